Background: an optimization exercise with open tools, aiming at small area, a short achievable clock period and few clock cycles. Do not read the settings as production practice.
Only simulation tests tie the RTL to the original design; equivalence was not proved.
Order is by start time. A run may have started before the one above it ended, and the first run may already hold edits.
The series may have gaps, and a smaller design here may also do less where the tests do not look.

## design/flow/constraint.sdc

```tcl
create_clock -name core_clock -period 110.0 [get_ports {clk}]
set_input_delay 22.0000 -clock core_clock [delete_from_list [all_inputs] [get_ports {clk}]]
set_output_delay 22.0000 -clock core_clock [all_outputs]
set_load 0.01 [all_outputs]
```

## design/flow/design.v

```verilog
module perm_table (
    input  wire [7:0] addr,
    output wire [7:0] data
);
    reg [7:0] rom [0:255];
    initial $readmemh("perm_table.hex", rom);
    assign data = rom[addr];
endmodule
module ck_mix (
    input  wire [31:0] h,
    input  wire [31:0] c,
    input  wire [31:0] n,
    output wire [31:0] m
);
    localparam [31:0] CK_MOD = 32'd104851;
    wire [31:0] sum  = c + n;
    wire [31:0] diff = c - n;
    wire [31:0] prod = (h * sum) * diff;
    wire [31:0] p    = prod % CK_MOD;
    wire [7:0] t1, t2, t3, t4;
    perm_table u_t1 (.addr(h[7:0] ^ c[7:0]),  .data(t1));
    perm_table u_t2 (.addr(h[15:8] ^ n[7:0]), .data(t2));
    perm_table u_t3 (.addr(p[7:0]),           .data(t3));
    perm_table u_t4 (.addr(c[7:0] ^ n[7:0]),  .data(t4));
    wire [31:0] s1 = {24'd0, t1};
    wire [31:0] s2 = {24'd0, t2};
    wire [31:0] s3 = {24'd0, t3};
    wire [31:0] s4 = h ^ {24'd0, t4};
    assign m = {s1[7:0], s1[31:8]} ^ {s2[15:0], s2[31:16]}
             ^ {s3[23:0], s3[31:24]} ^ s4;
endmodule
module custom_checksum_engine (
    input  wire [31:0] c1,
    input  wire [31:0] c2,
    input  wire [7:0]  b,
    input  wire [31:0] i,
    output wire [31:0] c1_next,
    output wire [31:0] c2_next
);
    wire [31:0] b32 = {24'd0, b};
    wire [31:0] m1, m2;
    ck_mix u_mix1 (.h(c1 ^ c2), .c(b32 + i), .n(i), .m(m1));
    assign c1_next = {c1[24:0], c1[31:25]} ^ m1;
    ck_mix u_mix2 (.h(c1_next + c2), .c(b32 ^ i), .n(b32), .m(m2));
    assign c2_next = {c2[22:0], c2[31:23]} ^ m2;
endmodule
module jenkins_checksum_engine (
    input  wire [31:0] h,
    input  wire [7:0]  b,
    input  wire [31:0] len,
    output wire [31:0] h_byte,    
    output wire [31:0] h_final    
);
    wire [31:0] a1 = h + ({24'd0, b} ^ len);
    wire [31:0] a2 = a1 + (a1 << 10);
    assign h_byte = a2 ^ (a2 >> 6);
    wire [31:0] f1 = h + (h << 3);
    wire [31:0] f2 = f1 ^ ((f1 >> 11) + len);
    assign h_final = f2 + (f2 << 15);
endmodule
module fnv_checksum_engine (
    input  wire [63:0] hv,
    input  wire [7:0]  b,
    output wire [63:0] hv_next
);
    localparam [63:0] FNV_PRIME = 64'h00000100000001b3;
    wire [63:0] b64 = {56'd0, b};
    wire [63:0] s1  = hv + ((b64 << 11) | (b64 << 31) | (b64 << 53));
    wire [63:0] s2  = s1 ^ (b64 | (b64 << 23) | (b64 << 43));
    assign hv_next = s2 * FNV_PRIME;
endmodule
module hash_result_folder (
    input  wire [63:0] x,
    input  wire [1:0]  wsel,
    input  wire        fold,
    output reg  [63:0] result
);
    wire [31:0] x32 = fold ? (x[63:32] ^ x[31:0]) : x[31:0];
    wire [15:0] x16 = x32[31:16] ^ x32[15:0];
    always @(*) begin
        case (wsel)
            2'd1:    result = {{48{x16[15]}}, x16};
            2'd2:    result = {{32{x32[31]}}, x32};
            default: result = x;
        endcase
    end
endmodule
module permutation_table_rom (
    input  wire        clk,
    input  wire        rst,           
    input  wire        host_we,
    input  wire [1:0]  host_addr,
    input  wire [15:0] host_wdata,
    output wire [1:0]  state,
    output wire [1:0]  ecode,
    output wire [63:0] result,
    output wire [15:0] arg_rd,
    output wire [15:0] cmd_rd,
    output wire        mem_req,
    output wire [15:0] mem_addr,
    input  wire        mem_gnt,
    input  wire [7:0]  mem_rdata
);
    localparam [1:0] S_IDLE = 2'd0, S_BUSY = 2'd1, S_DONE = 2'd2, S_ERROR = 2'd3;
    localparam [1:0] A_CK = 2'd0, A_JK = 2'd1, A_FN = 2'd2, A_TL = 2'd3;
    localparam [1:0] E_NONE = 2'd0, E_RESERVED = 2'd1, E_BUSY = 2'd2;
    localparam [31:0] CK_SEED1  = 32'hfab1c0e1;
    localparam [31:0] CK_SEED2  = 32'hca140be5;
    localparam [63:0] FNV_BASIS = 64'hcbf29ce484222325;
    localparam [31:0] JK_RESEED = 32'h1234abcd;
    localparam [15:0] JK_NULL16 = 16'h3c29;
    localparam [31:0] JK_NULL32 = 32'h3b9aca07;
    localparam [63:0] JK_NULL64 = 64'h0de0b6b3a7640003;
    reg [1:0]  state_q;
    reg [1:0]  ecode_q;
    reg [15:0] arg_q;
    reg [15:0] cmd_q;
    reg [63:0] result_q;
    reg [15:0] len_q;    
    reg [15:0] idx_q;
    reg [1:0]  alg_q;
    reg [1:0]  wsel_q;
    reg        pass_q;
    reg [31:0] c1_q, c2_q;
    reg [31:0] h_q, h1l_q;
    reg [63:0] hv_q;
    assign state  = state_q;
    assign ecode  = ecode_q;
    assign result = result_q;
    assign arg_rd = arg_q;
    assign cmd_rd = cmd_q;
    wire [15:0] w       = host_wdata;
    wire [1:0]  w_asel  = w[1:0];
    wire [1:0]  w_wsel  = w[3:2];
    wire        w_abs   = w[4];
    wire [7:0]  w_idx8  = w[15:8];
    wire        w_hash  = (w[7:5] == 3'd0) && (w_asel != A_TL) && (w_wsel != 2'd0) && (w_idx8 == 8'd0);
    wire        w_tlkup = (w[7:5] == 3'd0) && (w_asel == A_TL) && (w_wsel == 2'd0) && !w_abs;
    wire        w_legal = w_hash || w_tlkup;
    wire [7:0] tl_data;
    perm_table u_tlkup (.addr(w_idx8), .data(tl_data));
    reg [63:0] absent_result;
    always @(*) begin
        absent_result = 64'd0;
        if (w_asel == A_JK) begin
            case (w_wsel)
                2'd1:    absent_result = {48'd0, JK_NULL16};
                2'd2:    absent_result = {32'd0, JK_NULL32};
                default: absent_result = JK_NULL64;
            endcase
        end
    end
    wire busy     = (state_q == S_BUSY);
    wire at_end   = (idx_q == len_q);
    wire step     = busy && !at_end && mem_gnt;
    assign mem_req  = busy && !at_end;
    assign mem_addr = idx_q;
    wire [31:0] c1_next, c2_next;
    custom_checksum_engine u_ck (
        .c1(c1_q), .c2(c2_q), .b(mem_rdata), .i({16'd0, idx_q}),
        .c1_next(c1_next), .c2_next(c2_next)
    );
    wire [31:0] jk_byte, jk_final;
    jenkins_checksum_engine u_jk (
        .h(h_q), .b(mem_rdata), .len({16'd0, len_q}),
        .h_byte(jk_byte), .h_final(jk_final)
    );
    wire [63:0] hv_next;
    fnv_checksum_engine u_fn (.hv(hv_q), .b(mem_rdata), .hv_next(hv_next));
    reg [63:0] wide;
    always @(*) begin
        case (alg_q)
            A_CK:    wide = {c1_q, c2_q};
            A_FN:    wide = hv_q;
            default: begin
                if (wsel_q != 2'd3) wide = {32'd0, jk_final};
                else if (pass_q)    wide = {h1l_q, jk_final};
                else                wide = {jk_final, 32'd0};    
            end
        endcase
    end
    wire [63:0] folded;
    hash_result_folder u_fold (
        .x(wide), .wsel(wsel_q), .fold(alg_q != A_JK), .result(folded)
    );
    wire jk64_reseed = (alg_q == A_JK) && (wsel_q == 2'd3) && !pass_q && (len_q != 16'd0);
    always @(posedge clk) begin
        if (rst) begin
            state_q <= S_IDLE;
            ecode_q <= E_NONE;
            arg_q   <= 16'd0;
            cmd_q   <= 16'd0;
        end else if (busy) begin
            if (host_we && (host_addr == 2'd0 || host_addr == 2'd1)) begin
                state_q <= S_ERROR;
                ecode_q <= E_BUSY;
            end else if (!at_end) begin
                if (step) begin
                    case (alg_q)
                        A_CK: begin
                            c1_q <= c1_next;
                            c2_q <= c2_next;
                        end
                        A_JK:    h_q  <= jk_byte;
                        default: hv_q <= hv_next;
                    endcase
                    idx_q <= idx_q + 16'd1;
                end
            end else if (jk64_reseed) begin
                h1l_q  <= jk_final;
                h_q    <= jk_final ^ JK_RESEED;
                idx_q  <= 16'd0;
                pass_q <= 1'b1;
            end else begin
                result_q <= folded;
                state_q  <= S_DONE;
            end
        end else if (state_q != S_ERROR && host_we) begin
            if (host_addr == 2'd0) begin
                arg_q <= host_wdata;
            end else if (host_addr == 2'd1) begin
                cmd_q <= w;
                if (!w_legal) begin
                    state_q <= S_ERROR;
                    ecode_q <= E_RESERVED;
                end else if (w_tlkup) begin
                    result_q <= {56'd0, tl_data};
                    state_q  <= S_DONE;
                end else if (w_abs) begin
                    result_q <= absent_result;
                    state_q  <= S_DONE;
                end else begin
                    len_q   <= arg_q;
                    idx_q   <= 16'd0;
                    alg_q   <= w_asel;
                    wsel_q  <= w_wsel;
                    pass_q  <= 1'b0;
                    c1_q    <= CK_SEED1;
                    c2_q    <= CK_SEED2;
                    h_q     <= 32'd0;
                    hv_q    <= FNV_BASIS;
                    state_q <= S_BUSY;
                end
            end
        end
    end
endmodule
```

## design/flow/perm_table.hex

```
0d
b4
5b
02
a9
50
f7
9e
45
ec
93
3a
e1
88
2f
d6
7d
24
cb
72
19
c0
67
0e
b5
5c
03
aa
51
f8
9f
46
ed
94
3b
e2
89
30
d7
7e
25
cc
73
1a
c1
68
0f
b6
5d
04
ab
52
f9
a0
47
ee
95
3c
e3
8a
31
d8
7f
26
cd
74
1b
c2
69
10
b7
5e
05
ac
53
fa
a1
48
ef
96
3d
e4
8b
32
d9
80
27
ce
75
1c
c3
6a
11
b8
5f
06
ad
54
fb
a2
49
f0
97
3e
e5
8c
33
da
81
28
cf
76
1d
c4
6b
12
b9
60
07
ae
55
fc
a3
4a
f1
98
3f
e6
8d
34
db
82
29
d0
77
1e
c5
6c
13
ba
61
08
af
56
fd
a4
4b
f2
99
40
e7
8e
35
dc
83
2a
d1
78
1f
c6
6d
14
bb
62
09
b0
57
fe
a5
4c
f3
9a
41
e8
8f
36
dd
84
2b
d2
79
20
c7
6e
15
bc
63
0a
b1
58
ff
a6
4d
f4
9b
42
e9
90
37
de
85
2c
d3
7a
21
c8
6f
16
bd
64
0b
b2
59
00
a7
4e
f5
9c
43
ea
91
38
df
86
2d
d4
7b
22
c9
70
17
be
65
0c
b3
5a
01
a8
4f
f6
9d
44
eb
92
39
e0
87
2e
d5
7c
23
ca
71
18
bf
66
```

## design/flow/run.sh

```bash
#!/bin/bash
# synth_recipe.tcl (not shown) runs the flow's synth.tcl, then flattens the netlist and writes it again
# the make line also repeats each setting of config.mk as NAME=value (left out here)
make -C /OpenROAD-flow-scripts/flow DESIGN_CONFIG=/design/flow/config.mk WORK_HOME=/design/flow/orfs CLKGATE_MAP_FILE= SYNTH_SCRIPT=/design/flow/synth_recipe.tcl finish
```

## design/flow/config.mk

```make
export PLATFORM = sky130hd
export DESIGN_NAME = permutation_table_rom
export DESIGN_NICKNAME = permutation_table_rom
export VERILOG_FILES = /design/flow/design.v
export SDC_FILE = /design/flow/constraint.sdc
export NUM_CORES = 4
export LEC_CHECK = 0
export CAP_MARGIN = 20
export CORE_MARGIN = 2
export CORE_UTILIZATION = 40
export SLEW_MARGIN = 20
```

==> results of run 1 <==
[critical path, delay by kind of cell]
kind	cells	cell delay (ns)
AOI/OAI and AO/OA	111	33.46
adders and majority gates	41	19.80
muxes	13	4.62
and+or+nand+nor	45	13.42
buffers and inverters	30	4.97
xor gates and xnor gates	23	7.19
[layout make-up]
cell class,count,area (µm²)
diodes,1,2.50
clock inverters,28,294
well taps,4325,5410
repair buffers,528,4330
fillers,32855,185000
clock buffers,53,1220
multi-input cells,12326,109000
flip-flops and latches,329,9520
inverters,2463,9250
[per-stage QoR]
stage / hold WS [ns] / util, % / setup slack (ns) / setup TNS [ns]
final: 0.454 / 42.9 / 4.63 / 0
after global routing: 0.474 / 42.9 / 0.0132 / 0
after CTS: 0.455 / 42.7 / 0.0473 / 0
after detailed placement: 0.447 / 42.2 / -0.919 / -3.19
after global placement: 0.442 / 42.2 / 0.829 / 0
after floorplan: 0.481 / - / 15.90 / 0
[state kept, by name, summed over array words and instances, names as in the netlist]
register,cells
alg_q,2
pass_q,1
cmd_q,16
wsel_q,2
h_q,32
state_q,2
c2_q,32
hv_q,64
h1l_q,32
len_q,16
result_q,64
c1_q,32
arg_q,16
ecode_q,2
idx_q,16
[worst paths after layout]
kind | slack [ns] | endpoint | from | cells after the start
worst max-delay path | 4.63 | c2_q[15]$_SDFFCE_PN0P_ | mem_rdata[0] | 263
worst min register to register | 0.45 | cmd_q[13]$_SDFFE_PP0P_ | cmd_q[13]$_SDFFE_PP0P_ | 2
worst max register to register | 26.26 | c2_q[15]$_SDFFCE_PN0P_ | idx_q[2]$_SDFFCE_PN0P_ | 261
worst min-delay path | 0.45 | cmd_q[13]$_SDFFE_PP0P_ | cmd_q[13]$_SDFFE_PP0P_ | 2
[synth_stat cells, types with 122 or more instances]
library cell	instances
and2_1	215
ha_1	1072
a21oi_1	796
o21ai_0	525
nor2_1	1655
inv_1	2449
nand2b_1	187
nand2_1	1520
nor3_1	244
o21a_1	132
xnor2_1	1033
mux2i_1	217
clkbuf_1	428
fa_1	1722
nand3_1	211
or2_2	122
a21o_1	152
xor2_1	345
edfxtp_1	293
a211oi_1	133
[timing repair]
item                                   CTS  global route
setup endpoints to repair                5             8
resized for setup                        6            66
cloned                                   1             1
endpoints found under the hold margin    0             0
setup buffers                            0            28
pin swaps                                1             8
[metal layers]
layer,track usage [%],up-vias
met5,0,-
met4,9.98,4
met3,3.27,861
met2,42.3,4057
met1,34.5,55685
li1,-,51700
[logic make-up (layout without fill, tap and decap cells)]
family / Yosys count / after routing / share of synthesized area (%)
fa+ha+maj: 2806 / 2806 / 36.9
mux: 298 / 298 / 2.51
flops: 329 / 329 / 7.32
other cells: 0 / 1 / 0
xor+xnor: 1426 / 1426 / 10.0
buf+inv: 3146 / 3072 / 10.1
simple gates: 4764 / 4764 / 16.9
compound gates: 3030 / 3032 / 16.3
==> flow_metrics.env, run 1 <==
export IMPL_floorplan_io_pins=147
export IMPL_route_antenna_remaining_nets=0
export IMPL_yosys_register_bits=329
export IMPL_ctsHtreeMaxLevel=2
export IMPL_timing_critical_path_required_ns=110.35
export IMPL_synth_flop_cell="edfxtp_1"
export IMPL_status="timing/DRC/antenna clean"
export IMPL_synthDominantCellAreaShare_pct=26.5
export IMPL_place_inst=19941
export IMPL_grt_pass1_vias=111469
export IMPL_slew_limit_headroom_pct=15.4
export IMPL_timing_critical_path_slowest_stage_cell="clkdlybuf4s50_1"
export IMPL_ys_async_rst_share_pct=0
export IMPL_clk_insertion_delay_late_ns=0.64
export IMPL_clk_root_buffer_cell="clkbuf_16"
export IMPL_route_top_layer_used="met5"
export IMPL_timing_critical_path_to_type="flop"
export IMPL_areaGrowthSynthToFinish_pct=6.73
export IMPL_die_width_um=574
export IMPL_yosys_cell_types_count=197
export IMPL_final_cell_mix="inv_1 (2449), fa_1 (1722), nor2_1 (1649)"
export IMPL_synth_yosys_seq_area_share_pct=7.32
export IMPL_final_layout_size_suffix_gt1_share_pct=8.00
export IMPL_final_design_area_no_fill_um2=139000
export IMPL_nets=18516
export IMPL_least_margin_pin_slew_ns=1.26
export IMPL_port_buffers=146
export IMPL_first_pass_iters=6
export IMPL_worst_setup_path_start_kind="input port"
export IMPL_die_area_um2=330000
export IMPL_drt_wirelength_per_cell_um=21.5
export IMPL_met2_wirelength_um=199000
export IMPL_worst_path_most_repeated_cell="fa_1"
export IMPL_cts_hold_buffers=0
export IMPL_setup_violations_final=0
export IMPL_crit_path_max_incr_delay_ns=0.79
export IMPL_violation_count_after_the_first_detailed_routing_iteration=9697
export IMPL_crit_fanout=31
export IMPL_placed_area_um2=137000
export IMPL_globalRouteTotalUtil_pct=25.8
export IMPL_detail_route_vias_per_cell=5.60
export IMPL_synth_top_cells_by_area="fa_1 (27%), ha_1 (10%), inv_1 (7.1%)"
export IMPL_route_layer_met1_wl_um=182000
export IMPL_edff_count_synth=293
export IMPL_period_needed_ns=105.37
export IMPL_detailroute_wirelength_met3_um=30300
export IMPL_drv_cap=0
export IMPL_min_path_type="flop to flop"
export IMPL_report_final_hold_viol_count=0
export IMPL_achievable_frequency_mhz=9.49
export IMPL_clkSlewWorstSetupHoldPaths_ns=0.06
export IMPL_place_hpwl_um=348000
export IMPL_cell_type_with_the_highest_aggregate_area_in_the_netlist="fa_1"
export IMPL_fin_cells=20053
export IMPL_placeableCoreArea_um2=324000
export IMPL_synthesis_area_um2=130000
export IMPL_synthCells=15799
export IMPL_cts_buffers_inserted=44
export IMPL_fp_dieH_um=574
export IMPL_antenna_violations_before_repair=8
export IMPL_final_setup_skew_ns=0.0274
export IMPL_grt_setup_unrepaired="no"
export IMPL_layout_cells_most_common="inv_1"
export IMPL_drt_drc_violations_left=0
export IMPL_grt_overflow=0
export IMPL_cp_arrival_ns=105.73
export IMPL_slew_violations=0
export IMPL_tritoncts="built"
export IMPL_yosysWarnings=3
export IMPL_fp_row_count=209
export IMPL_min_period_over_period_pct=95.8
export IMPL_critical_path_class="input port to flop"
export IMPL_synth_avg_cell_area_um2=8.23
export IMPL_detailroute_via_count=112307
export IMPL_grt_pass1_wl_um=668000
export IMPL_drt_total_wl_um=432000
export IMPL_initial_utilization_pct=40.2
export IMPL_cts_sink_count=329
export IMPL_place_gp_congestion=0.985
export IMPL_maximum_clock_path_buffer_count=3
export IMPL_grt_start_max_net_pins=83
Testbench counts, summed over its fixed seeds: cycles 48,337.
Power of run 1 is left out: the tool's default activity adds up to more than one toggle a clock period on the data nets, which glitch-free logic cannot reach.
==> run 2, diff against run 1 <==
==> design/flow/design.v (replaced) <==
module perm_table (
    input  wire [7:0] addr,
    output wire [7:0] data
);
    wire [4:0] f = addr[4:0] + {addr[2:0], 2'd0};              
    assign data = {f + {addr[0], 4'd0}, 3'd0} + ~addr + 8'd14;
endmodule
module ck_mix (
    input  wire [31:0] h,
    input  wire [7:0]  c8,      
    input  wire [7:0]  n8,      
    input  wire [31:0] k,
    output wire [31:0] m
);
    wire [31:0] prod = h * k;
    wire [19:0] y    = {prod[31:19], 5'd0} + {7'd0, prod[31:19]} + {1'b0, prod[18:0]};
    wire ge1 = (y >= 20'd104851);
    wire ge2 = (y >= 20'd209702);
    wire ge3 = (y >= 20'd314553);
    wire ge4 = (y >= 20'd419404);
    wire ge5 = (y >= 20'd524255);
    wire ge6 = (y >= 20'd629106);
    wire ge7 = (y >= 20'd733957);
    reg [7:0] qc;    
    always @(*) begin
        case ({ge7, ge6, ge5, ge4, ge3, ge2, ge1})
            7'b0000001: qc = 8'd229;
            7'b0000011: qc = 8'd202;
            7'b0000111: qc = 8'd175;
            7'b0001111: qc = 8'd148;
            7'b0011111: qc = 8'd121;
            7'b0111111: qc = 8'd94;
            7'b1111111: qc = 8'd67;
            default:    qc = 8'd0;
        endcase
    end
    wire [7:0] t1, t2, ty, t4;
    perm_table u_t1 (.addr(h[7:0] ^ c8),  .data(t1));
    perm_table u_t2 (.addr(h[15:8] ^ n8), .data(t2));
    perm_table u_t3 (.addr(y[7:0]),       .data(ty));
    perm_table u_t4 (.addr(c8 ^ n8),      .data(t4));
    wire [7:0] t3 = ty - qc;
    assign m = h ^ {t1, t2, t3, t4};
endmodule
module custom_checksum_engine (
    input  wire [31:0] c1,
    input  wire [31:0] c2,
    input  wire [7:0]  b,
    input  wire [15:0] i,
    input  wire        ph,
    output wire [31:0] cn
);
    wire [15:0] u  = i ^ {8'd0, b};
    wire [7:0]  c8 = ph ? (b ^ i[7:0]) : (b + i[7:0]);
    wire [7:0]  n8 = ph ? b : i[7:0];
    wire [31:0] h  = ph ? (c1 + c2) : (c1 ^ c2);
    wire [17:0] s  = ph ? ({2'd0, u} + {10'd0, b}) : ({1'b0, i, 1'b0} + {10'd0, b});
    wire [17:0] d  = ph ? ({2'd0, u} - {10'd0, b}) : {10'd0, b};        
    wire [31:0] k  = s * d[16:0] - ({32{d[17]}} & {s[14:0], 17'd0});
    wire [31:0] m;
    ck_mix u_mix (.h(h), .c8(c8), .n8(n8), .k(k), .m(m));
    assign cn = (ph ? {c2[22:0], c2[31:23]} : {c1[24:0], c1[31:25]}) ^ m;
endmodule
module jenkins_checksum_engine (
    input  wire [31:0] h,
    input  wire [7:0]  b,
    input  wire [31:0] len,
    output wire [31:0] h_byte,    
    output wire [31:0] h_final    
);
    wire [31:0] a1 = h + ({24'd0, b} ^ len);
    wire [31:0] a2 = a1 + (a1 << 10);
    assign h_byte = a2 ^ (a2 >> 6);
    wire [31:0] f1 = h_byte + (h_byte << 3);
    wire [31:0] f2 = f1 ^ ((f1 >> 11) + len);
    assign h_final = f2 + (f2 << 15);
endmodule
module fnv_checksum_engine (
    input  wire [63:0] s,
    input  wire [7:0]  b,
    output wire [63:0] s_next
);
    wire [63:0] b64 = {56'd0, b};
    wire [63:0] x   = s + (s << 1) + (s << 4) + (s << 5) + (s << 7) + (s << 8) + (s << 40)
                    + ((b64 << 11) | (b64 << 31) | (b64 << 53));
    assign s_next = x ^ (b64 | (b64 << 23) | (b64 << 43));
endmodule
module hash_result_folder (
    input  wire [63:0] x,
    input  wire [1:0]  wsel,
    input  wire        fold,
    output reg  [63:0] result
);
    wire [31:0] x32 = fold ? (x[63:32] ^ x[31:0]) : x[31:0];
    wire [15:0] x16 = x32[31:16] ^ x32[15:0];
    always @(*) begin
        case (wsel)
            2'd1:    result = {{48{x16[15]}}, x16};
            2'd2:    result = {{32{x32[31]}}, x32};
            default: result = x;
        endcase
    end
endmodule
module permutation_table_rom (
    input  wire        clk,
    input  wire        rst,           
    input  wire        host_we,
    input  wire [1:0]  host_addr,
    input  wire [15:0] host_wdata,
    output wire [1:0]  state,
    output wire [1:0]  ecode,
    output wire [63:0] result,
    output wire [15:0] arg_rd,
    output wire [15:0] cmd_rd,
    output wire        mem_req,
    output wire [15:0] mem_addr,
    input  wire        mem_gnt,
    input  wire [7:0]  mem_rdata
);
    localparam [1:0] S_IDLE = 2'd0, S_BUSY = 2'd1, S_DONE = 2'd2, S_ERROR = 2'd3;
    localparam [1:0] A_CK = 2'd0, A_JK = 2'd1, A_FN = 2'd2, A_TL = 2'd3;
    localparam [1:0] E_NONE = 2'd0, E_RESERVED = 2'd1, E_BUSY = 2'd2;
    localparam [31:0] CK_SEED1  = 32'hfab1c0e1;
    localparam [31:0] CK_SEED2  = 32'hca140be5;
    localparam [63:0] FNV_BASIS = 64'hcbf29ce484222325;
    localparam [63:0] FNV_START = 64'h1d10331a6b696bc7;    
    localparam [31:0] JK_RESEED = 32'h1234abcd;
    localparam [15:0] JK_NULL16 = 16'h3c29;
    localparam [31:0] JK_NULL32 = 32'h3b9aca07;
    localparam [63:0] JK_NULL64 = 64'h0de0b6b3a7640003;
    reg [1:0]  state_q;
    reg [1:0]  ecode_q;
    reg [15:0] arg_q;
    reg [15:0] cmd_q;
    reg [63:0] acc;
    reg        st;         
    reg [15:0] ra;         
    reg        mreq_q;
    reg [7:0]  breg;       
    reg [15:0] bi;         
    reg        bv;         
    reg        bfin;       
    reg        bres;       
    reg        rdone;      
    reg        ph;         
    reg        pass;       
    reg        fl;         
    assign state    = state_q;
    assign ecode    = ecode_q;
    assign result   = acc;
    assign arg_rd   = arg_q;
    assign cmd_rd   = cmd_q;
    assign mem_req  = mreq_q;
    assign mem_addr = ra;
    wire [1:0] alg   = cmd_q[1:0];
    wire [1:0] wsel  = cmd_q[3:2];
    wire       c_abs = cmd_q[4];
    wire       is_ck = (alg == A_CK);
    wire       is_jk = (alg == A_JK);
    wire       is_fn = (alg == A_FN);
    wire       is_tl = (alg == A_TL);
    wire       jk64  = is_jk && (wsel == 2'd3);
    wire       len0  = (arg_q == 16'd0);
    wire [15:0] w       = host_wdata;
    wire        w_hash  = (w[7:5] == 3'd0) && (w[1:0] != A_TL) && (w[3:2] != 2'd0) && (w[15:8] == 8'd0);
    wire        w_tlkup = (w[7:5] == 3'd0) && (w[1:0] == A_TL) && (w[3:2] == 2'd0) && !w[4];
    wire        w_legal = w_hash || w_tlkup;
    wire        w_reads = w_hash && !w[4] && !len0;
    wire [7:0] tl_data;
    perm_table u_tlkup (.addr(cmd_q[15:8]), .data(tl_data));
    localparam [63:0] CK_W0  = {CK_SEED1, CK_SEED2};
    localparam [31:0] CK_F32 = CK_W0[63:32] ^ CK_W0[31:0];
    localparam [15:0] CK_F16 = CK_F32[31:16] ^ CK_F32[15:0];
    localparam [31:0] FN_F32 = FNV_BASIS[63:32] ^ FNV_BASIS[31:0];
    localparam [15:0] FN_F16 = FN_F32[31:16] ^ FN_F32[15:0];
    reg [63:0] const_result;
    always @(*) begin
        const_result = 64'd0;
        if (is_tl) begin
            const_result = {56'd0, tl_data};
        end else if (c_abs) begin
            if (is_jk) begin
                case (wsel)
                    2'd1:    const_result = {48'd0, JK_NULL16};
                    2'd2:    const_result = {32'd0, JK_NULL32};
                    default: const_result = JK_NULL64;
                endcase
            end
        end else if (is_ck) begin
            case (wsel)
                2'd1:    const_result = {{48{CK_F16[15]}}, CK_F16};
                2'd2:    const_result = {{32{CK_F32[31]}}, CK_F32};
                default: const_result = CK_W0;
            endcase
        end else if (is_fn) begin
            case (wsel)
                2'd1:    const_result = {{48{FN_F16[15]}}, FN_F16};
                2'd2:    const_result = {{32{FN_F32[31]}}, FN_F32};
                default: const_result = FNV_BASIS;
            endcase
        end
    end
    wire no_read = is_tl || c_abs || len0;
    wire busy = (state_q == S_BUSY);
    wire rd   = mreq_q && mem_gnt;              
    wire [15:0] ra_inc = ra + 16'd1;
    wire rd_end = (ra_inc == arg_q);           
    wire [31:0] ck_n;
    custom_checksum_engine u_ck (
        .c1(acc[63:32]), .c2(acc[31:0]), .b(breg), .i(bi), .ph(ph), .cn(ck_n)
    );
    wire [31:0] jk_byte, jk_final;
    jenkins_checksum_engine u_jk (
        .h(acc[31:0]), .b(breg), .len({16'd0, arg_q}),
        .h_byte(jk_byte), .h_final(jk_final)
    );
    wire [63:0] fn_next;
    fnv_checksum_engine u_fn (.s(acc), .b(fl ? 8'd0 : breg), .s_next(fn_next));
    wire [63:0] wide = is_ck ? {acc[63:32], ck_n} : is_jk ? {acc[63:32], jk_final} : fn_next;
    wire [63:0] folded;
    hash_result_folder u_fold (.x(wide), .wsel(wsel), .fold(!is_jk), .result(folded));
    always @(posedge clk) begin
        if (rst) begin
            state_q <= S_IDLE;
            ecode_q <= E_NONE;
            arg_q   <= 16'd0;
            cmd_q   <= 16'd0;
            mreq_q  <= 1'b0;
        end else if (busy) begin
            if (host_we && (host_addr == 2'd0 || host_addr == 2'd1)) begin
                state_q <= S_ERROR;
                ecode_q <= E_BUSY;
                mreq_q  <= 1'b0;
            end else if (st && no_read) begin
                state_q <= S_DONE;
            end else begin
                if (is_ck) begin
                    if (!bv) mreq_q <= !rd && !rdone;
                    else if (!ph) mreq_q <= !rdone;
                    else mreq_q <= !rd && !rdone;
                end else if (rd && rd_end && !(jk64 && !pass)) begin
                    mreq_q <= 1'b0;
                end
                if (bv && bfin && !(is_ck && !ph) && !is_fn) state_q <= S_DONE;
                if (fl) state_q <= S_DONE;
            end
        end else if (state_q != S_ERROR && host_we) begin
            if (host_addr == 2'd0) begin
                arg_q <= host_wdata;
            end else if (host_addr == 2'd1) begin
                cmd_q  <= w;
                mreq_q <= w_reads;
                if (!w_legal) begin
                    state_q <= S_ERROR;
                    ecode_q <= E_RESERVED;
                end else begin
                    state_q <= S_BUSY;
                end
            end
        end
    end
    always @(posedge clk) begin
        st <= !rst && !busy && state_q != S_ERROR && host_we && host_addr == 2'd1;
        if (!busy) begin
            ra    <= 16'd0;
            bv    <= 1'b0;
            rdone <= 1'b0;
            ph    <= 1'b0;
            pass  <= 1'b0;
            fl    <= 1'b0;
        end else begin
            if (rd) begin
                breg <= mem_rdata;
                bi   <= ra;
            end
            if (st) begin
                acc <= no_read ? const_result :
                       is_ck   ? {CK_SEED1, CK_SEED2} :
                       is_jk   ? 64'd0 : FNV_START;
            end
            if (is_ck) begin
                if (rd) begin
                    bfin  <= rd_end;
                    ra    <= ra_inc;
                    rdone <= rd_end;
                end
                if (bv && !ph) begin
                    acc[63:32] <= ck_n;
                    ph         <= 1'b1;
                end else begin
                    if (bv) begin
                        ph <= 1'b0;
                        if (bfin) acc       <= folded;
                        else      acc[31:0] <= ck_n;
                    end
                    bv <= rd;
                end
            end else begin
                if (rd) begin
                    if (rd_end && jk64 && !pass) begin
                        bfin <= 1'b0;
                        bres <= 1'b1;
                        ra   <= 16'd0;
                        pass <= 1'b1;
                    end else begin
                        bfin <= rd_end;
                        bres <= 1'b0;
                        ra   <= ra_inc;
                    end
                end
                bv <= rd;
                if (fl) begin
                    acc <= folded;
                end else if (bv) begin
                    if (is_fn) begin
                        acc <= fn_next;
                        fl  <= bfin;
                    end else if (bfin) begin
                        acc <= folded;
                    end else if (bres) begin
                        acc <= {jk_final, jk_final ^ JK_RESEED};
                    end else begin
                        acc[31:0] <= jk_byte;
                    end
                end
            end
        end
    end
endmodule
removed: design/flow/perm_table.hex
==> flow_metrics.env, run 2 <==
export IMPL_status="timing/DRC/antenna clean"
export IMPL_multiInputGateArea_um2=53900
export IMPL_synth_comb_area_leader="adder cells"
export IMPL_timing_critical_path_slowest_stage_cell="nor2_1"
export IMPL_place_hpwl_um=211000
export IMPL_layout_cells_most_common="inv_1"
export IMPL_cts_buffers_inserted=17
export IMPL_crit_reg2reg_launch="breg[1]$_DFFE_PP_"
export IMPL_nets=9513
export IMPL_drt_total_wl_um=269000
export IMPL_setup_tns_ns=0
export IMPL_route_top_layer_used="met5"
export IMPL_netlist_top_cells_count="inv_1 (1285), fa_1 (971), nand2_1 (848)"
export IMPL_grt_start_max_net_pins=66
export IMPL_synth_top_cells_by_area="fa_1 (31%), ha_1 (12%), inv_1 (7.6%)"
export IMPL_tritoncts="built"
export IMPL_cts_sink_count=149
export IMPL_synth_yosys_seq_area_share_pct=6.11
export IMPL_synthesis_area_um2=63500
export IMPL_drv_cap=0
export IMPL_synth_simple_gate_area_share_pct=15.0
export IMPL_muxShareOfSynthArea_pct=1.59
export IMPL_crit_path_max_incr_delay_ns=0.72
export IMPL_slew_violations=0
export IMPL_grt_pass1_wl_um=394000
export IMPL_final_layout_size_suffix_gt1_share_pct=4.92
export IMPL_timing_critical_path_to_type="flop"
export IMPL_cts_resized=0
export IMPL_first_pass_iters=6
export IMPL_largest_register="acc"
export IMPL_maximum_clock_path_buffer_count=2
export IMPL_path_buf_inv=14
export IMPL_crit_fanout=25
export IMPL_detailroute_via_count=58627
export IMPL_placeableCoreArea_um2=158000
export IMPL_synth_flop_cell="edfxtp_1"
export IMPL_n_fill_cell=15814
export IMPL_synthMostInstantiatedCell="inv_1"
export IMPL_edff_count_synth=90
export IMPL_detail_route_vias_per_cell=5.85
export IMPL_critical_path_class="flop to flop"
export IMPL_die_area_um2=162000
export IMPL_worst_setup_path_start_kind="flop"
export IMPL_drt_drc_violations_left=0
export IMPL_cts_hold_buffers=0
export IMPL_cell_type_with_the_highest_aggregate_area_in_the_netlist="fa_1"
export IMPL_synth_avg_cell_area_um2=8.12
export IMPL_grt_setup_unrepaired="no"
export IMPL_timing_critical_path_max_delay_family="adder cells"
export IMPL_least_margin_pin_slew_ns=1.24
export IMPL_yosys_register_bits=149
export IMPL_grt_pass1_vias=58490
export IMPL_antenna_violations_before_repair=21
export IMPL_synthDominantCellAreaShare_pct=30.6
export IMPL_route_layer_met1_wl_um=101000
export IMPL_areaGrowthSynthToFinish_pct=8.83
export IMPL_yosys_area_share_adder_pct=42.3
export IMPL_final_setup_skew_ns=0.0167
export IMPL_clk_insertion_delay_late_ns=0.50
export IMPL_die_width_um=402
export IMPL_cts_setup_buffers=0
export IMPL_final_cell_mix="inv_1 (1284), fa_1 (971), nand2_1 (847)"
export IMPL_report_final_hold_viol_count=0
export IMPL_timing_hold_worst_start="cmd_q[7]$_SDFFE_PP0P_"
export IMPL_route_antenna_remaining_nets=0
export IMPL_min_period_over_period_pct=23.6
export IMPL_synth_xor_xnor_area_share_pct=9.83
export IMPL_ys_async_rst_share_pct=0
export IMPL_violation_count_after_the_first_detailed_routing_iteration=6421
export IMPL_floorplan_io_pins=147
export IMPL_port_buffers=146
export IMPL_initial_utilization_pct=40.2
export IMPL_synth_compound_gate_area_share_pct=15.6
export IMPL_largest_register_ff_count=64
export IMPL_slew_limit_headroom_pct=17.1
export IMPL_register_area_um2=3900
export IMPL_setup_violations_final=0
export IMPL_fp_dieH_um=402
export IMPL_globalRouteTotalUtil_pct=32.9
export IMPL_cp_arrival_ns=26.26
export IMPL_met2_wirelength_um=120000
export IMPL_clk_root_buffer_cell="clkbuf_16"
export IMPL_grt_overflow=0
export IMPL_timing_critical_path_from="breg[1]$_DFFE_PP_"
export IMPL_fp_row_count=146
export IMPL_detailroute_wirelength_met3_um=25700
export IMPL_yosys_cell_types_count=95
export IMPL_ctsHtreeMaxLevel=4
export IMPL_min_path_type="flop to flop"
export IMPL_timing_critical_path_required_ns=110.32
export IMPL_synthCells=7825
export IMPL_yosysWarnings=3
export IMPL_drt_wirelength_per_cell_um=26.8
export IMPL_place_gp_congestion=1.08
export IMPL_achievable_frequency_mhz=38.5
export IMPL_period_needed_ns=25.94
export IMPL_clkSlewWorstSetupHoldPaths_ns=0.08
[run 2: cell types whose count changed after synthesis, sizes merged, moves of 249 or more]
| cell | before | now |
|---|---|---|
| xnor2 | 1049 | 496 |
| fa | 1722 | 971 |
| a21oi | 821 | 461 |
| ha | 1072 | 593 |
| nand2 | 1524 | 848 |
| inv | 2461 | 1286 |
| o21ai | 601 | 352 |
| nor2 | 1670 | 647 |
[run 2: cell type report]
class                           count  share of cell area, %
Tap cell                         2072                   3.75
Inverter                         1290                   7.00
Timing Repair Buffer              387                   4.73
Antenna cell                       14                 0.0507
Multi-Input combinational cell   6074                   77.9
Sequential cell                   149                   5.64
Clock buffer                       17                  0.615
Clock inverter                     15                  0.277
[run 2: through the flow]
step                utilization [%]  instance area, µm²  setup WS (ns)  cells  hold WS (ns)
floorplan                         -               63600          86.20   7840         0.446
global placement               43.3               68400          84.62   9971         0.452
detailed placement             43.3               68400          84.34   9971         0.447
CTS                            43.7               69000          84.27  10003         0.456
global route                   43.7               69100          82.33  10005         0.480
finish                         43.7               69100          84.06  10018         0.453
[run 2: layer usage]
layer  up-vias  GRT usage [%]
li1      25632              -
met1     28976           40.5
met2      3173           51.6
met3       830           7.55
met4        16           22.1
met5         -              0
[run 2: worst paths after layout]
check	endpoint	slack (ns)	depth (start not counted)
worst min-delay path	cmd_q[7]$_SDFFE_PP0P_	0.45	2
worst max register to register	acc[63]$_DFFE_PP_	84.06	100
worst min register to register	cmd_q[7]$_SDFFE_PP0P_	0.45	2
worst max-delay path	acc[63]$_DFFE_PP_	84.06	100
[run 2: cells by family (layout without fill, tap and decap cells)]
| kind of cell | after synthesis | count (layout) |
|---|---|---|
| AOI/OAI and AO/OA | 1555 | 1555 |
| xor gates and xnor gates | 702 | 702 |
| adders and majority gates | 1564 | 1564 |
| buffers and inverters | 1617 | 1709 |
| DFF | 149 | 149 |
| muxes | 99 | 99 |
| other | 2 | 31 |
| and+or+nand+nor | 2137 | 2137 |
[run 2: worst min-delay path: stages (launching register included)]
cell     delay, ns
dfxtp_1       0.31
nand2_1       0.05
a21oi_1       0.05
Testbench counts for the RTL of run 2, summed over its fixed seeds: cycles 63,654.
Power of run 2 is left out for the same reason.
==> run 3, diff against run 2 <==
--- a/design/flow/design.v
+++ b/design/flow/design.v
@@ -10,10 +10,13 @@
     input  wire [7:0]  c8,      
     input  wire [7:0]  n8,      
     input  wire [31:0] k,
-    output wire [31:0] m
+    output wire [31:0] m,
+    output wire [7:0]  t4       
 );
-    wire [31:0] prod = h * k;
-    wire [19:0] y    = {prod[31:19], 5'd0} + {7'd0, prod[31:19]} + {1'b0, prod[18:0]};
+    wire [31:0] prod;
+    ck_mul32 u_mul (.a(h), .b(k), .p(prod));
+    wire [19:0] y;
+    ck_fold19 u_fold (.x(prod), .sum(y));
     wire ge1 = (y >= 20'd104851);
     wire ge2 = (y >= 20'd209702);
     wire ge3 = (y >= 20'd314553);
@@ -34,7 +37,7 @@
             default:    qc = 8'd0;
         endcase
     end
-    wire [7:0] t1, t2, ty, t4;
+    wire [7:0] t1, t2, ty;
     perm_table u_t1 (.addr(h[7:0] ^ c8),  .data(t1));
     perm_table u_t2 (.addr(h[15:8] ^ n8), .data(t2));
     perm_table u_t3 (.addr(y[7:0]),       .data(ty));
@@ -42,25 +45,300 @@
     wire [7:0] t3 = ty - qc;
     assign m = h ^ {t1, t2, t3, t4};
 endmodule
+module ck_mul32 (input wire [31:0] a, input wire [31:0] b, output wire [31:0] p);
+    wire [5:0] _ma1 = {(a[25] & b[6]), (a[28] & b[3]), (a[31] & b[0]), (a[27] & b[3]), (a[30] & b[0]), (a[29] & b[0])};
+    wire [5:0] _mb1 = {(a[24] & b[7]), (a[27] & b[4]), (a[30] & b[1]), (a[26] & b[4]), (a[29] & b[1]), (a[28] & b[1])};
+    wire [5:0] _mc1 = {(a[23] & b[8]), (a[26] & b[5]), (a[29] & b[2]), (a[25] & b[5]), (a[28] & b[2]), (a[27] & b[2])};
+    wire [5:0] _ms1 = _ma1 ^ _mb1 ^ _mc1;
+    wire [5:0] _mo1 = (_ma1 & _mb1) | (_ma1 & _mc1) | (_mb1 & _mc1);
+    wire [3:0] _mx1 = {(a[22] & b[9]), (a[24] & b[6]), (a[26] & b[3]), (a[28] & b[0])};
+    wire [3:0] _my1 = {(a[21] & b[10]), (a[23] & b[7]), (a[25] & b[4]), (a[27] & b[1])};
+    wire [3:0] _mt1 = _mx1 ^ _my1;
+    wire [3:0] _mu1 = _mx1 & _my1;
+    wire [71:0] _ma2 = {(a[3] & b[28]), (a[6] & b[25]), (a[9] & b[22]), (a[12] & b[19]), (a[15] & b[16]), (a[18] & b[13]), _mt1[3], _ms1[3], _mo1[1], (a[3] & b[27]), (a[6] & b[24]), (a[9] & b[21]), (a[12] & b[18]), (a[15] & b[15]), (a[18] & b[12]), (a[21] & b[9]), _ms1[2], _mo1[0], (a[3] & b[26]), (a[6] & b[23]), (a[9] & b[20]), (a[12] & b[17]), (a[15] & b[14]), (a[18] & b[11]), (a[21] & b[8]), (a[24] & b[5]), _mu1[0], (a[3] & b[25]), (a[6] & b[22]), (a[9] & b[19]), (a[12] & b[16]), (a[15] & b[13]), (a[18] & b[10]), (a[21] & b[7]), (a[24] & b[4]), _mt1[0], (a[6] & b[21]), (a[9] & b[18]), (a[12] & b[15]), (a[15] & b[12]), (a[18] & b[9]), (a[21] & b[6]), (a[24] & b[3]), (a[27] & b[0]), (a[8] & b[18]), (a[11] & b[15]), (a[14] & b[12]), (a[17] & b[9]), (a[20] & b[6]), (a[23] & b[3]), (a[26] & b[0]), (a[10] & b[15]), (a[13] & b[12]), (a[16] & b[9]), (a[19] & b[6]), (a[22] & b[3]), (a[25] & b[0]), (a[12] & b[12]), (a[15] & b[9]), (a[18] & b[6]), (a[21] & b[3]), (a[24] & b[0]), (a[14] & b[9]), (a[17] & b[6]), (a[20] & b[3]), (a[23] & b[0]), (a[16] & b[6]), (a[19] & b[3]), (a[22] & b[0]), (a[18] & b[3]), (a[21] & b[0]), (a[20] & b[0])};
+    wire [71:0] _mb2 = {(a[2] & b[29]), (a[5] & b[26]), (a[8] & b[23]), (a[11] & b[20]), (a[14] & b[17]), (a[17] & b[14]), (a[20] & b[11]), _ms1[4], _mo1[2], (a[2] & b[28]), (a[5] & b[25]), (a[8] & b[22]), (a[11] & b[19]), (a[14] & b[16]), (a[17] & b[13]), (a[20] & b[10]), _mt1[2], _mu1[1], (a[2] & b[27]), (a[5] & b[24]), (a[8] & b[21]), (a[11] & b[18]), (a[14] & b[15]), (a[17] & b[12]), (a[20] & b[9]), (a[23] & b[6]), _ms1[0], (a[2] & b[26]), (a[5] & b[23]), (a[8] & b[20]), (a[11] & b[17]), (a[14] & b[14]), (a[17] & b[11]), (a[20] & b[8]), (a[23] & b[5]), (a[26] & b[2]), (a[5] & b[22]), (a[8] & b[19]), (a[11] & b[16]), (a[14] & b[13]), (a[17] & b[10]), (a[20] & b[7]), (a[23] & b[4]), (a[26] & b[1]), (a[7] & b[19]), (a[10] & b[16]), (a[13] & b[13]), (a[16] & b[10]), (a[19] & b[7]), (a[22] & b[4]), (a[25] & b[1]), (a[9] & b[16]), (a[12] & b[13]), (a[15] & b[10]), (a[18] & b[7]), (a[21] & b[4]), (a[24] & b[1]), (a[11] & b[13]), (a[14] & b[10]), (a[17] & b[7]), (a[20] & b[4]), (a[23] & b[1]), (a[13] & b[10]), (a[16] & b[7]), (a[19] & b[4]), (a[22] & b[1]), (a[15] & b[7]), (a[18] & b[4]), (a[21] & b[1]), (a[17] & b[4]), (a[20] & b[1]), (a[19] & b[1])};
+    wire [71:0] _mc2 = {(a[1] & b[30]), (a[4] & b[27]), (a[7] & b[24]), (a[10] & b[21]), (a[13] & b[18]), (a[16] & b[15]), (a[19] & b[12]), _ms1[5], _mu1[2], (a[1] & b[29]), (a[4] & b[26]), (a[7] & b[23]), (a[10] & b[20]), (a[13] & b[17]), (a[16] & b[14]), (a[19] & b[11]), (a[22] & b[8]), _ms1[1], (a[1] & b[28]), (a[4] & b[25]), (a[7] & b[22]), (a[10] & b[19]), (a[13] & b[16]), (a[16] & b[13]), (a[19] & b[10]), (a[22] & b[7]), _mt1[1], (a[1] & b[27]), (a[4] & b[24]), (a[7] & b[21]), (a[10] & b[18]), (a[13] & b[15]), (a[16] & b[12]), (a[19] & b[9]), (a[22] & b[6]), (a[25] & b[3]), (a[4] & b[23]), (a[7] & b[20]), (a[10] & b[17]), (a[13] & b[14]), (a[16] & b[11]), (a[19] & b[8]), (a[22] & b[5]), (a[25] & b[2]), (a[6] & b[20]), (a[9] & b[17]), (a[12] & b[14]), (a[15] & b[11]), (a[18] & b[8]), (a[21] & b[5]), (a[24] & b[2]), (a[8] & b[17]), (a[11] & b[14]), (a[14] & b[11]), (a[17] & b[8]), (a[20] & b[5]), (a[23] & b[2]), (a[10] & b[14]), (a[13] & b[11]), (a[16] & b[8]), (a[19] & b[5]), (a[22] & b[2]), (a[12] & b[11]), (a[15] & b[8]), (a[18] & b[5]), (a[21] & b[2]), (a[14] & b[8]), (a[17] & b[5]), (a[20] & b[2]), (a[16] & b[5]), (a[19] & b[2]), (a[18] & b[2])};
+    wire [71:0] _ms2 = _ma2 ^ _mb2 ^ _mc2;
+    wire [71:0] _mo2 = (_ma2 & _mb2) | (_ma2 & _mc2) | (_mb2 & _mc2);
+    wire [8:0] _mx2 = {(a[3] & b[24]), (a[5] & b[21]), (a[7] & b[18]), (a[9] & b[15]), (a[11] & b[12]), (a[13] & b[9]), (a[15] & b[6]), (a[17] & b[3]), (a[19] & b[0])};
+    wire [8:0] _my2 = {(a[2] & b[25]), (a[4] & b[22]), (a[6] & b[19]), (a[8] & b[16]), (a[10] & b[13]), (a[12] & b[10]), (a[14] & b[7]), (a[16] & b[4]), (a[18] & b[1])};
+    wire [8:0] _mt2 = _mx2 ^ _my2;
+    wire [8:0] _mu2 = _mx2 & _my2;
+    wire [92:0] _ma3 = {_ms2[69], _ms2[66], _ms2[63], _mo2[60], _mo2[57], _mo2[54], _ms2[60], _ms2[57], _ms2[54], _mo2[51], _mo2[48], _mo2[45], _ms2[51], _ms2[48], _ms2[45], _mo2[42], _mo2[39], _mo2[36], _ms2[42], _ms2[39], _ms2[36], _mo2[34], _mo2[31], _mo2[28], _ms2[35], _ms2[32], _ms2[29], _mo2[27], _mo2[24], _mo2[21], (a[3] & b[23]), _ms2[26], _ms2[23], _mu2[6], _mo2[18], _mo2[15], (a[3] & b[22]), _mt2[6], _ms2[18], _ms2[15], _mo2[13], _mo2[10], (a[3] & b[21]), (a[6] & b[18]), _ms2[14], _ms2[11], _mo2[9], _mo2[6], (a[3] & b[20]), (a[6] & b[17]), (a[9] & b[14]), _ms2[8], _mu2[3], _mo2[3], (a[3] & b[19]), (a[6] & b[16]), (a[9] & b[13]), _mt2[3], _ms2[3], _mo2[1], (a[3] & b[18]), (a[6] & b[15]), (a[9] & b[12]), (a[12] & b[9]), _ms2[2], _mo2[0], (a[3] & b[17]), (a[6] & b[14]), (a[9] & b[11]), (a[12] & b[8]), (a[15] & b[5]), _mu2[0], (a[3] & b[16]), (a[6] & b[13]), (a[9] & b[10]), (a[12] & b[7]), (a[15] & b[4]), _mt2[0], (a[6] & b[12]), (a[9] & b[9]), (a[12] & b[6]), (a[15] & b[3]), (a[18] & b[0]), (a[8] & b[9]), (a[11] & b[6]), (a[14] & b[3]), (a[17] & b[0]), (a[10] & b[6]), (a[13] & b[3]), (a[16] & b[0]), (a[12] & b[3]), (a[15] & b[0]), (a[14] & b[0])};
+    wire [92:0] _mb3 = {_ms2[70], _ms2[67], _ms2[64], _mo2[61], _mo2[58], _mo2[55], _ms2[61], _ms2[58], _ms2[55], _mo2[52], _mo2[49], _mo2[46], _ms2[52], _ms2[49], _ms2[46], _mo2[43], _mo2[40], _mo2[37], _ms2[43], _ms2[40], _ms2[37], _mo2[35], _mo2[32], _mo2[29], _mt2[8], _ms2[33], _ms2[30], _mu2[7], _mo2[25], _mo2[22], (a[2] & b[24]), _ms2[27], _ms2[24], _ms2[21], _mo2[19], _mo2[16], (a[2] & b[23]), (a[5] & b[20]), _ms2[19], _ms2[16], _mo2[14], _mo2[11], (a[2] & b[22]), (a[5] & b[19]), _mt2[5], _ms2[12], _mu2[4], _mo2[7], (a[2] & b[21]), (a[5] & b[18]), (a[8] & b[15]), _ms2[9], _ms2[6], _mo2[4], (a[2] & b[20]), (a[5] & b[17]), (a[8] & b[14]), (a[11] & b[11]), _ms2[4], _mo2[2], (a[2] & b[19]), (a[5] & b[16]), (a[8] & b[13]), (a[11] & b[10]), _mt2[2], _mu2[1], (a[2] & b[18]), (a[5] & b[15]), (a[8] & b[12]), (a[11] & b[9]), (a[14] & b[6]), _ms2[0], (a[2] & b[17]), (a[5] & b[14]), (a[8] & b[11]), (a[11] & b[8]), (a[14] & b[5]), (a[17] & b[2]), (a[5] & b[13]), (a[8] & b[10]), (a[11] & b[7]), (a[14] & b[4]), (a[17] & b[1]), (a[7] & b[10]), (a[10] & b[7]), (a[13] & b[4]), (a[16] & b[1]), (a[9] & b[7]), (a[12] & b[4]), (a[15] & b[1]), (a[11] & b[4]), (a[14] & b[1]), (a[13] & b[1])};
+    wire [92:0] _mc3 = {_ms2[71], _ms2[68], _ms2[65], _mo2[62], _mo2[59], _mo2[56], _ms2[62], _ms2[59], _ms2[56], _mo2[53], _mo2[50], _mo2[47], _ms2[53], _ms2[50], _ms2[47], _mo2[44], _mo2[41], _mo2[38], _ms2[44], _ms2[41], _ms2[38], _mu2[8], _mo2[33], _mo2[30], (a[1] & b[26]), _ms2[34], _ms2[31], _ms2[28], _mo2[26], _mo2[23], (a[1] & b[25]), _mt2[7], _ms2[25], _ms2[22], _mo2[20], _mo2[17], (a[1] & b[24]), (a[4] & b[21]), _ms2[20], _ms2[17], _mu2[5], _mo2[12], (a[1] & b[23]), (a[4] & b[20]), (a[7] & b[17]), _ms2[13], _ms2[10], _mo2[8], (a[1] & b[22]), (a[4] & b[19]), (a[7] & b[16]), _mt2[4], _ms2[7], _mo2[5], (a[1] & b[21]), (a[4] & b[18]), (a[7] & b[15]), (a[10] & b[12]), _ms2[5], _mu2[2], (a[1] & b[20]), (a[4] & b[17]), (a[7] & b[14]), (a[10] & b[11]), (a[13] & b[8]), _ms2[1], (a[1] & b[19]), (a[4] & b[16]), (a[7] & b[13]), (a[10] & b[10]), (a[13] & b[7]), _mt2[1], (a[1] & b[18]), (a[4] & b[15]), (a[7] & b[12]), (a[10] & b[9]), (a[13] & b[6]), (a[16] & b[3]), (a[4] & b[14]), (a[7] & b[11]), (a[10] & b[8]), (a[13] & b[5]), (a[16] & b[2]), (a[6] & b[11]), (a[9] & b[8]), (a[12] & b[5]), (a[15] & b[2]), (a[8] & b[8]), (a[11] & b[5]), (a[14] & b[2]), (a[10] & b[5]), (a[13] & b[2]), (a[12] & b[2])};
+    wire [92:0] _ms3 = _ma3 ^ _mb3 ^ _mc3;
+    wire [92:0] _mo3 = (_ma3 & _mb3) | (_ma3 & _mc3) | (_mb3 & _mc3);
+    wire [5:0] _mx3 = {(a[3] & b[15]), (a[5] & b[12]), (a[7] & b[9]), (a[9] & b[6]), (a[11] & b[3]), (a[13] & b[0])};
+    wire [5:0] _my3 = {(a[2] & b[16]), (a[4] & b[13]), (a[6] & b[10]), (a[8] & b[7]), (a[10] & b[4]), (a[12] & b[1])};
+    wire [5:0] _mt3 = _mx3 ^ _my3;
+    wire [5:0] _mu3 = _mx3 & _my3;
+    wire [81:0] _ma4 = {_ms3[90], _ms3[87], _mo3[84], _mo3[81], _ms3[84], _ms3[81], _mo3[78], _mo3[75], _ms3[78], _ms3[75], _mo3[72], _mo3[69], _ms3[72], _ms3[69], _mo3[66], _mo3[63], _ms3[66], _ms3[63], _mo3[60], _mo3[57], _ms3[60], _ms3[57], _mo3[54], _mo3[51], _ms3[54], _ms3[51], _mo3[48], _mo3[45], _ms3[48], _ms3[45], _mo3[42], _mo3[39], _ms3[42], _ms3[39], _mo3[36], _mo3[33], _ms3[36], _ms3[33], _mo3[30], _mo3[27], _ms3[30], _ms3[27], _mo3[24], _mo3[21], _ms3[24], _ms3[21], _mo3[18], _mo3[15], _ms3[18], _ms3[15], _mo3[13], _mo3[10], _ms3[14], _ms3[11], _mo3[9], _mo3[6], (a[3] & b[14]), _ms3[8], _mu3[3], _mo3[3], (a[3] & b[13]), _mt3[3], _ms3[3], _mo3[1], (a[3] & b[12]), (a[6] & b[9]), _ms3[2], _mo3[0], (a[3] & b[11]), (a[6] & b[8]), (a[9] & b[5]), _mu3[0], (a[3] & b[10]), (a[6] & b[7]), (a[9] & b[4]), _mt3[0], (a[6] & b[6]), (a[9] & b[3]), (a[12] & b[0]), (a[8] & b[3]), (a[11] & b[0]), (a[10] & b[0])};
+    wire [81:0] _mb4 = {_ms3[91], _ms3[88], _mo3[85], _mo3[82], _ms3[85], _ms3[82], _mo3[79], _mo3[76], _ms3[79], _ms3[76], _mo3[73], _mo3[70], _ms3[73], _ms3[70], _mo3[67], _mo3[64], _ms3[67], _ms3[64], _mo3[61], _mo3[58], _ms3[61], _ms3[58], _mo3[55], _mo3[52], _ms3[55], _ms3[52], _mo3[49], _mo3[46], _ms3[49], _ms3[46], _mo3[43], _mo3[40], _ms3[43], _ms3[40], _mo3[37], _mo3[34], _ms3[37], _ms3[34], _mo3[31], _mo3[28], _ms3[31], _ms3[28], _mo3[25], _mo3[22], _ms3[25], _ms3[22], _mo3[19], _mo3[16], _ms3[19], _ms3[16], _mo3[14], _mo3[11], _mt3[5], _ms3[12], _mu3[4], _mo3[7], (a[2] & b[15]), _ms3[9], _ms3[6], _mo3[4], (a[2] & b[14]), (a[5] & b[11]), _ms3[4], _mo3[2], (a[2] & b[13]), (a[5] & b[10]), _mt3[2], _mu3[1], (a[2] & b[12]), (a[5] & b[9]), (a[8] & b[6]), _ms3[0], (a[2] & b[11]), (a[5] & b[8]), (a[8] & b[5]), (a[11] & b[2]), (a[5] & b[7]), (a[8] & b[4]), (a[11] & b[1]), (a[7] & b[4]), (a[10] & b[1]), (a[9] & b[1])};
+    wire [81:0] _mc4 = {_ms3[92], _ms3[89], _mo3[86], _mo3[83], _ms3[86], _ms3[83], _mo3[80], _mo3[77], _ms3[80], _ms3[77], _mo3[74], _mo3[71], _ms3[74], _ms3[71], _mo3[68], _mo3[65], _ms3[68], _ms3[65], _mo3[62], _mo3[59], _ms3[62], _ms3[59], _mo3[56], _mo3[53], _ms3[56], _ms3[53], _mo3[50], _mo3[47], _ms3[50], _ms3[47], _mo3[44], _mo3[41], _ms3[44], _ms3[41], _mo3[38], _mo3[35], _ms3[38], _ms3[35], _mo3[32], _mo3[29], _ms3[32], _ms3[29], _mo3[26], _mo3[23], _ms3[26], _ms3[23], _mo3[20], _mo3[17], _ms3[20], _ms3[17], _mu3[5], _mo3[12], (a[1] & b[17]), _ms3[13], _ms3[10], _mo3[8], (a[1] & b[16]), _mt3[4], _ms3[7], _mo3[5], (a[1] & b[15]), (a[4] & b[12]), _ms3[5], _mu3[2], (a[1] & b[14]), (a[4] & b[11]), (a[7] & b[8]), _ms3[1], (a[1] & b[13]), (a[4] & b[10]), (a[7] & b[7]), _mt3[1], (a[1] & b[12]), (a[4] & b[9]), (a[7] & b[6]), (a[10] & b[3]), (a[4] & b[8]), (a[7] & b[5]), (a[10] & b[2]), (a[6] & b[5]), (a[9] & b[2]), (a[8] & b[2])};
+    wire [81:0] _ms4 = _ma4 ^ _mb4 ^ _mc4;
+    wire [81:0] _mo4 = (_ma4 & _mb4) | (_ma4 & _mc4) | (_mb4 & _mc4);
+    wire [3:0] _mx4 = {(a[3] & b[9]), (a[5] & b[6]), (a[7] & b[3]), (a[9] & b[0])};
+    wire [3:0] _my4 = {(a[2] & b[10]), (a[4] & b[7]), (a[6] & b[4]), (a[8] & b[1])};
+    wire [3:0] _mt4 = _mx4 ^ _my4;
+    wire [3:0] _mu4 = _mx4 & _my4;
+    wire [71:0] _ma5 = {_ms4[80], _mo4[77], _mo4[74], _ms4[76], _mo4[73], _mo4[70], _ms4[72], _mo4[69], _mo4[66], _ms4[68], _mo4[65], _mo4[62], _ms4[64], _mo4[61], _mo4[58], _ms4[60], _mo4[57], _mo4[54], _ms4[56], _mo4[53], _mo4[50], _ms4[52], _mo4[49], _mo4[46], _ms4[48], _mo4[45], _mo4[42], _ms4[44], _mo4[41], _mo4[38], _ms4[40], _mo4[37], _mo4[34], _ms4[36], _mo4[33], _mo4[30], _ms4[32], _mo4[29], _mo4[26], _ms4[28], _mo4[25], _mo4[22], _ms4[24], _mo4[21], _mo4[18], _ms4[20], _mo4[17], _mo4[14], _ms4[16], _mo4[13], _mo4[10], _ms4[12], _mo4[9], _mo4[6], _ms4[8], _mu4[3], _mo4[3], _mt4[3], _ms4[3], _mo4[1], (a[2] & b[9]), _ms4[2], _mo4[0], (a[2] & b[8]), (a[5] & b[5]), _mu4[0], (a[2] & b[7]), (a[5] & b[4]), _mt4[0], (a[5] & b[3]), (a[8] & b[0]), (a[7] & b[0])};
+    wire [71:0] _mb5 = {_ms4[81], _ms4[78], _mo4[75], _ms4[77], _ms4[74], _mo4[71], _ms4[73], _ms4[70], _mo4[67], _ms4[69], _ms4[66], _mo4[63], _ms4[65], _ms4[62], _mo4[59], _ms4[61], _ms4[58], _mo4[55], _ms4[57], _ms4[54], _mo4[51], _ms4[53], _ms4[50], _mo4[47], _ms4[49], _ms4[46], _mo4[43], _ms4[45], _ms4[42], _mo4[39], _ms4[41], _ms4[38], _mo4[35], _ms4[37], _ms4[34], _mo4[31], _ms4[33], _ms4[30], _mo4[27], _ms4[29], _ms4[26], _mo4[23], _ms4[25], _ms4[22], _mo4[19], _ms4[21], _ms4[18], _mo4[15], _ms4[17], _ms4[14], _mo4[11], _ms4[13], _ms4[10], _mo4[7], _ms4[9], _ms4[6], _mo4[4], (a[1] & b[11]), _ms4[4], _mo4[2], (a[1] & b[10]), _mt4[2], _mu4[1], (a[1] & b[9]), (a[4] & b[6]), _ms4[0], (a[1] & b[8]), (a[4] & b[5]), (a[7] & b[2]), (a[4] & b[4]), (a[7] & b[1]), (a[6] & b[1])};
+    wire [71:0] _mc5 = {(a[0] & b[31]), _ms4[79], _mo4[76], (a[0] & b[30]), _ms4[75], _mo4[72], (a[0] & b[29]), _ms4[71], _mo4[68], (a[0] & b[28]), _ms4[67], _mo4[64], (a[0] & b[27]), _ms4[63], _mo4[60], (a[0] & b[26]), _ms4[59], _mo4[56], (a[0] & b[25]), _ms4[55], _mo4[52], (a[0] & b[24]), _ms4[51], _mo4[48], (a[0] & b[23]), _ms4[47], _mo4[44], (a[0] & b[22]), _ms4[43], _mo4[40], (a[0] & b[21]), _ms4[39], _mo4[36], (a[0] & b[20]), _ms4[35], _mo4[32], (a[0] & b[19]), _ms4[31], _mo4[28], (a[0] & b[18]), _ms4[27], _mo4[24], (a[0] & b[17]), _ms4[23], _mo4[20], (a[0] & b[16]), _ms4[19], _mo4[16], (a[0] & b[15]), _ms4[15], _mo4[12], (a[0] & b[14]), _ms4[11], _mo4[8], (a[0] & b[13]), _ms4[7], _mo4[5], (a[0] & b[12]), _ms4[5], _mu4[2], (a[0] & b[11]), (a[3] & b[8]), _ms4[1], (a[0] & b[10]), (a[3] & b[7]), _mt4[1], (a[0] & b[9]), (a[3] & b[6]), (a[6] & b[3]), (a[3] & b[5]), (a[6] & b[2]), (a[5] & b[2])};
+    wire [71:0] _ms5 = _ma5 ^ _mb5 ^ _mc5;
+    wire [71:0] _mo5 = (_ma5 & _mb5) | (_ma5 & _mc5) | (_mb5 & _mc5);
+    wire [2:0] _mx5 = {(a[2] & b[6]), (a[4] & b[3]), (a[6] & b[0])};
+    wire [2:0] _my5 = {(a[1] & b[7]), (a[3] & b[4]), (a[5] & b[1])};
+    wire [2:0] _mt5 = _mx5 ^ _my5;
+    wire [2:0] _mu5 = _mx5 & _my5;
+    wire [52:0] _ma6 = {_ms5[69], _mo5[66], _ms5[66], _mo5[63], _ms5[63], _mo5[60], _ms5[60], _mo5[57], _ms5[57], _mo5[54], _ms5[54], _mo5[51], _ms5[51], _mo5[48], _ms5[48], _mo5[45], _ms5[45], _mo5[42], _ms5[42], _mo5[39], _ms5[39], _mo5[36], _ms5[36], _mo5[33], _ms5[33], _mo5[30], _ms5[30], _mo5[27], _ms5[27], _mo5[24], _ms5[24], _mo5[21], _ms5[21], _mo5[18], _ms5[18], _mo5[15], _ms5[15], _mo5[12], _ms5[12], _mo5[9], _ms5[9], _mo5[6], _ms5[6], _mo5[3], _ms5[3], _mo5[1], _ms5[2], _mo5[0], (a[2] & b[5]), _mu5[0], (a[2] & b[4]), _mt5[0], (a[5] & b[0])};
+    wire [52:0] _mb6 = {_ms5[70], _mo5[67], _ms5[67], _mo5[64], _ms5[64], _mo5[61], _ms5[61], _mo5[58], _ms5[58], _mo5[55], _ms5[55], _mo5[52], _ms5[52], _mo5[49], _ms5[49], _mo5[46], _ms5[46], _mo5[43], _ms5[43], _mo5[40], _ms5[40], _mo5[37], _ms5[37], _mo5[34], _ms5[34], _mo5[31], _ms5[31], _mo5[28], _ms5[28], _mo5[25], _ms5[25], _mo5[22], _ms5[22], _mo5[19], _ms5[19], _mo5[16], _ms5[16], _mo5[13], _ms5[13], _mo5[10], _ms5[10], _mo5[7], _ms5[7], _mo5[4], _ms5[4], _mo5[2], _mt5[2], _mu5[1], (a[1] & b[6]), _ms5[0], (a[1] & b[5]), (a[4] & b[2]), (a[4] & b[1])};
+    wire [52:0] _mc6 = {_ms5[71], _mo5[68], _ms5[68], _mo5[65], _ms5[65], _mo5[62], _ms5[62], _mo5[59], _ms5[59], _mo5[56], _ms5[56], _mo5[53], _ms5[53], _mo5[50], _ms5[50], _mo5[47], _ms5[47], _mo5[44], _ms5[44], _mo5[41], _ms5[41], _mo5[38], _ms5[38], _mo5[35], _ms5[35], _mo5[32], _ms5[32], _mo5[29], _ms5[29], _mo5[26], _ms5[26], _mo5[23], _ms5[23], _mo5[20], _ms5[20], _mo5[17], _ms5[17], _mo5[14], _ms5[14], _mo5[11], _ms5[11], _mo5[8], _ms5[8], _mo5[5], _ms5[5], _mu5[2], (a[0] & b[8]), _ms5[1], (a[0] & b[7]), _mt5[1], (a[0] & b[6]), (a[3] & b[3]), (a[3] & b[2])};
+    wire [52:0] _ms6 = _ma6 ^ _mb6 ^ _mc6;
+    wire [52:0] _mo6 = (_ma6 & _mb6) | (_ma6 & _mc6) | (_mb6 & _mc6);
+    wire [1:0] _mx6 = {(a[2] & b[3]), (a[4] & b[0])};
+    wire [1:0] _my6 = {(a[1] & b[4]), (a[3] & b[1])};
+    wire [1:0] _mt6 = _mx6 ^ _my6;
+    wire [1:0] _mu6 = _mx6 & _my6;
+    wire [27:0] _ma7 = {_mo6[49], _mo6[47], _mo6[45], _mo6[43], _mo6[41], _mo6[39], _mo6[37], _mo6[35], _mo6[33], _mo6[31], _mo6[29], _mo6[27], _mo6[25], _mo6[23], _mo6[21], _mo6[19], _mo6[17], _mo6[15], _mo6[13], _mo6[11], _mo6[9], _mo6[7], _mo6[5], _mo6[3], _mo6[1], _mo6[0], _mu6[0], _mt6[0]};
+    wire [27:0] _mb7 = {_mo6[50], _mo6[48], _mo6[46], _mo6[44], _mo6[42], _mo6[40], _mo6[38], _mo6[36], _mo6[34], _mo6[32], _mo6[30], _mo6[28], _mo6[26], _mo6[24], _mo6[22], _mo6[20], _mo6[18], _mo6[16], _mo6[14], _mo6[12], _mo6[10], _mo6[8], _mo6[6], _mo6[4], _mo6[2], _mu6[1], _ms6[0], (a[2] & b[2])};
+    wire [27:0] _mc7 = {_ms6[51], _ms6[49], _ms6[47], _ms6[45], _ms6[43], _ms6[41], _ms6[39], _ms6[37], _ms6[35], _ms6[33], _ms6[31], _ms6[29], _ms6[27], _ms6[25], _ms6[23], _ms6[21], _ms6[19], _ms6[17], _ms6[15], _ms6[13], _ms6[11], _ms6[9], _ms6[7], _ms6[5], _ms6[3], _ms6[1], _mt6[1], (a[1] & b[3])};
+    wire [27:0] _ms7 = _ma7 ^ _mb7 ^ _mc7;
+    wire [27:0] _mo7 = (_ma7 & _mb7) | (_ma7 & _mc7) | (_mb7 & _mc7);
+    wire [0:0] _mx7 = {(a[3] & b[0])};
+    wire [0:0] _my7 = {(a[2] & b[1])};
+    wire [0:0] _mt7 = _mx7 ^ _my7;
+    wire [0:0] _mu7 = _mx7 & _my7;
+    wire [28:0] _ma8 = {_mo7[26], _mo7[25], _mo7[24], _mo7[23], _mo7[22], _mo7[21], _mo7[20], _mo7[19], _mo7[18], _mo7[17], _mo7[16], _mo7[15], _mo7[14], _mo7[13], _mo7[12], _mo7[11], _mo7[10], _mo7[9], _mo7[8], _mo7[7], _mo7[6], _mo7[5], _mo7[4], _mo7[3], _mo7[2], _mo7[1], _mo7[0], _mu7[0], _mt7[0]};
+    wire [28:0] _mb8 = {_ms7[27], _ms7[26], _ms7[25], _ms7[24], _ms7[23], _ms7[22], _ms7[21], _ms7[20], _ms7[19], _ms7[18], _ms7[17], _ms7[16], _ms7[15], _ms7[14], _ms7[13], _ms7[12], _ms7[11], _ms7[10], _ms7[9], _ms7[8], _ms7[7], _ms7[6], _ms7[5], _ms7[4], _ms7[3], _ms7[2], _ms7[1], _ms7[0], (a[1] & b[2])};
+    wire [28:0] _mc8 = {_ms6[52], _ms6[50], _ms6[48], _ms6[46], _ms6[44], _ms6[42], _ms6[40], _ms6[38], _ms6[36], _ms6[34], _ms6[32], _ms6[30], _ms6[28], _ms6[26], _ms6[24], _ms6[22], _ms6[20], _ms6[18], _ms6[16], _ms6[14], _ms6[12], _ms6[10], _ms6[8], _ms6[6], _ms6[4], _ms6[2], (a[0] & b[5]), (a[0] & b[4]), (a[0] & b[3])};
+    wire [28:0] _ms8 = _ma8 ^ _mb8 ^ _mc8;
+    wire [28:0] _mo8 = (_ma8 & _mb8) | (_ma8 & _mc8) | (_mb8 & _mc8);
+    wire [0:0] _mx8 = {(a[2] & b[0])};
+    wire [0:0] _my8 = {(a[1] & b[1])};
+    wire [0:0] _mt8 = _mx8 ^ _my8;
+    wire [0:0] _mu8 = _mx8 & _my8;
+    wire [31:0] r0 = {_mo8[27], _mo8[26], _mo8[25], _mo8[24], _mo8[23], _mo8[22], _mo8[21], _mo8[20], _mo8[19], _mo8[18], _mo8[17], _mo8[16], _mo8[15], _mo8[14], _mo8[13], _mo8[12], _mo8[11], _mo8[10], _mo8[9], _mo8[8], _mo8[7], _mo8[6], _mo8[5], _mo8[4], _mo8[3], _mo8[2], _mo8[1], _mo8[0], _mu8[0], _mt8[0], (a[1] & b[0]), (a[0] & b[0])};
+    wire [31:0] r1 = {_ms8[28], _ms8[27], _ms8[26], _ms8[25], _ms8[24], _ms8[23], _ms8[22], _ms8[21], _ms8[20], _ms8[19], _ms8[18], _ms8[17], _ms8[16], _ms8[15], _ms8[14], _ms8[13], _ms8[12], _ms8[11], _ms8[10], _ms8[9], _ms8[8], _ms8[7], _ms8[6], _ms8[5], _ms8[4], _ms8[3], _ms8[2], _ms8[1], _ms8[0], (a[0] & b[2]), (a[0] & b[1]), 1'b0};
+    ck_mul32_add u_add (.a(r0), .b(r1), .s(p));
+endmodule
+module ck_mul32_add (input wire [31:0] a, input wire [31:0] b, output wire [31:0] s);
+    wire [31:0] p0 = a ^ b;
+    wire [31:0] g_0 = a & b;
+    wire [31:0] p_0 = p0;
+    localparam [31:0] M1 = 32'haaaaaaaa;
+    wire [31:0] g_1 = g_0 | (M1 & p_0 & (g_0 << 1));
+    wire [31:0] p_1 = p_0 & (~M1 | (p_0 << 1));
+    localparam [31:0] M2 = 32'h88888888;
+    wire [31:0] g_2 = g_1 | (M2 & p_1 & (g_1 << 2));
+    wire [31:0] p_2 = p_1 & (~M2 | (p_1 << 2));
+    localparam [31:0] M3 = 32'h80808080;
+    wire [31:0] g_3 = g_2 | (M3 & p_2 & (g_2 << 4));
+    wire [31:0] p_3 = p_2 & (~M3 | (p_2 << 4));
+    localparam [31:0] M4 = 32'h80008000;
+    wire [31:0] g_4 = g_3 | (M4 & p_3 & (g_3 << 8));
+    wire [31:0] p_4 = p_3 & (~M4 | (p_3 << 8));
+    localparam [31:0] M5 = 32'h80000000;
+    wire [31:0] g_5 = g_4 | (M5 & p_4 & (g_4 << 16));
+    wire [31:0] p_5 = p_4 & (~M5 | (p_4 << 16));
+    localparam [31:0] M6 = 32'h800000;
+    wire [31:0] g_6 = g_5 | (M6 & p_5 & (g_5 << 8));
+    wire [31:0] p_6 = p_5 & (~M6 | (p_5 << 8));
+    localparam [31:0] M7 = 32'h8080800;
+    wire [31:0] g_7 = g_6 | (M7 & p_6 & (g_6 << 4));
+    wire [31:0] p_7 = p_6 & (~M7 | (p_6 << 4));
+    localparam [31:0] M8 = 32'h22222220;
+    wire [31:0] g_8 = g_7 | (M8 & p_7 & (g_7 << 2));
+    wire [31:0] p_8 = p_7 & (~M8 | (p_7 << 2));
+    localparam [31:0] M9 = 32'h55555554;
+    wire [31:0] g_9 = g_8 | (M9 & p_8 & (g_8 << 1));
+    wire [31:0] p_9 = p_8 & (~M9 | (p_8 << 1));
+    assign s = p0 ^ {g_9[30:0], 1'b0};
+endmodule
+module ck_fold19 (input wire [31:0] x, output wire [19:0] sum);
+    wire [6:0] _ca1 = {x[26], x[25], x[24], x[23], x[22], x[21], x[20]};
+    wire [6:0] _cb1 = {x[31], x[30], x[29], x[28], x[27], x[26], x[25]};
+    wire [6:0] _cc1 = {x[12], x[11], x[10], x[9], x[8], x[7], x[6]};
+    wire [6:0] _cs1 = _ca1 ^ _cb1 ^ _cc1;
+    wire [6:0] _co1 = (_ca1 & _cb1) | (_ca1 & _cc1) | (_cb1 & _cc1);
+    wire [5:0] _cx1 = {x[31], x[30], x[29], x[28], x[27], x[19]};
+    wire [5:0] _cy1 = {x[17], x[16], x[15], x[14], x[13], x[24]};
+    wire [5:0] _ct1 = _cx1 ^ _cy1;
+    wire [5:0] _cu1 = _cx1 & _cy1;
+    wire [19:0] r0 = {1'b0, _cu1[5], _cu1[4], _cu1[3], _cu1[2], _cu1[1], _co1[6], _co1[5], _co1[4], _co1[3], _co1[2], _co1[1], _co1[0], _cu1[0], _ct1[0], x[23], x[22], x[21], x[20], x[19]};
+    wire [19:0] r1 = {1'b0, x[18], _ct1[5], _ct1[4], _ct1[3], _ct1[2], _ct1[1], _cs1[6], _cs1[5], _cs1[4], _cs1[3], _cs1[2], _cs1[1], _cs1[0], x[5], x[4], x[3], x[2], x[1], x[0]};
+    ck_fold19_add u_add (.a(r0), .b(r1), .s(sum));
+endmodule
+module ck_fold19_add (input wire [19:0] a, input wire [19:0] b, output wire [19:0] s);
+    wire [19:0] p0 = a ^ b;
+    wire [19:0] g_0 = a & b;
+    wire [19:0] p_0 = p0;
+    localparam [19:0] M1 = 20'haaaaa;
+    wire [19:0] g_1 = g_0 | (M1 & p_0 & (g_0 << 1));
+    wire [19:0] p_1 = p_0 & (~M1 | (p_0 << 1));
+    localparam [19:0] M2 = 20'h88888;
+    wire [19:0] g_2 = g_1 | (M2 & p_1 & (g_1 << 2));
+    wire [19:0] p_2 = p_1 & (~M2 | (p_1 << 2));
+    localparam [19:0] M3 = 20'h8080;
+    wire [19:0] g_3 = g_2 | (M3 & p_2 & (g_2 << 4));
+    wire [19:0] p_3 = p_2 & (~M3 | (p_2 << 4));
+    localparam [19:0] M4 = 20'h8000;
+    wire [19:0] g_4 = g_3 | (M4 & p_3 & (g_3 << 8));
+    wire [19:0] p_4 = p_3 & (~M4 | (p_3 << 8));
+    localparam [19:0] M5 = 20'h80800;
+    wire [19:0] g_5 = g_4 | (M5 & p_4 & (g_4 << 4));
+    wire [19:0] p_5 = p_4 & (~M5 | (p_4 << 4));
+    localparam [19:0] M6 = 20'h22220;
+    wire [19:0] g_6 = g_5 | (M6 & p_5 & (g_5 << 2));
+    wire [19:0] p_6 = p_5 & (~M6 | (p_5 << 2));
+    localparam [19:0] M7 = 20'h55554;
+    wire [19:0] g_7 = g_6 | (M7 & p_6 & (g_6 << 1));
+    wire [19:0] p_7 = p_6 & (~M7 | (p_6 << 1));
+    assign s = p0 ^ {g_7[18:0], 1'b0};
+endmodule
 module custom_checksum_engine (
     input  wire [31:0] c1,
     input  wire [31:0] c2,
     input  wire [7:0]  b,
     input  wire [15:0] i,
     input  wire        ph,
-    output wire [31:0] cn
+    input  wire        tl,        
+    input  wire [7:0]  tidx,
+    output wire [31:0] cn,
+    output wire [7:0]  t4
 );
-    wire [15:0] u  = i ^ {8'd0, b};
-    wire [7:0]  c8 = ph ? (b ^ i[7:0]) : (b + i[7:0]);
-    wire [7:0]  n8 = ph ? b : i[7:0];
-    wire [31:0] h  = ph ? (c1 + c2) : (c1 ^ c2);
-    wire [17:0] s  = ph ? ({2'd0, u} + {10'd0, b}) : ({1'b0, i, 1'b0} + {10'd0, b});
-    wire [17:0] d  = ph ? ({2'd0, u} - {10'd0, b}) : {10'd0, b};        
-    wire [31:0] k  = s * d[16:0] - ({32{d[17]}} & {s[14:0], 17'd0});
+    wire [7:0]  c8 = tl ? tidx : ph ? (b ^ i[7:0]) : (b + i[7:0]);
+    wire [7:0]  n8 = tl ? 8'd0 : ph ? b : i[7:0];
+    wire [31:0] sum12;
+    add32 u_add (.a(c1), .b(c2), .s(sum12));
+    wire [31:0] h  = ph ? sum12 : (c1 ^ c2);
+    wire [31:0] k;
+    ck_kunit u_k (.b(b), .i(i), .ph(ph), .k(k));
     wire [31:0] m;
-    ck_mix u_mix (.h(h), .c8(c8), .n8(n8), .k(k), .m(m));
+    ck_mix u_mix (.h(h), .c8(c8), .n8(n8), .k(k), .m(m), .t4(t4));
     assign cn = (ph ? {c2[22:0], c2[31:23]} : {c1[24:0], c1[31:25]}) ^ m;
 endmodule
+module ck_kunit (input wire [7:0] b, input wire [15:0] i, input wire ph, output wire [31:0] k);
+    wire [15:0] u = i ^ {8'd0, b};
+    wire [0:0] _kx1 = {((b[0] & b[7]) ^ ph)};
+    wire [0:0] _ky1 = {((b[1] & b[6]) ^ ph)};
+    wire [0:0] _kt1 = _kx1 ^ _ky1;
+    wire [0:0] _ku1 = _kx1 & _ky1;
+    wire [16:0] _ka2 = {((b[6] & b[7]) ^ ph), ((b[5] & b[7]) ^ ph), (ph ? (u[0] & u[11]) : (b[0] & i[11])), ((b[4] & b[7]) ^ ph), (ph ? (u[1] & u[9]) : (b[1] & i[9])), ((b[3] & b[7]) ^ ph), (ph ? (u[2] & u[7]) : (b[2] & i[7])), (b[5] ^ ph), ((b[2] & b[7]) ^ ph), (ph ? (u[2] & u[6]) : (b[2] & i[6])), ((b[3] & b[5]) ^ ph), _ku1[0], (ph ? (u[2] & u[5]) : (b[2] & i[5])), (b[4] ^ ph), _kt1[0], ((b[0] & b[6]) ^ ph), ((b[0] & b[5]) ^ ph)};
+    wire [16:0] _kb2 = {(b[7] ^ ph), (ph ? (u[0] & u[12]) : (b[0] & i[12])), (ph ? (u[1] & u[10]) : (b[1] & i[10])), ((b[5] & b[6]) ^ ph), (ph ? (u[2] & u[8]) : (b[2] & i[8])), ((b[4] & b[6]) ^ ph), (ph ? (u[3] & u[6]) : (b[3] & i[6])), (ph ? (u[0] & u[9]) : (b[0] & i[9])), ((b[3] & b[6]) ^ ph), (ph ? (u[3] & u[5]) : (b[3] & i[5])), (ph ? (u[0] & u[8]) : (b[0] & i[8])), ((b[1] & b[7]) ^ ph), (ph ? (u[3] & u[4]) : (b[3] & i[4])), (ph ? (u[0] & u[7]) : (b[0] & i[7])), ((b[2] & b[5]) ^ ph), ((b[1] & b[5]) ^ ph), ((b[1] & b[4]) ^ ph)};
+    wire [16:0] _kc2 = {(ph ? (u[0] & u[13]) : (b[0] & i[13])), (ph ? (u[1] & u[11]) : (b[1] & i[11])), (ph ? (u[2] & u[9]) : (b[2] & i[9])), (b[6] ^ ph), (ph ? (u[3] & u[7]) : (b[3] & i[7])), (ph ? (u[0] & u[10]) : (b[0] & i[10])), (ph ? (u[4] & u[5]) : (b[4] & i[5])), (ph ? (u[1] & u[8]) : (b[1] & i[8])), ((b[4] & b[5]) ^ ph), (~ph & (b[4] & i[4])), (ph ? (u[1] & u[7]) : (b[1] & i[7])), ((b[2] & b[6]) ^ ph), (ph ? u[4] : (b[4] & i[3])), (ph ? (u[1] & u[6]) : (b[1] & i[6])), ((b[3] & b[4]) ^ ph), ((b[2] & b[4]) ^ ph), ((b[2] & b[3]) ^ ph)};
+    wire [16:0] _ks2 = _ka2 ^ _kb2 ^ _kc2;
+    wire [16:0] _ko2 = (_ka2 & _kb2) | (_ka2 & _kc2) | (_kb2 & _kc2);
+    wire [1:0] _kx2 = {(ph ? (u[0] & u[15]) : (b[0] & i[15])), (ph ? (u[0] & u[6]) : (b[0] & i[6]))};
+    wire [1:0] _ky2 = {(ph ? (u[1] & u[14]) : (b[1] & i[14])), (ph ? (u[1] & u[5]) : (b[1] & i[5]))};
+    wire [1:0] _kt2 = _kx2 ^ _ky2;
+    wire [1:0] _ku2 = _kx2 & _ky2;
+    wire [45:0] _ka3 = {(ph ? (u[6] & u[15]) : (b[6] & i[15])), (ph ? (u[5] & u[15]) : (b[5] & i[15])), (ph ? (u[7] & u[12]) : (b[7] & i[12])), (ph ? (u[4] & u[15]) : (b[4] & i[15])), (ph ? (u[6] & u[12]) : (b[6] & i[12])), (ph ? (u[3] & u[15]) : (b[3] & i[15])), (ph & (u[8] & u[9])), (ph ? (u[5] & u[12]) : (b[5] & i[12])), (ph ? (u[2] & u[15]) : (b[2] & i[15])), (ph ? (u[6] & u[10]) : (b[6] & i[10])), (ph ? (u[3] & u[13]) : (b[3] & i[13])), _ku2[1], (ph ? (u[7] & u[8]) : (b[7] & i[8])), (ph ? (u[4] & u[11]) : (b[4] & i[11])), _kt2[1], (ph ? (u[5] & u[9]) : (b[5] & i[9])), (ph ? (u[2] & u[12]) : (b[2] & i[12])), _ko2[16], (ph ? (u[5] & u[8]) : (b[5] & i[8])), (ph ? (u[2] & u[11]) : (b[2] & i[11])), _ko2[15], (ph ? (u[5] & u[7]) : (b[5] & i[7])), (ph ? (u[2] & u[10]) : (b[2] & i[10])), _ko2[13], (ph ? (u[5] & u[6]) : (b[5] & i[6])), _ks2[14], _ko2[11], (~ph & (b[5] & i[5])), _ks2[11], _ko2[8], (ph ? u[5] : (b[5] & i[4])), _ks2[8], _ko2[5], (~ph & (b[5] & i[3])), _ks2[5], _ko2[2], (~ph & (b[6] & i[1])), _ks2[3], _ko2[1], (~ph & (b[5] & i[1])), (ph ? (u[2] & u[4]) : (b[2] & i[4])), _ko2[0], (ph ? (u[1] & u[4]) : (b[1] & i[4])), _ks2[0], ((b[0] & b[4]) ^ ph), ((b[0] & b[3]) ^ ph)};
+    wire [45:0] _kb3 = {(ph ? (u[7] & u[14]) : (b[7] & i[14])), (ph ? (u[6] & u[14]) : (b[6] & i[14])), (ph & (u[8] & u[11])), (ph ? (u[5] & u[14]) : (b[5] & i[14])), (ph ? (u[7] & u[11]) : (b[7] & i[11])), (ph ? (u[4] & u[14]) : (b[4] & i[14])), (ph & u[9]), (ph ? (u[6] & u[11]) : (b[6] & i[11])), (ph ? (u[3] & u[14]) : (b[3] & i[14])), (ph ? (u[7] & u[9]) : (b[7] & i[9])), (ph ? (u[4] & u[12]) : (b[4] & i[12])), (ph ? (u[1] & u[15]) : (b[1] & i[15])), (ph & u[8]), (ph ? (u[5] & u[10]) : (b[5] & i[10])), (ph ? (u[2] & u[13]) : (b[2] & i[13])), (ph ? (u[6] & u[8]) : (b[6] & i[8])), (ph ? (u[3] & u[11]) : (b[3] & i[11])), (ph ? (u[0] & u[14]) : (b[0] & i[14])), (ph ? (u[6] & u[7]) : (b[6] & i[7])), (ph ? (u[3] & u[10]) : (b[3] & i[10])), _ks2[16], (~ph & (b[6] & i[6])), (ph ? (u[3] & u[9]) : (b[3] & i[9])), _ko2[14], (ph ? u[6] : (b[6] & i[5])), (ph ? (u[3] & u[8]) : (b[3] & i[8])), _ko2[12], (~ph & (b[6] & i[4])), _ks2[12], _ko2[9], (~ph & (b[6] & i[3])), _ks2[9], _ko2[6], (~ph & (b[6] & i[2])), _ks2[6], _ko2[3], (~ph & (b[7] & i[0])), _ks2[4], _ku2[0], (~ph & (b[6] & i[0])), (~ph & (b[3] & i[3])), _ks2[1], (ph ? (u[2] & u[3]) : (b[2] & i[3])), (b[3] ^ ph), ((b[1] & b[3]) ^ ph), ((b[1] & b[2]) ^ ph)};
+    wire [45:0] _kc3 = {(ph & (u[8] & u[13])), (ph ? (u[7] & u[13]) : (b[7] & i[13])), (ph & (u[9] & u[10])), (ph ? (u[6] & u[13]) : (b[6] & i[13])), (ph & (u[8] & u[10])), (ph ? (u[5] & u[13]) : (b[5] & i[13])), ph, (ph ? (u[7] & u[10]) : (b[7] & i[10])), (ph ? (u[4] & u[13]) : (b[4] & i[13])), ph, (ph ? (u[5] & u[11]) : (b[5] & i[11])), (ph ? (u[2] & u[14]) : (b[2] & i[14])), ph, (ph ? (u[6] & u[9]) : (b[6] & i[9])), (ph ? (u[3] & u[12]) : (b[3] & i[12])), (~ph & (b[7] & i[7])), (ph ? (u[4] & u[10]) : (b[4] & i[10])), (ph ? (u[1] & u[13]) : (b[1] & i[13])), (ph ? u[7] : (b[7] & i[6])), (ph ? (u[4] & u[9]) : (b[4] & i[9])), (ph ? (u[1] & u[12]) : (b[1] & i[12])), (~ph & (b[7] & i[5])), (ph ? (u[4] & u[8]) : (b[4] & i[8])), _ks2[15], (~ph & (b[7] & i[4])), (ph ? (u[4] & u[7]) : (b[4] & i[7])), _ks2[13], (~ph & (b[7] & i[3])), (ph ? (u[4] & u[6]) : (b[4] & i[6])), _ko2[10], (~ph & (b[7] & i[2])), _ks2[10], _ko2[7], (~ph & (b[7] & i[1])), _ks2[7], _ko2[4], ph, (~ph & (b[5] & i[2])), _ks2[2], ph, (~ph & (b[4] & i[2])), _kt2[0], (ph ? u[3] : (b[3] & i[2])), (ph ? (u[0] & u[5]) : (b[0] & i[5])), (ph ? (u[0] & u[4]) : (b[0] & i[4])), (b[2] ^ ph)};
+    wire [45:0] _ks3 = _ka3 ^ _kb3 ^ _kc3;
+    wire [45:0] _ko3 = (_ka3 & _kb3) | (_ka3 & _kc3) | (_kb3 & _kc3);
+    wire [1:0] _kx3 = {(~ph & (b[4] & i[1])), (ph ? (u[1] & u[3]) : (b[1] & i[3]))};
+    wire [1:0] _ky3 = {(~ph & (b[5] & i[0])), (~ph & (b[2] & i[2]))};
+    wire [1:0] _kt3 = _kx3 ^ _ky3;
+    wire [1:0] _ku3 = _kx3 & _ky3;
+    wire [43:0] _ka4 = {(ph & (u[10] & u[15])), (ph & (u[9] & u[15])), (ph & (u[11] & u[12])), (ph & (u[8] & u[15])), (ph & (u[9] & u[13])), _ko3[45], (ph & (u[10] & u[11])), _ko3[44], (ph & (u[8] & u[12])), _ko3[42], _ks3[43], _ko3[40], _ks3[40], _ko3[37], _ks3[37], _ko3[34], _ks3[34], _ko3[31], _ks3[31], _ko3[28], _ks3[28], _ko3[25], _ks3[25], _ko3[22], _ks3[22], _ko3[19], _ks3[19], _ko3[16], _ks3[16], _ko3[13], _ks3[13], _ko3[10], _ks3[10], _ko3[7], _ks3[7], _ko3[4], _ks3[4], _ko3[2], _ks3[3], _ko3[1], (~ph & (b[3] & i[1])), _ko3[0], _ks3[0], ((b[0] & b[2]) ^ ph)};
+    wire [43:0] _kb4 = {(ph & (u[11] & u[14])), (ph & (u[10] & u[14])), (ph & u[12]), (ph & (u[9] & u[14])), (ph & (u[10] & u[12])), (ph ? (u[7] & u[15]) : (b[7] & i[15])), (ph & u[11]), _ks3[45], (ph & (u[9] & u[11])), _ko3[43], (ph & u[10]), _ko3[41], _ks3[41], _ko3[38], _ks3[38], _ko3[35], _ks3[35], _ko3[32], _ks3[32], _ko3[29], _ks3[29], _ko3[26], _ks3[26], _ko3[23], _ks3[23], _ko3[20], _ks3[20], _ko3[17], _ks3[17], _ko3[14], _ks3[14], _ko3[11], _ks3[11], _ko3[8], _ks3[8], _ko3[5], _ks3[5], _ko3[3], _kt3[1], _ku3[0], (~ph & (b[4] & i[0])), _ks3[1], (ph ? (u[0] & u[3]) : (b[0] & i[3])), (ph ? (u[0] & u[2]) : (b[0] & i[2]))};
+    wire [43:0] _kc4 = {(ph & (u[12] & u[13])), (ph & (u[11] & u[13])), ph, (ph & (u[10] & u[13])), ph, (ph & (u[8] & u[14])), ph, (ph & (u[9] & u[12])), ph, _ks3[44], ph, _ks3[42], ph, _ko3[39], _ks3[39], _ko3[36], _ks3[36], _ko3[33], _ks3[33], _ko3[30], _ks3[30], _ko3[27], _ks3[27], _ko3[24], _ks3[24], _ko3[21], _ks3[21], _ko3[18], _ks3[18], _ko3[15], _ks3[15], _ko3[12], _ks3[12], _ko3[9], _ks3[9], _ko3[6], _ks3[6], _ku3[1], ph, _ks3[2], ph, _kt3[0], (ph ? (u[1] & u[2]) : (b[1] & i[2])), (~ph & (b[1] & i[1]))};
+    wire [43:0] _ks4 = _ka4 ^ _kb4 ^ _kc4;
+    wire [43:0] _ko4 = (_ka4 & _kb4) | (_ka4 & _kc4) | (_kb4 & _kc4);
+    wire [1:0] _kx4 = {(ph ? u[2] : (b[2] & i[1])), ((b[0] & b[1]) ^ ph)};
+    wire [1:0] _ky4 = {(~ph & (b[3] & i[0])), (b[1] ^ ph)};
+    wire [1:0] _kt4 = _kx4 ^ _ky4;
+    wire [1:0] _ku4 = _kx4 & _ky4;
+    wire [25:0] _ka5 = {(ph & (u[12] & u[15])), _ko4[43], _ko4[42], _ko4[40], _ko4[38], _ko4[36], _ko4[34], _ko4[32], _ko4[30], _ko4[28], _ko4[26], _ko4[24], _ko4[22], _ko4[20], _ko4[18], _ko4[16], _ko4[14], _ko4[12], _ko4[10], _ko4[8], _ko4[6], _ko4[4], _ko4[2], _ko4[1], _ko4[0], _ku4[0]};
+    wire [25:0] _kb5 = {(ph & (u[13] & u[14])), (ph & (u[11] & u[15])), _ks4[43], _ko4[41], _ko4[39], _ko4[37], _ko4[35], _ko4[33], _ko4[31], _ko4[29], _ko4[27], _ko4[25], _ko4[23], _ko4[21], _ko4[19], _ko4[17], _ko4[15], _ko4[13], _ko4[11], _ko4[9], _ko4[7], _ko4[5], _ko4[3], _ku4[1], _ks4[1], _ks4[0]};
+    wire [25:0] _kc5 = {(ph & u[14]), (ph & (u[12] & u[14])), (ph & u[13]), _ks4[42], _ks4[40], _ks4[38], _ks4[36], _ks4[34], _ks4[32], _ks4[30], _ks4[28], _ks4[26], _ks4[24], _ks4[22], _ks4[20], _ks4[18], _ks4[16], _ks4[14], _ks4[12], _ks4[10], _ks4[8], _ks4[6], _ks4[4], _ks4[2], _kt4[1], (~ph & (b[2] & i[0]))};
+    wire [25:0] _ks5 = _ka5 ^ _kb5 ^ _kc5;
+    wire [25:0] _ko5 = (_ka5 & _kb5) | (_ka5 & _kc5) | (_kb5 & _kc5);
+    wire [0:0] _kx5 = {_kt4[0]};
+    wire [0:0] _ky5 = {(ph ? (u[0] & u[1]) : (b[0] & i[1]))};
+    wire [0:0] _kt5 = _kx5 ^ _ky5;
+    wire [0:0] _ku5 = _kx5 & _ky5;
+    wire [28:0] _ka6 = {(ph & (u[14] & u[15])), _ko5[25], _ko5[24], _ko5[23], _ko5[22], _ko5[21], _ko5[20], _ko5[19], _ko5[18], _ko5[17], _ko5[16], _ko5[15], _ko5[14], _ko5[13], _ko5[12], _ko5[11], _ko5[10], _ko5[9], _ko5[8], _ko5[7], _ko5[6], _ko5[5], _ko5[4], _ko5[3], _ko5[2], _ko5[1], _ko5[0], _ku5[0], _kt5[0]};
+    wire [28:0] _kb6 = {(ph & u[15]), (ph & (u[13] & u[15])), _ks5[25], _ks5[24], _ks5[23], _ks5[22], _ks5[21], _ks5[20], _ks5[19], _ks5[18], _ks5[17], _ks5[16], _ks5[15], _ks5[14], _ks5[13], _ks5[12], _ks5[11], _ks5[10], _ks5[9], _ks5[8], _ks5[7], _ks5[6], _ks5[5], _ks5[4], _ks5[3], _ks5[2], _ks5[1], _ks5[0], (ph ? u[1] : (b[1] & i[0]))};
+    wire [28:0] _kc6 = {ph, ph, ph, ph, ph, ph, _ks4[41], _ks4[39], _ks4[37], _ks4[35], _ks4[33], _ks4[31], _ks4[29], _ks4[27], _ks4[25], _ks4[23], _ks4[21], _ks4[19], _ks4[17], _ks4[15], _ks4[13], _ks4[11], _ks4[9], _ks4[7], _ks4[5], _ks4[3], ph, ph, ph};
+    wire [28:0] _ks6 = _ka6 ^ _kb6 ^ _kc6;
+    wire [28:0] _ko6 = (_ka6 & _kb6) | (_ka6 & _kc6) | (_kb6 & _kc6);
+    wire [1:0] _kx6 = {(~ph & (b[0] & i[0])), (b[0] ^ ph)};
+    wire [1:0] _ky6 = {ph, (ph & u[0])};
+    wire [1:0] _kt6 = _kx6 ^ _ky6;
+    wire [1:0] _ku6 = _kx6 & _ky6;
+    wire [31:0] r0 = {_ko6[28], _ko6[27], _ko6[26], _ko6[25], _ko6[24], _ko6[23], _ko6[22], _ko6[21], _ko6[20], _ko6[19], _ko6[18], _ko6[17], _ko6[16], _ko6[15], _ko6[14], _ko6[13], _ko6[12], _ko6[11], _ko6[10], _ko6[9], _ko6[8], _ko6[7], _ko6[6], _ko6[5], _ko6[4], _ko6[3], _ko6[2], _ko6[1], _ko6[0], _ku6[1], _ku6[0], _kt6[0]};
+    wire [31:0] r1 = {ph, _ks6[28], _ks6[27], _ks6[26], _ks6[25], _ks6[24], _ks6[23], _ks6[22], _ks6[21], _ks6[20], _ks6[19], _ks6[18], _ks6[17], _ks6[16], _ks6[15], _ks6[14], _ks6[13], _ks6[12], _ks6[11], _ks6[10], _ks6[9], _ks6[8], _ks6[7], _ks6[6], _ks6[5], _ks6[4], _ks6[3], _ks6[2], _ks6[1], _ks6[0], _kt6[1], ph};
+    ck_kunit_add u_add (.a(r0), .b(r1), .s(k));
+endmodule
+module ck_kunit_add (input wire [31:0] a, input wire [31:0] b, output wire [31:0] s);
+    wire [31:0] p0 = a ^ b;
+    wire [31:0] g_0 = a & b;
+    wire [31:0] p_0 = p0;
+    localparam [31:0] M1 = 32'haaaaaaaa;
+    wire [31:0] g_1 = g_0 | (M1 & p_0 & (g_0 << 1));
+    wire [31:0] p_1 = p_0 & (~M1 | (p_0 << 1));
+    localparam [31:0] M2 = 32'h88888888;
+    wire [31:0] g_2 = g_1 | (M2 & p_1 & (g_1 << 2));
+    wire [31:0] p_2 = p_1 & (~M2 | (p_1 << 2));
+    localparam [31:0] M3 = 32'h80808080;
+    wire [31:0] g_3 = g_2 | (M3 & p_2 & (g_2 << 4));
+    wire [31:0] p_3 = p_2 & (~M3 | (p_2 << 4));
+    localparam [31:0] M4 = 32'h80008000;
+    wire [31:0] g_4 = g_3 | (M4 & p_3 & (g_3 << 8));
+    wire [31:0] p_4 = p_3 & (~M4 | (p_3 << 8));
+    localparam [31:0] M5 = 32'h80000000;
+    wire [31:0] g_5 = g_4 | (M5 & p_4 & (g_4 << 16));
+    wire [31:0] p_5 = p_4 & (~M5 | (p_4 << 16));
+    localparam [31:0] M6 = 32'h800000;
+    wire [31:0] g_6 = g_5 | (M6 & p_5 & (g_5 << 8));
+    wire [31:0] p_6 = p_5 & (~M6 | (p_5 << 8));
+    localparam [31:0] M7 = 32'h8080800;
+    wire [31:0] g_7 = g_6 | (M7 & p_6 & (g_6 << 4));
+    wire [31:0] p_7 = p_6 & (~M7 | (p_6 << 4));
+    localparam [31:0] M8 = 32'h22222220;
+    wire [31:0] g_8 = g_7 | (M8 & p_7 & (g_7 << 2));
+    wire [31:0] p_8 = p_7 & (~M8 | (p_7 << 2));
+    localparam [31:0] M9 = 32'h55555554;
+    wire [31:0] g_9 = g_8 | (M9 & p_8 & (g_8 << 1));
+    wire [31:0] p_9 = p_8 & (~M9 | (p_8 << 1));
+    assign s = p0 ^ {g_9[30:0], 1'b0};
+endmodule
+module add32 (input wire [31:0] a, input wire [31:0] b, output wire [31:0] s);
+    wire [31:0] p0 = a ^ b;
+    wire [31:0] g_0 = a & b;
+    wire [31:0] p_0 = p0;
+    localparam [31:0] M1 = 32'haaaaaaaa;
+    wire [31:0] g_1 = g_0 | (M1 & p_0 & (g_0 << 1));
+    wire [31:0] p_1 = p_0 & (~M1 | (p_0 << 1));
+    localparam [31:0] M2 = 32'h88888888;
+    wire [31:0] g_2 = g_1 | (M2 & p_1 & (g_1 << 2));
+    wire [31:0] p_2 = p_1 & (~M2 | (p_1 << 2));
+    localparam [31:0] M3 = 32'h80808080;
+    wire [31:0] g_3 = g_2 | (M3 & p_2 & (g_2 << 4));
+    wire [31:0] p_3 = p_2 & (~M3 | (p_2 << 4));
+    localparam [31:0] M4 = 32'h80008000;
+    wire [31:0] g_4 = g_3 | (M4 & p_3 & (g_3 << 8));
+    wire [31:0] p_4 = p_3 & (~M4 | (p_3 << 8));
+    localparam [31:0] M5 = 32'h80000000;
+    wire [31:0] g_5 = g_4 | (M5 & p_4 & (g_4 << 16));
+    wire [31:0] p_5 = p_4 & (~M5 | (p_4 << 16));
+    localparam [31:0] M6 = 32'h800000;
+    wire [31:0] g_6 = g_5 | (M6 & p_5 & (g_5 << 8));
+    wire [31:0] p_6 = p_5 & (~M6 | (p_5 << 8));
+    localparam [31:0] M7 = 32'h8080800;
+    wire [31:0] g_7 = g_6 | (M7 & p_6 & (g_6 << 4));
+    wire [31:0] p_7 = p_6 & (~M7 | (p_6 << 4));
+    localparam [31:0] M8 = 32'h22222220;
+    wire [31:0] g_8 = g_7 | (M8 & p_7 & (g_7 << 2));
+    wire [31:0] p_8 = p_7 & (~M8 | (p_7 << 2));
+    localparam [31:0] M9 = 32'h55555554;
+    wire [31:0] g_9 = g_8 | (M9 & p_8 & (g_8 << 1));
+    wire [31:0] p_9 = p_8 & (~M9 | (p_8 << 1));
+    assign s = p0 ^ {g_9[30:0], 1'b0};
+endmodule
 module jenkins_checksum_engine (
     input  wire [31:0] h,
     input  wire [7:0]  b,
@@ -68,12 +346,162 @@
     output wire [31:0] h_byte,    
     output wire [31:0] h_final    
 );
-    wire [31:0] a1 = h + ({24'd0, b} ^ len);
-    wire [31:0] a2 = a1 + (a1 << 10);
+    wire [31:0] a1, a2, f1, f2;
+    jk_add32 u_a1 (.a(h), .b({24'd0, b} ^ len), .s(a1));                         
+    jk_add22 u_a2 (.a(a1[31:10]), .b(a1[21:0]), .s(a2[31:10]));                  
+    assign a2[9:0] = a1[9:0];
     assign h_byte = a2 ^ (a2 >> 6);
-    wire [31:0] f1 = h_byte + (h_byte << 3);
-    wire [31:0] f2 = f1 ^ ((f1 >> 11) + len);
-    assign h_final = f2 + (f2 << 15);
+    jk_add29 u_f1 (.a(h_byte[31:3]), .b(h_byte[28:0]), .s(f1[31:3]));            
+    assign f1[2:0] = h_byte[2:0];
+    wire [20:0] t;
+    jk_add21 u_f2 (.a(f1[31:11]), .b(len[20:0]), .s(t));                         
+    assign f2 = f1 ^ {11'd0, t};
+    jk_add17 u_f3 (.a(f2[31:15]), .b(f2[16:0]), .s(h_final[31:15]));             
+    assign h_final[14:0] = f2[14:0];
+endmodule
+module jk_add32 (input wire [31:0] a, input wire [31:0] b, output wire [31:0] s);
+    wire [31:0] p0 = a ^ b;
+    wire [31:0] g_0 = a & b;
+    wire [31:0] p_0 = p0;
+    localparam [31:0] M1 = 32'haaaaaaaa;
+    wire [31:0] g_1 = g_0 | (M1 & p_0 & (g_0 << 1));
+    wire [31:0] p_1 = p_0 & (~M1 | (p_0 << 1));
+    localparam [31:0] M2 = 32'h88888888;
+    wire [31:0] g_2 = g_1 | (M2 & p_1 & (g_1 << 2));
+    wire [31:0] p_2 = p_1 & (~M2 | (p_1 << 2));
+    localparam [31:0] M3 = 32'h80808080;
+    wire [31:0] g_3 = g_2 | (M3 & p_2 & (g_2 << 4));
+    wire [31:0] p_3 = p_2 & (~M3 | (p_2 << 4));
+    localparam [31:0] M4 = 32'h80008000;
+    wire [31:0] g_4 = g_3 | (M4 & p_3 & (g_3 << 8));
+    wire [31:0] p_4 = p_3 & (~M4 | (p_3 << 8));
+    localparam [31:0] M5 = 32'h80000000;
+    wire [31:0] g_5 = g_4 | (M5 & p_4 & (g_4 << 16));
+    wire [31:0] p_5 = p_4 & (~M5 | (p_4 << 16));
+    localparam [31:0] M6 = 32'h800000;
+    wire [31:0] g_6 = g_5 | (M6 & p_5 & (g_5 << 8));
+    wire [31:0] p_6 = p_5 & (~M6 | (p_5 << 8));
+    localparam [31:0] M7 = 32'h8080800;
+    wire [31:0] g_7 = g_6 | (M7 & p_6 & (g_6 << 4));
+    wire [31:0] p_7 = p_6 & (~M7 | (p_6 << 4));
+    localparam [31:0] M8 = 32'h22222220;
+    wire [31:0] g_8 = g_7 | (M8 & p_7 & (g_7 << 2));
+    wire [31:0] p_8 = p_7 & (~M8 | (p_7 << 2));
+    localparam [31:0] M9 = 32'h55555554;
+    wire [31:0] g_9 = g_8 | (M9 & p_8 & (g_8 << 1));
+    wire [31:0] p_9 = p_8 & (~M9 | (p_8 << 1));
+    assign s = p0 ^ {g_9[30:0], 1'b0};
+endmodule
+module jk_add29 (input wire [28:0] a, input wire [28:0] b, output wire [28:0] s);
+    wire [28:0] p0 = a ^ b;
+    wire [28:0] g_0 = a & b;
+    wire [28:0] p_0 = p0;
+    localparam [28:0] M1 = 29'haaaaaaa;
+    wire [28:0] g_1 = g_0 | (M1 & p_0 & (g_0 << 1));
+    wire [28:0] p_1 = p_0 & (~M1 | (p_0 << 1));
+    localparam [28:0] M2 = 29'h8888888;
+    wire [28:0] g_2 = g_1 | (M2 & p_1 & (g_1 << 2));
+    wire [28:0] p_2 = p_1 & (~M2 | (p_1 << 2));
+    localparam [28:0] M3 = 29'h808080;
+    wire [28:0] g_3 = g_2 | (M3 & p_2 & (g_2 << 4));
+    wire [28:0] p_3 = p_2 & (~M3 | (p_2 << 4));
+    localparam [28:0] M4 = 29'h8000;
+    wire [28:0] g_4 = g_3 | (M4 & p_3 & (g_3 << 8));
+    wire [28:0] p_4 = p_3 & (~M4 | (p_3 << 8));
+    localparam [28:0] M5 = 29'h800000;
+    wire [28:0] g_5 = g_4 | (M5 & p_4 & (g_4 << 8));
+    wire [28:0] p_5 = p_4 & (~M5 | (p_4 << 8));
+    localparam [28:0] M6 = 29'h8080800;
+    wire [28:0] g_6 = g_5 | (M6 & p_5 & (g_5 << 4));
+    wire [28:0] p_6 = p_5 & (~M6 | (p_5 << 4));
+    localparam [28:0] M7 = 29'h2222220;
+    wire [28:0] g_7 = g_6 | (M7 & p_6 & (g_6 << 2));
+    wire [28:0] p_7 = p_6 & (~M7 | (p_6 << 2));
+    localparam [28:0] M8 = 29'h15555554;
+    wire [28:0] g_8 = g_7 | (M8 & p_7 & (g_7 << 1));
+    wire [28:0] p_8 = p_7 & (~M8 | (p_7 << 1));
+    assign s = p0 ^ {g_8[27:0], 1'b0};
+endmodule
+module jk_add22 (input wire [21:0] a, input wire [21:0] b, output wire [21:0] s);
+    wire [21:0] p0 = a ^ b;
+    wire [21:0] g_0 = a & b;
+    wire [21:0] p_0 = p0;
+    localparam [21:0] M1 = 22'h2aaaaa;
+    wire [21:0] g_1 = g_0 | (M1 & p_0 & (g_0 << 1));
+    wire [21:0] p_1 = p_0 & (~M1 | (p_0 << 1));
+    localparam [21:0] M2 = 22'h88888;
+    wire [21:0] g_2 = g_1 | (M2 & p_1 & (g_1 << 2));
+    wire [21:0] p_2 = p_1 & (~M2 | (p_1 << 2));
+    localparam [21:0] M3 = 22'h8080;
+    wire [21:0] g_3 = g_2 | (M3 & p_2 & (g_2 << 4));
+    wire [21:0] p_3 = p_2 & (~M3 | (p_2 << 4));
+    localparam [21:0] M4 = 22'h8000;
+    wire [21:0] g_4 = g_3 | (M4 & p_3 & (g_3 << 8));
+    wire [21:0] p_4 = p_3 & (~M4 | (p_3 << 8));
+    localparam [21:0] M5 = 22'h80800;
+    wire [21:0] g_5 = g_4 | (M5 & p_4 & (g_4 << 4));
+    wire [21:0] p_5 = p_4 & (~M5 | (p_4 << 4));
+    localparam [21:0] M6 = 22'h222220;
+    wire [21:0] g_6 = g_5 | (M6 & p_5 & (g_5 << 2));
+    wire [21:0] p_6 = p_5 & (~M6 | (p_5 << 2));
+    localparam [21:0] M7 = 22'h155554;
+    wire [21:0] g_7 = g_6 | (M7 & p_6 & (g_6 << 1));
+    wire [21:0] p_7 = p_6 & (~M7 | (p_6 << 1));
+    assign s = p0 ^ {g_7[20:0], 1'b0};
+endmodule
+module jk_add21 (input wire [20:0] a, input wire [20:0] b, output wire [20:0] s);
+    wire [20:0] p0 = a ^ b;
+    wire [20:0] g_0 = a & b;
+    wire [20:0] p_0 = p0;
+    localparam [20:0] M1 = 21'haaaaa;
+    wire [20:0] g_1 = g_0 | (M1 & p_0 & (g_0 << 1));
+    wire [20:0] p_1 = p_0 & (~M1 | (p_0 << 1));
+    localparam [20:0] M2 = 21'h88888;
+    wire [20:0] g_2 = g_1 | (M2 & p_1 & (g_1 << 2));
+    wire [20:0] p_2 = p_1 & (~M2 | (p_1 << 2));
+    localparam [20:0] M3 = 21'h8080;
+    wire [20:0] g_3 = g_2 | (M3 & p_2 & (g_2 << 4));
+    wire [20:0] p_3 = p_2 & (~M3 | (p_2 << 4));
+    localparam [20:0] M4 = 21'h8000;
+    wire [20:0] g_4 = g_3 | (M4 & p_3 & (g_3 << 8));
+    wire [20:0] p_4 = p_3 & (~M4 | (p_3 << 8));
+    localparam [20:0] M5 = 21'h80800;
+    wire [20:0] g_5 = g_4 | (M5 & p_4 & (g_4 << 4));
+    wire [20:0] p_5 = p_4 & (~M5 | (p_4 << 4));
+    localparam [20:0] M6 = 21'h22220;
+    wire [20:0] g_6 = g_5 | (M6 & p_5 & (g_5 << 2));
+    wire [20:0] p_6 = p_5 & (~M6 | (p_5 << 2));
+    localparam [20:0] M7 = 21'h155554;
+    wire [20:0] g_7 = g_6 | (M7 & p_6 & (g_6 << 1));
+    wire [20:0] p_7 = p_6 & (~M7 | (p_6 << 1));
+    assign s = p0 ^ {g_7[19:0], 1'b0};
+endmodule
+module jk_add17 (input wire [16:0] a, input wire [16:0] b, output wire [16:0] s);
+    wire [16:0] p0 = a ^ b;
+    wire [16:0] g_0 = a & b;
+    wire [16:0] p_0 = p0;
+    localparam [16:0] M1 = 17'haaaa;
+    wire [16:0] g_1 = g_0 | (M1 & p_0 & (g_0 << 1));
+    wire [16:0] p_1 = p_0 & (~M1 | (p_0 << 1));
+    localparam [16:0] M2 = 17'h8888;
+    wire [16:0] g_2 = g_1 | (M2 & p_1 & (g_1 << 2));
+    wire [16:0] p_2 = p_1 & (~M2 | (p_1 << 2));
+    localparam [16:0] M3 = 17'h8080;
+    wire [16:0] g_3 = g_2 | (M3 & p_2 & (g_2 << 4));
+    wire [16:0] p_3 = p_2 & (~M3 | (p_2 << 4));
+    localparam [16:0] M4 = 17'h8000;
+    wire [16:0] g_4 = g_3 | (M4 & p_3 & (g_3 << 8));
+    wire [16:0] p_4 = p_3 & (~M4 | (p_3 << 8));
+    localparam [16:0] M5 = 17'h800;
+    wire [16:0] g_5 = g_4 | (M5 & p_4 & (g_4 << 4));
+    wire [16:0] p_5 = p_4 & (~M5 | (p_4 << 4));
+    localparam [16:0] M6 = 17'h2220;
+    wire [16:0] g_6 = g_5 | (M6 & p_5 & (g_5 << 2));
+    wire [16:0] p_6 = p_5 & (~M6 | (p_5 << 2));
+    localparam [16:0] M7 = 17'h15554;
+    wire [16:0] g_7 = g_6 | (M7 & p_6 & (g_6 << 1));
+    wire [16:0] p_7 = p_6 & (~M7 | (p_6 << 1));
+    assign s = p0 ^ {g_7[15:0], 1'b0};
 endmodule
 module fnv_checksum_engine (
     input  wire [63:0] s,
@@ -81,25 +509,104 @@
     output wire [63:0] s_next
 );
     wire [63:0] b64 = {56'd0, b};
-    wire [63:0] x   = s + (s << 1) + (s << 4) + (s << 5) + (s << 7) + (s << 8) + (s << 40)
-                    + ((b64 << 11) | (b64 << 31) | (b64 << 53));
+    wire [63:0] x;
+    fn_mul u_mul (.s(s), .b(b), .sum(x));
     assign s_next = x ^ (b64 | (b64 << 23) | (b64 << 43));
 endmodule
+module fn_mul (input wire [63:0] s, input wire [7:0] b, output wire [63:0] sum);
+    wire [6:0] _ca1 = {s[51], s[50], s[49], s[48], s[47], s[46], s[45]};
+    wire [6:0] _cb1 = {~s[54], ~s[53], ~s[52], ~s[51], ~s[50], ~s[49], ~s[48]};
+    wire [6:0] _cc1 = {~s[56], ~s[55], ~s[54], ~s[53], ~s[52], ~s[51], ~s[50]};
+    wire [6:0] _cs1 = _ca1 ^ _cb1 ^ _cc1;
+    wire [6:0] _co1 = (_ca1 & _cb1) | (_ca1 & _cc1) | (_cb1 & _cc1);
+    wire [3:0] _cx1 = {s[54], s[53], s[52], s[44]};
+    wire [3:0] _cy1 = {~s[57], ~s[56], ~s[55], ~s[47]};
+    wire [3:0] _ct1 = _cx1 ^ _cy1;
+    wire [3:0] _cu1 = _cx1 & _cy1;
+    wire [93:0] _ca2 = {s[61], _cu1[2], s[60], _cu1[1], s[59], _co1[6], ~s[60], _co1[5], ~s[59], _co1[4], ~s[58], _co1[3], ~s[57], _co1[2], ~s[56], _co1[1], ~s[55], _co1[0], ~s[54], _cu1[0], ~s[53], _ct1[0], s[50], s[43], s[49], s[42], s[48], s[41], s[47], s[40], s[46], s[39], s[45], s[38], s[44], s[37], s[43], s[36], s[42], s[35], s[41], s[34], s[40], s[33], s[39], s[32], s[38], s[31], s[30], s[36], s[29], s[35], s[28], s[34], s[27], s[33], s[26], s[32], s[25], s[31], s[24], s[30], s[23], s[29], s[22], s[21], s[20], s[19], s[18], s[17], s[16], s[15], s[14], s[13], s[12], s[11], s[10], s[16], s[9], s[15], s[8], s[14], s[7], s[13], s[6], s[12], s[5], s[11], s[4], s[10], s[3], s[2], s[1], s[0]};
+    wire [93:0] _cb2 = {~s[63], _ct1[3], ~s[62], _ct1[2], ~s[61], _ct1[1], s[20], _cs1[6], s[19], _cs1[5], s[18], _cs1[4], s[17], _cs1[3], s[16], _cs1[2], s[15], _cs1[1], s[14], _cs1[0], s[13], ~s[49], ~s[52], ~s[46], ~s[51], ~s[45], ~s[50], ~s[44], ~s[49], ~s[43], ~s[48], ~s[42], ~s[47], ~s[41], ~s[46], ~s[40], ~s[45], ~s[39], ~s[44], ~s[38], ~s[43], ~s[37], ~s[42], ~s[36], ~s[41], ~s[35], ~s[40], ~s[34], ~s[33], ~s[38], ~s[32], ~s[37], ~s[31], ~s[36], ~s[30], ~s[35], ~s[29], ~s[34], ~s[28], ~s[33], ~s[27], ~s[32], ~s[26], ~s[31], ~s[25], ~s[24], ~s[23], ~s[22], ~s[21], ~s[20], ~s[19], ~s[18], ~s[17], ~s[16], ~s[15], ~s[14], ~s[13], ~s[18], ~s[12], ~s[17], ~s[11], ~s[16], ~s[10], ~s[15], ~s[9], ~s[14], ~s[8], ~s[13], ~s[7], ~s[12], ~s[6], ~s[5], ~s[4], ~s[3]};
+    wire [93:0] _cc2 = {s[23], ~s[59], s[22], ~s[58], s[21], ~s[57], b[7], s[58], b[6], s[57], b[5], s[56], b[4], s[55], b[3], s[54], b[2], s[53], b[1], s[52], b[0], s[51], s[12], ~s[48], s[11], ~s[47], s[10], ~s[46], s[9], ~s[45], s[8], ~s[44], s[7], ~s[43], s[6], ~s[42], s[5], ~s[41], s[4], ~s[40], s[3], ~s[39], s[2], ~s[38], s[1], ~s[37], s[0], ~s[36], ~s[35], b[7], ~s[34], b[6], ~s[33], b[5], ~s[32], b[4], ~s[31], b[3], ~s[30], b[2], ~s[29], b[1], ~s[28], b[0], ~s[27], ~s[26], ~s[25], ~s[24], ~s[23], ~s[22], ~s[21], ~s[20], ~s[19], ~s[18], ~s[17], ~s[16], ~s[15], b[7], ~s[14], b[6], ~s[13], b[5], ~s[12], b[4], ~s[11], b[3], ~s[10], b[2], ~s[9], b[1], ~s[8], ~s[7], ~s[6], ~s[5]};
+    wire [93:0] _cs2 = _ca2 ^ _cb2 ^ _cc2;
+    wire [93:0] _co2 = (_ca2 & _cb2) | (_ca2 & _cc2) | (_cb2 & _cc2);
+    wire [16:0] _cx2 = {s[37], s[28], s[27], s[26], s[25], s[24], s[23], s[22], s[21], s[20], s[19], s[18], s[17], s[9], ~s[2], ~s[1], ~s[0]};
+    wire [16:0] _cy2 = {~s[39], ~s[30], ~s[29], ~s[28], ~s[27], ~s[26], ~s[25], ~s[24], ~s[23], ~s[22], ~s[21], ~s[20], ~s[19], ~s[11], ~s[4], ~s[3], ~s[2]};
+    wire [16:0] _ct2 = _cx2 ^ _cy2;
+    wire [16:0] _cu2 = _cx2 & _cy2;
+    wire [57:0] _ca3 = {_co2[90], _co2[88], _co2[86], _co2[84], _co2[82], _co2[80], _co2[78], _co2[76], _co2[74], _co2[72], _co2[70], _co2[68], _co2[66], _co2[64], _co2[62], _co2[60], _co2[58], _co2[56], _co2[54], _co2[52], _co2[50], _co2[48], _co2[46], _co2[45], _co2[43], _co2[41], _co2[39], _co2[37], _co2[35], _co2[33], _co2[31], _co2[29], _co2[28], _co2[27], _co2[26], _co2[25], _co2[24], _co2[23], _co2[22], _co2[21], _co2[20], _co2[19], _co2[18], _co2[17], _co2[15], _co2[13], _co2[11], _co2[9], _co2[7], _co2[5], _co2[3], _co2[2], _co2[1], _co2[0], _cu2[2], _cu2[1], _cu2[0], _ct2[0]};
+    wire [57:0] _cb3 = {_co2[91], _co2[89], _co2[87], _co2[85], _co2[83], _co2[81], _co2[79], _co2[77], _co2[75], _co2[73], _co2[71], _co2[69], _co2[67], _co2[65], _co2[63], _co2[61], _co2[59], _co2[57], _co2[55], _co2[53], _co2[51], _co2[49], _co2[47], _cu2[16], _co2[44], _co2[42], _co2[40], _co2[38], _co2[36], _co2[34], _co2[32], _co2[30], _cu2[15], _cu2[14], _cu2[13], _cu2[12], _cu2[11], _cu2[10], _cu2[9], _cu2[8], _cu2[7], _cu2[6], _cu2[5], _cu2[4], _co2[16], _co2[14], _co2[12], _co2[10], _co2[8], _co2[6], _co2[4], _cu2[3], _cs2[2], _cs2[1], _cs2[0], _ct2[2], _ct2[1], s[4]};
+    wire [57:0] _cc3 = {_cs2[92], _cs2[90], _cs2[88], _cs2[86], _cs2[84], _cs2[82], _cs2[80], _cs2[78], _cs2[76], _cs2[74], _cs2[72], _cs2[70], _cs2[68], _cs2[66], _cs2[64], _cs2[62], _cs2[60], _cs2[58], _cs2[56], _cs2[54], _cs2[52], _cs2[50], _cs2[48], _cs2[46], _cs2[45], _cs2[43], _cs2[41], _cs2[39], _cs2[37], _cs2[35], _cs2[33], _cs2[31], _cs2[29], _cs2[28], _cs2[27], _cs2[26], _cs2[25], _cs2[24], _cs2[23], _cs2[22], _cs2[21], _cs2[20], _cs2[19], _cs2[18], _cs2[17], _cs2[15], _cs2[13], _cs2[11], _cs2[9], _cs2[7], _cs2[5], _cs2[3], _ct2[3], s[8], s[7], s[6], s[5], ~s[6]};
+    wire [57:0] _cs3 = _ca3 ^ _cb3 ^ _cc3;
+    wire [57:0] _co3 = (_ca3 & _cb3) | (_ca3 & _cc3) | (_cb3 & _cc3);
+    wire [1:0] _cx3 = {~s[1], ~s[0]};
+    wire [1:0] _cy3 = {s[3], s[2]};
+    wire [1:0] _ct3 = _cx3 ^ _cy3;
+    wire [1:0] _cu3 = _cx3 & _cy3;
+    wire [58:0] _ca4 = {_co3[56], _co3[55], _co3[54], _co3[53], _co3[52], _co3[51], _co3[50], _co3[49], _co3[48], _co3[47], _co3[46], _co3[45], _co3[44], _co3[43], _co3[42], _co3[41], _co3[40], _co3[39], _co3[38], _co3[37], _co3[36], _co3[35], _co3[34], _co3[33], _co3[32], _co3[31], _co3[30], _co3[29], _co3[28], _co3[27], _co3[26], _co3[25], _co3[24], _co3[23], _co3[22], _co3[21], _co3[20], _co3[19], _co3[18], _co3[17], _co3[16], _co3[15], _co3[14], _co3[13], _co3[12], _co3[11], _co3[10], _co3[9], _co3[8], _co3[7], _co3[6], _co3[5], _co3[4], _co3[3], _co3[2], _co3[1], _co3[0], _cu3[1], _cu3[0]};
+    wire [58:0] _cb4 = {_cs3[57], _cs3[56], _cs3[55], _cs3[54], _cs3[53], _cs3[52], _cs3[51], _cs3[50], _cs3[49], _cs3[48], _cs3[47], _cs3[46], _cs3[45], _cs3[44], _cs3[43], _cs3[42], _cs3[41], _cs3[40], _cs3[39], _cs3[38], _cs3[37], _cs3[36], _cs3[35], _cs3[34], _cs3[33], _cs3[32], _cs3[31], _cs3[30], _cs3[29], _cs3[28], _cs3[27], _cs3[26], _cs3[25], _cs3[24], _cs3[23], _cs3[22], _cs3[21], _cs3[20], _cs3[19], _cs3[18], _cs3[17], _cs3[16], _cs3[15], _cs3[14], _cs3[13], _cs3[12], _cs3[11], _cs3[10], _cs3[9], _cs3[8], _cs3[7], _cs3[6], _cs3[5], _cs3[4], _cs3[3], _cs3[2], _cs3[1], _cs3[0], _ct3[1]};
+    wire [58:0] _cc4 = {_cs2[93], _cs2[91], _cs2[89], _cs2[87], _cs2[85], _cs2[83], _cs2[81], _cs2[79], _cs2[77], _cs2[75], _cs2[73], _cs2[71], _cs2[69], _cs2[67], _cs2[65], _cs2[63], _cs2[61], _cs2[59], _cs2[57], _cs2[55], _cs2[53], _cs2[51], _cs2[49], _cs2[47], _ct2[16], _cs2[44], _cs2[42], _cs2[40], _cs2[38], _cs2[36], _cs2[34], _cs2[32], _cs2[30], _ct2[15], _ct2[14], _ct2[13], _ct2[12], _ct2[11], _ct2[10], _ct2[9], _ct2[8], _ct2[7], _ct2[6], _ct2[5], _ct2[4], _cs2[16], _cs2[14], _cs2[12], _cs2[10], _cs2[8], _cs2[6], _cs2[4], b[0], ~s[10], ~s[9], ~s[8], ~s[7], 1'b1, ~s[5]};
+    wire [58:0] _cs4 = _ca4 ^ _cb4 ^ _cc4;
+    wire [58:0] _co4 = (_ca4 & _cb4) | (_ca4 & _cc4) | (_cb4 & _cc4);
+    wire [0:0] _cx4 = {_ct3[0]};
+    wire [0:0] _cy4 = {~s[4]};
+    wire [0:0] _ct4 = _cx4 ^ _cy4;
+    wire [0:0] _cu4 = _cx4 & _cy4;
+    wire [63:0] r0 = {_co4[57], _co4[56], _co4[55], _co4[54], _co4[53], _co4[52], _co4[51], _co4[50], _co4[49], _co4[48], _co4[47], _co4[46], _co4[45], _co4[44], _co4[43], _co4[42], _co4[41], _co4[40], _co4[39], _co4[38], _co4[37], _co4[36], _co4[35], _co4[34], _co4[33], _co4[32], _co4[31], _co4[30], _co4[29], _co4[28], _co4[27], _co4[26], _co4[25], _co4[24], _co4[23], _co4[22], _co4[21], _co4[20], _co4[19], _co4[18], _co4[17], _co4[16], _co4[15], _co4[14], _co4[13], _co4[12], _co4[11], _co4[10], _co4[9], _co4[8], _co4[7], _co4[6], _co4[5], _co4[4], _co4[3], _co4[2], _co4[1], _co4[0], _cu4[0], _ct4[0], s[1], s[0], ~s[1], ~s[0]};
+    wire [63:0] r1 = {_cs4[58], _cs4[57], _cs4[56], _cs4[55], _cs4[54], _cs4[53], _cs4[52], _cs4[51], _cs4[50], _cs4[49], _cs4[48], _cs4[47], _cs4[46], _cs4[45], _cs4[44], _cs4[43], _cs4[42], _cs4[41], _cs4[40], _cs4[39], _cs4[38], _cs4[37], _cs4[36], _cs4[35], _cs4[34], _cs4[33], _cs4[32], _cs4[31], _cs4[30], _cs4[29], _cs4[28], _cs4[27], _cs4[26], _cs4[25], _cs4[24], _cs4[23], _cs4[22], _cs4[21], _cs4[20], _cs4[19], _cs4[18], _cs4[17], _cs4[16], _cs4[15], _cs4[14], _cs4[13], _cs4[12], _cs4[11], _cs4[10], _cs4[9], _cs4[8], _cs4[7], _cs4[6], _cs4[5], _cs4[4], _cs4[3], _cs4[2], _cs4[1], _cs4[0], 1'b1, ~s[3], ~s[2], 1'b0, 1'b1};
+    fn_mul_add u_add (.a(r0), .b(r1), .s(sum));
+endmodule
+module fn_mul_add (input wire [63:0] a, input wire [63:0] b, output wire [63:0] s);
+    wire [63:0] p0 = a ^ b;
+    wire [63:0] g_0 = a & b;
+    wire [63:0] p_0 = p0;
+    localparam [63:0] M1 = 64'haaaaaaaaaaaaaaaa;
+    wire [63:0] g_1 = g_0 | (M1 & p_0 & (g_0 << 1));
+    wire [63:0] p_1 = p_0 & (~M1 | (p_0 << 1));
+    localparam [63:0] M2 = 64'h8888888888888888;
+    wire [63:0] g_2 = g_1 | (M2 & p_1 & (g_1 << 2));
+    wire [63:0] p_2 = p_1 & (~M2 | (p_1 << 2));
+    localparam [63:0] M3 = 64'h8080808080808080;
+    wire [63:0] g_3 = g_2 | (M3 & p_2 & (g_2 << 4));
+    wire [63:0] p_3 = p_2 & (~M3 | (p_2 << 4));
+    localparam [63:0] M4 = 64'h8000800080008000;
+    wire [63:0] g_4 = g_3 | (M4 & p_3 & (g_3 << 8));
+    wire [63:0] p_4 = p_3 & (~M4 | (p_3 << 8));
+    localparam [63:0] M5 = 64'h8000000080000000;
+    wire [63:0] g_5 = g_4 | (M5 & p_4 & (g_4 << 16));
+    wire [63:0] p_5 = p_4 & (~M5 | (p_4 << 16));
+    localparam [63:0] M6 = 64'h8000000000000000;
+    wire [63:0] g_6 = g_5 | (M6 & p_5 & (g_5 << 32));
+    wire [63:0] p_6 = p_5 & (~M6 | (p_5 << 32));
+    localparam [63:0] M7 = 64'h800000000000;
+    wire [63:0] g_7 = g_6 | (M7 & p_6 & (g_6 << 16));
+    wire [63:0] p_7 = p_6 & (~M7 | (p_6 << 16));
+    localparam [63:0] M8 = 64'h80008000800000;
+    wire [63:0] g_8 = g_7 | (M8 & p_7 & (g_7 << 8));
+    wire [63:0] p_8 = p_7 & (~M8 | (p_7 << 8));
+    localparam [63:0] M9 = 64'h808080808080800;
+    wire [63:0] g_9 = g_8 | (M9 & p_8 & (g_8 << 4));
+    wire [63:0] p_9 = p_8 & (~M9 | (p_8 << 4));
+    localparam [63:0] M10 = 64'h2222222222222220;
+    wire [63:0] g_10 = g_9 | (M10 & p_9 & (g_9 << 2));
+    wire [63:0] p_10 = p_9 & (~M10 | (p_9 << 2));
+    localparam [63:0] M11 = 64'h5555555555555554;
+    wire [63:0] g_11 = g_10 | (M11 & p_10 & (g_10 << 1));
+    wire [63:0] p_11 = p_10 & (~M11 | (p_10 << 1));
+    assign s = p0 ^ {g_11[62:0], 1'b0};
+endmodule
 module hash_result_folder (
     input  wire [63:0] x,
     input  wire [1:0]  wsel,
     input  wire        fold,
-    output reg  [63:0] result
+    output wire [63:0] result
 );
-    wire [31:0] x32 = fold ? (x[63:32] ^ x[31:0]) : x[31:0];
+    wire        w64 = wsel[1] & wsel[0];
+    wire        w32 = wsel[1] & ~wsel[0];
+    wire [31:0] x32 = x[31:0] ^ ({32{fold}} & x[63:32]);
     wire [15:0] x16 = x32[31:16] ^ x32[15:0];
-    always @(*) begin
-        case (wsel)
-            2'd1:    result = {{48{x16[15]}}, x16};
-            2'd2:    result = {{32{x32[31]}}, x32};
-            default: result = x;
-        endcase
-    end
+    wire        sgn = w32 ? x32[31] : x16[15];
+    assign result[15:0]  = w64 ? x[15:0]  : w32 ? x32[15:0]  : x16;
+    assign result[31:16] = w64 ? x[31:16] : w32 ? x32[31:16] : {16{x16[15]}};
+    assign result[63:32] = w64 ? x[63:32] : {32{sgn}};
 endmodule
 module permutation_table_rom (
     input  wire        clk,
@@ -166,8 +673,7 @@
     wire        w_tlkup = (w[7:5] == 3'd0) && (w[1:0] == A_TL) && (w[3:2] == 2'd0) && !w[4];
     wire        w_legal = w_hash || w_tlkup;
     wire        w_reads = w_hash && !w[4] && !len0;
-    wire [7:0] tl_data;
-    perm_table u_tlkup (.addr(cmd_q[15:8]), .data(tl_data));
+    wire [7:0] tl_data;    
     localparam [63:0] CK_W0  = {CK_SEED1, CK_SEED2};
     localparam [31:0] CK_F32 = CK_W0[63:32] ^ CK_W0[31:0];
     localparam [15:0] CK_F16 = CK_F32[31:16] ^ CK_F32[15:0];
@@ -207,7 +713,8 @@
     wire rd_end = (ra_inc == arg_q);           
     wire [31:0] ck_n;
     custom_checksum_engine u_ck (
-        .c1(acc[63:32]), .c2(acc[31:0]), .b(breg), .i(bi), .ph(ph), .cn(ck_n)
+        .c1(acc[63:32]), .c2(acc[31:0]), .b(breg), .i(bi), .ph(ph),
+        .tl(is_tl), .tidx(cmd_q[15:8]), .cn(ck_n), .t4(tl_data)
     );
     wire [31:0] jk_byte, jk_final;
     jenkins_checksum_engine u_jk (
@@ -216,9 +723,14 @@
     );
     wire [63:0] fn_next;
     fnv_checksum_engine u_fn (.s(acc), .b(fl ? 8'd0 : breg), .s_next(fn_next));
-    wire [63:0] wide = is_ck ? {acc[63:32], ck_n} : is_jk ? {acc[63:32], jk_final} : fn_next;
+    wire [63:0] eng_next = is_ck ? (ph ? {acc[63:32], ck_n} : {ck_n, acc[31:0]}) :
+                           is_jk ? (bres ? {jk_final, jk_final ^ JK_RESEED} :
+                                           {acc[63:32], bfin ? jk_final : jk_byte}) :
+                           fn_next;
     wire [63:0] folded;
-    hash_result_folder u_fold (.x(wide), .wsel(wsel), .fold(!is_jk), .result(folded));
+    hash_result_folder u_fold (.x(eng_next), .wsel(wsel), .fold(!is_jk), .result(folded));
+    wire fin  = is_fn ? fl : (bv && bfin && (ph || !is_ck));
+    wire step = bv || fl;
     always @(posedge clk) begin
         if (rst) begin
             state_q <= S_IDLE;
@@ -273,11 +785,10 @@
                 breg <= mem_rdata;
                 bi   <= ra;
             end
-            if (st) begin
-                acc <= no_read ? const_result :
-                       is_ck   ? {CK_SEED1, CK_SEED2} :
-                       is_jk   ? 64'd0 : FNV_START;
-            end
+            if (st)        acc <= no_read ? const_result :
+                                  is_ck   ? {CK_SEED1, CK_SEED2} :
+                                  is_jk   ? 64'd0 : FNV_START;
+            else if (step) acc <= fin ? folded : eng_next;
             if (is_ck) begin
                 if (rd) begin
                     bfin  <= rd_end;
@@ -285,14 +796,9 @@
                     rdone <= rd_end;
                 end
                 if (bv && !ph) begin
-                    acc[63:32] <= ck_n;
-                    ph         <= 1'b1;
+                    ph <= 1'b1;
                 end else begin
-                    if (bv) begin
-                        ph <= 1'b0;
-                        if (bfin) acc       <= folded;
-                        else      acc[31:0] <= ck_n;
-                    end
+                    if (bv) ph <= 1'b0;
                     bv <= rd;
                 end
             end else begin
@@ -309,20 +815,7 @@
                     end
                 end
                 bv <= rd;
-                if (fl) begin
-                    acc <= folded;
-                end else if (bv) begin
-                    if (is_fn) begin
-                        acc <= fn_next;
-                        fl  <= bfin;
-                    end else if (bfin) begin
-                        acc <= folded;
-                    end else if (bres) begin
-                        acc <= {jk_final, jk_final ^ JK_RESEED};
-                    end else begin
-                        acc[31:0] <= jk_byte;
-                    end
-                end
+                if (bv && is_fn) fl <= bfin;
             end
         end
     end
--- a/design/flow/config.mk
+++ b/design/flow/config.mk
@@ -7,5 +7,5 @@
 export LEC_CHECK = 0
 export CAP_MARGIN = 20
 export CORE_MARGIN = 2
-export CORE_UTILIZATION = 40
+export CORE_UTILIZATION = 55
 export SLEW_MARGIN = 20
==> flow_metrics.env, run 3 <==
export IMPL_grt_start_max_net_pins=115
export IMPL_fp_dieH_um=311
export IMPL_edff_count_synth=90
export IMPL_synth_flop_cell="edfxtp_1"
export IMPL_n_fill_cell=8465
export IMPL_ys_async_rst_share_pct=0
export IMPL_fin_cells=7305
export IMPL_first_pass_iters=9
export IMPL_netlist_top_cells_count="inv_1 (1141), fa_1 (922), nor2_1 (507)"
export IMPL_period_needed_ns=24.14
export IMPL_synthMostInstantiatedCell="inv_1"
export IMPL_min_path_type="flop to flop"
export IMPL_die_area_um2=96800
export IMPL_least_margin_pin_slew_ns=1.17
export IMPL_largest_register="acc"
export IMPL_worst_setup_path_start_kind="flop"
export IMPL_timing_critical_path_depth=1
export IMPL_ff2ff_setup_slack_ns=86.49
export IMPL_cts_sink_count=149
export IMPL_multiInputGateArea_um2=42900
export IMPL_placeableCoreArea_um2=93300
export IMPL_synthesis_area_um2=51900
export IMPL_nets=7406
export IMPL_report_final_hold_viol_count=0
export IMPL_drt_wirelength_per_cell_um=27.8
export IMPL_cts_resized=0
export IMPL_fin_worst_hold_slack_ns=0.468
export IMPL_status="timing/DRC/antenna clean"
export IMPL_path_cells="clkdlybuf4s50_1"
export IMPL_min_period_over_period_pct=21.9
export IMPL_grt_setup_unrepaired="no"
export IMPL_tritoncts="built"
export IMPL_synth_yosys_seq_area_share_pct=7.49
export IMPL_port_buffers=146
export IMPL_place_gp_congestion=1.09
export IMPL_final_cell_mix="inv_1 (1141), fa_1 (922), nor2_1 (504)"
export IMPL_violation_count_after_the_first_detailed_routing_iteration=4790
export IMPL_yosys_register_bits=149
export IMPL_critical_path_class="flop to output port"
export IMPL_grt_pass1_vias=45161
export IMPL_crit_end="result[30]"
export IMPL_cts_buffers_inserted=17
export IMPL_cell_type_with_the_highest_aggregate_area_in_the_netlist="fa_1"
export IMPL_ctsHtreeMaxLevel=4
export IMPL_timing_hold_worst_path_depth=2
export IMPL_detailroute_via_count=44229
export IMPL_drv_cap=0
export IMPL_rr_worst_depth=81
export IMPL_crit_reg2reg_launch="breg[4]$_DFFE_PP_"
export IMPL_synth_avg_cell_area_um2=8.71
export IMPL_initial_utilization_pct=55.6
export IMPL_timing_critical_path_max_delay_family="flip-flops"
export IMPL_drt_total_wl_um=203000
export IMPL_grt_pass1_wl_um=301000
export IMPL_synth_top_cells_by_area="fa_1 (36%), ha_1 (10%), inv_1 (8.3%)"
export IMPL_largest_register_ff_count=64
export IMPL_setup_violations_final=0
export IMPL_timing_critical_path_to_type="output port"
export IMPL_clk_insertion_delay_late_ns=0.51
export IMPL_crit_path_max_incr_delay_ns=0.95
export IMPL_place_inst=7268
export IMPL_synthDominantCellAreaShare_pct=35.6
export IMPL_fp_row_count=112
export IMPL_final_layout_size_suffix_gt1_share_pct=5.43
export IMPL_maximum_clock_path_buffer_count=2
export IMPL_final_setup_skew_ns=0.0202
export IMPL_drt_drc_violations_left=0
export IMPL_register_area_um2=3890
export IMPL_die_width_um=311
export IMPL_cts_setup_buffers=0
export IMPL_setup_tns_ns=0
export IMPL_clkSlewWorstSetupHoldPaths_ns=0.07
export IMPL_grt_overflow=0
export IMPL_detail_route_vias_per_cell=6.05
export IMPL_antenna_violations_before_repair=8
export IMPL_crit_fanout=9
export IMPL_cts_hold_buffers=0
export IMPL_timing_critical_path_slowest_stage_cell="edfxtp_1"
export IMPL_layout_cells_most_common="inv_1"
export IMPL_timing_critical_path_from="acc[30]$_DFFE_PP_"
export IMPL_areaGrowthSynthToFinish_pct=7.89
export IMPL_yosysWarnings=2
export IMPL_synthCells=5958
export IMPL_clk_root_buffer_cell="clkbuf_16"
export IMPL_cp_arrival_ns=2.14
export IMPL_floorplan_io_pins=147
export IMPL_route_antenna_remaining_nets=0
export IMPL_slew_violations=0
export IMPL_crit_reg2reg_capture="acc[35]$_DFFE_PP_"
export IMPL_yosys_cell_types_count=93
export IMPL_globalRouteTotalUtil_pct=42.5
export IMPL_timing_hold_worst_start="cmd_q[6]$_SDFFE_PP0P_"
export IMPL_place_hpwl_um=162000
export IMPL_achievable_frequency_mhz=41.4
export IMPL_slew_limit_headroom_pct=19.5
export IMPL_path_buf_inv=1
export IMPL_timing_critical_path_required_ns=88.00
run 3: cell families (layout without fill, tap and decap cells):
group                      count (synthesis)  after routing  synth area share (%)
AOI/OAI and AO/OA                        915            915                  11.6
xor gates and xnor gates                 553            553                  9.62
adders and majority gates               1343           1343                  45.7
buffers and inverters                   1389           1477                  10.2
DFF                                      149            149                  7.49
muxes                                     68             68                  1.35
other                                      2              7                0.0145
and+or+nand+nor                         1539           1539                  14.0
run 3: layer usage:
metal / vias to the layer above / wire, µm / track usage [%]
met5: - / 56 / 0
met4: 8 / 17800 / 29.7
met3: 742 / 18500 / 8.29
met2: 2374 / 91200 / 67.0
met1: 22124 / 75600 / 52.9
li1: 18981 / - / -
run 3: final cells by class:
cell class                 count  share of cell area (%)
multi-input combinational   4420                    76.7
inverter                    1144                    7.67
sequential                   149                    6.96
timing repair buffer         301                    4.71
tap                         1254                    2.80
clock buffer                  17                   0.760
clock inverter                15                   0.355
antenna                        5                  0.0224
run 3: worst min-delay path by stage:
stage                            endpoint  slack [ns]
floorplan               pass$_SDFFE_PN0P_        0.44
global placement    cmd_q[7]$_SDFFE_PP0P_        0.45
detailed placement  cmd_q[6]$_SDFFE_PP0P_        0.45
CTS                 cmd_q[6]$_SDFFE_PP0P_        0.46
global route        cmd_q[6]$_SDFFE_PP0P_        0.50
finish              cmd_q[6]$_SDFFE_PP0P_        0.47
run 3: per-stage QoR:
stage	utilization (%)	area, µm²	worst slack (ns)
finish	60.0	56000	85.86
global route	59.9	55900	85.31
CTS	59.9	55900	85.88
detailed placement	59.3	55300	85.98
global placement	59.3	55300	85.87
floorplan	-	51900	86.20
Testbench counts for the RTL of run 3, summed over its fixed seeds: cycles 63,654.
Power of run 3 is left out for the same reason.
==> run 4, diff against run 3 <==
--- a/design/flow/design.v
+++ b/design/flow/design.v
@@ -49,8 +49,9 @@
     wire [5:0] _ma1 = {(a[25] & b[6]), (a[28] & b[3]), (a[31] & b[0]), (a[27] & b[3]), (a[30] & b[0]), (a[29] & b[0])};
     wire [5:0] _mb1 = {(a[24] & b[7]), (a[27] & b[4]), (a[30] & b[1]), (a[26] & b[4]), (a[29] & b[1]), (a[28] & b[1])};
     wire [5:0] _mc1 = {(a[23] & b[8]), (a[26] & b[5]), (a[29] & b[2]), (a[25] & b[5]), (a[28] & b[2]), (a[27] & b[2])};
-    wire [5:0] _ms1 = _ma1 ^ _mb1 ^ _mc1;
-    wire [5:0] _mo1 = (_ma1 & _mb1) | (_ma1 & _mc1) | (_mb1 & _mc1);
+    wire [5:0] _mh1 = _ma1 ^ _mb1;
+    wire [5:0] _ms1 = _mh1 ^ _mc1;
+    wire [5:0] _mo1 = (_ma1 & _mb1) | (_mc1 & _mh1);
     wire [3:0] _mx1 = {(a[22] & b[9]), (a[24] & b[6]), (a[26] & b[3]), (a[28] & b[0])};
     wire [3:0] _my1 = {(a[21] & b[10]), (a[23] & b[7]), (a[25] & b[4]), (a[27] & b[1])};
     wire [3:0] _mt1 = _mx1 ^ _my1;
@@ -58,8 +59,9 @@
     wire [71:0] _ma2 = {(a[3] & b[28]), (a[6] & b[25]), (a[9] & b[22]), (a[12] & b[19]), (a[15] & b[16]), (a[18] & b[13]), _mt1[3], _ms1[3], _mo1[1], (a[3] & b[27]), (a[6] & b[24]), (a[9] & b[21]), (a[12] & b[18]), (a[15] & b[15]), (a[18] & b[12]), (a[21] & b[9]), _ms1[2], _mo1[0], (a[3] & b[26]), (a[6] & b[23]), (a[9] & b[20]), (a[12] & b[17]), (a[15] & b[14]), (a[18] & b[11]), (a[21] & b[8]), (a[24] & b[5]), _mu1[0], (a[3] & b[25]), (a[6] & b[22]), (a[9] & b[19]), (a[12] & b[16]), (a[15] & b[13]), (a[18] & b[10]), (a[21] & b[7]), (a[24] & b[4]), _mt1[0], (a[6] & b[21]), (a[9] & b[18]), (a[12] & b[15]), (a[15] & b[12]), (a[18] & b[9]), (a[21] & b[6]), (a[24] & b[3]), (a[27] & b[0]), (a[8] & b[18]), (a[11] & b[15]), (a[14] & b[12]), (a[17] & b[9]), (a[20] & b[6]), (a[23] & b[3]), (a[26] & b[0]), (a[10] & b[15]), (a[13] & b[12]), (a[16] & b[9]), (a[19] & b[6]), (a[22] & b[3]), (a[25] & b[0]), (a[12] & b[12]), (a[15] & b[9]), (a[18] & b[6]), (a[21] & b[3]), (a[24] & b[0]), (a[14] & b[9]), (a[17] & b[6]), (a[20] & b[3]), (a[23] & b[0]), (a[16] & b[6]), (a[19] & b[3]), (a[22] & b[0]), (a[18] & b[3]), (a[21] & b[0]), (a[20] & b[0])};
     wire [71:0] _mb2 = {(a[2] & b[29]), (a[5] & b[26]), (a[8] & b[23]), (a[11] & b[20]), (a[14] & b[17]), (a[17] & b[14]), (a[20] & b[11]), _ms1[4], _mo1[2], (a[2] & b[28]), (a[5] & b[25]), (a[8] & b[22]), (a[11] & b[19]), (a[14] & b[16]), (a[17] & b[13]), (a[20] & b[10]), _mt1[2], _mu1[1], (a[2] & b[27]), (a[5] & b[24]), (a[8] & b[21]), (a[11] & b[18]), (a[14] & b[15]), (a[17] & b[12]), (a[20] & b[9]), (a[23] & b[6]), _ms1[0], (a[2] & b[26]), (a[5] & b[23]), (a[8] & b[20]), (a[11] & b[17]), (a[14] & b[14]), (a[17] & b[11]), (a[20] & b[8]), (a[23] & b[5]), (a[26] & b[2]), (a[5] & b[22]), (a[8] & b[19]), (a[11] & b[16]), (a[14] & b[13]), (a[17] & b[10]), (a[20] & b[7]), (a[23] & b[4]), (a[26] & b[1]), (a[7] & b[19]), (a[10] & b[16]), (a[13] & b[13]), (a[16] & b[10]), (a[19] & b[7]), (a[22] & b[4]), (a[25] & b[1]), (a[9] & b[16]), (a[12] & b[13]), (a[15] & b[10]), (a[18] & b[7]), (a[21] & b[4]), (a[24] & b[1]), (a[11] & b[13]), (a[14] & b[10]), (a[17] & b[7]), (a[20] & b[4]), (a[23] & b[1]), (a[13] & b[10]), (a[16] & b[7]), (a[19] & b[4]), (a[22] & b[1]), (a[15] & b[7]), (a[18] & b[4]), (a[21] & b[1]), (a[17] & b[4]), (a[20] & b[1]), (a[19] & b[1])};
     wire [71:0] _mc2 = {(a[1] & b[30]), (a[4] & b[27]), (a[7] & b[24]), (a[10] & b[21]), (a[13] & b[18]), (a[16] & b[15]), (a[19] & b[12]), _ms1[5], _mu1[2], (a[1] & b[29]), (a[4] & b[26]), (a[7] & b[23]), (a[10] & b[20]), (a[13] & b[17]), (a[16] & b[14]), (a[19] & b[11]), (a[22] & b[8]), _ms1[1], (a[1] & b[28]), (a[4] & b[25]), (a[7] & b[22]), (a[10] & b[19]), (a[13] & b[16]), (a[16] & b[13]), (a[19] & b[10]), (a[22] & b[7]), _mt1[1], (a[1] & b[27]), (a[4] & b[24]), (a[7] & b[21]), (a[10] & b[18]), (a[13] & b[15]), (a[16] & b[12]), (a[19] & b[9]), (a[22] & b[6]), (a[25] & b[3]), (a[4] & b[23]), (a[7] & b[20]), (a[10] & b[17]), (a[13] & b[14]), (a[16] & b[11]), (a[19] & b[8]), (a[22] & b[5]), (a[25] & b[2]), (a[6] & b[20]), (a[9] & b[17]), (a[12] & b[14]), (a[15] & b[11]), (a[18] & b[8]), (a[21] & b[5]), (a[24] & b[2]), (a[8] & b[17]), (a[11] & b[14]), (a[14] & b[11]), (a[17] & b[8]), (a[20] & b[5]), (a[23] & b[2]), (a[10] & b[14]), (a[13] & b[11]), (a[16] & b[8]), (a[19] & b[5]), (a[22] & b[2]), (a[12] & b[11]), (a[15] & b[8]), (a[18] & b[5]), (a[21] & b[2]), (a[14] & b[8]), (a[17] & b[5]), (a[20] & b[2]), (a[16] & b[5]), (a[19] & b[2]), (a[18] & b[2])};
-    wire [71:0] _ms2 = _ma2 ^ _mb2 ^ _mc2;
-    wire [71:0] _mo2 = (_ma2 & _mb2) | (_ma2 & _mc2) | (_mb2 & _mc2);
+    wire [71:0] _mh2 = _ma2 ^ _mb2;
+    wire [71:0] _ms2 = _mh2 ^ _mc2;
+    wire [71:0] _mo2 = (_ma2 & _mb2) | (_mc2 & _mh2);
     wire [8:0] _mx2 = {(a[3] & b[24]), (a[5] & b[21]), (a[7] & b[18]), (a[9] & b[15]), (a[11] & b[12]), (a[13] & b[9]), (a[15] & b[6]), (a[17] & b[3]), (a[19] & b[0])};
     wire [8:0] _my2 = {(a[2] & b[25]), (a[4] & b[22]), (a[6] & b[19]), (a[8] & b[16]), (a[10] & b[13]), (a[12] & b[10]), (a[14] & b[7]), (a[16] & b[4]), (a[18] & b[1])};
     wire [8:0] _mt2 = _mx2 ^ _my2;
@@ -67,8 +69,9 @@
     wire [92:0] _ma3 = {_ms2[69], _ms2[66], _ms2[63], _mo2[60], _mo2[57], _mo2[54], _ms2[60], _ms2[57], _ms2[54], _mo2[51], _mo2[48], _mo2[45], _ms2[51], _ms2[48], _ms2[45], _mo2[42], _mo2[39], _mo2[36], _ms2[42], _ms2[39], _ms2[36], _mo2[34], _mo2[31], _mo2[28], _ms2[35], _ms2[32], _ms2[29], _mo2[27], _mo2[24], _mo2[21], (a[3] & b[23]), _ms2[26], _ms2[23], _mu2[6], _mo2[18], _mo2[15], (a[3] & b[22]), _mt2[6], _ms2[18], _ms2[15], _mo2[13], _mo2[10], (a[3] & b[21]), (a[6] & b[18]), _ms2[14], _ms2[11], _mo2[9], _mo2[6], (a[3] & b[20]), (a[6] & b[17]), (a[9] & b[14]), _ms2[8], _mu2[3], _mo2[3], (a[3] & b[19]), (a[6] & b[16]), (a[9] & b[13]), _mt2[3], _ms2[3], _mo2[1], (a[3] & b[18]), (a[6] & b[15]), (a[9] & b[12]), (a[12] & b[9]), _ms2[2], _mo2[0], (a[3] & b[17]), (a[6] & b[14]), (a[9] & b[11]), (a[12] & b[8]), (a[15] & b[5]), _mu2[0], (a[3] & b[16]), (a[6] & b[13]), (a[9] & b[10]), (a[12] & b[7]), (a[15] & b[4]), _mt2[0], (a[6] & b[12]), (a[9] & b[9]), (a[12] & b[6]), (a[15] & b[3]), (a[18] & b[0]), (a[8] & b[9]), (a[11] & b[6]), (a[14] & b[3]), (a[17] & b[0]), (a[10] & b[6]), (a[13] & b[3]), (a[16] & b[0]), (a[12] & b[3]), (a[15] & b[0]), (a[14] & b[0])};
     wire [92:0] _mb3 = {_ms2[70], _ms2[67], _ms2[64], _mo2[61], _mo2[58], _mo2[55], _ms2[61], _ms2[58], _ms2[55], _mo2[52], _mo2[49], _mo2[46], _ms2[52], _ms2[49], _ms2[46], _mo2[43], _mo2[40], _mo2[37], _ms2[43], _ms2[40], _ms2[37], _mo2[35], _mo2[32], _mo2[29], _mt2[8], _ms2[33], _ms2[30], _mu2[7], _mo2[25], _mo2[22], (a[2] & b[24]), _ms2[27], _ms2[24], _ms2[21], _mo2[19], _mo2[16], (a[2] & b[23]), (a[5] & b[20]), _ms2[19], _ms2[16], _mo2[14], _mo2[11], (a[2] & b[22]), (a[5] & b[19]), _mt2[5], _ms2[12], _mu2[4], _mo2[7], (a[2] & b[21]), (a[5] & b[18]), (a[8] & b[15]), _ms2[9], _ms2[6], _mo2[4], (a[2] & b[20]), (a[5] & b[17]), (a[8] & b[14]), (a[11] & b[11]), _ms2[4], _mo2[2], (a[2] & b[19]), (a[5] & b[16]), (a[8] & b[13]), (a[11] & b[10]), _mt2[2], _mu2[1], (a[2] & b[18]), (a[5] & b[15]), (a[8] & b[12]), (a[11] & b[9]), (a[14] & b[6]), _ms2[0], (a[2] & b[17]), (a[5] & b[14]), (a[8] & b[11]), (a[11] & b[8]), (a[14] & b[5]), (a[17] & b[2]), (a[5] & b[13]), (a[8] & b[10]), (a[11] & b[7]), (a[14] & b[4]), (a[17] & b[1]), (a[7] & b[10]), (a[10] & b[7]), (a[13] & b[4]), (a[16] & b[1]), (a[9] & b[7]), (a[12] & b[4]), (a[15] & b[1]), (a[11] & b[4]), (a[14] & b[1]), (a[13] & b[1])};
     wire [92:0] _mc3 = {_ms2[71], _ms2[68], _ms2[65], _mo2[62], _mo2[59], _mo2[56], _ms2[62], _ms2[59], _ms2[56], _mo2[53], _mo2[50], _mo2[47], _ms2[53], _ms2[50], _ms2[47], _mo2[44], _mo2[41], _mo2[38], _ms2[44], _ms2[41], _ms2[38], _mu2[8], _mo2[33], _mo2[30], (a[1] & b[26]), _ms2[34], _ms2[31], _ms2[28], _mo2[26], _mo2[23], (a[1] & b[25]), _mt2[7], _ms2[25], _ms2[22], _mo2[20], _mo2[17], (a[1] & b[24]), (a[4] & b[21]), _ms2[20], _ms2[17], _mu2[5], _mo2[12], (a[1] & b[23]), (a[4] & b[20]), (a[7] & b[17]), _ms2[13], _ms2[10], _mo2[8], (a[1] & b[22]), (a[4] & b[19]), (a[7] & b[16]), _mt2[4], _ms2[7], _mo2[5], (a[1] & b[21]), (a[4] & b[18]), (a[7] & b[15]), (a[10] & b[12]), _ms2[5], _mu2[2], (a[1] & b[20]), (a[4] & b[17]), (a[7] & b[14]), (a[10] & b[11]), (a[13] & b[8]), _ms2[1], (a[1] & b[19]), (a[4] & b[16]), (a[7] & b[13]), (a[10] & b[10]), (a[13] & b[7]), _mt2[1], (a[1] & b[18]), (a[4] & b[15]), (a[7] & b[12]), (a[10] & b[9]), (a[13] & b[6]), (a[16] & b[3]), (a[4] & b[14]), (a[7] & b[11]), (a[10] & b[8]), (a[13] & b[5]), (a[16] & b[2]), (a[6] & b[11]), (a[9] & b[8]), (a[12] & b[5]), (a[15] & b[2]), (a[8] & b[8]), (a[11] & b[5]), (a[14] & b[2]), (a[10] & b[5]), (a[13] & b[2]), (a[12] & b[2])};
-    wire [92:0] _ms3 = _ma3 ^ _mb3 ^ _mc3;
-    wire [92:0] _mo3 = (_ma3 & _mb3) | (_ma3 & _mc3) | (_mb3 & _mc3);
+    wire [92:0] _mh3 = _ma3 ^ _mb3;
+    wire [92:0] _ms3 = _mh3 ^ _mc3;
+    wire [92:0] _mo3 = (_ma3 & _mb3) | (_mc3 & _mh3);
     wire [5:0] _mx3 = {(a[3] & b[15]), (a[5] & b[12]), (a[7] & b[9]), (a[9] & b[6]), (a[11] & b[3]), (a[13] & b[0])};
     wire [5:0] _my3 = {(a[2] & b[16]), (a[4] & b[13]), (a[6] & b[10]), (a[8] & b[7]), (a[10] & b[4]), (a[12] & b[1])};
     wire [5:0] _mt3 = _mx3 ^ _my3;
@@ -76,8 +79,9 @@
     wire [81:0] _ma4 = {_ms3[90], _ms3[87], _mo3[84], _mo3[81], _ms3[84], _ms3[81], _mo3[78], _mo3[75], _ms3[78], _ms3[75], _mo3[72], _mo3[69], _ms3[72], _ms3[69], _mo3[66], _mo3[63], _ms3[66], _ms3[63], _mo3[60], _mo3[57], _ms3[60], _ms3[57], _mo3[54], _mo3[51], _ms3[54], _ms3[51], _mo3[48], _mo3[45], _ms3[48], _ms3[45], _mo3[42], _mo3[39], _ms3[42], _ms3[39], _mo3[36], _mo3[33], _ms3[36], _ms3[33], _mo3[30], _mo3[27], _ms3[30], _ms3[27], _mo3[24], _mo3[21], _ms3[24], _ms3[21], _mo3[18], _mo3[15], _ms3[18], _ms3[15], _mo3[13], _mo3[10], _ms3[14], _ms3[11], _mo3[9], _mo3[6], (a[3] & b[14]), _ms3[8], _mu3[3], _mo3[3], (a[3] & b[13]), _mt3[3], _ms3[3], _mo3[1], (a[3] & b[12]), (a[6] & b[9]), _ms3[2], _mo3[0], (a[3] & b[11]), (a[6] & b[8]), (a[9] & b[5]), _mu3[0], (a[3] & b[10]), (a[6] & b[7]), (a[9] & b[4]), _mt3[0], (a[6] & b[6]), (a[9] & b[3]), (a[12] & b[0]), (a[8] & b[3]), (a[11] & b[0]), (a[10] & b[0])};
     wire [81:0] _mb4 = {_ms3[91], _ms3[88], _mo3[85], _mo3[82], _ms3[85], _ms3[82], _mo3[79], _mo3[76], _ms3[79], _ms3[76], _mo3[73], _mo3[70], _ms3[73], _ms3[70], _mo3[67], _mo3[64], _ms3[67], _ms3[64], _mo3[61], _mo3[58], _ms3[61], _ms3[58], _mo3[55], _mo3[52], _ms3[55], _ms3[52], _mo3[49], _mo3[46], _ms3[49], _ms3[46], _mo3[43], _mo3[40], _ms3[43], _ms3[40], _mo3[37], _mo3[34], _ms3[37], _ms3[34], _mo3[31], _mo3[28], _ms3[31], _ms3[28], _mo3[25], _mo3[22], _ms3[25], _ms3[22], _mo3[19], _mo3[16], _ms3[19], _ms3[16], _mo3[14], _mo3[11], _mt3[5], _ms3[12], _mu3[4], _mo3[7], (a[2] & b[15]), _ms3[9], _ms3[6], _mo3[4], (a[2] & b[14]), (a[5] & b[11]), _ms3[4], _mo3[2], (a[2] & b[13]), (a[5] & b[10]), _mt3[2], _mu3[1], (a[2] & b[12]), (a[5] & b[9]), (a[8] & b[6]), _ms3[0], (a[2] & b[11]), (a[5] & b[8]), (a[8] & b[5]), (a[11] & b[2]), (a[5] & b[7]), (a[8] & b[4]), (a[11] & b[1]), (a[7] & b[4]), (a[10] & b[1]), (a[9] & b[1])};
     wire [81:0] _mc4 = {_ms3[92], _ms3[89], _mo3[86], _mo3[83], _ms3[86], _ms3[83], _mo3[80], _mo3[77], _ms3[80], _ms3[77], _mo3[74], _mo3[71], _ms3[74], _ms3[71], _mo3[68], _mo3[65], _ms3[68], _ms3[65], _mo3[62], _mo3[59], _ms3[62], _ms3[59], _mo3[56], _mo3[53], _ms3[56], _ms3[53], _mo3[50], _mo3[47], _ms3[50], _ms3[47], _mo3[44], _mo3[41], _ms3[44], _ms3[41], _mo3[38], _mo3[35], _ms3[38], _ms3[35], _mo3[32], _mo3[29], _ms3[32], _ms3[29], _mo3[26], _mo3[23], _ms3[26], _ms3[23], _mo3[20], _mo3[17], _ms3[20], _ms3[17], _mu3[5], _mo3[12], (a[1] & b[17]), _ms3[13], _ms3[10], _mo3[8], (a[1] & b[16]), _mt3[4], _ms3[7], _mo3[5], (a[1] & b[15]), (a[4] & b[12]), _ms3[5], _mu3[2], (a[1] & b[14]), (a[4] & b[11]), (a[7] & b[8]), _ms3[1], (a[1] & b[13]), (a[4] & b[10]), (a[7] & b[7]), _mt3[1], (a[1] & b[12]), (a[4] & b[9]), (a[7] & b[6]), (a[10] & b[3]), (a[4] & b[8]), (a[7] & b[5]), (a[10] & b[2]), (a[6] & b[5]), (a[9] & b[2]), (a[8] & b[2])};
-    wire [81:0] _ms4 = _ma4 ^ _mb4 ^ _mc4;
-    wire [81:0] _mo4 = (_ma4 & _mb4) | (_ma4 & _mc4) | (_mb4 & _mc4);
+    wire [81:0] _mh4 = _ma4 ^ _mb4;
+    wire [81:0] _ms4 = _mh4 ^ _mc4;
+    wire [81:0] _mo4 = (_ma4 & _mb4) | (_mc4 & _mh4);
     wire [3:0] _mx4 = {(a[3] & b[9]), (a[5] & b[6]), (a[7] & b[3]), (a[9] & b[0])};
     wire [3:0] _my4 = {(a[2] & b[10]), (a[4] & b[7]), (a[6] & b[4]), (a[8] & b[1])};
     wire [3:0] _mt4 = _mx4 ^ _my4;
@@ -85,8 +89,9 @@
     wire [71:0] _ma5 = {_ms4[80], _mo4[77], _mo4[74], _ms4[76], _mo4[73], _mo4[70], _ms4[72], _mo4[69], _mo4[66], _ms4[68], _mo4[65], _mo4[62], _ms4[64], _mo4[61], _mo4[58], _ms4[60], _mo4[57], _mo4[54], _ms4[56], _mo4[53], _mo4[50], _ms4[52], _mo4[49], _mo4[46], _ms4[48], _mo4[45], _mo4[42], _ms4[44], _mo4[41], _mo4[38], _ms4[40], _mo4[37], _mo4[34], _ms4[36], _mo4[33], _mo4[30], _ms4[32], _mo4[29], _mo4[26], _ms4[28], _mo4[25], _mo4[22], _ms4[24], _mo4[21], _mo4[18], _ms4[20], _mo4[17], _mo4[14], _ms4[16], _mo4[13], _mo4[10], _ms4[12], _mo4[9], _mo4[6], _ms4[8], _mu4[3], _mo4[3], _mt4[3], _ms4[3], _mo4[1], (a[2] & b[9]), _ms4[2], _mo4[0], (a[2] & b[8]), (a[5] & b[5]), _mu4[0], (a[2] & b[7]), (a[5] & b[4]), _mt4[0], (a[5] & b[3]), (a[8] & b[0]), (a[7] & b[0])};
     wire [71:0] _mb5 = {_ms4[81], _ms4[78], _mo4[75], _ms4[77], _ms4[74], _mo4[71], _ms4[73], _ms4[70], _mo4[67], _ms4[69], _ms4[66], _mo4[63], _ms4[65], _ms4[62], _mo4[59], _ms4[61], _ms4[58], _mo4[55], _ms4[57], _ms4[54], _mo4[51], _ms4[53], _ms4[50], _mo4[47], _ms4[49], _ms4[46], _mo4[43], _ms4[45], _ms4[42], _mo4[39], _ms4[41], _ms4[38], _mo4[35], _ms4[37], _ms4[34], _mo4[31], _ms4[33], _ms4[30], _mo4[27], _ms4[29], _ms4[26], _mo4[23], _ms4[25], _ms4[22], _mo4[19], _ms4[21], _ms4[18], _mo4[15], _ms4[17], _ms4[14], _mo4[11], _ms4[13], _ms4[10], _mo4[7], _ms4[9], _ms4[6], _mo4[4], (a[1] & b[11]), _ms4[4], _mo4[2], (a[1] & b[10]), _mt4[2], _mu4[1], (a[1] & b[9]), (a[4] & b[6]), _ms4[0], (a[1] & b[8]), (a[4] & b[5]), (a[7] & b[2]), (a[4] & b[4]), (a[7] & b[1]), (a[6] & b[1])};
     wire [71:0] _mc5 = {(a[0] & b[31]), _ms4[79], _mo4[76], (a[0] & b[30]), _ms4[75], _mo4[72], (a[0] & b[29]), _ms4[71], _mo4[68], (a[0] & b[28]), _ms4[67], _mo4[64], (a[0] & b[27]), _ms4[63], _mo4[60], (a[0] & b[26]), _ms4[59], _mo4[56], (a[0] & b[25]), _ms4[55], _mo4[52], (a[0] & b[24]), _ms4[51], _mo4[48], (a[0] & b[23]), _ms4[47], _mo4[44], (a[0] & b[22]), _ms4[43], _mo4[40], (a[0] & b[21]), _ms4[39], _mo4[36], (a[0] & b[20]), _ms4[35], _mo4[32], (a[0] & b[19]), _ms4[31], _mo4[28], (a[0] & b[18]), _ms4[27], _mo4[24], (a[0] & b[17]), _ms4[23], _mo4[20], (a[0] & b[16]), _ms4[19], _mo4[16], (a[0] & b[15]), _ms4[15], _mo4[12], (a[0] & b[14]), _ms4[11], _mo4[8], (a[0] & b[13]), _ms4[7], _mo4[5], (a[0] & b[12]), _ms4[5], _mu4[2], (a[0] & b[11]), (a[3] & b[8]), _ms4[1], (a[0] & b[10]), (a[3] & b[7]), _mt4[1], (a[0] & b[9]), (a[3] & b[6]), (a[6] & b[3]), (a[3] & b[5]), (a[6] & b[2]), (a[5] & b[2])};
-    wire [71:0] _ms5 = _ma5 ^ _mb5 ^ _mc5;
-    wire [71:0] _mo5 = (_ma5 & _mb5) | (_ma5 & _mc5) | (_mb5 & _mc5);
+    wire [71:0] _mh5 = _ma5 ^ _mb5;
+    wire [71:0] _ms5 = _mh5 ^ _mc5;
+    wire [71:0] _mo5 = (_ma5 & _mb5) | (_mc5 & _mh5);
     wire [2:0] _mx5 = {(a[2] & b[6]), (a[4] & b[3]), (a[6] & b[0])};
     wire [2:0] _my5 = {(a[1] & b[7]), (a[3] & b[4]), (a[5] & b[1])};
     wire [2:0] _mt5 = _mx5 ^ _my5;
@@ -94,8 +99,9 @@
     wire [52:0] _ma6 = {_ms5[69], _mo5[66], _ms5[66], _mo5[63], _ms5[63], _mo5[60], _ms5[60], _mo5[57], _ms5[57], _mo5[54], _ms5[54], _mo5[51], _ms5[51], _mo5[48], _ms5[48], _mo5[45], _ms5[45], _mo5[42], _ms5[42], _mo5[39], _ms5[39], _mo5[36], _ms5[36], _mo5[33], _ms5[33], _mo5[30], _ms5[30], _mo5[27], _ms5[27], _mo5[24], _ms5[24], _mo5[21], _ms5[21], _mo5[18], _ms5[18], _mo5[15], _ms5[15], _mo5[12], _ms5[12], _mo5[9], _ms5[9], _mo5[6], _ms5[6], _mo5[3], _ms5[3], _mo5[1], _ms5[2], _mo5[0], (a[2] & b[5]), _mu5[0], (a[2] & b[4]), _mt5[0], (a[5] & b[0])};
     wire [52:0] _mb6 = {_ms5[70], _mo5[67], _ms5[67], _mo5[64], _ms5[64], _mo5[61], _ms5[61], _mo5[58], _ms5[58], _mo5[55], _ms5[55], _mo5[52], _ms5[52], _mo5[49], _ms5[49], _mo5[46], _ms5[46], _mo5[43], _ms5[43], _mo5[40], _ms5[40], _mo5[37], _ms5[37], _mo5[34], _ms5[34], _mo5[31], _ms5[31], _mo5[28], _ms5[28], _mo5[25], _ms5[25], _mo5[22], _ms5[22], _mo5[19], _ms5[19], _mo5[16], _ms5[16], _mo5[13], _ms5[13], _mo5[10], _ms5[10], _mo5[7], _ms5[7], _mo5[4], _ms5[4], _mo5[2], _mt5[2], _mu5[1], (a[1] & b[6]), _ms5[0], (a[1] & b[5]), (a[4] & b[2]), (a[4] & b[1])};
     wire [52:0] _mc6 = {_ms5[71], _mo5[68], _ms5[68], _mo5[65], _ms5[65], _mo5[62], _ms5[62], _mo5[59], _ms5[59], _mo5[56], _ms5[56], _mo5[53], _ms5[53], _mo5[50], _ms5[50], _mo5[47], _ms5[47], _mo5[44], _ms5[44], _mo5[41], _ms5[41], _mo5[38], _ms5[38], _mo5[35], _ms5[35], _mo5[32], _ms5[32], _mo5[29], _ms5[29], _mo5[26], _ms5[26], _mo5[23], _ms5[23], _mo5[20], _ms5[20], _mo5[17], _ms5[17], _mo5[14], _ms5[14], _mo5[11], _ms5[11], _mo5[8], _ms5[8], _mo5[5], _ms5[5], _mu5[2], (a[0] & b[8]), _ms5[1], (a[0] & b[7]), _mt5[1], (a[0] & b[6]), (a[3] & b[3]), (a[3] & b[2])};
-    wire [52:0] _ms6 = _ma6 ^ _mb6 ^ _mc6;
-    wire [52:0] _mo6 = (_ma6 & _mb6) | (_ma6 & _mc6) | (_mb6 & _mc6);
+    wire [52:0] _mh6 = _ma6 ^ _mb6;
+    wire [52:0] _ms6 = _mh6 ^ _mc6;
+    wire [52:0] _mo6 = (_ma6 & _mb6) | (_mc6 & _mh6);
     wire [1:0] _mx6 = {(a[2] & b[3]), (a[4] & b[0])};
     wire [1:0] _my6 = {(a[1] & b[4]), (a[3] & b[1])};
     wire [1:0] _mt6 = _mx6 ^ _my6;
@@ -103,8 +109,9 @@
     wire [27:0] _ma7 = {_mo6[49], _mo6[47], _mo6[45], _mo6[43], _mo6[41], _mo6[39], _mo6[37], _mo6[35], _mo6[33], _mo6[31], _mo6[29], _mo6[27], _mo6[25], _mo6[23], _mo6[21], _mo6[19], _mo6[17], _mo6[15], _mo6[13], _mo6[11], _mo6[9], _mo6[7], _mo6[5], _mo6[3], _mo6[1], _mo6[0], _mu6[0], _mt6[0]};
     wire [27:0] _mb7 = {_mo6[50], _mo6[48], _mo6[46], _mo6[44], _mo6[42], _mo6[40], _mo6[38], _mo6[36], _mo6[34], _mo6[32], _mo6[30], _mo6[28], _mo6[26], _mo6[24], _mo6[22], _mo6[20], _mo6[18], _mo6[16], _mo6[14], _mo6[12], _mo6[10], _mo6[8], _mo6[6], _mo6[4], _mo6[2], _mu6[1], _ms6[0], (a[2] & b[2])};
     wire [27:0] _mc7 = {_ms6[51], _ms6[49], _ms6[47], _ms6[45], _ms6[43], _ms6[41], _ms6[39], _ms6[37], _ms6[35], _ms6[33], _ms6[31], _ms6[29], _ms6[27], _ms6[25], _ms6[23], _ms6[21], _ms6[19], _ms6[17], _ms6[15], _ms6[13], _ms6[11], _ms6[9], _ms6[7], _ms6[5], _ms6[3], _ms6[1], _mt6[1], (a[1] & b[3])};
-    wire [27:0] _ms7 = _ma7 ^ _mb7 ^ _mc7;
-    wire [27:0] _mo7 = (_ma7 & _mb7) | (_ma7 & _mc7) | (_mb7 & _mc7);
+    wire [27:0] _mh7 = _ma7 ^ _mb7;
+    wire [27:0] _ms7 = _mh7 ^ _mc7;
+    wire [27:0] _mo7 = (_ma7 & _mb7) | (_mc7 & _mh7);
     wire [0:0] _mx7 = {(a[3] & b[0])};
     wire [0:0] _my7 = {(a[2] & b[1])};
     wire [0:0] _mt7 = _mx7 ^ _my7;
@@ -112,8 +119,9 @@
     wire [28:0] _ma8 = {_mo7[26], _mo7[25], _mo7[24], _mo7[23], _mo7[22], _mo7[21], _mo7[20], _mo7[19], _mo7[18], _mo7[17], _mo7[16], _mo7[15], _mo7[14], _mo7[13], _mo7[12], _mo7[11], _mo7[10], _mo7[9], _mo7[8], _mo7[7], _mo7[6], _mo7[5], _mo7[4], _mo7[3], _mo7[2], _mo7[1], _mo7[0], _mu7[0], _mt7[0]};
     wire [28:0] _mb8 = {_ms7[27], _ms7[26], _ms7[25], _ms7[24], _ms7[23], _ms7[22], _ms7[21], _ms7[20], _ms7[19], _ms7[18], _ms7[17], _ms7[16], _ms7[15], _ms7[14], _ms7[13], _ms7[12], _ms7[11], _ms7[10], _ms7[9], _ms7[8], _ms7[7], _ms7[6], _ms7[5], _ms7[4], _ms7[3], _ms7[2], _ms7[1], _ms7[0], (a[1] & b[2])};
     wire [28:0] _mc8 = {_ms6[52], _ms6[50], _ms6[48], _ms6[46], _ms6[44], _ms6[42], _ms6[40], _ms6[38], _ms6[36], _ms6[34], _ms6[32], _ms6[30], _ms6[28], _ms6[26], _ms6[24], _ms6[22], _ms6[20], _ms6[18], _ms6[16], _ms6[14], _ms6[12], _ms6[10], _ms6[8], _ms6[6], _ms6[4], _ms6[2], (a[0] & b[5]), (a[0] & b[4]), (a[0] & b[3])};
-    wire [28:0] _ms8 = _ma8 ^ _mb8 ^ _mc8;
-    wire [28:0] _mo8 = (_ma8 & _mb8) | (_ma8 & _mc8) | (_mb8 & _mc8);
+    wire [28:0] _mh8 = _ma8 ^ _mb8;
+    wire [28:0] _ms8 = _mh8 ^ _mc8;
+    wire [28:0] _mo8 = (_ma8 & _mb8) | (_mc8 & _mh8);
     wire [0:0] _mx8 = {(a[2] & b[0])};
     wire [0:0] _my8 = {(a[1] & b[1])};
     wire [0:0] _mt8 = _mx8 ^ _my8;
@@ -159,8 +167,9 @@
     wire [6:0] _ca1 = {x[26], x[25], x[24], x[23], x[22], x[21], x[20]};
     wire [6:0] _cb1 = {x[31], x[30], x[29], x[28], x[27], x[26], x[25]};
     wire [6:0] _cc1 = {x[12], x[11], x[10], x[9], x[8], x[7], x[6]};
-    wire [6:0] _cs1 = _ca1 ^ _cb1 ^ _cc1;
-    wire [6:0] _co1 = (_ca1 & _cb1) | (_ca1 & _cc1) | (_cb1 & _cc1);
+    wire [6:0] _ch1 = _ca1 ^ _cb1;
+    wire [6:0] _cs1 = _ch1 ^ _cc1;
+    wire [6:0] _co1 = (_ca1 & _cb1) | (_cc1 & _ch1);
     wire [5:0] _cx1 = {x[31], x[30], x[29], x[28], x[27], x[19]};
     wire [5:0] _cy1 = {x[17], x[16], x[15], x[14], x[13], x[24]};
     wire [5:0] _ct1 = _cx1 ^ _cy1;
@@ -227,8 +236,9 @@
     wire [16:0] _ka2 = {((b[6] & b[7]) ^ ph), ((b[5] & b[7]) ^ ph), (ph ? (u[0] & u[11]) : (b[0] & i[11])), ((b[4] & b[7]) ^ ph), (ph ? (u[1] & u[9]) : (b[1] & i[9])), ((b[3] & b[7]) ^ ph), (ph ? (u[2] & u[7]) : (b[2] & i[7])), (b[5] ^ ph), ((b[2] & b[7]) ^ ph), (ph ? (u[2] & u[6]) : (b[2] & i[6])), ((b[3] & b[5]) ^ ph), _ku1[0], (ph ? (u[2] & u[5]) : (b[2] & i[5])), (b[4] ^ ph), _kt1[0], ((b[0] & b[6]) ^ ph), ((b[0] & b[5]) ^ ph)};
     wire [16:0] _kb2 = {(b[7] ^ ph), (ph ? (u[0] & u[12]) : (b[0] & i[12])), (ph ? (u[1] & u[10]) : (b[1] & i[10])), ((b[5] & b[6]) ^ ph), (ph ? (u[2] & u[8]) : (b[2] & i[8])), ((b[4] & b[6]) ^ ph), (ph ? (u[3] & u[6]) : (b[3] & i[6])), (ph ? (u[0] & u[9]) : (b[0] & i[9])), ((b[3] & b[6]) ^ ph), (ph ? (u[3] & u[5]) : (b[3] & i[5])), (ph ? (u[0] & u[8]) : (b[0] & i[8])), ((b[1] & b[7]) ^ ph), (ph ? (u[3] & u[4]) : (b[3] & i[4])), (ph ? (u[0] & u[7]) : (b[0] & i[7])), ((b[2] & b[5]) ^ ph), ((b[1] & b[5]) ^ ph), ((b[1] & b[4]) ^ ph)};
     wire [16:0] _kc2 = {(ph ? (u[0] & u[13]) : (b[0] & i[13])), (ph ? (u[1] & u[11]) : (b[1] & i[11])), (ph ? (u[2] & u[9]) : (b[2] & i[9])), (b[6] ^ ph), (ph ? (u[3] & u[7]) : (b[3] & i[7])), (ph ? (u[0] & u[10]) : (b[0] & i[10])), (ph ? (u[4] & u[5]) : (b[4] & i[5])), (ph ? (u[1] & u[8]) : (b[1] & i[8])), ((b[4] & b[5]) ^ ph), (~ph & (b[4] & i[4])), (ph ? (u[1] & u[7]) : (b[1] & i[7])), ((b[2] & b[6]) ^ ph), (ph ? u[4] : (b[4] & i[3])), (ph ? (u[1] & u[6]) : (b[1] & i[6])), ((b[3] & b[4]) ^ ph), ((b[2] & b[4]) ^ ph), ((b[2] & b[3]) ^ ph)};
-    wire [16:0] _ks2 = _ka2 ^ _kb2 ^ _kc2;
-    wire [16:0] _ko2 = (_ka2 & _kb2) | (_ka2 & _kc2) | (_kb2 & _kc2);
+    wire [16:0] _kh2 = _ka2 ^ _kb2;
+    wire [16:0] _ks2 = _kh2 ^ _kc2;
+    wire [16:0] _ko2 = (_ka2 & _kb2) | (_kc2 & _kh2);
     wire [1:0] _kx2 = {(ph ? (u[0] & u[15]) : (b[0] & i[15])), (ph ? (u[0] & u[6]) : (b[0] & i[6]))};
     wire [1:0] _ky2 = {(ph ? (u[1] & u[14]) : (b[1] & i[14])), (ph ? (u[1] & u[5]) : (b[1] & i[5]))};
     wire [1:0] _kt2 = _kx2 ^ _ky2;
@@ -236,8 +246,9 @@
     wire [45:0] _ka3 = {(ph ? (u[6] & u[15]) : (b[6] & i[15])), (ph ? (u[5] & u[15]) : (b[5] & i[15])), (ph ? (u[7] & u[12]) : (b[7] & i[12])), (ph ? (u[4] & u[15]) : (b[4] & i[15])), (ph ? (u[6] & u[12]) : (b[6] & i[12])), (ph ? (u[3] & u[15]) : (b[3] & i[15])), (ph & (u[8] & u[9])), (ph ? (u[5] & u[12]) : (b[5] & i[12])), (ph ? (u[2] & u[15]) : (b[2] & i[15])), (ph ? (u[6] & u[10]) : (b[6] & i[10])), (ph ? (u[3] & u[13]) : (b[3] & i[13])), _ku2[1], (ph ? (u[7] & u[8]) : (b[7] & i[8])), (ph ? (u[4] & u[11]) : (b[4] & i[11])), _kt2[1], (ph ? (u[5] & u[9]) : (b[5] & i[9])), (ph ? (u[2] & u[12]) : (b[2] & i[12])), _ko2[16], (ph ? (u[5] & u[8]) : (b[5] & i[8])), (ph ? (u[2] & u[11]) : (b[2] & i[11])), _ko2[15], (ph ? (u[5] & u[7]) : (b[5] & i[7])), (ph ? (u[2] & u[10]) : (b[2] & i[10])), _ko2[13], (ph ? (u[5] & u[6]) : (b[5] & i[6])), _ks2[14], _ko2[11], (~ph & (b[5] & i[5])), _ks2[11], _ko2[8], (ph ? u[5] : (b[5] & i[4])), _ks2[8], _ko2[5], (~ph & (b[5] & i[3])), _ks2[5], _ko2[2], (~ph & (b[6] & i[1])), _ks2[3], _ko2[1], (~ph & (b[5] & i[1])), (ph ? (u[2] & u[4]) : (b[2] & i[4])), _ko2[0], (ph ? (u[1] & u[4]) : (b[1] & i[4])), _ks2[0], ((b[0] & b[4]) ^ ph), ((b[0] & b[3]) ^ ph)};
     wire [45:0] _kb3 = {(ph ? (u[7] & u[14]) : (b[7] & i[14])), (ph ? (u[6] & u[14]) : (b[6] & i[14])), (ph & (u[8] & u[11])), (ph ? (u[5] & u[14]) : (b[5] & i[14])), (ph ? (u[7] & u[11]) : (b[7] & i[11])), (ph ? (u[4] & u[14]) : (b[4] & i[14])), (ph & u[9]), (ph ? (u[6] & u[11]) : (b[6] & i[11])), (ph ? (u[3] & u[14]) : (b[3] & i[14])), (ph ? (u[7] & u[9]) : (b[7] & i[9])), (ph ? (u[4] & u[12]) : (b[4] & i[12])), (ph ? (u[1] & u[15]) : (b[1] & i[15])), (ph & u[8]), (ph ? (u[5] & u[10]) : (b[5] & i[10])), (ph ? (u[2] & u[13]) : (b[2] & i[13])), (ph ? (u[6] & u[8]) : (b[6] & i[8])), (ph ? (u[3] & u[11]) : (b[3] & i[11])), (ph ? (u[0] & u[14]) : (b[0] & i[14])), (ph ? (u[6] & u[7]) : (b[6] & i[7])), (ph ? (u[3] & u[10]) : (b[3] & i[10])), _ks2[16], (~ph & (b[6] & i[6])), (ph ? (u[3] & u[9]) : (b[3] & i[9])), _ko2[14], (ph ? u[6] : (b[6] & i[5])), (ph ? (u[3] & u[8]) : (b[3] & i[8])), _ko2[12], (~ph & (b[6] & i[4])), _ks2[12], _ko2[9], (~ph & (b[6] & i[3])), _ks2[9], _ko2[6], (~ph & (b[6] & i[2])), _ks2[6], _ko2[3], (~ph & (b[7] & i[0])), _ks2[4], _ku2[0], (~ph & (b[6] & i[0])), (~ph & (b[3] & i[3])), _ks2[1], (ph ? (u[2] & u[3]) : (b[2] & i[3])), (b[3] ^ ph), ((b[1] & b[3]) ^ ph), ((b[1] & b[2]) ^ ph)};
     wire [45:0] _kc3 = {(ph & (u[8] & u[13])), (ph ? (u[7] & u[13]) : (b[7] & i[13])), (ph & (u[9] & u[10])), (ph ? (u[6] & u[13]) : (b[6] & i[13])), (ph & (u[8] & u[10])), (ph ? (u[5] & u[13]) : (b[5] & i[13])), ph, (ph ? (u[7] & u[10]) : (b[7] & i[10])), (ph ? (u[4] & u[13]) : (b[4] & i[13])), ph, (ph ? (u[5] & u[11]) : (b[5] & i[11])), (ph ? (u[2] & u[14]) : (b[2] & i[14])), ph, (ph ? (u[6] & u[9]) : (b[6] & i[9])), (ph ? (u[3] & u[12]) : (b[3] & i[12])), (~ph & (b[7] & i[7])), (ph ? (u[4] & u[10]) : (b[4] & i[10])), (ph ? (u[1] & u[13]) : (b[1] & i[13])), (ph ? u[7] : (b[7] & i[6])), (ph ? (u[4] & u[9]) : (b[4] & i[9])), (ph ? (u[1] & u[12]) : (b[1] & i[12])), (~ph & (b[7] & i[5])), (ph ? (u[4] & u[8]) : (b[4] & i[8])), _ks2[15], (~ph & (b[7] & i[4])), (ph ? (u[4] & u[7]) : (b[4] & i[7])), _ks2[13], (~ph & (b[7] & i[3])), (ph ? (u[4] & u[6]) : (b[4] & i[6])), _ko2[10], (~ph & (b[7] & i[2])), _ks2[10], _ko2[7], (~ph & (b[7] & i[1])), _ks2[7], _ko2[4], ph, (~ph & (b[5] & i[2])), _ks2[2], ph, (~ph & (b[4] & i[2])), _kt2[0], (ph ? u[3] : (b[3] & i[2])), (ph ? (u[0] & u[5]) : (b[0] & i[5])), (ph ? (u[0] & u[4]) : (b[0] & i[4])), (b[2] ^ ph)};
-    wire [45:0] _ks3 = _ka3 ^ _kb3 ^ _kc3;
-    wire [45:0] _ko3 = (_ka3 & _kb3) | (_ka3 & _kc3) | (_kb3 & _kc3);
+    wire [45:0] _kh3 = _ka3 ^ _kb3;
+    wire [45:0] _ks3 = _kh3 ^ _kc3;
+    wire [45:0] _ko3 = (_ka3 & _kb3) | (_kc3 & _kh3);
     wire [1:0] _kx3 = {(~ph & (b[4] & i[1])), (ph ? (u[1] & u[3]) : (b[1] & i[3]))};
     wire [1:0] _ky3 = {(~ph & (b[5] & i[0])), (~ph & (b[2] & i[2]))};
     wire [1:0] _kt3 = _kx3 ^ _ky3;
@@ -245,8 +256,9 @@
     wire [43:0] _ka4 = {(ph & (u[10] & u[15])), (ph & (u[9] & u[15])), (ph & (u[11] & u[12])), (ph & (u[8] & u[15])), (ph & (u[9] & u[13])), _ko3[45], (ph & (u[10] & u[11])), _ko3[44], (ph & (u[8] & u[12])), _ko3[42], _ks3[43], _ko3[40], _ks3[40], _ko3[37], _ks3[37], _ko3[34], _ks3[34], _ko3[31], _ks3[31], _ko3[28], _ks3[28], _ko3[25], _ks3[25], _ko3[22], _ks3[22], _ko3[19], _ks3[19], _ko3[16], _ks3[16], _ko3[13], _ks3[13], _ko3[10], _ks3[10], _ko3[7], _ks3[7], _ko3[4], _ks3[4], _ko3[2], _ks3[3], _ko3[1], (~ph & (b[3] & i[1])), _ko3[0], _ks3[0], ((b[0] & b[2]) ^ ph)};
     wire [43:0] _kb4 = {(ph & (u[11] & u[14])), (ph & (u[10] & u[14])), (ph & u[12]), (ph & (u[9] & u[14])), (ph & (u[10] & u[12])), (ph ? (u[7] & u[15]) : (b[7] & i[15])), (ph & u[11]), _ks3[45], (ph & (u[9] & u[11])), _ko3[43], (ph & u[10]), _ko3[41], _ks3[41], _ko3[38], _ks3[38], _ko3[35], _ks3[35], _ko3[32], _ks3[32], _ko3[29], _ks3[29], _ko3[26], _ks3[26], _ko3[23], _ks3[23], _ko3[20], _ks3[20], _ko3[17], _ks3[17], _ko3[14], _ks3[14], _ko3[11], _ks3[11], _ko3[8], _ks3[8], _ko3[5], _ks3[5], _ko3[3], _kt3[1], _ku3[0], (~ph & (b[4] & i[0])), _ks3[1], (ph ? (u[0] & u[3]) : (b[0] & i[3])), (ph ? (u[0] & u[2]) : (b[0] & i[2]))};
     wire [43:0] _kc4 = {(ph & (u[12] & u[13])), (ph & (u[11] & u[13])), ph, (ph & (u[10] & u[13])), ph, (ph & (u[8] & u[14])), ph, (ph & (u[9] & u[12])), ph, _ks3[44], ph, _ks3[42], ph, _ko3[39], _ks3[39], _ko3[36], _ks3[36], _ko3[33], _ks3[33], _ko3[30], _ks3[30], _ko3[27], _ks3[27], _ko3[24], _ks3[24], _ko3[21], _ks3[21], _ko3[18], _ks3[18], _ko3[15], _ks3[15], _ko3[12], _ks3[12], _ko3[9], _ks3[9], _ko3[6], _ks3[6], _ku3[1], ph, _ks3[2], ph, _kt3[0], (ph ? (u[1] & u[2]) : (b[1] & i[2])), (~ph & (b[1] & i[1]))};
-    wire [43:0] _ks4 = _ka4 ^ _kb4 ^ _kc4;
-    wire [43:0] _ko4 = (_ka4 & _kb4) | (_ka4 & _kc4) | (_kb4 & _kc4);
+    wire [43:0] _kh4 = _ka4 ^ _kb4;
+    wire [43:0] _ks4 = _kh4 ^ _kc4;
+    wire [43:0] _ko4 = (_ka4 & _kb4) | (_kc4 & _kh4);
     wire [1:0] _kx4 = {(ph ? u[2] : (b[2] & i[1])), ((b[0] & b[1]) ^ ph)};
     wire [1:0] _ky4 = {(~ph & (b[3] & i[0])), (b[1] ^ ph)};
     wire [1:0] _kt4 = _kx4 ^ _ky4;
@@ -254,8 +266,9 @@
     wire [25:0] _ka5 = {(ph & (u[12] & u[15])), _ko4[43], _ko4[42], _ko4[40], _ko4[38], _ko4[36], _ko4[34], _ko4[32], _ko4[30], _ko4[28], _ko4[26], _ko4[24], _ko4[22], _ko4[20], _ko4[18], _ko4[16], _ko4[14], _ko4[12], _ko4[10], _ko4[8], _ko4[6], _ko4[4], _ko4[2], _ko4[1], _ko4[0], _ku4[0]};
     wire [25:0] _kb5 = {(ph & (u[13] & u[14])), (ph & (u[11] & u[15])), _ks4[43], _ko4[41], _ko4[39], _ko4[37], _ko4[35], _ko4[33], _ko4[31], _ko4[29], _ko4[27], _ko4[25], _ko4[23], _ko4[21], _ko4[19], _ko4[17], _ko4[15], _ko4[13], _ko4[11], _ko4[9], _ko4[7], _ko4[5], _ko4[3], _ku4[1], _ks4[1], _ks4[0]};
     wire [25:0] _kc5 = {(ph & u[14]), (ph & (u[12] & u[14])), (ph & u[13]), _ks4[42], _ks4[40], _ks4[38], _ks4[36], _ks4[34], _ks4[32], _ks4[30], _ks4[28], _ks4[26], _ks4[24], _ks4[22], _ks4[20], _ks4[18], _ks4[16], _ks4[14], _ks4[12], _ks4[10], _ks4[8], _ks4[6], _ks4[4], _ks4[2], _kt4[1], (~ph & (b[2] & i[0]))};
-    wire [25:0] _ks5 = _ka5 ^ _kb5 ^ _kc5;
-    wire [25:0] _ko5 = (_ka5 & _kb5) | (_ka5 & _kc5) | (_kb5 & _kc5);
+    wire [25:0] _kh5 = _ka5 ^ _kb5;
+    wire [25:0] _ks5 = _kh5 ^ _kc5;
+    wire [25:0] _ko5 = (_ka5 & _kb5) | (_kc5 & _kh5);
     wire [0:0] _kx5 = {_kt4[0]};
     wire [0:0] _ky5 = {(ph ? (u[0] & u[1]) : (b[0] & i[1]))};
     wire [0:0] _kt5 = _kx5 ^ _ky5;
@@ -263,8 +276,9 @@
     wire [28:0] _ka6 = {(ph & (u[14] & u[15])), _ko5[25], _ko5[24], _ko5[23], _ko5[22], _ko5[21], _ko5[20], _ko5[19], _ko5[18], _ko5[17], _ko5[16], _ko5[15], _ko5[14], _ko5[13], _ko5[12], _ko5[11], _ko5[10], _ko5[9], _ko5[8], _ko5[7], _ko5[6], _ko5[5], _ko5[4], _ko5[3], _ko5[2], _ko5[1], _ko5[0], _ku5[0], _kt5[0]};
     wire [28:0] _kb6 = {(ph & u[15]), (ph & (u[13] & u[15])), _ks5[25], _ks5[24], _ks5[23], _ks5[22], _ks5[21], _ks5[20], _ks5[19], _ks5[18], _ks5[17], _ks5[16], _ks5[15], _ks5[14], _ks5[13], _ks5[12], _ks5[11], _ks5[10], _ks5[9], _ks5[8], _ks5[7], _ks5[6], _ks5[5], _ks5[4], _ks5[3], _ks5[2], _ks5[1], _ks5[0], (ph ? u[1] : (b[1] & i[0]))};
     wire [28:0] _kc6 = {ph, ph, ph, ph, ph, ph, _ks4[41], _ks4[39], _ks4[37], _ks4[35], _ks4[33], _ks4[31], _ks4[29], _ks4[27], _ks4[25], _ks4[23], _ks4[21], _ks4[19], _ks4[17], _ks4[15], _ks4[13], _ks4[11], _ks4[9], _ks4[7], _ks4[5], _ks4[3], ph, ph, ph};
-    wire [28:0] _ks6 = _ka6 ^ _kb6 ^ _kc6;
-    wire [28:0] _ko6 = (_ka6 & _kb6) | (_ka6 & _kc6) | (_kb6 & _kc6);
+    wire [28:0] _kh6 = _ka6 ^ _kb6;
+    wire [28:0] _ks6 = _kh6 ^ _kc6;
+    wire [28:0] _ko6 = (_ka6 & _kb6) | (_kc6 & _kh6);
     wire [1:0] _kx6 = {(~ph & (b[0] & i[0])), (b[0] ^ ph)};
     wire [1:0] _ky6 = {ph, (ph & u[0])};
     wire [1:0] _kt6 = _kx6 ^ _ky6;
@@ -517,8 +531,9 @@
     wire [6:0] _ca1 = {s[51], s[50], s[49], s[48], s[47], s[46], s[45]};
     wire [6:0] _cb1 = {~s[54], ~s[53], ~s[52], ~s[51], ~s[50], ~s[49], ~s[48]};
     wire [6:0] _cc1 = {~s[56], ~s[55], ~s[54], ~s[53], ~s[52], ~s[51], ~s[50]};
-    wire [6:0] _cs1 = _ca1 ^ _cb1 ^ _cc1;
-    wire [6:0] _co1 = (_ca1 & _cb1) | (_ca1 & _cc1) | (_cb1 & _cc1);
+    wire [6:0] _ch1 = _ca1 ^ _cb1;
+    wire [6:0] _cs1 = _ch1 ^ _cc1;
+    wire [6:0] _co1 = (_ca1 & _cb1) | (_cc1 & _ch1);
     wire [3:0] _cx1 = {s[54], s[53], s[52], s[44]};
     wire [3:0] _cy1 = {~s[57], ~s[56], ~s[55], ~s[47]};
     wire [3:0] _ct1 = _cx1 ^ _cy1;
@@ -526,8 +541,9 @@
     wire [93:0] _ca2 = {s[61], _cu1[2], s[60], _cu1[1], s[59], _co1[6], ~s[60], _co1[5], ~s[59], _co1[4], ~s[58], _co1[3], ~s[57], _co1[2], ~s[56], _co1[1], ~s[55], _co1[0], ~s[54], _cu1[0], ~s[53], _ct1[0], s[50], s[43], s[49], s[42], s[48], s[41], s[47], s[40], s[46], s[39], s[45], s[38], s[44], s[37], s[43], s[36], s[42], s[35], s[41], s[34], s[40], s[33], s[39], s[32], s[38], s[31], s[30], s[36], s[29], s[35], s[28], s[34], s[27], s[33], s[26], s[32], s[25], s[31], s[24], s[30], s[23], s[29], s[22], s[21], s[20], s[19], s[18], s[17], s[16], s[15], s[14], s[13], s[12], s[11], s[10], s[16], s[9], s[15], s[8], s[14], s[7], s[13], s[6], s[12], s[5], s[11], s[4], s[10], s[3], s[2], s[1], s[0]};
     wire [93:0] _cb2 = {~s[63], _ct1[3], ~s[62], _ct1[2], ~s[61], _ct1[1], s[20], _cs1[6], s[19], _cs1[5], s[18], _cs1[4], s[17], _cs1[3], s[16], _cs1[2], s[15], _cs1[1], s[14], _cs1[0], s[13], ~s[49], ~s[52], ~s[46], ~s[51], ~s[45], ~s[50], ~s[44], ~s[49], ~s[43], ~s[48], ~s[42], ~s[47], ~s[41], ~s[46], ~s[40], ~s[45], ~s[39], ~s[44], ~s[38], ~s[43], ~s[37], ~s[42], ~s[36], ~s[41], ~s[35], ~s[40], ~s[34], ~s[33], ~s[38], ~s[32], ~s[37], ~s[31], ~s[36], ~s[30], ~s[35], ~s[29], ~s[34], ~s[28], ~s[33], ~s[27], ~s[32], ~s[26], ~s[31], ~s[25], ~s[24], ~s[23], ~s[22], ~s[21], ~s[20], ~s[19], ~s[18], ~s[17], ~s[16], ~s[15], ~s[14], ~s[13], ~s[18], ~s[12], ~s[17], ~s[11], ~s[16], ~s[10], ~s[15], ~s[9], ~s[14], ~s[8], ~s[13], ~s[7], ~s[12], ~s[6], ~s[5], ~s[4], ~s[3]};
     wire [93:0] _cc2 = {s[23], ~s[59], s[22], ~s[58], s[21], ~s[57], b[7], s[58], b[6], s[57], b[5], s[56], b[4], s[55], b[3], s[54], b[2], s[53], b[1], s[52], b[0], s[51], s[12], ~s[48], s[11], ~s[47], s[10], ~s[46], s[9], ~s[45], s[8], ~s[44], s[7], ~s[43], s[6], ~s[42], s[5], ~s[41], s[4], ~s[40], s[3], ~s[39], s[2], ~s[38], s[1], ~s[37], s[0], ~s[36], ~s[35], b[7], ~s[34], b[6], ~s[33], b[5], ~s[32], b[4], ~s[31], b[3], ~s[30], b[2], ~s[29], b[1], ~s[28], b[0], ~s[27], ~s[26], ~s[25], ~s[24], ~s[23], ~s[22], ~s[21], ~s[20], ~s[19], ~s[18], ~s[17], ~s[16], ~s[15], b[7], ~s[14], b[6], ~s[13], b[5], ~s[12], b[4], ~s[11], b[3], ~s[10], b[2], ~s[9], b[1], ~s[8], ~s[7], ~s[6], ~s[5]};
-    wire [93:0] _cs2 = _ca2 ^ _cb2 ^ _cc2;
-    wire [93:0] _co2 = (_ca2 & _cb2) | (_ca2 & _cc2) | (_cb2 & _cc2);
+    wire [93:0] _ch2 = _ca2 ^ _cb2;
+    wire [93:0] _cs2 = _ch2 ^ _cc2;
+    wire [93:0] _co2 = (_ca2 & _cb2) | (_cc2 & _ch2);
     wire [16:0] _cx2 = {s[37], s[28], s[27], s[26], s[25], s[24], s[23], s[22], s[21], s[20], s[19], s[18], s[17], s[9], ~s[2], ~s[1], ~s[0]};
     wire [16:0] _cy2 = {~s[39], ~s[30], ~s[29], ~s[28], ~s[27], ~s[26], ~s[25], ~s[24], ~s[23], ~s[22], ~s[21], ~s[20], ~s[19], ~s[11], ~s[4], ~s[3], ~s[2]};
     wire [16:0] _ct2 = _cx2 ^ _cy2;
@@ -535,8 +551,9 @@
     wire [57:0] _ca3 = {_co2[90], _co2[88], _co2[86], _co2[84], _co2[82], _co2[80], _co2[78], _co2[76], _co2[74], _co2[72], _co2[70], _co2[68], _co2[66], _co2[64], _co2[62], _co2[60], _co2[58], _co2[56], _co2[54], _co2[52], _co2[50], _co2[48], _co2[46], _co2[45], _co2[43], _co2[41], _co2[39], _co2[37], _co2[35], _co2[33], _co2[31], _co2[29], _co2[28], _co2[27], _co2[26], _co2[25], _co2[24], _co2[23], _co2[22], _co2[21], _co2[20], _co2[19], _co2[18], _co2[17], _co2[15], _co2[13], _co2[11], _co2[9], _co2[7], _co2[5], _co2[3], _co2[2], _co2[1], _co2[0], _cu2[2], _cu2[1], _cu2[0], _ct2[0]};
     wire [57:0] _cb3 = {_co2[91], _co2[89], _co2[87], _co2[85], _co2[83], _co2[81], _co2[79], _co2[77], _co2[75], _co2[73], _co2[71], _co2[69], _co2[67], _co2[65], _co2[63], _co2[61], _co2[59], _co2[57], _co2[55], _co2[53], _co2[51], _co2[49], _co2[47], _cu2[16], _co2[44], _co2[42], _co2[40], _co2[38], _co2[36], _co2[34], _co2[32], _co2[30], _cu2[15], _cu2[14], _cu2[13], _cu2[12], _cu2[11], _cu2[10], _cu2[9], _cu2[8], _cu2[7], _cu2[6], _cu2[5], _cu2[4], _co2[16], _co2[14], _co2[12], _co2[10], _co2[8], _co2[6], _co2[4], _cu2[3], _cs2[2], _cs2[1], _cs2[0], _ct2[2], _ct2[1], s[4]};
     wire [57:0] _cc3 = {_cs2[92], _cs2[90], _cs2[88], _cs2[86], _cs2[84], _cs2[82], _cs2[80], _cs2[78], _cs2[76], _cs2[74], _cs2[72], _cs2[70], _cs2[68], _cs2[66], _cs2[64], _cs2[62], _cs2[60], _cs2[58], _cs2[56], _cs2[54], _cs2[52], _cs2[50], _cs2[48], _cs2[46], _cs2[45], _cs2[43], _cs2[41], _cs2[39], _cs2[37], _cs2[35], _cs2[33], _cs2[31], _cs2[29], _cs2[28], _cs2[27], _cs2[26], _cs2[25], _cs2[24], _cs2[23], _cs2[22], _cs2[21], _cs2[20], _cs2[19], _cs2[18], _cs2[17], _cs2[15], _cs2[13], _cs2[11], _cs2[9], _cs2[7], _cs2[5], _cs2[3], _ct2[3], s[8], s[7], s[6], s[5], ~s[6]};
-    wire [57:0] _cs3 = _ca3 ^ _cb3 ^ _cc3;
-    wire [57:0] _co3 = (_ca3 & _cb3) | (_ca3 & _cc3) | (_cb3 & _cc3);
+    wire [57:0] _ch3 = _ca3 ^ _cb3;
+    wire [57:0] _cs3 = _ch3 ^ _cc3;
+    wire [57:0] _co3 = (_ca3 & _cb3) | (_cc3 & _ch3);
     wire [1:0] _cx3 = {~s[1], ~s[0]};
     wire [1:0] _cy3 = {s[3], s[2]};
     wire [1:0] _ct3 = _cx3 ^ _cy3;
@@ -544,8 +561,9 @@
     wire [58:0] _ca4 = {_co3[56], _co3[55], _co3[54], _co3[53], _co3[52], _co3[51], _co3[50], _co3[49], _co3[48], _co3[47], _co3[46], _co3[45], _co3[44], _co3[43], _co3[42], _co3[41], _co3[40], _co3[39], _co3[38], _co3[37], _co3[36], _co3[35], _co3[34], _co3[33], _co3[32], _co3[31], _co3[30], _co3[29], _co3[28], _co3[27], _co3[26], _co3[25], _co3[24], _co3[23], _co3[22], _co3[21], _co3[20], _co3[19], _co3[18], _co3[17], _co3[16], _co3[15], _co3[14], _co3[13], _co3[12], _co3[11], _co3[10], _co3[9], _co3[8], _co3[7], _co3[6], _co3[5], _co3[4], _co3[3], _co3[2], _co3[1], _co3[0], _cu3[1], _cu3[0]};
     wire [58:0] _cb4 = {_cs3[57], _cs3[56], _cs3[55], _cs3[54], _cs3[53], _cs3[52], _cs3[51], _cs3[50], _cs3[49], _cs3[48], _cs3[47], _cs3[46], _cs3[45], _cs3[44], _cs3[43], _cs3[42], _cs3[41], _cs3[40], _cs3[39], _cs3[38], _cs3[37], _cs3[36], _cs3[35], _cs3[34], _cs3[33], _cs3[32], _cs3[31], _cs3[30], _cs3[29], _cs3[28], _cs3[27], _cs3[26], _cs3[25], _cs3[24], _cs3[23], _cs3[22], _cs3[21], _cs3[20], _cs3[19], _cs3[18], _cs3[17], _cs3[16], _cs3[15], _cs3[14], _cs3[13], _cs3[12], _cs3[11], _cs3[10], _cs3[9], _cs3[8], _cs3[7], _cs3[6], _cs3[5], _cs3[4], _cs3[3], _cs3[2], _cs3[1], _cs3[0], _ct3[1]};
     wire [58:0] _cc4 = {_cs2[93], _cs2[91], _cs2[89], _cs2[87], _cs2[85], _cs2[83], _cs2[81], _cs2[79], _cs2[77], _cs2[75], _cs2[73], _cs2[71], _cs2[69], _cs2[67], _cs2[65], _cs2[63], _cs2[61], _cs2[59], _cs2[57], _cs2[55], _cs2[53], _cs2[51], _cs2[49], _cs2[47], _ct2[16], _cs2[44], _cs2[42], _cs2[40], _cs2[38], _cs2[36], _cs2[34], _cs2[32], _cs2[30], _ct2[15], _ct2[14], _ct2[13], _ct2[12], _ct2[11], _ct2[10], _ct2[9], _ct2[8], _ct2[7], _ct2[6], _ct2[5], _ct2[4], _cs2[16], _cs2[14], _cs2[12], _cs2[10], _cs2[8], _cs2[6], _cs2[4], b[0], ~s[10], ~s[9], ~s[8], ~s[7], 1'b1, ~s[5]};
-    wire [58:0] _cs4 = _ca4 ^ _cb4 ^ _cc4;
-    wire [58:0] _co4 = (_ca4 & _cb4) | (_ca4 & _cc4) | (_cb4 & _cc4);
+    wire [58:0] _ch4 = _ca4 ^ _cb4;
+    wire [58:0] _cs4 = _ch4 ^ _cc4;
+    wire [58:0] _co4 = (_ca4 & _cb4) | (_cc4 & _ch4);
     wire [0:0] _cx4 = {_ct3[0]};
     wire [0:0] _cy4 = {~s[4]};
     wire [0:0] _ct4 = _cx4 ^ _cy4;
==> flow_metrics.env, run 4 <==
export IMPL_status="timing/DRC/antenna clean"
export IMPL_path_cells="clkdlybuf4s50_1"
export IMPL_die_width_um=309
export IMPL_cts_resized=0
export IMPL_rr_worst_depth=79
export IMPL_least_margin_pin_slew_ns=1.20
export IMPL_setup_violations_final=0
export IMPL_crit_reg2reg_capture="acc[20]$_DFFE_PP_"
export IMPL_synthDominantCellAreaShare_pct=36.4
export IMPL_clk_insertion_delay_late_ns=0.52
export IMPL_drt_drc_violations_left=0
export IMPL_yosys_cell_types_count=89
export IMPL_placeableCoreArea_um2=91800
export IMPL_use_met2_pct=67.4
export IMPL_drt_wirelength_per_cell_um=28.1
export IMPL_setup_tns_ns=0
export IMPL_port_buffers=146
export IMPL_timing_critical_path_from="acc[30]$_DFFE_PP_"
export IMPL_yosysWarnings=2
export IMPL_floorplan_io_pins=147
export IMPL_timing_critical_path_max_delay_family="flip-flops"
export IMPL_ys_async_rst_share_pct=0
export IMPL_areaGrowthSynthToFinish_pct=7.92
export IMPL_cts_sink_count=149
export IMPL_synth_flop_cell="edfxtp_1"
export IMPL_fp_dieH_um=309
export IMPL_final_setup_skew_ns=0.0205
export IMPL_min_path_type="flop to flop"
export IMPL_cts_setup_buffers=0
export IMPL_nets=7288
export IMPL_synthesis_area_um2=51100
export IMPL_cts_buffers_inserted=17
export IMPL_largest_register="acc"
export IMPL_cell_type_with_the_highest_aggregate_area_in_the_netlist="fa_1"
export IMPL_timing_critical_path_depth=1
export IMPL_grt_start_max_net_pins=85
export IMPL_final_layout_size_suffix_gt1_share_pct=4.90
export IMPL_path_buf_inv=1
export IMPL_ff2ff_setup_slack_ns=86.54
export IMPL_ctsHtreeMaxLevel=4
export IMPL_fin_worst_hold_slack_ns=0.468
export IMPL_yosys_register_bits=149
export IMPL_worst_setup_path_start_kind="flop"
export IMPL_synth_top_cells_by_area="fa_1 (36%), ha_1 (9.8%), inv_1 (7.5%)"
export IMPL_fin_cells=7187
export IMPL_crit_fanout=9
export IMPL_maximum_clock_path_buffer_count=2
export IMPL_largest_register_ff_count=64
export IMPL_final_cell_mix="inv_1 (1014), fa_1 (929), nand2_1 (525)"
export IMPL_drt_total_wl_um=202000
export IMPL_clk_root_buffer_cell="clkbuf_16"
export IMPL_timing_hold_worst_start="cmd_q[5]$_SDFFE_PP0P_"
export IMPL_achievable_frequency_mhz=41.5
export IMPL_cp_arrival_ns=2.12
export IMPL_antenna_violations_before_repair=8
export IMPL_synth_yosys_seq_area_share_pct=7.60
export IMPL_min_period_over_period_pct=21.9
export IMPL_report_final_hold_viol_count=0
export IMPL_crit_path_max_incr_delay_ns=0.92
export IMPL_violation_count_after_the_first_detailed_routing_iteration=4629
export IMPL_initial_utilization_pct=55.7
export IMPL_cts_hold_buffers=0
export IMPL_timing_critical_path_to_type="output port"
export IMPL_edff_count_synth=90
export IMPL_slew_violations=0
export IMPL_critical_path_class="flop to output port"
export IMPL_netlist_top_cells_count="inv_1 (1015), fa_1 (929), nand2_1 (525)"
export IMPL_synth_avg_cell_area_um2=8.75
export IMPL_detail_route_vias_per_cell=6.05
export IMPL_hold_path_end="cmd_q[5]$_SDFFE_PP0P_"
export IMPL_grt_overflow=0
export IMPL_n_fill_cell=8394
export IMPL_route_antenna_remaining_nets=0
export IMPL_drv_cap=0
export IMPL_synthMostInstantiatedCell="inv_1"
export IMPL_die_area_um2=95400
export IMPL_grt_setup_unrepaired="no"
export IMPL_crit_reg2reg_launch="ph$_SDFFE_PN0P_"
export IMPL_slew_limit_headroom_pct=19.1
export IMPL_first_pass_iters=8
export IMPL_timing_critical_path_slowest_stage_cell="edfxtp_1"
export IMPL_multiInputGateArea_um2=42600
export IMPL_tritoncts="built"
export IMPL_synthCells=5838
export IMPL_fp_row_count=111
export IMPL_period_needed_ns=24.12
export IMPL_grt_pass1_wl_um=296000
export IMPL_timing_hold_worst_path_depth=2
export IMPL_place_hpwl_um=160000
export IMPL_detailroute_via_count=43472
export IMPL_clkSlewWorstSetupHoldPaths_ns=0.09
export IMPL_grt_pass1_vias=44622
export IMPL_grt_met1_usage_pct=53.0
export IMPL_globalRouteTotalUtil_pct=43.1
export IMPL_layout_cells_most_common="inv_1"
export IMPL_timing_critical_path_required_ns=88.00
export IMPL_global_route_peak_usage_layer="met2"
export IMPL_grt_met3_usage_pct=9.99
export IMPL_place_inst=7152
export IMPL_register_area_um2=3890
export IMPL_place_gp_congestion=1.11
==> run 4: worst max path at each step <==
stage                                    endpoint
after floorplan                    bfin$_DFFE_PP_
after global placement           bi[11]$_DFFE_PP_
after detailed placement  ecode_q[1]$_SDFFE_PP0P_
after CTS                              result[30]
after global routing            acc[20]$_DFFE_PP_
final                                  result[30]
==> run 4: logic make-up after synthesis <==
logic type               Yosys count  synth area share (%)
flip-flops                       149                  7.60
AND/OR/NAND/NOR                 1576                  14.0
other                              2                0.0147
AO/OA/AOI/OAI                    904                  11.2
adder cells (fa/ha/maj)         1330                  46.2
buffers and inverters           1251                  9.31
multiplexers                      70                  1.42
XOR/XNOR                         556                  10.2
==> run 4: per-layer routing <==
metal  share of wire (%)  up-vias
met5               0.018        -
met4                 8.5        6
met3                 9.8      710
met2                  45     2448
met1                  37    21604
li1                    -    18704
==> run 4: layout make-up <==
cell class                      instances  share of cell area, %
Inverter                             1015                   6.91
Timing Repair Buffer                  307                   4.84
Tap cell                             1243                   2.82
Clock buffer                           17                  0.771
Clock inverter                         15                  0.324
Antenna cell                            3                 0.0136
Sequential cell                       149                   7.06
Multi-Input combinational cell       4438                   77.3
==> run 4: through the flow <==
stage / worst slack, ns / cell area [µm²] / util (%)
after global placement: 85.85 / 54500 / 59.4
after floorplan: 86.35 / 51100 / -
after detailed placement: 85.97 / 54500 / 59.4
final: 85.88 / 55100 / 60.1
after CTS: 85.92 / 55100 / 60.0
after global routing: 85.34 / 55100 / 60.1
Testbench counts for the RTL of run 4, summed over its fixed seeds: cycles 63,654.
Power of run 4 is left out for the same reason.

## static timing again, ports no longer ideal
How much do the figures lean on ideal ports? The routed layouts below were timed once more, with nothing changed but the port constraints.
Step 1 sets driving cells, clkbuf_16 on the clock port and buf_2 on the other inputs (assumed; they add their load-dependent delay and slew).
Step 2 times the ports against the registers' clock, not the clock port: input delays grow and output delays shrink by t, the midpoint of the rising clock arrivals with the driver on.
Slacks: ideal ports / drivers / drivers and shift; pairs: ideal ports / drivers.
run	t, ns	setup slack, ns	worst setup path at the end	latest minus earliest clock arrival (ns)	worst register clock-pin slew, ns
run 1	0.708	4.627 / 4.685 / 3.976	input to register	0.027 / 0.027	0.07 / 0.07
run 2	0.552	84.057 / 84.057 / 84.057	register to register	0.017 / 0.016	0.09 / 0.09
run 3	0.557	85.862 / 85.804 / 85.909	input to register	0.021 / 0.020	0.09 / 0.09
run 4	0.567	85.879 / 85.820 / 85.910	input to register	0.021 / 0.020	0.09 / 0.09
After both steps setup and hold are still met in every run listed. The setup slack of run 1, which loses most, moves by +0.058 ns with the drivers and by -0.651 ns with both steps.
